Context: an optimization exercise on an open-source flow, tuned for small area. The choices shown serve that exercise and are no tape-out recipe.
Function was checked by simulation only, so behaviour that the tests miss may differ from the original.
Order is by start time. A run may have started before the one above it ended, and the first run may already hold edits.
The series may have gaps, and a smaller design here may also do less where the tests do not look.
Power figures rest on the tool's default switching activity, not on a simulated workload.

File: config.mk
export PLATFORM = sky130hd
export DESIGN_NAME = pjon_rx
export DESIGN_NICKNAME = pjon_rx
export VERILOG_FILES = /design/flow/design.v
export SDC_FILE = /design/flow/constraint.sdc
export NUM_CORES = 4
export LEC_CHECK = 0
export CAP_MARGIN = 20
export CORE_MARGIN = 2
export CORE_UTILIZATION = 40
export SLEW_MARGIN = 20
File: design.v
module pjon_rx (
    input  wire        clk,
    input  wire        rst_n,           
    input  wire        cmd_valid,
    input  wire [31:0] cmd,
    input  wire [2:0]  ev_clr,
    input  wire        cfg_shared,
    input  wire        cfg_simplex,
    input  wire        cfg_router,
    input  wire [7:0]  device_id,
    input  wire [31:0] bus_id,
    input  wire [2:0]  irq_en,
    output reg  [2:0]  result_code,
    output reg         ev_deliver,
    output reg         ev_resp_valid,
    output reg         ev_overrun,
    output wire        rx_active,
    output wire        irq,
    output reg  [31:0] result,
    output reg  [7:0]  resp,
    output reg  [7:0]  meta_rx_id,
    output reg  [7:0]  meta_tx_id,
    output reg  [31:0] meta_rx_bus,
    output reg  [31:0] meta_tx_bus,
    output reg  [15:0] meta_header,
    output reg  [15:0] rx_length,
    output reg  [15:0] rx_count,
    output reg  [15:0] rx_payoff,
    output reg  [15:0] rx_paylen,
    output reg  [7:0]  crc8_acc,
    output reg  [31:0] crc32_acc
);
    localparam [15:0] MAX_LENGTH = 16'd1024;
    localparam [15:0] MIN_LENGTH = 16'd5;
    localparam [7:0]  BROADCAST  = 8'd255;
    localparam [7:0]  ACK_BYTE   = 8'h06;
    localparam [7:0]  NAK_BYTE   = 8'h15;
    localparam HB_MODE        = 0;
    localparam HB_SENDER_INFO = 1;
    localparam HB_ACK_REQUEST = 2;
    localparam HB_CRC_MODE    = 5;
    localparam HB_EXT_LENGTH  = 6;
    localparam HB_EXT_HEADER  = 7;
    localparam [2:0] R_NONE    = 3'd0;
    localparam [2:0] R_ACK     = 3'd1;
    localparam [2:0] R_NAK     = 3'd2;
    localparam [2:0] R_FAIL    = 3'd3;
    localparam [2:0] R_BUSY    = 3'd4;
    localparam [2:0] R_ILLEGAL = 3'd6;
    localparam [7:0] OP_NOP        = 8'h00;
    localparam [7:0] OP_CRC_INIT   = 8'h03;
    localparam [7:0] OP_CRC8_FEED  = 8'h04;
    localparam [7:0] OP_CRC32_FEED = 8'h05;
    localparam [7:0] OP_RX_BYTE    = 8'h10;
    localparam [7:0] OP_RX_FAIL    = 8'h11;
    localparam [7:0] OP_RX_RESET   = 8'h12;
    function [7:0] crc8_step;
        input [7:0] acc;
        input [7:0] b;
        integer k;
        reg [7:0] a;
        reg mix;
        begin
            a = acc;
            for (k = 0; k < 8; k = k + 1) begin
                mix = a[0] ^ b[k];
                a = a >> 1;
                if (mix) a = a ^ 8'h8C;
            end
            crc8_step = a;
        end
    endfunction
    function [31:0] crc32_step;
        input [31:0] acc;
        input [7:0]  b;
        integer k;
        reg [31:0] a;
        begin
            a = acc ^ {24'd0, b};
            for (k = 0; k < 8; k = k + 1)
                a = (a >> 1) ^ (a[0] ? 32'hEDB88320 : 32'h00000000);
            crc32_step = a;
        end
    endfunction
    reg [15:0] rx_hdr;        
    reg [7:0]  rx_byte0;      
    reg [7:0]  rx_lenhi;      
    reg [31:0] rx_busbuf;     
    reg [39:0] rx_sibuf;      
    reg [23:0] rx_tail;       
    reg [7:0]  rx_crc8;       
    reg [31:0] rx_crc32;      
    wire [7:0] opc  = cmd[7:0];
    wire [7:0] imm8 = cmd[15:8];
    wire       rsv_ok = (cmd[31:18] == 14'd0);
    wire is_nop   = cmd_valid && rsv_ok && opc == OP_NOP;
    wire is_init  = cmd_valid && rsv_ok && opc == OP_CRC_INIT;
    wire is_feed8 = cmd_valid && rsv_ok && opc == OP_CRC8_FEED;
    wire is_feed32= cmd_valid && rsv_ok && opc == OP_CRC32_FEED;
    wire is_byte  = cmd_valid && rsv_ok && opc == OP_RX_BYTE;
    wire is_fail  = cmd_valid && rsv_ok && opc == OP_RX_FAIL;
    wire is_reset = cmd_valid && rsv_ok && opc == OP_RX_RESET;
    wire is_illegal = cmd_valid && !(is_nop || is_init || is_feed8 || is_feed32 ||
                                     is_byte || is_fail || is_reset);
    wire [7:0]  b    = imm8;
    wire [15:0] i    = rx_count;
    wire        first = (i == 16'd0);
    wire [15:0] hdr_cur = (i == 16'd1) ? {8'd0, b} :
                          (i == 16'd0) ? 16'd0 : rx_hdr;
    wire [15:0] hdr_new = (i == 16'd2 && rx_hdr[HB_EXT_HEADER]) ? {b, rx_hdr[7:0]} : hdr_cur;
    wire [15:0] hdr_len   = hdr_cur[HB_EXT_HEADER] ? 16'd2 : 16'd1;
    wire [15:0] len_len   = hdr_cur[HB_EXT_LENGTH] ? 16'd2 : 16'd1;
    wire [15:0] crc_len   = hdr_cur[HB_CRC_MODE]   ? 16'd4 : 16'd1;
    wire [15:0] bus_len   = hdr_cur[HB_MODE]       ? 16'd4 : 16'd0;
    wire [15:0] si_len    = hdr_cur[HB_SENDER_INFO] ? (hdr_cur[HB_MODE] ? 16'd5 : 16'd1) : 16'd0;
    wire [15:0] pos_len   = 16'd1 + hdr_len;
    wire [15:0] pos_rxbus = pos_len + len_len;
    wire [15:0] pos_si    = pos_rxbus + bus_len;
    wire [15:0] pos_pay   = pos_si + si_len;
    wire [15:0] overhead  = pos_pay + crc_len;
    wire [15:0] len_end   = pos_len + len_len - 16'd1;
    wire [15:0] len_known = first ? 16'd0 : rx_length;
    wire bad_id  = first && !cfg_router && b != device_id && b != BROADCAST;
    wire bad_hdr = (i == 16'd1) && !cfg_router && (b[HB_MODE] != cfg_shared);
    wire        at_len  = (i >= 16'd2) && (i == len_end);
    wire [15:0] len_val = hdr_cur[HB_EXT_LENGTH] ? {rx_lenhi, b} : {8'd0, b};
    wire        bad_len = at_len && (len_val < MIN_LENGTH || len_val > MAX_LENGTH ||
                                     len_val < overhead);
    wire        in_bus  = hdr_cur[HB_MODE] && (i >= pos_rxbus) && (i < pos_rxbus + 16'd4);
    wire [15:0] bus_k   = i - pos_rxbus;
    reg  [7:0]  bus_exp;
    always @(*) begin
        case (bus_k[1:0])
            2'd0: bus_exp = bus_id[31:24];
            2'd1: bus_exp = bus_id[23:16];
            2'd2: bus_exp = bus_id[15:8];
            default: bus_exp = bus_id[7:0];
        endcase
    end
    wire bad_bus = !cfg_router && in_bus && (b != bus_exp);
    wire abort = bad_id || bad_hdr || bad_len || bad_bus;
    wire [15:0] len_new  = (at_len && !bad_len) ? len_val : len_known;
    wire        complete = !abort && (len_new != 16'd0) && (i + 16'd1 == len_new);
    wire crc_take = (len_known == 16'd0) || (i < len_known - crc_len);
    wire [7:0]  crc8_next  = crc8_step(first ? 8'h00 : rx_crc8, b);
    wire [31:0] crc32_next = crc32_step(first ? 32'hFFFFFFFF : rx_crc32, b);
    wire [7:0]  byte0_cur = first ? b : rx_byte0;
    wire        ok = hdr_cur[HB_CRC_MODE] ? ((rx_crc32 ^ 32'hFFFFFFFF) == {rx_tail, b})
                                          : (rx_crc8 == b);
    wire        warranted = hdr_cur[HB_ACK_REQUEST] && (byte0_cur != BROADCAST) &&
                            !cfg_simplex && !cfg_router &&
                            (!hdr_cur[HB_MODE] || rx_busbuf == bus_id);
    wire        in_si = (i >= pos_si) && (i < pos_si + 16'd5) && (i >= 16'd2);
    wire [15:0] si_k  = i - pos_si;
    always @(posedge clk) begin
        if (!rst_n) begin
            result_code   <= R_NONE;
            ev_deliver    <= 1'b0;
            ev_resp_valid <= 1'b0;
            ev_overrun    <= 1'b0;
            result        <= 32'd0;
            resp          <= 8'd0;
            meta_rx_id    <= 8'd0;
            meta_tx_id    <= 8'd0;
            meta_rx_bus   <= 32'd0;
            meta_tx_bus   <= 32'd0;
            meta_header   <= 16'd0;
            rx_length     <= 16'd0;
            rx_count      <= 16'd0;
            rx_payoff     <= 16'd0;
            rx_paylen     <= 16'd0;
            crc8_acc      <= 8'd0;
            crc32_acc     <= 32'hFFFFFFFF;
            rx_hdr        <= 16'd0;
            rx_byte0      <= 8'd0;
            rx_lenhi      <= 8'd0;
            rx_busbuf     <= 32'd0;
            rx_sibuf      <= 40'd0;
            rx_tail       <= 24'd0;
            rx_crc8       <= 8'd0;
            rx_crc32      <= 32'hFFFFFFFF;
        end else begin
            if (ev_clr[0]) ev_deliver    <= 1'b0;
            if (ev_clr[1]) ev_resp_valid <= 1'b0;
            if (ev_clr[2]) ev_overrun    <= 1'b0;
            if (is_illegal) begin
                result_code <= R_ILLEGAL;
            end
            if (is_nop) begin
                result_code <= R_NONE;
            end
            if (is_init) begin
                crc8_acc    <= 8'h00;
                crc32_acc   <= 32'hFFFFFFFF;
                result_code <= R_ACK;
            end
            if (is_feed8) begin
                crc8_acc    <= crc8_step(crc8_acc, imm8);
                result      <= {24'd0, crc8_step(crc8_acc, imm8)};
                result_code <= R_ACK;
            end
            if (is_feed32) begin
                crc32_acc   <= crc32_step(crc32_acc, imm8);
                result      <= crc32_step(crc32_acc, imm8) ^ 32'hFFFFFFFF;
                result_code <= R_ACK;
            end
            if (is_fail) begin
                rx_count    <= 16'd0;
                result_code <= R_FAIL;
            end
            if (is_reset) begin
                rx_count    <= 16'd0;
                result_code <= R_NONE;
            end
            if (is_byte) begin
                rx_hdr    <= hdr_new;
                rx_length <= len_new;
                rx_tail   <= {rx_tail[15:0], b};
                if (first) rx_byte0 <= b;
                if (i == pos_len && hdr_cur[HB_EXT_LENGTH] && i >= 16'd2) rx_lenhi <= b;
                if (in_bus) begin
                    case (bus_k[1:0])
                        2'd0: rx_busbuf[31:24] <= b;
                        2'd1: rx_busbuf[23:16] <= b;
                        2'd2: rx_busbuf[15:8]  <= b;
                        default: rx_busbuf[7:0] <= b;
                    endcase
                end
                if (in_si) begin
                    case (si_k[2:0])
                        3'd0: rx_sibuf[39:32] <= b;
                        3'd1: rx_sibuf[31:24] <= b;
                        3'd2: rx_sibuf[23:16] <= b;
                        3'd3: rx_sibuf[15:8]  <= b;
                        default: rx_sibuf[7:0] <= b;
                    endcase
                end
                if (crc_take) begin
                    rx_crc8  <= crc8_next;
                    rx_crc32 <= crc32_next;
                end
                if (abort) begin
                    rx_count    <= 16'd0;
                    result_code <= bad_len ? R_FAIL : R_BUSY;
                end else if (complete) begin
                    rx_count <= 16'd0;
                    result   <= {16'd0, len_new};
                    if (warranted) begin
                        if (ev_resp_valid && !ev_clr[1]) ev_overrun <= 1'b1;
                        resp          <= ok ? ACK_BYTE : NAK_BYTE;
                        ev_resp_valid <= 1'b1;
                    end
                    if (!ok) begin
                        result_code <= R_NAK;
                    end else begin
                        meta_rx_id  <= byte0_cur;
                        meta_header <= hdr_new;
                        meta_rx_bus <= hdr_cur[HB_MODE] ? rx_busbuf : 32'd0;
                        if (hdr_cur[HB_SENDER_INFO] && hdr_cur[HB_MODE]) begin
                            meta_tx_bus <= rx_sibuf[39:8];
                            meta_tx_id  <= rx_sibuf[7:0];
                        end else if (hdr_cur[HB_SENDER_INFO]) begin
                            meta_tx_bus <= 32'd0;
                            meta_tx_id  <= rx_sibuf[39:32];
                        end else begin
                            meta_tx_bus <= 32'd0;
                            meta_tx_id  <= 8'd0;
                        end
                        rx_payoff   <= pos_pay;
                        rx_paylen   <= len_new - overhead;
                        if (ev_deliver && !ev_clr[0]) ev_overrun <= 1'b1;
                        ev_deliver  <= 1'b1;
                        result_code <= R_ACK;
                    end
                end else begin
                    rx_count    <= i + 16'd1;
                    result_code <= R_NONE;
                end
            end
        end
    end
    assign rx_active = (rx_count != 16'd0);
    assign irq = (ev_deliver & irq_en[0]) | (ev_resp_valid & irq_en[1]) |
                 (ev_overrun & irq_en[2]);
endmodule
File: run.sh
#!/bin/bash
# synth_recipe.tcl (not shown) runs the flow's synth.tcl, then flattens the netlist and writes it again
# the make line also repeats each setting of config.mk as NAME=value (left out here)
make -C /OpenROAD-flow-scripts/flow DESIGN_CONFIG=/design/flow/config.mk WORK_HOME=/design/flow/orfs CLKGATE_MAP_FILE= SYNTH_SCRIPT=/design/flow/synth_recipe.tcl finish
File: constraint.sdc
create_clock -name core_clock -period 12.0 [get_ports {clk}]
set_input_delay 2.4000 -clock core_clock [delete_from_list [all_inputs] [get_ports {clk}]]
set_output_delay 2.4000 -clock core_clock [all_outputs]
set_load 0.01 [all_outputs]
==> results of run 1 <==
## cells by family after synthesis
family	synth area share, %
simple gates	21.2
flops	36.9
mux	6.23
other cells	0.0174
buf+inv	4.73
fa+ha+maj	3.31
xor+xnor	13.6
compound gates	14.0
## metal layers
metal  global-route usage [%]  part of all wire [%]  vias to the layer above
met5                        0                     0                        -
met4                     8.86                   3.2                        0
met3                     5.94                   7.5                      142
met2                     44.3                    47                      734
met1                     33.6                    42                     9516
li1                         -                     -                     9516
## worst max-delay path: cells and delay by family
kind / cells / cell delay [ns]
adders and majority gates: 6 / 2.01
AOI/OAI and AO/OA: 9 / 1.98
and+or+nand+nor: 9 / 1.91
buffers and inverters: 5 / 0.96
xor gates and xnor gates: 2 / 0.40
## cell type report
class                           instances  area, um^2  share of cell area [%]
Clock buffer                           66        1350                    5.03
Clock inverter                         18         279                    1.04
Inverter                               33         131                   0.491
Multi-Input combinational cell       2032       12700                    47.6
Sequential cell                       398        7970                    29.8
Tap cell                              696         871                    3.26
Timing Repair Buffer                  357        3430                    12.8
## final timing paths
kind              slack (ns)  cells after the start            end     startpoint
setup / recovery        2.82                     31  rx_paylen[15]        cmd[14]
hold / removal          0.45                      2  meta_rx_id[2]  meta_rx_id[2]
setup reg to reg        3.23                     32  rx_paylen[15]   rx_count[12]
hold reg to reg         0.45                      2  meta_rx_id[2]  meta_rx_id[2]
## power by group through the flow
stage          logic [mW]  registers (mW)  clock network (mW)
2_1_floorplan       0.163            1.35                   0
3_3_place_gp        0.240            1.35                   0
3_5_place_dp        0.242            1.35                   0
4_1_cts             0.243            1.32                1.53
5_1_grt             0.261            1.32                1.58
6_report            0.243            1.32                1.50
## sequential cells by signal (all words and copies together) (netlist names), 3 cells and up
| signal | count |
|---|---|
| rx_sibuf | 40 |
| crc32_acc | 32 |
| meta_rx_bus | 32 |
| meta_tx_bus | 32 |
| result | 32 |
| rx_busbuf | 32 |
| rx_crc32 | 32 |
| rx_tail | 24 |
| meta_header | 16 |
| rx_count | 16 |
| rx_hdr | 16 |
| rx_length | 16 |
| rx_paylen | 16 |
| crc8_acc | 8 |
| meta_rx_id | 8 |
| meta_tx_id | 8 |
| rx_byte0 | 8 |
| rx_crc8 | 8 |
| rx_lenhi | 8 |
| rx_payoff | 5 |
| resp | 3 |
| result_code | 3 |
## cell usage after synthesis, types with 7 or more instances
cell type and n:
nor4_1 32, or2_2 7, buf_1 21, xor2_1 115, nand3_1 117, inv_1 29
xnor2_1 220, nand2_1 381, o31ai_1 27, and2_0 7, a31oi_1 15, nor3_1 33
a21o_1 22, buf_2 15, a22oi_1 19, nand2b_1 10, nor2_1 289, and2_1 23
a211oi_1 33, o22ai_1 8, clkbuf_1 152, nor2b_1 10, mux4_2 8, mux2i_1 113
buf_4 20, a21oi_1 220, o21a_1 24, or3_1 14, ha_1 54, dfxtp_1 398
o21ai_0 71, and3_1 13, nand4_1 33
==> results by group, run 1 <==
Worst setup path
  • Startpoint types: input pin
  • Worst path required time: 12.50 ns
  • Critical path peak fanout: 13
  • Crit Path Class: input pin to flop
  • CP max stage cell: ha_1
  • CP arrival: 9.68 ns
  • CP max stage delay: 0.39 ns
  • Endpoint class of the critical path: flop
  • Most Frequent Cell on Critical Path: ha_1

Global routing
  • First-pass GRT wire length: 116000 um
  • Total GRT Usage: 26.5%
  • Initial antenna violation count: 1
  • Congestion Overflow GR: 0
  • Vias in the first global route: 19400
  • Pin count of the biggest net entering global routing: 135

Finish
  • FILL cells: 5239
  • Post-layout net count: 3007
  • Share of layout cells above drive strength 1: 5.99%
  • Post-route cell area: 26700 um^2
  • # diodes: 0
  • Fin cells: 3600
  • Post-Route Utilization: 49.9%
  • Most frequent cells in the layout: dfxtp_1 (398), nand2_1 (381), clkdlybuf4s50_1 (305)
  • Commonest non-fill, non-tap cell in the layout: dfxtp_1
  • Area growth syn-to-layout: 23.9%

Timing
  • Final setup margin: 2.82 ns
  • Tcrit/Tclk final: 76.5%
  • Final setup viols: 0
  • Max-slew headroom: 24.0%
  • FMAX: 0.109 GHz
  • Slew @ Worst Pin: 1.13 ns
  • Hold WS: 0.451 ns
  • RSZ-0062 raised after global routing: false
  • Max Clock Skew: 0.0287 ns
  • Fin Setup TNS: 0 ns
  • Tmin final: 9.18 ns
  • Slew Limit Fails: 0
  • Final hold violation count: 0

Clock tree
  • Setup Buffers After CTS: 0
  • CTS Buffer Depth: 3
  • CTS H-tree depth: 2
  • Post-cts sizing count: 0
  • Root buffer cell: clkbuf_16
  • Clk Latency, worst-skew pair: 0.61 ns
  • Inserted Clock Buffers: 45
  • TritonCTS clock tree: built
  • Worst-path clk slew: 0.06 ns
  • CTS Sinks: 398
  • Hold buffers post-CTS: 0

Floorplanning
  • Die area: 55900 um^2
  • Initial core utilization: 40.3%
  • IO Pins: 332
  • Die width: 236 um
  • # rows: 85
  • Die height: 236 um
  • Core footprint: 53600 um^2

Pwr
  • Sw frac: 24.6%
  • Gate power share: 7.9%
  • Clk pwr share: 49.0%
  • Total Power: 3.07 mW
  • Pwr dens: 115 nW/um^2
  • Part of the power in registers: 43.1%
  • Net Sw Power: 0.755 mW
  • Max VDD drop: 98.9 uV
  • P_int: 2.31 mW
  • Leakage: 9.68 nW

Route
  • Initial DRC Count: 1602
  • Avg WL per Cell: 21.1 um
  • Vias: 19900
  • Residual DRC count: 0
  • Pre-Repair DR Iteration Count: 6
  • Remaining antenna violation count: 0
  • Final WL: 76100 um
  • Vias per inst: 5.53

Logic synthesis
  • Syn. warnings: 1
  • Synth top area share: 36.9%
  • Unique masters post-synth: 79
  • Post-synth EDFFs: 0
  • #FFs+latches synth: 398
  • Mapped Area: 21600 um^2
  • Most used flip-flop cell after synthesis: dfxtp_1
  • Average cell area after synthesis: 8.12 um^2
  • Post-synth ARST share: 0%
  • Seq/Total Area, Yosys: 36.9%
  • Mapped Cells: 2659
  • Cell taking the most area after synthesis: dfxtp_1
  • Ranking of synthesized cells by area: dfxtp_1 (37%), xnor2_1 (8.9%), nand2_1 (6.6%)

Place
  • Dpl cells: 3515
  • Pre-CTS WS: 2.21 ns
  • Placer Congestion: 0.916
  • Buffers on Ports: 314
  • HPWL after detailed placement: 53300 um
  • Post-DP Area: 25100 um^2

Run status
  • Status: no timing/DRC/antenna violations

Worst hold path
  • Hold Path Class: flop to flop

Job
  • Max cap viols: 0
==> run 2, diff against run 1 <==
==> design.v (replaced) <==
module pjon_rx (
    input  wire        clk,
    input  wire        rst_n,           
    input  wire        cmd_valid,
    input  wire [31:0] cmd,
    input  wire [2:0]  ev_clr,
    input  wire        cfg_shared,
    input  wire        cfg_simplex,
    input  wire        cfg_router,
    input  wire [7:0]  device_id,
    input  wire [31:0] bus_id,
    input  wire [2:0]  irq_en,
    output reg  [2:0]  result_code,
    output reg         ev_deliver,
    output reg         ev_resp_valid,
    output reg         ev_overrun,
    output wire        rx_active,
    output wire        irq,
    output wire [31:0] result,
    output wire [7:0]  resp,
    output reg  [7:0]  meta_rx_id,
    output reg  [7:0]  meta_tx_id,
    output reg  [31:0] meta_rx_bus,
    output reg  [31:0] meta_tx_bus,
    output reg  [15:0] meta_header,
    output wire [15:0] rx_length,
    output wire [15:0] rx_count,
    output wire [15:0] rx_payoff,
    output wire [15:0] rx_paylen,
    output reg  [7:0]  crc8_acc,
    output reg  [31:0] crc32_acc
);
    localparam [2:0] R_NONE    = 3'd0;
    localparam [2:0] R_ACK     = 3'd1;
    localparam [2:0] R_NAK     = 3'd2;
    localparam [2:0] R_FAIL    = 3'd3;
    localparam [2:0] R_BUSY    = 3'd4;
    localparam [2:0] R_ILLEGAL = 3'd6;
    function [7:0] crc8_step;
        input [7:0] acc;
        input [7:0] b;
        integer k;
        reg [7:0] a;
        reg mix;
        begin
            a = acc;
            for (k = 0; k < 8; k = k + 1) begin
                mix = a[0] ^ b[k];
                a = a >> 1;
                if (mix) a = a ^ 8'h8C;
            end
            crc8_step = a;
        end
    endfunction
    function [31:0] crc32_step;
        input [31:0] acc;
        input [7:0]  b;
        integer k;
        reg [31:0] a;
        begin
            a = acc ^ {24'd0, b};
            for (k = 0; k < 8; k = k + 1)
                a = (a >> 1) ^ (a[0] ? 32'hEDB88320 : 32'h00000000);
            crc32_step = a;
        end
    endfunction
    reg [31:0] res_q;         
    reg        resp_ack, resp_nak;
    reg [10:0] len_q;         
    reg [9:0]  cnt_q;         
    reg [3:0]  payoff_q;      
    reg [9:0]  paylen_q;      
    reg [15:0] rx_hdr;        
    reg [7:0]  rx_byte0;      
    reg [31:0] rx_busbuf;     
    reg [31:0] rx_txbus;      
    reg [7:0]  rx_txid;       
    reg [31:0] rx_crc;        
    reg        rx_okf;        
    assign result    = res_q;
    assign resp      = {3'b000, resp_nak, 1'b0, resp_ack | resp_nak, resp_ack, resp_nak};
    assign rx_length = {5'd0, len_q};
    assign rx_count  = {6'd0, cnt_q};
    assign rx_payoff = {12'd0, payoff_q};
    assign rx_paylen = {6'd0, paylen_q};
    wire [7:0] opc  = cmd[7:0];
    wire [7:0] b    = cmd[15:8];
    wire       vld  = cmd_valid && (cmd[31:18] == 14'd0);
    wire is_nop    = vld && opc == 8'h00;
    wire is_init   = vld && opc == 8'h03;
    wire is_feed8  = vld && opc == 8'h04;
    wire is_feed32 = vld && opc == 8'h05;
    wire is_byte   = vld && opc == 8'h10;
    wire is_fail   = vld && opc == 8'h11;
    wire is_reset  = vld && opc == 8'h12;
    wire is_known  = is_nop | is_init | is_feed8 | is_feed32 | is_byte | is_fail | is_reset;
    wire [9:0] i     = cnt_q;
    wire       first = (i == 10'd0);
    wire       i_lo = (i[9:4] == 6'd0);
    wire       i1    = i_lo && i[3:0] == 4'd1;
    wire       i2    = i_lo && i[3:0] == 4'd2;
    wire h_mode = rx_hdr[0];
    wire h_si   = rx_hdr[1];
    wire h_ackr = rx_hdr[2];
    wire h_c32  = rx_hdr[5];
    wire h_el   = rx_hdr[6];
    wire h_eh   = rx_hdr[7];
    wire [3:0] j = i[3:0] - {3'd0, h_eh} - {3'd0, h_el};
    wire at_len   = i_lo && j == 4'd2;
    wire we_lenhi = i_lo && h_el && j == 4'd1;
    wire [3:0] we_bus;
    assign we_bus[0] = i_lo && h_mode && j == 4'd3;
    assign we_bus[1] = i_lo && h_mode && j == 4'd4;
    assign we_bus[2] = i_lo && h_mode && j == 4'd5;
    assign we_bus[3] = i_lo && h_mode && j == 4'd6;
    wire [3:0] we_txb;
    assign we_txb[0] = i_lo && h_mode && h_si && j == 4'd7;
    assign we_txb[1] = i_lo && h_mode && h_si && j == 4'd8;
    assign we_txb[2] = i_lo && h_mode && h_si && j == 4'd9;
    assign we_txb[3] = i_lo && h_mode && h_si && j == 4'd10;
    wire we_txid = i_lo && h_si && (h_mode ? j == 4'd11 : j == 4'd3);
    wire [3:0] pos_pay  = 4'd3 + {3'd0, h_eh} + {3'd0, h_el} + {1'b0, h_mode, 2'b00} +
                          (h_si ? (h_mode ? 4'd5 : 4'd1) : 4'd0);
    wire [4:0] overhead = {1'b0, pos_pay} + (h_c32 ? 5'd4 : 5'd1);
    wire [7:0] lhi     = h_el ? rx_txid : 8'd0;
    wire       len_big = (lhi[7:3] != 5'd0) || (lhi[2] && (lhi[1:0] != 2'd0 || b != 8'd0));
    wire [4:0] ovmin   = (overhead < 5'd5) ? 5'd5 : overhead;
    wire       len_sml = (lhi == 8'd0) && (b < {3'd0, ovmin});
    wire       bad_len = at_len && (len_big || len_sml);
    wire [10:0] d       = len_q + {1'b1, ~i};
    wire        complete = (d == 11'd0);
    wire        chk32    = h_c32 && (d[10:2] == 9'd0);
    wire [7:0]  a8  = is_feed8 ? crc8_acc :
                      first    ? 8'h00 :
                      i1       ? rx_hdr[7:0] : rx_crc[7:0];
    wire [31:0] a32 = is_feed32 ? crc32_acc :
                      first     ? 32'hFFFFFFFF : rx_crc;
    wire [7:0]  s8  = crc8_step(a8, b);
    wire [31:0] s32 = crc32_step(a32, b);
    wire c32_cur = i1 ? b[5] : h_c32;
    wire use8    = !first && !c32_cur;
    reg [7:0] cbyte;
    always @(*) begin
        case (d[1:0])
            2'd0: cbyte = rx_crc[7:0];
            2'd1: cbyte = rx_crc[15:8];
            2'd2: cbyte = rx_crc[23:16];
            default: cbyte = rx_crc[31:24];
        endcase
    end
    wire m  = (b == (cbyte ^ {8{h_c32}}));
    wire ok = m && rx_okf;
    wire bad_id  = first && !cfg_router && b != device_id && b != 8'hFF;
    wire bad_hdr = i1 && !cfg_router && (b[0] != cfg_shared);
    wire [31:0] bus_nx;
    assign bus_nx[31:24] = (is_byte && we_bus[0]) ? b : rx_busbuf[31:24];
    assign bus_nx[23:16] = (is_byte && we_bus[1]) ? b : rx_busbuf[23:16];
    assign bus_nx[15:8]  = (is_byte && we_bus[2]) ? b : rx_busbuf[15:8];
    assign bus_nx[7:0]   = (is_byte && we_bus[3]) ? b : rx_busbuf[7:0];
    wire [3:0] bus_eq = {bus_nx[31:24] == bus_id[31:24], bus_nx[23:16] == bus_id[23:16],
                         bus_nx[15:8] == bus_id[15:8], bus_nx[7:0] == bus_id[7:0]};
    wire bad_bus = !cfg_router && ((we_bus[0] && !bus_eq[3]) || (we_bus[1] && !bus_eq[2]) ||
                                   (we_bus[2] && !bus_eq[1]) || (we_bus[3] && !bus_eq[0]));
    wire abort = bad_id || bad_hdr || bad_len || bad_bus;
    wire done  = !abort && complete;
    wire warranted = h_ackr && (rx_byte0 != 8'hFF) && !cfg_simplex && !cfg_router &&
                     (!h_mode || bus_eq == 4'hF);
    wire rx_done = is_byte && done;
    wire raise_r = rx_done && warranted;
    wire raise_d = rx_done && ok;
    always @(posedge clk) begin
        if (!rst_n) begin
            result_code   <= R_NONE;
            ev_deliver    <= 1'b0;
            ev_resp_valid <= 1'b0;
            ev_overrun    <= 1'b0;
            res_q         <= 32'd0;
            resp_ack      <= 1'b0;
            resp_nak      <= 1'b0;
            meta_rx_id    <= 8'd0;
            meta_tx_id    <= 8'd0;
            meta_rx_bus   <= 32'd0;
            meta_tx_bus   <= 32'd0;
            meta_header   <= 16'd0;
            len_q         <= 11'd0;
            cnt_q         <= 10'd0;
            payoff_q      <= 4'd0;
            paylen_q      <= 10'd0;
            crc8_acc      <= 8'd0;
            crc32_acc     <= 32'hFFFFFFFF;
        end else begin
            ev_deliver    <= (ev_deliver & ~ev_clr[0]) | raise_d;
            ev_resp_valid <= (ev_resp_valid & ~ev_clr[1]) | raise_r;
            ev_overrun    <= (ev_overrun & ~ev_clr[2]) |
                             (raise_d & ev_deliver & ~ev_clr[0]) |
                             (raise_r & ev_resp_valid & ~ev_clr[1]);
            if (cmd_valid) begin
                if (!is_known)
                    result_code <= R_ILLEGAL;
                else if (is_nop || is_reset)
                    result_code <= R_NONE;
                else if (is_init || is_feed8 || is_feed32)
                    result_code <= R_ACK;
                else if (is_fail)
                    result_code <= R_FAIL;
                else if (abort)
                    result_code <= bad_len ? R_FAIL : R_BUSY;
                else if (complete)
                    result_code <= ok ? R_ACK : R_NAK;
                else
                    result_code <= R_NONE;
            end
            if (is_init) begin
                crc8_acc  <= 8'h00;
                crc32_acc <= 32'hFFFFFFFF;
            end
            if (is_feed8)  crc8_acc  <= s8;
            if (is_feed32) crc32_acc <= s32;
            if (is_feed8)       res_q <= {24'd0, s8};
            else if (is_feed32) res_q <= ~s32;
            else if (rx_done)   res_q <= {21'd0, len_q};
            if (is_fail || is_reset)
                cnt_q <= 10'd0;
            if (is_byte) begin
                cnt_q <= (abort || complete) ? 10'd0 : i + 10'd1;
                if (first)
                    len_q <= 11'd0;
                else if (at_len && !bad_len)
                    len_q <= {lhi[2:0], b};
            end
            if (raise_r) begin
                resp_ack <= ok;
                resp_nak <= !ok;
            end
            if (raise_d) begin
                meta_rx_id  <= rx_byte0;
                meta_header <= {h_eh ? rx_hdr[15:8] : 8'd0, rx_hdr[7:0]};
                meta_rx_bus <= h_mode ? rx_busbuf : 32'd0;
                meta_tx_bus <= (h_mode && h_si) ? rx_txbus : 32'd0;
                meta_tx_id  <= h_si ? rx_txid : 8'd0;
                payoff_q    <= pos_pay;
                paylen_q    <= len_q[9:0] - {5'd0, overhead};
            end
        end
    end
    always @(posedge clk) begin
        if (is_byte) begin
            if (first) begin
                rx_byte0    <= b;
                rx_hdr[7:0] <= s8;
            end
            if (i1)
                rx_hdr[7:0] <= b;
            if (i2 && h_eh)
                rx_hdr[15:8] <= b;
            if (we_lenhi || we_txid)
                rx_txid <= b;
            rx_busbuf <= bus_nx;
            if (we_txb[0]) rx_txbus[31:24] <= b;
            if (we_txb[1]) rx_txbus[23:16] <= b;
            if (we_txb[2]) rx_txbus[15:8]  <= b;
            if (we_txb[3]) rx_txbus[7:0]   <= b;
            if (!chk32) begin
                rx_crc[31:8] <= s32[31:8];
                rx_crc[7:0]  <= use8 ? s8 : s32[7:0];
            end
            rx_okf <= !chk32 || (rx_okf && m);
        end
    end
    assign rx_active = !first;
    assign irq = (ev_deliver & irq_en[0]) | (ev_resp_valid & irq_en[1]) |
                 (ev_overrun & irq_en[2]);
endmodule
==> run 2 against run 1 <==
Compared with the run above:
- still clean
- power shrank 17%
- sequential share of layout area grew 6.3 points
- sequential power shrank 9%
- cell area shrank 16%
- count of clock-buffer cells in the layout shrank 7
- clock power shrank 25%
- largest power group is now sequential cells
==> results by group, run 2 <==
Logic synthesis
  • Average cell area after synthesis: 9.65 um^2 (+19%)
  • #FFs+latches synth: 340 (-15%)
  • Mapped Cells: 1854 (-30%)
  • Mapped Area: 17900 um^2 (-17%)
  • Syn. warnings: 1 (unchanged)
  • Commonest cells post-synth: nand2_1 (258), dfxtp_1 (211), nand3_1 (146), a21oi_1 (140), edfxtp_1 (129)
  • Post-synth EDFFs: 129 (+129)
  • Ranking of synthesized cells by area: dfxtp_1 (24%), edfxtp_1 (22%), nand2_1 (5.4%)
  • Cell taking the most area after synthesis: dfxtp_1
  • Seq/Total Area, Yosys: 45.3% (+8.4 points)
  • Unique masters post-synth: 95 (+20%)
  • Post-synth ARST share: 0% (unchanged)
  • Synth top area share: 23.6% (-13 points)
  • Most frequent cell after synthesis: nand2_1
  • Most used flip-flop cell after synthesis: dfxtp_1

Floorplanning
  • Core footprint: 44100 um^2 (-18%)
  • # rows: 77 (-9.4%)
  • Die width: 215 um (-8.9%)
  • Initial core utilization: 40.5% (+0.24 points)
  • IO Pins: 332 (unchanged)
  • Die height: 215 um (-8.9%)
  • Die area: 46400 um^2 (-17%)

Finish
  • Share of layout cells above drive strength 1: 7.92% (+1.9 points)
  • Post-layout net count: 2223 (-26%)
  • Most frequent cells in the layout: clkdlybuf4s50_1 (295), nand2_1 (258), dfxtp_1 (211)
  • Area growth syn-to-layout: 25.5%
  • Commonest non-fill, non-tap cell in the layout: clkdlybuf4s50_1
  • FILL cells: 4192 (-20%)
  • Post-route cell area: 22400 um^2 (-16%)

Place
  • HPWL after detailed placement: 41900 um (-21%)
  • Post-DP Area: 21200 um^2 (-15%)
  • Placer Congestion: 0.892 (-2.6%)
  • Buffers on Ports: 296 (-5.7%)

Timing
  • Hold WS: 0.445 ns (-0.00604 ns)
  • RSZ-0062 raised after global routing: false
  • Max Clock Skew: 0.0167 ns (-0.0119 ns)
  • FMAX: 0.152 GHz (+40%)
  • Slew Limit Fails: 0 (unchanged)
  • Tcrit/Tclk final: 54.8% (-22 points)
  • Final setup viols: 0 (unchanged)
  • Max-slew headroom: 28.7% (+4.8 points)
  • Fin Setup TNS: 0 ns (unchanged)
  • Tmin final: 6.57 ns (-2.61 ns)
  • Slew @ Worst Pin: 1.07 ns (-0.0648 ns)
  • Final hold violation count: 0 (unchanged)

Clock tree
  • CTS Sinks: 340 (-15%)
  • Hold buffers post-CTS: 0 (unchanged)
  • CTS H-tree depth: 2 (unchanged)
  • Root buffer cell: clkbuf_16
  • Inserted Clock Buffers: 38 (-16%)
  • CTS Buffer Depth: 3 (unchanged)
  • TritonCTS clock tree: built
  • Post-cts sizing count: 0 (unchanged)
  • Setup Buffers After CTS: 0 (unchanged)
  • Worst-path clk slew: 0.06 ns (about the same)
  • Clk Latency, worst-skew pair: 0.56 ns (-0.05 ns)

Worst setup path
  • CP arrival: 7.02 ns (-2.66 ns)
  • Startpoint types: flop
  • R2R depth: 21 (-34%)
  • Critical path peak fanout: 83 (+70)
  • Reg2reg start: rx_hdr[1]
  • Endpoint class of the critical path: flop
  • Worst Setup SP: rx_hdr[1]
  • Crit Path Class: flop to flop
  • Crit Reg-Reg Endpoint: ev_overrun
  • R2R Setup Slk: 5.43 ns (+2.20 ns)
  • Worst path required time: 12.45 ns (-0.05 ns)

Pwr
  • Total Power: 2.54 mW (-17%)
  • Part of the power in registers: 47.2% (+4.1 points)
  • Max VDD drop: 91.9 uV (-7.0%)
  • P_int: 1.93 mW (-16%)
  • Net Sw Power: 0.608 mW (-19%)
  • Gate power share: 8.5% (+0.6 points)
  • Leakage: 7.87 nW (-19%)
  • Pwr dens: 113 nW/um^2 (-1.2%)
  • Sw frac: 23.9% (-0.71 points)
  • Clk pwr share: 44.3% (-4.7 points)

Global routing
  • Pin count of the biggest net entering global routing: 84 (-38%)
  • Congestion Overflow GR: 0 (unchanged)
  • First-pass GRT wire length: 88800 um (-24%)
  • Initial antenna violation count: 2 (+1)
  • Met1 GRT Util: 32.2% (-1.4 points)
  • Vias in the first global route: 14500 (-25%)
  • Met3 usage: 3.78% (-2.2 points)
  • Grt met2 use: 42.0% (-2.3 points)
  • Gr busiest metal: met2
  • Total GRT Usage: 24.8% (-1.7 points)

Run status
  • Status: no timing/DRC/antenna violations

Route
  • Final WL: 59600 um (-22%)
  • Remaining antenna violation count: 0 (unchanged)
  • Vias: 15100 (-24%)
  • Avg WL per Cell: 21.8 um (+3.4%)
  • Initial DRC Count: 1291 (-19%)
  • Pre-Repair DR Iteration Count: 5 (-1)
  • Vias per inst: 5.54 (about the same)
  • Residual DRC count: 0 (unchanged)

Worst hold path
  • Hold Path Class: flop to flop
  • Cells on Worst Hold Path: 2 (unchanged)
  • Min-delay src: meta_tx_bus[4]
  • Endpoint of the worst hold path: meta_tx_bus[4]

Job
  • Max cap viols: 0 (unchanged)
==> run 2: cell count changes after synthesis, moves of 22 or more <==
cell and delta:
nor2_1 -218, buf_4 +22, a21oi_1 -80, edfxtp_1 +129, a211oi_1 -23, o31ai_1 -23, xnor2_1 -138, nand2_1 -123
clkbuf_1 -72, ha_1 -22, xor2_1 -38, dfxtp_1 -187, nand3_1 +29, mux2i_1 -94
==> run 2: routing by layer <==
metal  vias up  part of all wire, %
met2       562                   48
met5         -                0.018
met4         2                  3.1
met1      7306                   43
li1       7112                    -
met3       113                  6.1
==> run 2: per-stage QoR <==
| stage | std cells | setup WS [ns] | utilization, % |
|---|---|---|---|
| floorplan | 1886 | 6.41 | - |
| global placement | 2654 | 4.62 | 48.1 |
| detailed placement | 2654 | 4.57 | 48.1 |
| CTS | 2724 | 5.14 | 50.8 |
| global route | 2727 | 4.91 | 50.9 |
| finish | 2727 | 5.43 | 50.9 |
==> run 2: layout make-up <==
class                      instances  area [um^2]  area share [%]
clock buffer                      59         1110            4.95
inverter                          37          144           0.641
multi-input combinational       1359         9070            40.4
clock inverter                    11         77.6           0.346
antenna                            1         2.50          0.0111
timing repair buffer             328         3210            14.3
tap                              592          741            3.30
sequential                       340         8100            36.1
==> run 2: worst max-delay path: stages (launching register included) <==
cell and delay (ns):
edfxtp_1 0.74, inv_1 0.28, ha_1 0.35, inv_1 0.05, ha_1 0.19, nor2b_1 0.07
xnor2_1 0.28, ha_1 0.35, and4b_1 0.21, mux2i_1 0.24, o31ai_1 0.12, ha_1 0.30
a2111oi_0 0.49, o21ai_0 0.17, and4b_1 0.23, o31a_1 0.16, o311a_1 0.46, o2111a_1 0.27
nand3_4 0.35, buf_4 0.77, nor2_1 0.11, o31a_1 0.26
==> run 2: kinds of logic (layout without fill, tap and decap cells) <==
family / Yosys count / in the layout / share of synthesized area (%)
AND/OR/NAND/NOR: 690 / 690 / 19.4
AO/OA/AOI/OAI: 365 / 365 / 13.1
flip-flops: 340 / 340 / 45.3
buffers and inverters: 187 / 435 / 5.06
XOR/XNOR: 185 / 185 / 11.1
multiplexers: 51 / 51 / 3.58
adder cells (fa/ha/maj): 35 / 35 / 2.57
other: 1 / 34 / 0.0210
==> run 2: worst max path at each step <==
stage	endpoint	cells after the start
after floorplan	rx_hdr[10]	6
after global placement	meta_tx_id[4]	13
after detailed placement	meta_rx_bus[25]	13
after CTS	meta_rx_bus[25]	13
after global routing	ev_overrun	21
final	ev_overrun	21
==> run 2: power by group through the flow <==
| stage | logic (mW) | registers [mW] | clock network, mW |
|---|---|---|---|
| after floorplan | 0.140 | 1.23 | 0 |
| after global placement | 0.211 | 1.23 | 0 |
| after detailed placement | 0.213 | 1.23 | 0 |
| after CTS | 0.214 | 1.20 | 1.14 |
| after global routing | 0.229 | 1.20 | 1.19 |
| final | 0.216 | 1.20 | 1.13 |
==> run 3, diff against run 2 <==
--- a/design.v
+++ b/design.v
@@ -28,7 +28,7 @@
     output wire [15:0] rx_payoff,
     output wire [15:0] rx_paylen,
     output reg  [7:0]  crc8_acc,
-    output reg  [31:0] crc32_acc
+    output wire [31:0] crc32_acc
 );
     localparam [2:0] R_NONE    = 3'd0;
     localparam [2:0] R_ACK     = 3'd1;
@@ -39,32 +39,63 @@
     function [7:0] crc8_step;
         input [7:0] acc;
         input [7:0] b;
-        integer k;
-        reg [7:0] a;
-        reg mix;
+        reg [7:0] t;
         begin
-            a = acc;
-            for (k = 0; k < 8; k = k + 1) begin
-                mix = a[0] ^ b[k];
-                a = a >> 1;
-                if (mix) a = a ^ 8'h8C;
-            end
-            crc8_step = a;
+            t = acc ^ b;
+            crc8_step[0] = t[2] ^ t[4] ^ t[5];
+            crc8_step[1] = t[0] ^ t[3] ^ t[5] ^ t[6];
+            crc8_step[2] = t[0] ^ t[1] ^ t[4] ^ t[6] ^ t[7];
+            crc8_step[3] = t[0] ^ t[1] ^ t[4] ^ t[7];
+            crc8_step[4] = t[0] ^ t[1] ^ t[4];
+            crc8_step[5] = t[1] ^ t[2] ^ t[5];
+            crc8_step[6] = t[0] ^ t[2] ^ t[3] ^ t[6];
+            crc8_step[7] = t[1] ^ t[3] ^ t[4] ^ t[7];
         end
     endfunction
     function [31:0] crc32_step;
         input [31:0] acc;
         input [7:0]  b;
-        integer k;
-        reg [31:0] a;
+        reg [7:0] t;
         begin
-            a = acc ^ {24'd0, b};
-            for (k = 0; k < 8; k = k + 1)
-                a = (a >> 1) ^ (a[0] ? 32'hEDB88320 : 32'h00000000);
-            crc32_step = a;
+            t = acc[7:0] ^ b;
+            crc32_step[0] = acc[8] ^ t[2];
+            crc32_step[1] = acc[9] ^ t[0] ^ t[3];
+            crc32_step[2] = acc[10] ^ t[0] ^ t[1] ^ t[4];
+            crc32_step[3] = acc[11] ^ t[1] ^ t[2] ^ t[5];
+            crc32_step[4] = acc[12] ^ t[0] ^ t[2] ^ t[3] ^ t[6];
+            crc32_step[5] = acc[13] ^ t[1] ^ t[3] ^ t[4] ^ t[7];
+            crc32_step[6] = acc[14] ^ t[4] ^ t[5];
+            crc32_step[7] = acc[15] ^ t[0] ^ t[5] ^ t[6];
+            crc32_step[8] = acc[16] ^ t[1] ^ t[6] ^ t[7];
+            crc32_step[9] = acc[17] ^ t[7];
+            crc32_step[10] = acc[18] ^ t[2];
+            crc32_step[11] = acc[19] ^ t[3];
+            crc32_step[12] = acc[20] ^ t[0] ^ t[4];
+            crc32_step[13] = acc[21] ^ t[0] ^ t[1] ^ t[5];
+            crc32_step[14] = acc[22] ^ t[1] ^ t[2] ^ t[6];
+            crc32_step[15] = acc[23] ^ t[2] ^ t[3] ^ t[7];
+            crc32_step[16] = acc[24] ^ t[0] ^ t[2] ^ t[3] ^ t[4];
+            crc32_step[17] = acc[25] ^ t[0] ^ t[1] ^ t[3] ^ t[4] ^ t[5];
+            crc32_step[18] = acc[26] ^ t[0] ^ t[1] ^ t[2] ^ t[4] ^ t[5] ^ t[6];
+            crc32_step[19] = acc[27] ^ t[1] ^ t[2] ^ t[3] ^ t[5] ^ t[6] ^ t[7];
+            crc32_step[20] = acc[28] ^ t[3] ^ t[4] ^ t[6] ^ t[7];
+            crc32_step[21] = acc[29] ^ t[2] ^ t[4] ^ t[5] ^ t[7];
+            crc32_step[22] = acc[30] ^ t[2] ^ t[3] ^ t[5] ^ t[6];
+            crc32_step[23] = acc[31] ^ t[3] ^ t[4] ^ t[6] ^ t[7];
+            crc32_step[24] = t[0] ^ t[2] ^ t[4] ^ t[5] ^ t[7];
+            crc32_step[25] = t[0] ^ t[1] ^ t[2] ^ t[3] ^ t[5] ^ t[6];
+            crc32_step[26] = t[0] ^ t[1] ^ t[2] ^ t[3] ^ t[4] ^ t[6] ^ t[7];
+            crc32_step[27] = t[1] ^ t[3] ^ t[4] ^ t[5] ^ t[7];
+            crc32_step[28] = t[0] ^ t[4] ^ t[5] ^ t[6];
+            crc32_step[29] = t[0] ^ t[1] ^ t[5] ^ t[6] ^ t[7];
+            crc32_step[30] = t[0] ^ t[1] ^ t[6] ^ t[7];
+            crc32_step[31] = t[1] ^ t[7];
         end
     endfunction
-    reg [31:0] res_q;         
+    reg [31:0] crc_x;
+    reg        crc_f;         
+    reg        res_x;         
+    reg [10:0] res_s;         
     reg        resp_ack, resp_nak;
     reg [10:0] len_q;         
     reg [9:0]  cnt_q;         
@@ -77,7 +108,8 @@
     reg [7:0]  rx_txid;       
     reg [31:0] rx_crc;        
     reg        rx_okf;        
-    assign result    = res_q;
+    assign crc32_acc = crc_x | {32{crc_f}};
+    assign result    = res_x ? ~crc_x : {21'd0, res_s};
     assign resp      = {3'b000, resp_nak, 1'b0, resp_ack | resp_nak, resp_ack, resp_nak};
     assign rx_length = {5'd0, len_q};
     assign rx_count  = {6'd0, cnt_q};
@@ -174,7 +206,8 @@
             ev_deliver    <= 1'b0;
             ev_resp_valid <= 1'b0;
             ev_overrun    <= 1'b0;
-            res_q         <= 32'd0;
+            res_x         <= 1'b0;
+            res_s         <= 11'd0;
             resp_ack      <= 1'b0;
             resp_nak      <= 1'b0;
             meta_rx_id    <= 8'd0;
@@ -187,7 +220,7 @@
             payoff_q      <= 4'd0;
             paylen_q      <= 10'd0;
             crc8_acc      <= 8'd0;
-            crc32_acc     <= 32'hFFFFFFFF;
+            crc_f         <= 1'b1;
         end else begin
             ev_deliver    <= (ev_deliver & ~ev_clr[0]) | raise_d;
             ev_resp_valid <= (ev_resp_valid & ~ev_clr[1]) | raise_r;
@@ -212,13 +245,16 @@
             end
             if (is_init) begin
                 crc8_acc  <= 8'h00;
-                crc32_acc <= 32'hFFFFFFFF;
+                crc_f     <= 1'b1;
             end
             if (is_feed8)  crc8_acc  <= s8;
-            if (is_feed32) crc32_acc <= s32;
-            if (is_feed8)       res_q <= {24'd0, s8};
-            else if (is_feed32) res_q <= ~s32;
-            else if (rx_done)   res_q <= {21'd0, len_q};
+            if (is_feed32) crc_f     <= 1'b0;
+            if (is_feed32)
+                res_x <= 1'b1;
+            else if (is_feed8 || rx_done)
+                res_x <= 1'b0;
+            if (is_feed8)       res_s <= {3'd0, s8};
+            else if (rx_done)   res_s <= len_q;
             if (is_fail || is_reset)
                 cnt_q <= 10'd0;
             if (is_byte) begin
@@ -242,6 +278,10 @@
                 paylen_q    <= len_q[9:0] - {5'd0, overhead};
             end
         end
+    end
+    always @(posedge clk) begin
+        if (is_feed32)
+            crc_x <= s32;
     end
     always @(posedge clk) begin
         if (is_byte) begin
==> flow/run.sh (new file) <==
#!/bin/bash
# Own layout flow: the standard ORFS flow, with smaller port buffers
# (buf_1 instead of the default pick) and a clock tree built from small
# clock buffers without dummy loads. Each tool's output goes to a log here.
set -euo pipefail
W=$(pwd)
CTS="-sink_clustering_enable -repair_clock_nets -dont_use_dummy_load -buf_list {sky130_fd_sc_hd__clkbuf_1 sky130_fd_sc_hd__clkbuf_2 sky130_fd_sc_hd__clkbuf_4}"
bash standard.sh \
  BUFFER_PORTS_ARGS="-buffer_cell sky130_fd_sc_hd__buf_1" \
  CTS_ARGS="$CTS" \
  finish > "$W/standard_flow.log" 2>&1
==> standard.sh (new file) <==
#!/bin/bash
# synth_recipe.tcl (not shown) runs the flow's synth.tcl, then flattens the netlist and writes it again
# the make line also repeats each setting of config.mk as NAME=value (left out here)
make -C /OpenROAD-flow-scripts/flow DESIGN_CONFIG=/design/flow/config.mk WORK_HOME=/design/flow/orfs CLKGATE_MAP_FILE= SYNTH_SCRIPT=/design/flow/synth_recipe.tcl "${@:-finish}"
removed: run.sh
==> run 3 against run 2 <==
Compared with the run above:
- synthesized cell count is 3.4% lower
- synthesized area is 3.3% lower
- fmax fell by 4.3%
- sequential share of layout area grew 5.3 points
- die area down 3.3%
- largest power group unchanged
- cell area decreased by 14%
- highest routed layer unchanged
- utilization down 5.6 points
- clock skew increased by 0.080 ns
==> results by group, run 3 <==
Run status
  • Status: no timing/DRC/antenna violations

Logic synthesis
  • Mapped Cells: 1791 (-3.4%)
  • Area share of fa/ha/maj cells after synthesis: 2.66% (+0.089 points)
  • Unique masters post-synth: 83 (-13%)
  • Most used flip-flop cell after synthesis: edfxtp_1
  • Syn. warnings: 1 (unchanged)
  • Most frequent cell after synthesis: nand2_1
  • Mapped Area: 17300 um^2 (-3.3%)
  • Simple-gate area share of the yosys netlist: 19.1% (-0.28 points)
  • Seq/Total Area, Yosys: 46.5% (+1.2 points)
  • Compound-Gate Fraction of Synth Area: 10.1% (-3.0 points)
  • Xor and xnor fraction of the mapped netlist area: 10.5% (-0.60 points)
  • Post-synthesis mux area share: 5.28% (+1.7 points)
  • Synth top area share: 28.0% (+4.3 points)
  • Post-synth EDFFs: 161 (+25%)
  • Commonest cells post-synth: nand2_1 (209), edfxtp_1 (161), dfxtp_1 (160), a21oi_1 (156), nand3_1 (139)
  • Average cell area after synthesis: 9.65 um^2 (about the same)
  • Ranking of synthesized cells by area: edfxtp_1 (28%), dfxtp_1 (19%), xnor2_1 (6.2%)
  • Main combinational cell family by area after synthesis: simple AND/OR/NAND/NOR gates
  • Cell taking the most area after synthesis: edfxtp_1
  • Post-synth ARST share: 0% (unchanged)
  • #FFs+latches synth: 321 (-5.6%)

Clock tree
  • Worst-path clk slew: 0.06 ns (about the same)
  • Root buffer cell: clkbuf_4
  • CTS Sinks: 321 (-5.6%)
  • Clk Latency, worst-skew pair: 0.80 ns (+0.24 ns)
  • Setup Buffers After CTS: 0 (unchanged)
  • Inserted Clock Buffers: 86 (+130%)
  • Post-cts sizing count: 0 (unchanged)
  • CTS H-tree depth: 3 (+1)
  • CTS Buffer Depth: 3 (unchanged)
  • TritonCTS clock tree: built
  • Hold buffers post-CTS: 0 (unchanged)

Worst setup path
  • Instance count on the critical path: 22 (+4.8%)
  • CP max stage cell: nor4_4
  • CP max stage delay: 0.82 ns (+0.05 ns)
  • CP bufs+invs: 3 (unchanged)
  • Worst path required time: 12.65 ns (+0.20 ns)
  • R2R depth: 22 (+4.8%)
  • Critical path peak fanout: 105 (+27%)
  • Reg2reg start: rx_hdr[1]
  • Most Frequent Cell on Critical Path: ha_1
  • R2R Setup Slk: 5.13 ns (-0.30 ns)
  • Crit Reg-Reg Endpoint: meta_rx_bus[25]
  • Crit Path Class: flop to flop
  • Crit-path cells: inv_1, ha_1, inv_1, ha_1, nor2b_1, xnor2_1, ha_1, and3_1, nor2_1, xnor2_1, a21oi_1, ha_1, nand3b_1, a311o_1, a221oi_1, o21ai_0, a221oi_1, o41ai_4, nor4_4, buf_6, nand3_1, a21oi_1
  • CP arrival: 7.52 ns (+0.50 ns)
  • Startpoint types: flop
  • Endpoint class of the critical path: flop
  • CP top delay family: compound AO/OA/AOI/OAI gates
  • Setup crit end: meta_rx_bus[25]
  • Worst Setup SP: rx_hdr[1]

Timing
  • RSZ-0062 raised after global routing: false
  • Final setup viols: 0 (unchanged)
  • Slew @ Worst Pin: 1.09 ns (+0.0216 ns)
  • Final hold violation count: 0 (unchanged)
  • Slew Limit Fails: 0 (unchanged)
  • Max Clock Skew: 0.0964 ns (+0.0796 ns)
  • Tcrit/Tclk final: 57.2% (+2.5 points)
  • Fin Setup TNS: 0 ns (unchanged)
  • Max-slew headroom: 27.0% (-1.8 points)
  • FMAX: 0.146 GHz (-4.3%)
  • Hold WS: 0.374 ns (-0.0712 ns)
  • Tmin final: 6.87 ns (+0.297 ns)

Pwr
  • Gate power share: 8.0% (-0.5 points)
  • Sw frac: 25.2% (+1.3 points)
  • Clk pwr share: 35.8% (-8.5 points)
  • Net Sw Power: 0.520 mW (-14%)
  • Total Power: 2.06 mW (-19%)
  • Part of the power in registers: 56.2% (+9.0 points)
  • Max VDD drop: 58.6 uV (-36%)
  • Leakage: 6.47 nW (-18%)
  • Pwr dens: 106 nW/um^2 (-6.3%)
  • P_int: 1.54 mW (-20%)

Global routing
  • Vias in the first global route: 13600 (-6.0%)
  • Congestion Overflow GR: 0 (unchanged)
  • First-pass GRT wire length: 79100 um (-11%)
  • Total GRT Usage: 23.1% (-1.7 points)
  • Initial antenna violation count: 7 (+5)
  • Pin count of the biggest net entering global routing: 106 (+26%)

Floorplanning
  • Die width: 212 um (-1.6%)
  • Initial core utilization: 40.3% (-0.22 points)
  • Die height: 212 um (-1.6%)
  • Core footprint: 42900 um^2 (-2.8%)
  • IO Pins: 332 (unchanged)
  • # rows: 76 (-1.3%)
  • Die area: 44900 um^2 (-3.3%)

Finish
  • Share of layout cells above drive strength 1: 10.4% (+2.5 points)
  • Post-layout net count: 2204 (-0.85%)
  • Area growth syn-to-layout: 12.3%
  • Most frequent cells in the layout: buf_1 (287), nand2_1 (209), edfxtp_1 (161)
  • Commonest non-fill, non-tap cell in the layout: buf_1
  • Post-Route Utilization: 45.3% (-5.6 points)

Route
  • Residual DRC count: 0 (unchanged)
  • Avg WL per Cell: 19.8 um (-9.4%)
  • Remaining antenna violation count: 0 (unchanged)
  • Pre-Repair DR Iteration Count: 5 (unchanged)
  • Initial DRC Count: 1015 (-21%)
  • Final WL: 52900 um (-11%)
  • Vias per inst: 5.37 (-3.1%)
  • Vias: 14300 (-5.0%)

Place
  • Buffers on Ports: 296 (unchanged)
  • Placer Congestion: 0.846 (-5.2%)
  • HPWL after detailed placement: 36800 um (-12%)

Worst hold path
  • Hold Path Class: flop to flop
  • Cells on Worst Hold Path: 2 (unchanged)

Job
  • Max cap viols: 0 (unchanged)
[run 3: cell types whose count changed after synthesis, moves of 16 or more]
| cell | previous run | this run |
|---|---|---|
| a21oi_1 | 140 | 156 |
| nor4_1 | 36 | 14 |
| nor2b_1 | 7 | 37 |
| xnor2_1 | 82 | 122 |
| edfxtp_1 | 129 | 161 |
| nand2_1 | 258 | 209 |
| xor2_1 | 77 | 53 |
| dfxtp_1 | 211 | 160 |
| o21ai_0 | 73 | 33 |
| or3_1 | 32 | 7 |
| nor2_1 | 71 | 118 |
| inv_1 | 36 | 75 |
[run 3: logic make-up after synthesis]
family	count (synthesis)
flops	321
other cells	1
fa+ha+maj	35
mux	76
buf+inv	224
compound gates	283
xor+xnor	190
simple gates	661
[run 3: metal layers]
metal | GRT usage, % | share of wire (%) | vias up
met4 | 8.52 | 2.9 | 6
li1 | - | - | 6801
met2 | 36.6 | 46 | 518
met1 | 30.4 | 43 | 6897
met5 | 0 | 0.083 | -
met3 | 6.10 | 8.2 | 114
[run 3: worst min-delay path, stage by stage, from the launching register on]
cell	delay, ns
edfxtp_1	0.32
nand3_1	0.06
nand2_1	0.06
[run 3: worst min-delay path by stage]
stage | from | to | slack, ns
3_5_place_dp | meta_rx_bus[15] | meta_rx_bus[15] | 0.44
5_1_grt | rx_txbus[24] | meta_tx_bus[24] | 0.40
2_1_floorplan | rx_txbus[0] | meta_tx_bus[0] | 0.44
3_3_place_gp | meta_tx_bus[29] | meta_tx_bus[29] | 0.44
4_1_cts | rx_txbus[24] | meta_tx_bus[24] | 0.36
6_report | rx_txbus[24] | meta_tx_bus[24] | 0.37
[run 3: power groups by stage]
stage / logic, mW / registers, mW / clock network, mW
floorplan: 0.114 / 1.18 / 0
global placement: 0.161 / 1.18 / 0
detailed placement: 0.162 / 1.18 / 0
CTS: 0.164 / 1.16 / 0.762
global route: 0.178 / 1.16 / 0.809
finish: 0.165 / 1.16 / 0.737
[run 3: stage by stage]
stage	instances	setup WS, ns	area [um^2]
2_1_floorplan	1823	5.63	17400
3_3_place_gp	2581	4.27	18700
3_5_place_dp	2581	4.18	18700
4_1_cts	2667	4.89	19400
5_1_grt	2671	4.57	19400
6_report	2672	5.13	19400
[run 3: cell type report]
| class | instances | area [um^2] |
|---|---|---|
| multi-input cells | 1278 | 8380 |
| well taps | 585 | 732 |
| fillers | 4246 | 23500 |
| inverters | 77 | 290 |
| clock buffers | 86 | 646 |
| diodes | 4 | 10.0 |
| flip-flops and latches | 321 | 8040 |
| repair buffers | 321 | 1320 |
==> run 4, diff against run 3 <==
==> flow/run.sh (replaced) <==
#!/bin/bash
# Own layout flow: the standard ORFS flow, with smaller port buffers
# (buf_1 instead of the default pick) and a clock tree built from small
# clock buffers in larger sink clusters, without dummy loads.
set -euo pipefail
W=$(pwd)
CTS="-sink_clustering_enable -repair_clock_nets -dont_use_dummy_load -sink_clustering_size 20 -sink_clustering_max_diameter 40 -buf_list {sky130_fd_sc_hd__clkbuf_2 sky130_fd_sc_hd__clkbuf_4 sky130_fd_sc_hd__clkbuf_8}"
bash standard.sh \
  BUFFER_PORTS_ARGS="-buffer_cell sky130_fd_sc_hd__buf_1" \
  CTS_ARGS="$CTS" \
  finish > "$W/standard_flow.log" 2>&1
--- a/config.mk
+++ b/config.mk
@@ -7,5 +7,5 @@
 export LEC_CHECK = 0
 export CAP_MARGIN = 20
 export CORE_MARGIN = 2
-export CORE_UTILIZATION = 40
+export CORE_UTILIZATION = 65
 export SLEW_MARGIN = 20
==> run 4 against run 3 <==
Compared with the run above:
- die area shrank 38%
- cell area decreased by 1.9%
- first-iteration DRC count up 39%
- sequential share of layout area increased by 0.81 points
- largest cell class unchanged
- largest power group unchanged
- clock skew fell by 0.031 ns
- critical path type is now input pin to flop
- still clean on timing, DRC and antenna
==> results by group, run 4 <==
Pwr
  • Max VDD drop: 110 uV (+88%)
  • Leakage: 6.38 nW (-1.3%)
  • Pwr dens: 104 nW/um^2 (-1.7%)

Timing
  • Tcrit/Tclk final: 58.3% (+1.0 points)
  • Tmin final: 6.99 ns (+0.122 ns)
  • FMAX: 0.143 GHz (-1.7%)
  • Final setup margin: 5.01 ns (-0.122 ns)
  • Max Clock Skew: 0.0656 ns (-0.0307 ns)
  • Hold WS: 0.438 ns (+0.0641 ns)
  • Slew Limit Fails: 0 (unchanged)
  • Final hold violation count: 0 (unchanged)
  • Max-slew headroom: 29.8% (+2.8 points)
  • Slew @ Worst Pin: 1.05 ns (-0.0350 ns)
  • Final setup viols: 0 (unchanged)
  • RSZ-0062 raised after global routing: false
  • Fin Setup TNS: 0 ns (unchanged)

Floorplanning
  • # rows: 59 (-22%)
  • Die width: 167 um (-21%)
  • Core footprint: 26100 um^2 (-39%)
  • Die height: 167 um (-21%)
  • IO Pins: 332 (unchanged)
  • Initial core utilization: 66.3% (+26 points)
  • Die area: 27900 um^2 (-38%)

Logic synthesis
  • Syn. warnings: 1 (unchanged)
  • Mapped Area: 17300 um^2 (unchanged)
  • Seq/Total Area, Yosys: 46.5% (unchanged)
  • Unique masters post-synth: 83 (unchanged)
  • #FFs+latches synth: 321 (unchanged)
  • Average cell area after synthesis: 9.65 um^2 (unchanged)
  • Ranking of synthesized cells by area: edfxtp_1 (28%), dfxtp_1 (19%), xnor2_1 (6.2%)
  • Mapped Cells: 1791 (unchanged)
  • Cell taking the most area after synthesis: edfxtp_1
  • Synth top area share: 28.0% (unchanged)
  • Post-synth ARST share: 0% (unchanged)
  • Most used flip-flop cell after synthesis: edfxtp_1
  • Most frequent cell after synthesis: nand2_1
  • Commonest cells post-synth: nand2_1 (209), edfxtp_1 (161), dfxtp_1 (160), a21oi_1 (156), nand3_1 (139)
  • Post-synth EDFFs: 161 (unchanged)

Worst setup path
  • Crit Path Class: input pin to flop
  • CP arrival: 7.44 ns (-0.08 ns)
  • Worst Setup SP: cmd[24]
  • CP max stage delay: 0.83 ns (about the same)
  • CP bufs+invs: 3 (unchanged)
  • Startpoint types: input pin
  • CP max stage cell: a311oi_2
  • CP top delay family: simple AND/OR/NAND/NOR gates
  • Crit-path cells: buf_1, or4_4, or4_4, or3_1, inv_2, a31o_2, nand3_1, a311oi_2, or4_4, buf_16, nand2_1, a21oi_1
  • Critical path peak fanout: 71 (-32%)
  • Reg2reg start: rx_hdr[1]
  • Worst path required time: 12.45 ns (-0.20 ns)
  • Endpoint class of the critical path: flop
  • Most Frequent Cell on Critical Path: or4_4

Finish
  • Register area: 8040 um^2 (unchanged)
  • Share of layout cells above drive strength 1: 8.33% (-2.0 points)
  • FILL cells: 1983 (-53%)
  • Post-layout net count: 2161 (-2.0%)
  • Commonest non-fill, non-tap cell in the layout: buf_1
  • Most frequent cells in the layout: buf_1 (289), nand2_1 (209), edfxtp_1 (161)
  • Multi-input gate area: 8370 um^2 (-0.16%)
  • Fin cells: 2376 (-11%)
  • Area growth syn-to-layout: 10.2%

Clock tree
  • Worst-path clk slew: 0.11 ns (+0.05 ns)
  • Post-cts sizing count: 0 (unchanged)
  • Clk Latency, worst-skew pair: 0.57 ns (-0.23 ns)
  • CTS Sinks: 321 (unchanged)
  • TritonCTS clock tree: built
  • Root buffer cell: clkbuf_8
  • Setup Buffers After CTS: 0 (unchanged)
  • Hold buffers post-CTS: 0 (unchanged)
  • CTS Buffer Depth: 3 (unchanged)
  • CTS H-tree depth: 2 (-1)
  • Inserted Clock Buffers: 41 (-52%)

Route
  • Pre-Repair DR Iteration Count: 8 (+3)
  • Residual DRC count: 0 (unchanged)
  • Final WL: 47900 um (-9.4%)
  • Vias: 14300 (+0.084%)
  • Vias per inst: 6.04 (+13%)
  • Remaining antenna violation count: 0 (unchanged)
  • Avg WL per Cell: 20.2 um (+1.9%)
  • Initial DRC Count: 1412 (+39%)

Run status
  • Status: no timing/DRC/antenna violations

Global routing
  • First-pass GRT wire length: 74200 um (-6.3%)
  • Initial antenna violation count: 1 (-6)
  • Congestion Overflow GR: 0 (unchanged)
  • Pin count of the biggest net entering global routing: 104 (-1.9%)
  • Total GRT Usage: 33.4% (+10 points)
  • Vias in the first global route: 13400 (-1.3%)

Place
  • Pre-CTS WS: 4.27 ns (+0.0909 ns)
  • HPWL after detailed placement: 33000 um (-10%)
  • Placer Congestion: 0.942 (+11%)
  • Buffers on Ports: 296 (unchanged)
  • Dpl cells: 2332 (-9.6%)

Job
  • Max cap viols: 0 (unchanged)

Worst hold path
  • Hold Path Class: flop to flop
  • Min-delay src: rx_txbus[23]
-- run 4: cell counts after synthesis --
Identical to the previous run, type by type.
-- run 4: worst paths after layout --
path	cells after the start	slack, ns	end
max reg2reg	23	5.44	meta_rx_bus[1]
max	12	5.01	meta_header[4]
min	2	0.44	meta_tx_bus[23]
min reg2reg	2	0.44	meta_tx_bus[23]
-- run 4: kinds of logic (layout without fill, tap and decap cells) --
kind of cell	after synthesis	in the layout	synth area share (%)
xor+xnor	190	190	10.5
simple gates	661	661	19.1
flops	321	321	46.5
fa+ha+maj	35	35	2.66
other cells	1	34	0.0217
compound gates	283	283	10.1
buf+inv	224	441	5.94
mux	76	76	5.28
-- run 4: where the power goes --
| part | internal, mW | switching (mW) | leakage [nW] |
|---|---|---|---|
| Combinational | 0.0585 | 0.104 | 3.46 |
| Clock | 0.303 | 0.364 | 0.295 |
| Sequential | 1.16 | 0.000228 | 2.62 |
| Total | 1.52 | 0.468 | 6.38 |
-- run 4: metrics by stage --
stage / utilization [%] / cell area [um^2] / power [mW]
after floorplan: - / 17400 / 1.30
after global placement: 70.6 / 18400 / 1.34
after detailed placement: 70.8 / 18400 / 1.34
after CTS: 72.9 / 19000 / 1.99
after global routing: 73.1 / 19000 / 2.04
final: 73.1 / 19000 / 1.99
-- run 4: cell type report --
class                           count  area share, %
Antenna cell                        1         0.0131
Sequential cell                   321           42.2
Multi-Input combinational cell   1278           43.9
Clock buffer                       41           2.96
Timing Repair Buffer              323           7.16
Inverter                           77           1.52
Tap cell                          335           2.20
-- run 4: worst min-delay path: cells and delay by family, from the launching register on --
family / cells / cell delay, ns
and+or+nand+nor: 2 / 0.13
DFF: 1 / 0.33
-- run 4: metal layers --
layer | vias up | wire length [um] | GRT usage, % | share of wire, %
met3 | 108 | 4430 | 6.80 | 9.2
li1 | 6678 | - | - | -
met5 | - | 0 | 0 | 0
met2 | 680 | 22400 | 53.8 | 47
met4 | 0 | 1400 | 10.9 | 2.9
met1 | 6882 | 19700 | 45.5 | 41
==> run 5, diff against run 4 <==
==> flow/run.sh (replaced) <==
#!/bin/bash
# Own layout flow: the standard ORFS flow, with smaller port buffers
# (buf_1 instead of the default pick) and a clock tree built from small
# clock buffers in larger sink clusters, without dummy loads.
set -euo pipefail
W=$(pwd)
CTS="-sink_clustering_enable -repair_clock_nets -dont_use_dummy_load -sink_clustering_size 15 -sink_clustering_max_diameter 60 -buf_list {sky130_fd_sc_hd__clkbuf_2 sky130_fd_sc_hd__clkbuf_4 sky130_fd_sc_hd__clkbuf_8}"
bash standard.sh \
  BUFFER_PORTS_ARGS="-buffer_cell sky130_fd_sc_hd__buf_1" \
  CTS_ARGS="$CTS" \
  finish > "$W/standard_flow.log" 2>&1
--- a/config.mk
+++ b/config.mk
@@ -7,5 +7,5 @@
 export LEC_CHECK = 0
 export CAP_MARGIN = 20
 export CORE_MARGIN = 2
-export CORE_UTILIZATION = 65
+export CORE_UTILIZATION = 40
 export SLEW_MARGIN = 20
==> run 5 against run 4 <==
Compared with the run above:
- setup slack better by 0.050 ns
- fmax up 0.72%
- worst hold slack better by 0.012 ns
- sequential power about the same
- register-to-register slack worse by 0.38 ns
- cell area up 0.72%
- die area up 61%
- sequential share of layout area down 0.30 points
- count of clock-buffer cells in the layout down 11
- clock skew down 0.0049 ns
- first-iteration DRC count down 23%
- critical path depth up 10
- largest power group unchanged
==> results by group, run 5 <==
Finish
  • Fin cells: 2615 (+10%)
  • Post-Route Utilization: 44.7% (-28 points)
  • Share of layout cells above drive strength 1: 7.89% (-0.44 points)
  • Most frequent cells in the layout: buf_1 (287), nand2_1 (209), edfxtp_1 (161)
  • Commonest non-fill, non-tap cell in the layout: buf_1
  • Area growth syn-to-layout: 11.0%
  • Post-layout net count: 2148 (-0.60%)
  • FILL cells: 4231 (+110%)

Logic synthesis
  • Post-synth ARST share: 0% (unchanged)
  • Commonest cells post-synth: nand2_1 (209), edfxtp_1 (161), dfxtp_1 (160), a21oi_1 (156), nand3_1 (139)
  • Cell taking the most area after synthesis: edfxtp_1
  • #FFs+latches synth: 321 (unchanged)
  • Most used flip-flop cell after synthesis: edfxtp_1
  • Mapped Area: 17300 um^2 (unchanged)
  • Ranking of synthesized cells by area: edfxtp_1 (28%), dfxtp_1 (19%), xnor2_1 (6.2%)
  • Average cell area after synthesis: 9.65 um^2 (unchanged)
  • Syn. warnings: 1 (unchanged)
  • Unique masters post-synth: 83 (unchanged)
  • Mapped Cells: 1791 (unchanged)
  • Post-synth EDFFs: 161 (unchanged)
  • Seq/Total Area, Yosys: 46.5% (unchanged)
  • Synth top area share: 28.0% (unchanged)
  • Most frequent cell after synthesis: nand2_1

Clock tree
  • CTS Buffer Depth: 3 (unchanged)
  • Clk Latency, worst-skew pair: 0.64 ns (+0.07 ns)
  • TritonCTS clock tree: built
  • CTS Sinks: 321 (unchanged)
  • Hold buffers post-CTS: 0 (unchanged)
  • Setup Buffers After CTS: 0 (unchanged)
  • CTS H-tree depth: 1 (-1)
  • Post-cts sizing count: 0 (unchanged)
  • Inserted Clock Buffers: 30 (-27%)
  • Root buffer cell: clkbuf_8
  • Worst-path clk slew: 0.07 ns (-0.04 ns)

Floorplanning
  • Die area: 44900 um^2 (+61%)
  • Die width: 212 um (+27%)
  • # rows: 76 (+29%)
  • IO Pins: 332 (unchanged)
  • Core footprint: 42900 um^2 (+65%)
  • Initial core utilization: 40.3% (-26 points)
  • Die height: 212 um (+27%)

Timing
  • Max-slew headroom: 26.7% (-3.1 points)
  • Tmin final: 6.94 ns (-0.0503 ns)
  • Slew Limit Fails: 0 (unchanged)
  • Slew @ Worst Pin: 1.09 ns (+0.0389 ns)
  • Fin Setup TNS: 0 ns (unchanged)
  • RSZ-0062 raised after global routing: false
  • Final setup viols: 0 (unchanged)
  • Final hold violation count: 0 (unchanged)
  • Max Clock Skew: 0.0607 ns (-0.00493 ns)
  • Tcrit/Tclk final: 57.8% (-0.42 points)
  • FMAX: 0.144 GHz (+0.72%)

Worst setup path
  • CP top delay family: compound AO/OA/AOI/OAI gates
  • CP max stage cell: nor4_4
  • Crit Path Class: flop to flop
  • CP bufs+invs: 3 (unchanged)
  • Crit-path cells: inv_1, ha_1, inv_1, ha_1, nor2b_1, xnor2_1, ha_1, and3_1, nor2_1, xnor2_1, a21oi_1, ha_1, nand3b_1, a311o_1, a221oi_1, o21ai_0, a221oi_1, o41ai_4, nor4_4, buf_6, nand3_1, a21oi_1
  • CP arrival: 7.47 ns (+0.03 ns)
  • Worst path required time: 12.53 ns (+0.08 ns)
  • Critical path peak fanout: 105 (+48%)
  • Startpoint types: flop
  • Endpoint class of the critical path: flop
  • CP max stage delay: 0.83 ns (about the same)
  • Most Frequent Cell on Critical Path: ha_1

Place
  • Buffers on Ports: 296 (unchanged)
  • Placer Congestion: 0.846 (-10%)
  • Dpl cells: 2581 (+11%)
  • HPWL after detailed placement: 36800 um (+11%)

Pwr
  • Pwr dens: 99.1 nW/um^2 (-5.0%)
  • Max VDD drop: 72.0 uV (-35%)
  • Leakage: 6.29 nW (-1.5%)

Route
  • Vias per inst: 5.37 (-11%)
  • Vias: 14000 (-2.2%)
  • Remaining antenna violation count: 0 (unchanged)
  • Pre-Repair DR Iteration Count: 6 (-2)
  • Residual DRC count: 0 (unchanged)
  • Final WL: 52000 um (+8.5%)
  • Initial DRC Count: 1085 (-23%)
  • Avg WL per Cell: 19.9 um (-1.5%)

Job
  • Max cap viols: 0 (unchanged)

Worst hold path
  • Hold Path Class: flop to flop

Global routing
  • Total GRT Usage: 22.5% (-11 points)
  • Congestion Overflow GR: 0 (unchanged)
  • First-pass GRT wire length: 77300 um (+4.1%)
  • Initial antenna violation count: 4 (+3)
  • Pin count of the biggest net entering global routing: 106 (+1.9%)
  • Vias in the first global route: 13100 (-2.8%)

Run status
  • Status: no timing/DRC/antenna violations
-- run 5: stage by stage --
stage               instance area, um^2  hold slack (ns)  power [mW]  setup slack, ns
floorplan                         17400            0.436        1.30             5.63
CTS                               19100            0.455        1.91             4.84
global route                      19200            0.470        1.96             4.57
global placement                  18700            0.436        1.34             4.27
finish                            19200            0.449        1.90             5.06
detailed placement                18700            0.443        1.35             4.18
-- run 5: kinds of logic (layout without fill, tap and decap cells) --
kind of cell	Yosys count	after routing	share of synthesized area, %
mux	76	76	5.28
fa+ha+maj	35	35	2.66
simple gates	661	661	19.1
buf+inv	224	428	5.94
compound gates	283	283	10.1
xor+xnor	190	190	10.5
other cells	1	36	0.0217
flops	321	321	46.5
-- run 5: final timing paths --
kind,startpoint,end,slack (ns),cells past startpoint
worst max-delay path,rx_hdr[1],meta_rx_bus[25],5.06,22
worst min-delay path,meta_rx_bus[28],meta_rx_bus[28],0.45,2
worst max register to register,rx_hdr[1],meta_rx_bus[25],5.06,22
worst min register to register,meta_rx_bus[28],meta_rx_bus[28],0.45,2
-- run 5: final cells by class --
| class | instances | area, um^2 | share of cell area (%) |
|---|---|---|---|
| clock buffer | 30 | 413 | 2.15 |
| inverter | 77 | 290 | 1.51 |
| timing repair buffer | 321 | 1320 | 6.89 |
| tap | 585 | 732 | 3.82 |
| multi-input combinational | 1278 | 8380 | 43.7 |
| antenna | 3 | 7.51 | 0.0391 |
| sequential | 321 | 8040 | 41.9 |
-- run 5: per-layer routing --
metal / GRT usage, % / vias to the layer above / wire (um)
li1: - / 6676 / -
met4: 7.09 / 6 / 1410
met2: 36.1 / 477 / 24000
met1: 30.4 / 6794 / 22500
met3: 4.57 / 81 / 4020
met5: 0 / - / 43
-- run 5: worst register-to-register path, cell delays in order (launching register included) --
cell and delay, ns:
edfxtp_1 0.59, inv_1 0.27, ha_1 0.35, inv_1 0.04, ha_1 0.21, nor2b_1 0.14
xnor2_1 0.16, ha_1 0.31, and3_1 0.17, nor2_1 0.18, xnor2_1 0.21, a21oi_1 0.12
ha_1 0.32, nand3b_1 0.08, a311o_1 0.36, a221oi_1 0.26, o21ai_0 0.32, a221oi_1 0.51
o41ai_4 0.26, nor4_4 0.84, buf_6 0.70, nand3_1 0.28, a21oi_1 0.18
-- run 5: power by group --
group | leakage [nW] | switching [mW] | internal (mW)
logic | 3.45 | 0.107 | 0.0585
registers | 2.62 | 0.000285 | 1.16
clock network | 0.216 | 0.357 | 0.221
total | 6.29 | 0.464 | 1.44
==> run 6, diff against run 5 <==
==> flow/run.sh (replaced) <==
#!/bin/bash
# Own layout flow: the standard ORFS flow (standard.sh) with three changes
#  - synthesis maps logic with an area-oriented ABC script (flow/abc_map.script)
#    instead of ORFS's delay-oriented one; the rest of synthesis, and so the
#    registers, are unchanged;
#  - ports are buffered with buf_1 instead of the default buffer pick;
#  - the clock tree uses small clock buffers in sink clusters of up to 15,
#    without dummy loads.
# Each tool's output goes to a log file in this folder.
set -euo pipefail
W=$(pwd)
rm -rf "$W/scripts_mod"
cp -r "$FLOW_HOME/scripts" "$W/scripts_mod"
cp "$W/flow/abc_map.script" "$W/scripts_mod/abc_speed.script"
CTS="-sink_clustering_enable -repair_clock_nets -dont_use_dummy_load -sink_clustering_size 15 -sink_clustering_max_diameter 60 -buf_list {sky130_fd_sc_hd__clkbuf_2 sky130_fd_sc_hd__clkbuf_4 sky130_fd_sc_hd__clkbuf_8}"
bash standard.sh \
  SCRIPTS_DIR="$W/scripts_mod" \
  BUFFER_PORTS_ARGS="-buffer_cell sky130_fd_sc_hd__buf_1" \
  CTS_ARGS="$CTS" \
  finish > "$W/standard_flow.log" 2>&1
==> flow/abc_map.script (new file) <==
strash
dc2
dch -f
map -a
mfs2
strash
dc2
dch -f
map -a
topo
==> run 6 against run 5 <==
Compared with the run above:
- critical path type is now input pin to flop
- sequential power is essentially flat
- still clean
- clock skew grew 0.019 ns
- sequential share of layout area grew 3.3 points
- worst hold slack gained 0.019 ns
- first-iteration DRC count shrank 15%
- highest routed layer is now met4
- utilization grew 1.5 points
- sequential cell count is the same
- cell area shrank 7.4%
- synthesized cell count shrank 4.9%
- global-route usage grew 1.7 points
- critical path depth grew 4
==> results by group, run 6 <==
Logic synthesis
  • Mapped Cells: 1704 (-4.9%)
  • Commonest cells post-synth: nor2_1 (327), edfxtp_1 (161), dfxtp_1 (160), clkinv_1 (149), nand2_1 (146)
  • Ranking of synthesized cells by area: edfxtp_1 (31%), dfxtp_1 (21%), nor2_1 (7.9%)
  • Seq/Total Area, Yosys: 51.8% (+5.3 points)
  • Mapped Area: 15500 um^2 (-10%)
  • Post-synth ARST share: 0% (unchanged)
  • Syn. warnings: 1 (unchanged)
  • #FFs+latches synth: 321 (unchanged)
  • Most used flip-flop cell after synthesis: edfxtp_1
  • Most frequent cell after synthesis: nor2_1
  • Synth top area share: 31.2% (+3.2 points)
  • Post-synth EDFFs: 161 (unchanged)
  • Unique masters post-synth: 40 (-52%)
  • Cell taking the most area after synthesis: edfxtp_1
  • Average cell area after synthesis: 9.10 um^2 (-5.7%)

Pwr
  • Net Sw Power: 0.459 mW (-1.1%)
  • Clk pwr share: 31.3% (+0.9 points)
  • Part of the power in registers: 61.4% (+0.5 points)
  • Pwr dens: 106 nW/um^2 (+7.1%)
  • P_int: 1.43 mW (-0.72%)
  • Leakage: 6.05 nW (-3.8%)
  • Max VDD drop: 72.2 uV (+0.31%)
  • Sw frac: 24.3% (-0.068 points)
  • Gate power share: 7.2% (-1.5 points)

Global routing
  • Met3 usage: 4.25% (-0.32 points)
  • First-pass GRT wire length: 75400 um (-2.3%)
  • Vias in the first global route: 12700 (-2.7%)
  • Gr busiest metal: met2
  • Met1 GRT Util: 32.1% (+1.7 points)
  • Initial antenna violation count: 1 (-3)
  • Pin count of the biggest net entering global routing: 94 (-11%)
  • Congestion Overflow GR: 0 (unchanged)
  • Total GRT Usage: 24.1% (+1.7 points)
  • Grt met2 use: 40.5% (+4.4 points)

Finish
  • Area growth syn-to-layout: 14.6%
  • Commonest non-fill, non-tap cell in the layout: nor2_1
  • Share of layout cells above drive strength 1: 4.63% (-3.3 points)
  • Post-Route Utilization: 46.2% (+1.5 points)
  • Fin cells: 2570 (-1.7%)
  • Post-route cell area: 17800 um^2 (-7.4%)
  • Most frequent cells in the layout: nor2_1 (323), buf_1 (296), edfxtp_1 (161)
  • Post-layout net count: 2172 (+1.1%)

Clock tree
  • CTS Buffer Depth: 3 (unchanged)
  • Worst-path clk slew: 0.08 ns (about the same)
  • Setup Buffers After CTS: 0 (unchanged)
  • Hold buffers post-CTS: 0 (unchanged)
  • Clk Latency, worst-skew pair: 0.66 ns (+0.02 ns)
  • TritonCTS clock tree: built
  • Root buffer cell: clkbuf_8
  • Post-cts sizing count: 0 (unchanged)
  • Inserted Clock Buffers: 31 (+3.3%)
  • CTS H-tree depth: 1 (unchanged)
  • CTS Sinks: 321 (unchanged)

Worst setup path
  • Most Frequent Cell on Critical Path: nor2_1
  • Crit Reg-Reg Endpoint: meta_tx_bus[9]
  • CP max stage delay: 0.58 ns (-0.25 ns)
  • Worst path required time: 12.56 ns (+0.03 ns)
  • Startpoint types: input pin
  • Reg2reg start: cnt_q[0]
  • R2R Setup Slk: 4.26 ns (-0.80 ns)
  • Critical path peak fanout: 43 (-59%)
  • Crit Path Class: input pin to flop
  • CP max stage cell: nor4_1
  • CP arrival: 9.47 ns (+2.00 ns)
  • R2R depth: 32 (+45%)
  • Endpoint class of the critical path: flop

Route
  • Pre-Repair DR Iteration Count: 5 (-1)
  • Vias: 13600 (-3.2%)
  • Final WL: 50400 um (-3.0%)
  • Remaining antenna violation count: 0 (unchanged)
  • Vias per inst: 5.29 (-1.5%)
  • Initial DRC Count: 922 (-15%)
  • Avg WL per Cell: 19.6 um (-1.3%)
  • Residual DRC count: 0 (unchanged)

Floorplanning
  • Die area: 40400 um^2 (-10%)
  • Initial core utilization: 40.3% (about the same)
  • IO Pins: 332 (unchanged)
  • # rows: 72 (-5.3%)
  • Die width: 201 um (-5.2%)
  • Die height: 201 um (-5.2%)
  • Core footprint: 38500 um^2 (-10%)

Timing
  • Final hold violation count: 0 (unchanged)
  • Tmin final: 8.91 ns (+1.97 ns)
  • Max-slew headroom: 29.1% (+2.4 points)
  • FMAX: 0.112 GHz (-22%)
  • Slew @ Worst Pin: 1.06 ns (-0.0281 ns)
  • Slew Limit Fails: 0 (unchanged)
  • Tcrit/Tclk final: 74.3% (+16 points)
  • RSZ-0062 raised after global routing: false
  • Max Clock Skew: 0.0796 ns (+0.0189 ns)
  • Final setup viols: 0 (unchanged)
  • Fin Setup TNS: 0 ns (unchanged)

Place
  • HPWL after detailed placement: 36300 um (-1.1%)
  • Dpl cells: 2538 (-1.7%)
  • Post-DP Area: 17300 um^2 (-7.4%)
  • Buffers on Ports: 296 (unchanged)
  • Placer Congestion: 0.963 (+14%)

Run status
  • Status: no timing/DRC/antenna violations

Worst hold path
  • Hold Path Class: flop to flop
  • Cells on Worst Hold Path: 2 (unchanged)
  • Endpoint of the worst hold path: res_s[4]
  • Min-delay src: res_s[4]

Job
  • Max cap viols: 0 (unchanged)
run 6: changes by cell type after synthesis, moves of 68 or more:
cell      previous run  this run
nor2_1             118       327
inv_1               75         0
o21ai_0             33       135
a22oi_1              5        73
clkbuf_1            78         0
clkinv_1             0       149
nand3_1            139        21
run 6: logic make-up after synthesis:
logic type | after synthesis | share of synthesized area [%]
adder cells (fa/ha/maj) | 35 | 2.97
AO/OA/AOI/OAI | 387 | 14.6
XOR/XNOR | 144 | 8.13
flip-flops | 321 | 51.8
other | 1 | 0.0242
AND/OR/NAND/NOR | 629 | 17.0
buffers and inverters | 187 | 5.40
run 6: layer usage:
| layer | share of wire, % | up-vias |
|---|---|---|
| li1 | - | 6537 |
| met1 | 43 | 6472 |
| met2 | 48 | 506 |
| met3 | 7.1 | 71 |
| met4 | 2.3 | 0 |
| met5 | 0 | - |
run 6: critical path, delay by kind of cell:
kind	cells	cell delay, ns
compound gates	5	1.28
buf+inv	6	2.49
simple gates	15	3.24
run 6: power groups by stage:
stage               logic (mW)  clock network (mW)  registers, mW
floorplan               0.0849                   0           1.18
global placement         0.133                   0           1.18
detailed placement       0.134                   0           1.18
CTS                      0.136               0.608           1.16
global route             0.149               0.644           1.16
finish                   0.137               0.591           1.16
run 6: final cells by class:
type	instances	area, um^2
fill	3843	20700
sequential	321	8040
antenna	1	2.50
clock buffer	31	427
multi-input combinational	1228	6790
timing repair buffer	322	1310
inverter	149	562
tap	518	648
run 6: how the worst max path moves through the flow:
stage | cells after the start | end | startpoint | slack (ns)
3_5_place_dp | 27 | meta_tx_bus[2] | cmd_valid | 2.51
2_1_floorplan | 22 | paylen_q[0] | cmd[24] | 1.14
6_report | 26 | meta_tx_bus[9] | cmd[24] | 3.09
3_3_place_gp | 27 | meta_tx_bus[3] | cmd_valid | 2.60
5_1_grt | 27 | meta_tx_bus[29] | cmd_valid | 2.33
4_1_cts | 27 | meta_tx_bus[2] | cmd_valid | 3.17
run 6: per-stage QoR:
stage,setup slack [ns],power [mW],hold WS [ns]
2_1_floorplan,1.14,1.27,0.441
3_3_place_gp,2.60,1.32,0.449
3_5_place_dp,2.51,1.32,0.453
4_1_cts,3.17,1.90,0.470
5_1_grt,2.33,1.95,0.496
6_report,3.09,1.89,0.469
==> run 7, diff against run 6 <==
--- a/flow/run.sh
+++ b/flow/run.sh
@@ -12,7 +12,7 @@
 rm -rf "$W/scripts_mod"
 cp -r "$FLOW_HOME/scripts" "$W/scripts_mod"
 cp "$W/flow/abc_map.script" "$W/scripts_mod/abc_speed.script"
-CTS="-sink_clustering_enable -repair_clock_nets -dont_use_dummy_load -sink_clustering_size 15 -sink_clustering_max_diameter 60 -buf_list {sky130_fd_sc_hd__clkbuf_2 sky130_fd_sc_hd__clkbuf_4 sky130_fd_sc_hd__clkbuf_8}"
+CTS="-sink_clustering_enable -repair_clock_nets -dont_use_dummy_load -sink_clustering_size 22 -sink_clustering_max_diameter 50 -buf_list {sky130_fd_sc_hd__clkbuf_2 sky130_fd_sc_hd__clkbuf_4 sky130_fd_sc_hd__clkbuf_8}"
 bash standard.sh \
   SCRIPTS_DIR="$W/scripts_mod" \
   BUFFER_PORTS_ARGS="-buffer_cell sky130_fd_sc_hd__buf_1" \
==> run 7 against run 6 <==
Compared with the run above:
- largest cell class unchanged
- sequential cell count did not move
- critical path type unchanged
- global-route usage is 0.17 points higher
- synthesized cell count did not move
- via count increased by 0.12%
- combinational power barely moved
- synthesized area is the same
- count of clock-buffer cells in the layout grew 9
- highest routed layer unchanged
- still clean on timing, DRC and antenna
- sequential power about the same
- cell area grew 0.70%
- utilization rose by 0.32 points
- non-clock buffer count did not move
- wire length about the same
==> results by group, run 7 <==
Run status
  • Status: no timing/DRC/antenna violations

Global routing
  • Vias in the first global route: 12800 (+0.63%)
  • Initial antenna violation count: 1 (unchanged)
  • Total GRT Usage: 24.3% (+0.17 points)
  • First-pass GRT wire length: 75800 um (+0.46%)
  • Pin count of the biggest net entering global routing: 94 (unchanged)
  • Congestion Overflow GR: 0 (unchanged)

Logic synthesis
  • Mapped Area: 15500 um^2 (unchanged)
  • #FFs+latches synth: 321 (unchanged)
  • Mapped Cells: 1704 (unchanged)
  • Unique masters post-synth: 40 (unchanged)
  • Most used flip-flop cell after synthesis: edfxtp_1
  • Commonest cells post-synth: nor2_1 (327), edfxtp_1 (161), dfxtp_1 (160), clkinv_1 (149), nand2_1 (146)
  • Average cell area after synthesis: 9.10 um^2 (unchanged)
  • Cell taking the most area after synthesis: edfxtp_1
  • Post-synth ARST share: 0% (unchanged)
  • Most frequent cell after synthesis: nor2_1
  • Synth top area share: 31.2% (unchanged)
  • Ranking of synthesized cells by area: edfxtp_1 (31%), dfxtp_1 (21%), nor2_1 (7.9%)
  • Seq/Total Area, Yosys: 51.8% (unchanged)
  • Post-synth EDFFs: 161 (unchanged)
  • Syn. warnings: 1 (unchanged)

Timing
  • Slew Limit Fails: 0 (unchanged)
  • Final hold violation count: 0 (unchanged)
  • Max Clock Skew: 0.0624 ns (-0.0172 ns)
  • Final setup viols: 0 (unchanged)
  • Tcrit/Tclk final: 74.3% (about the same)
  • Slew @ Worst Pin: 1.06 ns (-0.00666 ns)
  • FMAX: 0.112 GHz (about the same)
  • Hold WS: 0.450 ns (-0.0191 ns)
  • RSZ-0062 raised after global routing: false
  • Fin Setup TNS: 0 ns (unchanged)
  • Max-slew headroom: 29.5% (+0.44 points)
  • Tmin final: 8.91 ns (-0.000450 ns)

Clock tree
  • Worst-path clk slew: 0.10 ns (+0.02 ns)
  • CTS H-tree depth: 2 (+1)
  • Inserted Clock Buffers: 40 (+29%)
  • Hold buffers post-CTS: 0 (unchanged)
  • CTS Buffer Depth: 3 (unchanged)
  • Root buffer cell: clkbuf_8
  • Setup Buffers After CTS: 0 (unchanged)
  • TritonCTS clock tree: built
  • Clk Latency, worst-skew pair: 0.59 ns (-0.07 ns)
  • Post-cts sizing count: 0 (unchanged)
  • CTS Sinks: 321 (unchanged)

Pwr
  • Pwr dens: 110 nW/um^2 (+3.9%)
  • Total Power: 1.97 mW (+4.6%)
  • P_int: 1.50 mW (+4.8%)
  • Clk pwr share: 34.3% (+3.0 points)
  • Max VDD drop: 69.4 uV (-3.9%)
  • Leakage: 6.11 nW (+1.1%)
  • Sw frac: 24.2% (-0.15 points)
  • Net Sw Power: 0.477 mW (+4.0%)
  • Part of the power in registers: 58.7% (-2.7 points)
  • Gate power share: 6.9% (-0.3 points)

Worst setup path
  • CP arrival: 9.40 ns (-0.07 ns)
  • Crit Reg-Reg Endpoint: meta_tx_bus[9]
  • Crit Path Class: input pin to flop
  • R2R Setup Slk: 4.28 ns (+0.02 ns)
  • Critical path peak fanout: 43 (unchanged)
  • Worst Setup SP: cmd_valid
  • Setup crit end: meta_tx_bus[9]
  • Worst path required time: 12.49 ns (-0.07 ns)
  • Startpoint types: input pin
  • Reg2reg start: cnt_q[0]
  • R2R depth: 32 (unchanged)
  • Endpoint class of the critical path: flop

Worst hold path
  • Hold Path Class: flop to flop

Finish
  • Area growth syn-to-layout: 15.4%
  • Share of layout cells above drive strength 1: 5.05% (+0.42 points)
  • Most frequent cells in the layout: nor2_1 (323), buf_1 (296), edfxtp_1 (161)
  • Commonest non-fill, non-tap cell in the layout: nor2_1
  • Post-layout net count: 2181 (+0.41%)

Route
  • Initial DRC Count: 903 (-2.1%)
  • Final WL: 50400 um (about the same)
  • Vias: 13600 (+0.12%)
  • Pre-Repair DR Iteration Count: 5 (unchanged)
  • Residual DRC count: 0 (unchanged)
  • Avg WL per Cell: 19.5 um (-0.44%)
  • Vias per inst: 5.27 (-0.23%)
  • Remaining antenna violation count: 0 (unchanged)

Floorplanning
  • # rows: 72 (unchanged)
  • Die area: 40400 um^2 (unchanged)
  • IO Pins: 332 (unchanged)
  • Die height: 201 um (unchanged)
  • Die width: 201 um (unchanged)
  • Core footprint: 38500 um^2 (unchanged)
  • Initial core utilization: 40.3% (unchanged)

Place
  • Buffers on Ports: 296 (unchanged)
  • HPWL after detailed placement: 36300 um (unchanged)
  • Placer Congestion: 0.963 (unchanged)

Job
  • Max cap viols: 0 (unchanged)
-- run 7: power by group through the flow --
stage / logic, mW / registers (mW) / clock network [mW]
after global placement: 0.133 / 1.18 / 0
final: 0.136 / 1.16 / 0.677
after CTS: 0.136 / 1.16 / 0.693
after floorplan: 0.0849 / 1.18 / 0
after detailed placement: 0.134 / 1.18 / 0
after global routing: 0.149 / 1.16 / 0.733
-- run 7: layout make-up --
| class | instances | area, um^2 |
|---|---|---|
| fillers | 3839 | 20600 |
| flip-flops and latches | 321 | 8040 |
| multi-input cells | 1228 | 6790 |
| repair buffers | 322 | 1310 |
| well taps | 518 | 648 |
| inverters | 149 | 562 |
| clock buffers | 40 | 551 |
| diodes | 1 | 2.50 |
-- run 7: routing by layer --
metal	vias to the layer above	track usage, %	routed length (um)
met5	-	0	0
met4	0	7.38	1330
met3	92	4.48	3230
met2	488	40.4	23900
met1	6463	32.2	22000
li1	6559	-	-
-- run 7: cells by family (layout without fill, tap and decap cells) --
| logic type | Yosys count | in the layout | share of synthesized area [%] |
|---|---|---|---|
| xor+xnor | 144 | 144 | 8.13 |
| other cells | 1 | 34 | 0.0242 |
| buf+inv | 187 | 511 | 5.40 |
| compound gates | 387 | 387 | 14.6 |
| fa+ha+maj | 35 | 35 | 2.97 |
| simple gates | 629 | 629 | 17.0 |
| flops | 321 | 321 | 51.8 |
-- run 7: worst min-delay path by stage --
stage,depth (start not counted),startpoint,end
floorplan,2,res_s[0],res_s[0]
global placement,2,payoff_q[2],payoff_q[2]
detailed placement,2,res_s[0],res_s[0]
CTS,2,rx_hdr[9],meta_header[9]
global route,2,rx_hdr[9],meta_header[9]
finish,2,rx_hdr[9],meta_header[9]
-- run 7: worst max-delay path, cell delays in order --
cell	delay (ns)
buf_1	0.19
clkinv_1	0.16
nor4_1	0.17
nand2_1	0.08
nor2_1	0.27
nand3_1	0.26
nor2_4	0.13
buf_4	0.45
clkinv_1	0.55
nor2_1	0.33
clkinv_1	0.36
o21ai_0	0.35
clkinv_1	0.14
a221oi_1	0.32
o2111ai_1	0.15
nor4_1	0.56
nor2_1	0.14
nor2_1	0.11
nand4_1	0.20
a21oi_1	0.33
nand3_1	0.12
nor3_1	0.24
nand2_2	0.10
inv_2	0.57
buf_4	0.45
nor2_1	0.08
nor3_1	0.14
-- run 7: per-stage QoR --
stage / cells / setup slack (ns) / area, um^2 / utilization, %
floorplan: 1736 / 1.14 / 15600 / -
global placement: 2538 / 2.60 / 17300 / 45.1
detailed placement: 2538 / 2.51 / 17300 / 45.1
CTS: 2578 / 3.09 / 17900 / 46.5
global route: 2579 / 2.24 / 17900 / 46.5
finish: 2579 / 3.09 / 17900 / 46.5
==> run 8, diff against run 7 <==
--- a/flow/run.sh
+++ b/flow/run.sh
@@ -12,7 +12,7 @@
 rm -rf "$W/scripts_mod"
 cp -r "$FLOW_HOME/scripts" "$W/scripts_mod"
 cp "$W/flow/abc_map.script" "$W/scripts_mod/abc_speed.script"
-CTS="-sink_clustering_enable -repair_clock_nets -dont_use_dummy_load -sink_clustering_size 22 -sink_clustering_max_diameter 50 -buf_list {sky130_fd_sc_hd__clkbuf_2 sky130_fd_sc_hd__clkbuf_4 sky130_fd_sc_hd__clkbuf_8}"
+CTS="-sink_clustering_enable -repair_clock_nets -dont_use_dummy_load -sink_clustering_size 10 -sink_clustering_max_diameter 40 -buf_list {sky130_fd_sc_hd__clkbuf_2 sky130_fd_sc_hd__clkbuf_4}"
 bash standard.sh \
   SCRIPTS_DIR="$W/scripts_mod" \
   BUFFER_PORTS_ARGS="-buffer_cell sky130_fd_sc_hd__buf_1" \
==> run 8 against run 7 <==
Compared with the run above:
- clock power down 16%
- sequential cell count unchanged
- via count rose by 0.68%
- critical path depth is the same
- cell count is 0.47% higher
- global-route usage rose by 0.23 points
- combinational power is essentially flat
- synthesized cell count unchanged
- sequential power about the same
- synthesized area did not move
- critical endpoint is now meta_tx_bus[31]
- largest cell class unchanged
- highest routed layer unchanged
==> results by group, run 8 <==
Worst setup path
  • Critical path peak fanout: 43 (unchanged)
  • R2R Setup Slk: 4.21 ns (-0.07 ns)
  • Setup crit end: meta_tx_bus[31]
  • Crit Path Class: input pin to flop
  • Crit Reg-Reg Endpoint: meta_tx_bus[31]
  • Endpoint class of the critical path: flop
  • Reg2reg start: cnt_q[0]
  • CP arrival: 9.46 ns (+0.06 ns)
  • R2R depth: 32 (unchanged)
  • Startpoint types: input pin
  • Worst Setup SP: cmd_valid
  • Worst path required time: 12.69 ns (+0.20 ns)

Job
  • Max cap viols: 0 (unchanged)

Floorplanning
  • Die height: 201 um (unchanged)
  • Die area: 40400 um^2 (unchanged)
  • # rows: 72 (unchanged)
  • IO Pins: 332 (unchanged)
  • Initial core utilization: 40.3% (unchanged)
  • Core footprint: 38500 um^2 (unchanged)
  • Die width: 201 um (unchanged)

Logic synthesis
  • Most used flip-flop cell after synthesis: edfxtp_1
  • Compound-Gate Fraction of Synth Area: 14.6% (unchanged)
  • Commonest cells post-synth: nor2_1 (327), edfxtp_1 (161), dfxtp_1 (160), clkinv_1 (149), nand2_1 (146)
  • Post-synth ARST share: 0% (unchanged)
  • Post-synthesis mux area share: 0% (unchanged)
  • Syn. warnings: 1 (unchanged)
  • Cell taking the most area after synthesis: edfxtp_1
  • Post-synth EDFFs: 161 (unchanged)
  • Ranking of synthesized cells by area: edfxtp_1 (31%), dfxtp_1 (21%), nor2_1 (7.9%)
  • Area share of fa/ha/maj cells after synthesis: 2.97% (unchanged)
  • Average cell area after synthesis: 9.10 um^2 (unchanged)
  • Synth top area share: 31.2% (unchanged)
  • Seq/Total Area, Yosys: 51.8% (unchanged)
  • Mapped Cells: 1704 (unchanged)
  • Unique masters post-synth: 40 (unchanged)
  • Main combinational cell family by area after synthesis: simple AND/OR/NAND/NOR gates
  • Xor and xnor fraction of the mapped netlist area: 8.13% (unchanged)
  • Simple-gate area share of the yosys netlist: 17.0% (unchanged)
  • #FFs+latches synth: 321 (unchanged)
  • Most frequent cell after synthesis: nor2_1
  • Mapped Area: 15500 um^2 (unchanged)

Place
  • Placer Congestion: 0.963 (unchanged)
  • Buffers on Ports: 296 (unchanged)
  • HPWL after detailed placement: 36300 um (unchanged)
  • Dpl cells: 2538 (unchanged)

Clock tree
  • Clk Latency, worst-skew pair: 0.81 ns (+0.22 ns)
  • Root buffer cell: clkbuf_4
  • Setup Buffers After CTS: 0 (unchanged)
  • Hold buffers post-CTS: 0 (unchanged)
  • Worst-path clk slew: 0.11 ns (about the same)
  • CTS Sinks: 321 (unchanged)
  • Inserted Clock Buffers: 51 (+28%)
  • CTS Buffer Depth: 3 (unchanged)
  • CTS H-tree depth: 2 (unchanged)
  • TritonCTS clock tree: built
  • Post-cts sizing count: 0 (unchanged)

Global routing
  • Total GRT Usage: 24.5% (+0.23 points)
  • First-pass GRT wire length: 76200 um (+0.56%)
  • Vias in the first global route: 12900 (+0.96%)
  • Pin count of the biggest net entering global routing: 94 (unchanged)
  • Congestion Overflow GR: 0 (unchanged)
  • Initial antenna violation count: 2 (+1)

Timing
  • Hold WS: 0.450 ns (+0.000208 ns)
  • Slew @ Worst Pin: 1.08 ns (+0.0199 ns)
  • Fin Setup TNS: 0 ns (unchanged)
  • Tcrit/Tclk final: 73.1% (-1.2 points)
  • Max-slew headroom: 28.2% (-1.3 points)
  • FMAX: 0.114 GHz (+1.6%)
  • Tmin final: 8.77 ns (-0.142 ns)
  • Slew Limit Fails: 0 (unchanged)
  • Final setup viols: 0 (unchanged)
  • RSZ-0062 raised after global routing: false
  • Max Clock Skew: 0.110 ns (+0.0479 ns)
  • Final hold violation count: 0 (unchanged)

Route
  • Remaining antenna violation count: 0 (unchanged)
  • Vias: 13700 (+0.68%)
  • Residual DRC count: 0 (unchanged)
  • Final WL: 50800 um (+0.78%)
  • Initial DRC Count: 929 (+2.9%)
  • Vias per inst: 5.29 (+0.22%)
  • Pre-Repair DR Iteration Count: 5 (unchanged)
  • Avg WL per Cell: 19.6 um (+0.31%)

Finish
  • Area growth syn-to-layout: 14.3%
  • Share of layout cells above drive strength 1: 5.55% (+0.50 points)
  • Most frequent cells in the layout: nor2_1 (323), buf_1 (296), edfxtp_1 (161)
  • Post-layout net count: 2192 (+0.50%)
  • Fin cells: 2591 (+0.47%)
  • Commonest non-fill, non-tap cell in the layout: nor2_1

Worst hold path
  • Hold Path Class: flop to flop

Pwr
  • Pwr dens: 105 nW/um^2 (-4.7%)
  • Max VDD drop: 50.7 uV (-27%)
  • Leakage: 6.06 nW (-0.87%)
  • Total Power: 1.86 mW (-5.6%)

Run status
  • Status: no timing/DRC/antenna violations
[run 8: metrics by stage]
| stage | worst slack [ns] | utilization [%] | cell area, um^2 |
|---|---|---|---|
| 2_1_floorplan | 1.14 | - | 15600 |
| 4_1_cts | 3.33 | 46.1 | 17700 |
| 5_1_grt | 2.45 | 46.1 | 17700 |
| 6_report | 3.23 | 46.1 | 17700 |
| 3_5_place_dp | 2.51 | 45.1 | 17300 |
| 3_3_place_gp | 2.60 | 45.1 | 17300 |
[run 8: layer usage]
layer / vias up / wire length, um / track usage (%)
met4: 0 / 1350 / 8.31
met2: 517 / 24000 / 40.6
li1: 6597 / - / -
met3: 92 / 3460 / 4.87
met5: - / 0 / 0
met1: 6489 / 21900 / 32.1
[run 8: report_power, final]
group	switching, mW	internal (mW)
logic	0.0960	0.0408
registers	0.000314	1.16
clock network	0.374	0.193
total	0.471	1.39
[run 8: worst min path at each step]
stage                          endpoint  cells past startpoint  slack [ns]         from
final                     meta_tx_id[5]                      2        0.45   rx_txid[5]
after global routing      meta_tx_id[5]                      2        0.47   rx_txid[5]
after CTS                 meta_tx_id[5]                      2        0.45   rx_txid[5]
after detailed placement       res_s[0]                      2        0.45     res_s[0]
after global placement      payoff_q[2]                      2        0.45  payoff_q[2]
after floorplan                res_s[0]                      2        0.44     res_s[0]
[run 8: area by class of cell]
class,instances,area (um^2)
Antenna cell,2,5.00
Multi-Input combinational cell,1228,6790
Fill cell,3877,20700
Timing Repair Buffer,322,1310
Clock buffer,51,383
Sequential cell,321,8040
Inverter,149,562
Tap cell,518,648
[run 8: logic make-up after synthesis]
family                     count (synthesis)
xor gates and xnor gates                 144
other                                      1
DFF                                      321
AOI/OAI and AO/OA                        387
buffers and inverters                    187
adders and majority gates                 35
and+or+nand+nor                          629
[run 8: critical path, cell delays in order]
cell	delay, ns
buf_1	0.19
clkinv_1	0.15
nor4_1	0.17
nand2_1	0.07
nor2_1	0.27
nand3_1	0.26
nor2_4	0.13
buf_4	0.46
clkinv_1	0.56
nor2_1	0.34
clkinv_1	0.37
o21ai_0	0.43
o21ai_0	0.14
a221oi_1	0.26
o2111ai_1	0.15
nor4_1	0.56
nor2_1	0.14
nor2_1	0.11
nand4_1	0.19
a21oi_1	0.34
nand3_1	0.12
nor3_1	0.24
nand2_2	0.10
inv_2	0.57
buf_4	0.45
nor2_1	0.08
nor3_1	0.15
==> run 9, diff against run 8 <==
==> flow/run.sh (replaced) <==
#!/bin/bash
# Own layout flow: the standard ORFS flow (standard.sh) with three changes
#  - synthesis maps logic with an area-oriented ABC script (flow/abc_map.script)
#    instead of ORFS's delay-oriented one, and leaves adders to ABC instead of
#    mapping them to half/full adder cells first; the rest of synthesis, and
#    so the registers, are unchanged;
#  - ports are buffered with buf_1 instead of the default buffer pick;
#  - the clock tree uses small clock buffers in sink clusters of up to 10,
#    without dummy loads.
# Each tool's output goes to a log file in this folder.
set -euo pipefail
W=$(pwd)
rm -rf "$W/scripts_mod"
cp -r "$FLOW_HOME/scripts" "$W/scripts_mod"
cp "$W/flow/abc_map.script" "$W/scripts_mod/abc_speed.script"
CTS="-sink_clustering_enable -repair_clock_nets -dont_use_dummy_load -sink_clustering_size 10 -sink_clustering_max_diameter 40 -buf_list {sky130_fd_sc_hd__clkbuf_2 sky130_fd_sc_hd__clkbuf_4}"
bash standard.sh \
  SCRIPTS_DIR="$W/scripts_mod" \
  ADDER_MAP_FILE= \
  BUFFER_PORTS_ARGS="-buffer_cell sky130_fd_sc_hd__buf_1" \
  CTS_ARGS="$CTS" \
  finish > "$W/standard_flow.log" 2>&1
==> run 9 against run 8 <==
Compared with the run above:
- still clean
- synthesized area shrank 4.3%
- fmax grew 0.59%
- non-clock buffer count shrank 1
- global-route usage shrank 0.27 points
- sequential power is essentially flat
- clock power shrank 3%
- power shrank 1.2%
- combinational power shrank 3%
- cell area shrank 3.9%
- cell count shrank 5.9%
- via count shrank 4.6%
- clock skew shrank 0.025 ns
==> results by group, run 9 <==
Run status
  • Status: no timing/DRC/antenna violations

Timing
  • Final hold violation count: 0 (unchanged)
  • Final setup viols: 0 (unchanged)
  • Tcrit/Tclk final: 72.6% (-0.43 points)
  • RSZ-0062 raised after global routing: false
  • Fin Setup TNS: 0 ns (unchanged)
  • Hold WS: 0.464 ns (+0.0138 ns)
  • Max-slew headroom: 26.1% (-2.1 points)
  • Slew @ Worst Pin: 1.10 ns (+0.0275 ns)
  • Tmin final: 8.72 ns (-0.0512 ns)
  • FMAX: 0.115 GHz (+0.59%)
  • Max Clock Skew: 0.0851 ns (-0.0253 ns)
  • Slew Limit Fails: 0 (unchanged)

Clock tree
  • Inserted Clock Buffers: 49 (-3.9%)
  • Setup Buffers After CTS: 0 (unchanged)
  • CTS H-tree depth: 2 (unchanged)
  • Hold buffers post-CTS: 0 (unchanged)
  • CTS Buffer Depth: 3 (unchanged)
  • Post-cts sizing count: 0 (unchanged)
  • Root buffer cell: clkbuf_4
  • Clk Latency, worst-skew pair: 0.74 ns (-0.07 ns)
  • Worst-path clk slew: 0.12 ns (about the same)
  • TritonCTS clock tree: built
  • CTS Sinks: 321 (unchanged)

Pwr
  • Max VDD drop: 55.0 uV (+8.4%)
  • Total Power: 1.84 mW (-1.2%)
  • Pwr dens: 108 nW/um^2 (+2.8%)
  • Leakage: 5.80 nW (-4.4%)

Finish
  • Most frequent cells in the layout: buf_1 (296), nor2_1 (281), edfxtp_1 (161)
  • Area growth syn-to-layout: 14.8%
  • Fin cells: 2439 (-5.9%)
  • Post-route cell area: 17000 um^2 (-3.9%)
  • Share of layout cells above drive strength 1: 6.75% (+1.2 points)
  • Commonest non-fill, non-tap cell in the layout: buf_1
  • Post-layout net count: 2055 (-6.3%)
  • Multi-input gate area: 6330 um^2 (-6.7%)
  • Register area: 8040 um^2 (about the same)
  • FILL cells: 3646 (-6.0%)

Floorplanning
  • Die area: 38700 um^2 (-4.2%)
  • Die height: 197 um (-2.1%)
  • # rows: 70 (-2.8%)
  • IO Pins: 332 (unchanged)
  • Core footprint: 36600 um^2 (-4.8%)
  • Die width: 197 um (-2.1%)
  • Initial core utilization: 40.6% (+0.24 points)

Logic synthesis
  • #FFs+latches synth: 321 (unchanged)
  • Post-synth EDFFs: 161 (unchanged)
  • Post-synth ARST share: 0% (unchanged)
  • Area share of fa/ha/maj cells after synthesis: 0% (-3.0 points)
  • Most frequent cell after synthesis: nor2_1
  • Ranking of synthesized cells by area: edfxtp_1 (33%), dfxtp_1 (22%), nor2_1 (7.2%)
  • Average cell area after synthesis: 9.26 um^2 (+1.8%)
  • Mapped Cells: 1603 (-5.9%)
  • Mapped Area: 14800 um^2 (-4.3%)
  • Post-synthesis mux area share: 0% (unchanged)
  • Simple-gate area share of the yosys netlist: 17.9% (+0.83 points)
  • Main combinational cell family by area after synthesis: simple AND/OR/NAND/NOR gates
  • Cell taking the most area after synthesis: edfxtp_1
  • Commonest cells post-synth: nor2_1 (286), edfxtp_1 (161), dfxtp_1 (160), nand2_1 (158), a21oi_1 (121)
  • Xor and xnor fraction of the mapped netlist area: 8.85% (+0.72 points)
  • Seq/Total Area, Yosys: 54.1% (+2.3 points)
  • Unique masters post-synth: 31 (-23%)
  • Synth top area share: 32.6% (+1.4 points)
  • Compound-Gate Fraction of Synth Area: 14.5% (-0.066 points)
  • Syn. warnings: 1 (unchanged)
  • Most used flip-flop cell after synthesis: edfxtp_1

Place
  • Placer Congestion: 0.908 (-5.7%)
  • Dpl cells: 2388 (-5.9%)
  • Buffers on Ports: 296 (unchanged)
  • HPWL after detailed placement: 34200 um (-5.8%)
  • Post-DP Area: 16600 um^2 (-4.0%)

Worst setup path
  • Worst path required time: 12.62 ns (-0.07 ns)
  • Crit Reg-Reg Endpoint: payoff_q[3]
  • CP arrival: 9.34 ns (-0.12 ns)
  • Critical path peak fanout: 55 (+28%)
  • R2R Setup Slk: 4.83 ns (+0.62 ns)
  • Setup crit end: payoff_q[3]
  • Worst Setup SP: cmd_valid
  • Reg2reg start: cnt_q[4]
  • R2R depth: 21 (-34%)
  • Startpoint types: input pin
  • Endpoint class of the critical path: flop
  • Crit Path Class: input pin to flop

Global routing
  • Met1 GRT Util: 32.3% (+0.20 points)
  • Initial antenna violation count: 2 (unchanged)
  • Total GRT Usage: 24.2% (-0.27 points)
  • Gr busiest metal: met2
  • First-pass GRT wire length: 72000 um (-5.5%)
  • Met3 usage: 4.47% (-0.40 points)
  • Congestion Overflow GR: 0 (unchanged)
  • Pin count of the biggest net entering global routing: 79 (-16%)
  • Vias in the first global route: 12300 (-4.6%)
  • Grt met2 use: 39.7% (-0.88 points)

Route
  • Initial DRC Count: 993 (+6.9%)
  • Avg WL per Cell: 19.6 um (about the same)
  • Final WL: 47800 um (-5.8%)
  • Pre-Repair DR Iteration Count: 5 (unchanged)
  • Residual DRC count: 0 (unchanged)
  • Remaining antenna violation count: 0 (unchanged)
  • Vias per inst: 5.36 (+1.3%)
  • Vias: 13100 (-4.6%)

Job
  • Max cap viols: 0 (unchanged)

Worst hold path
  • Hold Path Class: flop to flop
run 9: cell types whose count changed in the layout (fill, tap and decap cells not counted), sizes merged, moves of 5 or more:
| cell | previous run | this run |
|---|---|---|
| nor2 | 327 | 286 |
| clkinv | 147 | 108 |
| nor3 | 72 | 54 |
| ha | 32 | 0 |
| nand4 | 15 | 20 |
| nand2 | 146 | 158 |
| o21ai | 135 | 110 |
| o22ai | 3 | 35 |
| a211oi | 13 | 5 |
| or2 | 23 | 43 |
| a21oi | 128 | 121 |
| nand3 | 21 | 28 |
| xor2 | 89 | 97 |
run 9: critical path, stage by stage:
cell,delay [ns]
buf_1,0.26
clkinv_1,0.14
nor4_1,0.19
nand2_1,0.07
nor2_1,0.44
nand3_1,0.25
nor2_4,0.12
buf_4,0.51
clkinv_1,0.46
nor2_1,0.30
clkinv_1,0.37
o21ai_0,0.37
clkinv_1,0.14
a22oi_1,0.16
nand4_1,0.11
nor4_1,0.46
o32ai_1,0.15
nor3_1,0.18
nor2_1,0.06
nor3_1,0.49
nand4_1,0.15
buf_4,0.36
nor2_4,0.78
o21ai_0,0.23
a21oi_1,0.17
run 9: final cells by class:
cell class              count  area share [%]
multi-input cells        1169            37.2
diodes                      2          0.0294
repair buffers            321            7.62
inverters                 109            2.42
clock buffers              49            2.16
flip-flops and latches    321            47.2
well taps                 468            3.44
run 9: worst min-delay path by stage:
stage / start / to / slack (ns) / cells past startpoint
2_1_floorplan: res_s[0] / res_s[0] / 0.44 / 2
5_1_grt: rx_busbuf[26] / meta_rx_bus[26] / 0.50 / 2
6_report: rx_busbuf[26] / meta_rx_bus[26] / 0.46 / 2
4_1_cts: rx_busbuf[26] / meta_rx_bus[26] / 0.47 / 2
3_5_place_dp: res_s[5] / res_s[5] / 0.46 / 2
3_3_place_gp: res_s[7] / res_s[7] / 0.45 / 2
run 9: per-stage QoR:
step	util, %	setup WS (ns)
floorplan	-	1.28
global placement	45.4	2.62
detailed placement	45.5	2.52
CTS	46.5	3.28
global route	46.5	2.48
finish	46.5	3.28
run 9: layer usage:
metal / share of wire (%) / vias up
met3: 7.4 / 95
met1: 43 / 6132
met5: 0 / -
li1: - / 6303
met4: 3.1 / 0
met2: 46 / 532
run 9: cells by family (layout without fill, tap and decap cells):
kind of cell | after synthesis | count (layout)
xor+xnor | 150 | 150
simple gates | 616 | 616
compound gates | 370 | 370
flops | 321 | 321
other cells | 1 | 35
buf+inv | 145 | 479
run 9: power by group:
part	leakage, nW	internal [mW]	switching, mW
clock	0.225	0.186	0.362
sequential	2.65	1.16	0.000274
combinational	2.92	0.0408	0.0922
total	5.80	1.38	0.455
==> run 10, diff against run 9 <==
--- a/design.v
+++ b/design.v
@@ -184,19 +184,21 @@
     wire ok = m && rx_okf;
     wire bad_id  = first && !cfg_router && b != device_id && b != 8'hFF;
     wire bad_hdr = i1 && !cfg_router && (b[0] != cfg_shared);
-    wire [31:0] bus_nx;
-    assign bus_nx[31:24] = (is_byte && we_bus[0]) ? b : rx_busbuf[31:24];
-    assign bus_nx[23:16] = (is_byte && we_bus[1]) ? b : rx_busbuf[23:16];
-    assign bus_nx[15:8]  = (is_byte && we_bus[2]) ? b : rx_busbuf[15:8];
-    assign bus_nx[7:0]   = (is_byte && we_bus[3]) ? b : rx_busbuf[7:0];
-    wire [3:0] bus_eq = {bus_nx[31:24] == bus_id[31:24], bus_nx[23:16] == bus_id[23:16],
-                         bus_nx[15:8] == bus_id[15:8], bus_nx[7:0] == bus_id[7:0]};
-    wire bad_bus = !cfg_router && ((we_bus[0] && !bus_eq[3]) || (we_bus[1] && !bus_eq[2]) ||
-                                   (we_bus[2] && !bus_eq[1]) || (we_bus[3] && !bus_eq[0]));
+    wire [1:0] bus_k = j[1:0] - 2'd3;
+    reg  [7:0] bus_exp;
+    always @(*) begin
+        case (bus_k)
+            2'd0: bus_exp = bus_id[31:24];
+            2'd1: bus_exp = bus_id[23:16];
+            2'd2: bus_exp = bus_id[15:8];
+            default: bus_exp = bus_id[7:0];
+        endcase
+    end
+    wire bad_bus = !cfg_router && (we_bus != 4'd0) && (b != bus_exp);
     wire abort = bad_id || bad_hdr || bad_len || bad_bus;
     wire done  = !abort && complete;
     wire warranted = h_ackr && (rx_byte0 != 8'hFF) && !cfg_simplex && !cfg_router &&
-                     (!h_mode || bus_eq == 4'hF);
+                     (!h_mode || rx_busbuf == bus_id);
     wire rx_done = is_byte && done;
     wire raise_r = rx_done && warranted;
     wire raise_d = rx_done && ok;
@@ -295,7 +297,10 @@
                 rx_hdr[15:8] <= b;
             if (we_lenhi || we_txid)
                 rx_txid <= b;
-            rx_busbuf <= bus_nx;
+            if (we_bus[0]) rx_busbuf[31:24] <= b;
+            if (we_bus[1]) rx_busbuf[23:16] <= b;
+            if (we_bus[2]) rx_busbuf[15:8]  <= b;
+            if (we_bus[3]) rx_busbuf[7:0]   <= b;
             if (we_txb[0]) rx_txbus[31:24] <= b;
             if (we_txb[1]) rx_txbus[23:16] <= b;
             if (we_txb[2]) rx_txbus[15:8]  <= b;
==> run 10 against run 9 <==
Compared with the run above:
- power grew 1.3%
- still clean
- largest power group unchanged
- sequential power is essentially flat
- highest routed layer is now met5
- wire length up 5.6%
- die area shrank 0.43%
==> results by group, run 10 <==
Finish
  • Post-layout net count: 2027 (-1.4%)
  • Commonest non-fill, non-tap cell in the layout: buf_1
  • FILL cells: 3696 (+1.4%)
  • Register area: 8040 um^2 (about the same)
  • Post-Route Utilization: 46.4% (-0.19 points)
  • Share of layout cells above drive strength 1: 6.75% (about the same)
  • Area growth syn-to-layout: 14.5%
  • Multi-input gate area: 6190 um^2 (-2.3%)
  • Most frequent cells in the layout: buf_1 (296), nor2_1 (226), nand2_1 (204)

Logic synthesis
  • Most used flip-flop cell after synthesis: edfxtp_1
  • Mapped Cells: 1573 (-1.9%)
  • Main combinational cell family by area after synthesis: simple AND/OR/NAND/NOR gates
  • Mapped Area: 14800 um^2 (-0.44%)
  • Seq/Total Area, Yosys: 54.4% (+0.24 points)
  • Post-synthesis mux area share: 0% (unchanged)
  • Area share of fa/ha/maj cells after synthesis: 0% (unchanged)
  • Cell taking the most area after synthesis: edfxtp_1
  • Commonest cells post-synth: nor2_1 (229), nand2_1 (205), edfxtp_1 (161), dfxtp_1 (160), clkinv_1 (115)
  • Ranking of synthesized cells by area: edfxtp_1 (33%), dfxtp_1 (22%), nor2_1 (5.8%)
  • Average cell area after synthesis: 9.40 um^2 (+1.5%)
  • #FFs+latches synth: 321 (unchanged)
  • Post-synth ARST share: 0% (unchanged)
  • Xor and xnor fraction of the mapped netlist area: 8.83% (-0.020 points)
  • Most frequent cell after synthesis: nor2_1
  • Synth top area share: 32.7% (+0.14 points)
  • Simple-gate area share of the yosys netlist: 16.9% (-1.0 points)
  • Syn. warnings: 1 (unchanged)
  • Unique masters post-synth: 35 (+13%)
  • Compound-Gate Fraction of Synth Area: 15.2% (+0.62 points)
  • Post-synth EDFFs: 161 (unchanged)

Global routing
  • Pin count of the biggest net entering global routing: 84 (+6.3%)
  • First-pass GRT wire length: 75900 um (+5.4%)
  • Total GRT Usage: 26.0% (+1.8 points)
  • Initial antenna violation count: 2 (unchanged)
  • Congestion Overflow GR: 0 (unchanged)
  • Vias in the first global route: 12700 (+2.8%)

Clock tree
  • Worst-path clk slew: 0.06 ns (-0.06 ns)
  • Post-cts sizing count: 0 (unchanged)
  • CTS H-tree depth: 2 (unchanged)
  • CTS Sinks: 321 (unchanged)
  • Root buffer cell: clkbuf_4
  • Hold buffers post-CTS: 0 (unchanged)
  • Clk Latency, worst-skew pair: 0.80 ns (+0.06 ns)
  • TritonCTS clock tree: built
  • Setup Buffers After CTS: 0 (unchanged)
  • Inserted Clock Buffers: 51 (+4.1%)
  • CTS Buffer Depth: 3 (unchanged)

Worst setup path
  • CP top delay family: simple AND/OR/NAND/NOR gates
  • Instance count on the critical path: 25 (unchanged)
  • Worst path required time: 12.70 ns (+0.08 ns)
  • Startpoint types: flop
  • Setup crit end: meta_header[14]
  • Crit Reg-Reg Endpoint: meta_header[14]
  • Worst Setup SP: rx_hdr[6]
  • R2R Setup Slk: 5.47 ns (+0.64 ns)
  • R2R depth: 25 (+19%)
  • CP arrival: 7.23 ns (-2.11 ns)
  • Reg2reg start: rx_hdr[6]
  • CP max stage delay: 0.71 ns (-0.07 ns)
  • CP bufs+invs: 6 (-1)
  • CP max stage cell: nor2_1
  • Endpoint class of the critical path: flop
  • Critical path peak fanout: 83 (+51%)
  • Crit Path Class: flop to flop
  • Most Frequent Cell on Critical Path: nor2_1

Floorplanning
  • Initial core utilization: 40.5% (-0.081 points)
  • Die height: 196 um (-0.21%)
  • # rows: 70 (unchanged)
  • Die width: 196 um (-0.21%)
  • Die area: 38500 um^2 (-0.43%)
  • Core footprint: 36500 um^2 (-0.24%)
  • IO Pins: 332 (unchanged)

Timing
  • Fin Setup TNS: 0 ns (unchanged)
  • Final hold violation count: 0 (unchanged)
  • Slew Limit Fails: 0 (unchanged)
  • Tcrit/Tclk final: 54.4% (-18 points)
  • RSZ-0062 raised after global routing: false
  • Final setup viols: 0 (unchanged)
  • Slew @ Worst Pin: 1.01 ns (-0.0984 ns)
  • Tmin final: 6.53 ns (-2.19 ns)
  • FMAX: 0.153 GHz (+33%)
  • Max Clock Skew: 0.0916 ns (+0.00649 ns)
  • Max-slew headroom: 32.5% (+6.4 points)

Pwr
  • Pwr dens: 110 nW/um^2 (+1.9%)
  • Leakage: 5.59 nW (-3.6%)
  • Max VDD drop: 63.8 uV (+16%)

Route
  • Initial DRC Count: 1020 (+2.7%)
  • Avg WL per Cell: 21.0 um (+6.9%)
  • Final WL: 50500 um (+5.6%)
  • Residual DRC count: 0 (unchanged)
  • Vias: 13200 (+1.2%)
  • Remaining antenna violation count: 0 (unchanged)
  • Pre-Repair DR Iteration Count: 6 (+1)
  • Vias per inst: 5.49 (+2.4%)

Run status
  • Status: no timing/DRC/antenna violations

Place
  • Placer Congestion: 0.889 (-2.0%)
  • Buffers on Ports: 296 (unchanged)
  • HPWL after detailed placement: 35900 um (+4.9%)

Worst hold path
  • Hold Path Class: flop to flop

Job
  • Max cap viols: 0 (unchanged)
run 10: tightest hold or removal path: stages, from the launching register on:
cell and delay (ns):
dfxtp_1 0.30, nand2_1 0.06, a21oi_1 0.06
run 10: logic make-up (layout without fill, tap and decap cells):
logic type	count (synthesis)	in the layout
and+or+nand+nor	584	584
AOI/OAI and AO/OA	367	367
DFF	321	321
buffers and inverters	151	487
xor gates and xnor gates	149	149
other	1	34
run 10: worst min path at each step:
stage,start,to,slack [ns],cells past startpoint
4_1_cts,meta_tx_bus[31],meta_tx_bus[31],0.46,2
3_5_place_dp,meta_tx_bus[31],meta_tx_bus[31],0.46,2
5_1_grt,meta_tx_bus[6],meta_tx_bus[6],0.49,2
2_1_floorplan,resp_ack,resp_ack,0.44,2
3_3_place_gp,resp_ack,resp_ack,0.45,2
6_report,meta_tx_bus[31],meta_tx_bus[31],0.46,2
run 10: where the power goes:
group          internal [mW]  switching (mW)  leakage [nW]  total (mW)
Clock                  0.193           0.370         0.235       0.563
Sequential              1.16        0.000217          2.74        1.16
Combinational         0.0421          0.0984          2.62       0.141
Total                   1.39           0.469          5.59        1.86
run 10: layer usage:
metal / wire length [um] / vias up / part of all wire [%] / GRT usage [%]
met5: 13 / - / 0.026 / 0
met4: 1590 / 2 / 3.1 / 9.93
met2: 23900 / 608 / 47 / 43.1
met3: 3660 / 102 / 7.2 / 4.47
met1: 21400 / 6286 / 42 / 34.2
li1: - / 6223 / - / -
run 10: metrics by stage:
stage	total power [mW]	hold slack (ns)	setup slack, ns	cell area (um^2)	cells
after floorplan	1.27	0.436	4.39	14900	1605
after global placement	1.32	0.452	4.92	16500	2358
after detailed placement	1.32	0.456	4.91	16500	2358
after CTS	1.88	0.464	5.57	16900	2409
after global routing	1.93	0.490	4.90	16900	2410
final	1.86	0.464	5.47	16900	2410
run 10: cell type report:
cell class | instances | area share, %
Tap cell | 468 | 3.46
Multi-Input combinational cell | 1133 | 36.6
Clock buffer | 51 | 2.26
Timing Repair Buffer | 321 | 7.67
Sequential cell | 321 | 47.5
Inverter | 115 | 2.56
Antenna cell | 1 | 0.0148
==> run 11, diff against run 10 <==
--- a/flow/run.sh
+++ b/flow/run.sh
@@ -1,6 +1,7 @@
 #!/bin/bash
 # Own layout flow: the standard ORFS flow (standard.sh) with three changes
-#  - synthesis maps logic with an area-oriented ABC script (flow/abc_map.script)
+#  - synthesis maps logic with an area-oriented ABC script (flow/abc_map.script,
+#    a 30 s &deepsyn pass, then area mapping with don't-care resynthesis)
 #    instead of ORFS's delay-oriented one, and leaves adders to ABC instead of
 #    mapping them to half/full adder cells first; the rest of synthesis, and
 #    so the registers, are unchanged;
==> flow/abc_map.script (replaced) <==
strash
&get -n
&deepsyn -T 30
&put
dch -f
map -a
mfs2
strash
dc2
dch -f
map -a
mfs2
strash
dc2
dch -f
map -a
topo
==> run 11 against run 10 <==
Compared with the run above:
- sequential power barely moved
- wire length fell by 1.9%
- critical path type is now input pin to flop
- count of clock-buffer cells in the layout fell by 5
- non-clock buffer count fell by 4
- critical path depth fell by 9
- sequential share of layout area rose by 0.80 points
- fmax fell by 5.2%
- die area fell by 1.5%
- clock skew rose by 0.0085 ns
- cell area fell by 1.7%
- first-iteration DRC count rose by 3.7%
==> results by group, run 11 <==
Logic synthesis
  • Synth top area share: 33.2% (+0.49 points)
  • Post-synth EDFFs: 161 (unchanged)
  • #FFs+latches synth: 321 (unchanged)
  • Post-synth ARST share: 0% (unchanged)
  • Unique masters post-synth: 39 (+11%)
  • Syn. warnings: 1 (unchanged)
  • Average cell area after synthesis: 9.44 um^2 (+0.43%)
  • Most frequent cell after synthesis: nand2_1
  • Mapped Cells: 1543 (-1.9%)
  • Most used flip-flop cell after synthesis: edfxtp_1
  • Seq/Total Area, Yosys: 55.2% (+0.82 points)
  • Cell taking the most area after synthesis: edfxtp_1
  • Commonest cells post-synth: nand2_1 (205), o21ai_0 (170), edfxtp_1 (161), dfxtp_1 (160), clkinv_1 (142)
  • Mapped Area: 14600 um^2 (-1.5%)
  • Ranking of synthesized cells by area: edfxtp_1 (33%), dfxtp_1 (22%), o21ai_0 (5.8%)

Route
  • Remaining antenna violation count: 0 (unchanged)
  • Vias: 13000 (-1.8%)
  • Final WL: 49600 um (-1.9%)
  • Pre-Repair DR Iteration Count: 5 (-1)
  • Avg WL per Cell: 20.9 um (about the same)
  • Residual DRC count: 0 (unchanged)
  • Initial DRC Count: 1058 (+3.7%)
  • Vias per inst: 5.49 (about the same)

Clock tree
  • TritonCTS clock tree: built
  • CTS Buffer Depth: 3 (unchanged)
  • Inserted Clock Buffers: 46 (-9.8%)
  • CTS H-tree depth: 2 (unchanged)
  • Post-cts sizing count: 0 (unchanged)
  • Setup Buffers After CTS: 0 (unchanged)
  • CTS Sinks: 321 (unchanged)
  • Clk Latency, worst-skew pair: 0.72 ns (-0.08 ns)
  • Root buffer cell: clkbuf_4
  • Worst-path clk slew: 0.10 ns (+0.04 ns)
  • Hold buffers post-CTS: 0 (unchanged)

Finish
  • Share of layout cells above drive strength 1: 6.94% (+0.19 points)
  • Area growth syn-to-layout: 14.3%
  • Commonest non-fill, non-tap cell in the layout: buf_1
  • Post-layout net count: 1988 (-1.9%)
  • Fin cells: 2366 (-1.8%)
  • Post-route cell area: 16600 um^2 (-1.7%)
  • Most frequent cells in the layout: buf_1 (295), nand2_1 (205), o21ai_0 (170)

Place
  • Pre-CTS WS: 4.40 ns (-0.513 ns)
  • Placer Congestion: 0.913 (+2.7%)
  • Post-DP Area: 16300 um^2 (-1.5%)
  • HPWL after detailed placement: 35200 um (-2.1%)
  • Dpl cells: 2317 (-1.7%)
  • Buffers on Ports: 296 (unchanged)

Pwr
  • Leakage: 5.50 nW (-1.5%)
  • Pwr dens: 110 nW/um^2 (-0.24%)
  • Total Power: 1.83 mW (-1.9%)
  • Max VDD drop: 50.7 uV (-21%)

Floorplanning
  • IO Pins: 332 (unchanged)
  • Die height: 195 um (-0.73%)
  • Core footprint: 35700 um^2 (-2.1%)
  • Initial core utilization: 40.7% (+0.27 points)
  • Die width: 195 um (-0.73%)
  • # rows: 69 (-1.4%)
  • Die area: 37900 um^2 (-1.5%)

Timing
  • FMAX: 0.145 GHz (-5.2%)
  • Slew @ Worst Pin: 1.13 ns (+0.123 ns)
  • Final setup viols: 0 (unchanged)
  • Tmin final: 6.89 ns (+0.357 ns)
  • Fin Setup TNS: 0 ns (unchanged)
  • Slew Limit Fails: 0 (unchanged)
  • Final setup margin: 5.11 ns (-0.357 ns)
  • RSZ-0062 raised after global routing: false
  • Final hold violation count: 0 (unchanged)
  • Tcrit/Tclk final: 57.4% (+3.0 points)
  • Max Clock Skew: 0.100 ns (+0.00849 ns)
  • Max-slew headroom: 23.7% (-8.8 points)

Worst setup path
  • CP arrival: 7.27 ns (+0.04 ns)
  • CP max stage delay: 0.96 ns (+0.25 ns)
  • Crit-path cells: buf_1, clkinv_1, nor4_1, nand2_1, nor3_1, nand2_1, nor2_2, buf_4, clkinv_1, o22ai_1, xor2_1, xor2_1, xnor2_1, xor2_1, nand2_1, o21ai_0
  • Worst path required time: 12.38 ns (-0.32 ns)
  • CP max stage cell: clkinv_1
  • R2R Setup Slk: 5.79 ns (+0.32 ns)
  • Reg2reg start: rx_hdr[7]
  • Crit Path Class: input pin to flop
  • Critical path peak fanout: 34 (-59%)
  • Startpoint types: input pin
  • Endpoint class of the critical path: flop
  • R2R depth: 20 (-20%)
  • Crit Reg-Reg Endpoint: meta_rx_bus[22]

Global routing
  • Pin count of the biggest net entering global routing: 82 (-2.4%)
  • Total GRT Usage: 25.4% (-0.69 points)
  • Vias in the first global route: 12300 (-2.9%)
  • First-pass GRT wire length: 74200 um (-2.2%)
  • Congestion Overflow GR: 0 (unchanged)
  • Initial antenna violation count: 3 (+1)

Worst hold path
  • Cells on Worst Hold Path: 2 (unchanged)
  • Endpoint of the worst hold path: meta_header[13]
  • Hold Path Class: flop to flop
  • Min-delay src: rx_hdr[13]

Run status
  • Status: no timing/DRC/antenna violations

Job
  • Max cap viols: 0 (unchanged)
## run 11: cell types whose count changed in the layout (fill, tap and decap cells not counted), moves of 11 or more
| cell | change |
|---|---|
| a22oi_1 | -59 |
| xnor2_1 | -16 |
| xor2_1 | -11 |
| a21oi_1 | -46 |
| a31oi_1 | -14 |
| nand3_1 | +51 |
| clkinv_1 | +27 |
| o22ai_1 | +13 |
| o21ai_0 | +93 |
| nor2_1 | -92 |
## run 11: worst max-delay path by stage
stage | from | to | slack (ns) | cells after the start
floorplan | cmd[19] | crc_x[19] | 4.04 | 12
global placement | cmd_valid | rx_crc[5] | 4.38 | 16
detailed placement | cmd_valid | rx_crc[5] | 4.40 | 16
CTS | cmd_valid | rx_crc[5] | 5.05 | 16
global route | cmd_valid | rx_crc[5] | 4.72 | 16
finish | cmd_valid | rx_crc[5] | 5.11 | 16
## run 11: metal layers
metal	GRT usage (%)	vias up	wire length [um]
li1	-	6148	-
met1	34.4	6202	21100
met2	41.0	546	23300
met3	4.18	91	3690
met4	9.05	2	1450
met5	0	-	13
## run 11: critical path, delay by kind of cell
| kind | cells | cell delay (ns) |
|---|---|---|
| buffers and inverters | 4 | 1.65 |
| AO/OA/AOI/OAI | 2 | 0.56 |
| XOR/XNOR | 4 | 1.62 |
| AND/OR/NAND/NOR | 6 | 1.01 |
## run 11: area by class of cell
| cell class | count | area [um^2] |
|---|---|---|
| antenna | 3 | 7.51 |
| fill | 3546 | 19100 |
| timing repair buffer | 317 | 1270 |
| sequential | 321 | 8040 |
| tap | 461 | 577 |
| clock buffer | 46 | 345 |
| inverter | 142 | 534 |
| multi-input combinational | 1076 | 5870 |
## run 11: through the flow
| stage | util, % | hold slack (ns) |
|---|---|---|
| finish | 46.6 | 0.438 |
| detailed placement | 45.6 | 0.450 |
| global route | 46.6 | 0.454 |
| global placement | 45.6 | 0.445 |
| floorplan | - | 0.429 |
| CTS | 46.5 | 0.445 |
## run 11: logic make-up (layout without fill, tap and decap cells)
| kind of cell | count (synthesis) | after routing | share of synthesized area, % |
|---|---|---|---|
| buffers and inverters | 178 | 505 | 5.52 |
| AND/OR/NAND/NOR | 544 | 544 | 16.4 |
| AO/OA/AOI/OAI | 377 | 377 | 15.5 |
| flip-flops | 321 | 321 | 55.2 |
| XOR/XNOR | 122 | 122 | 7.34 |
| other | 1 | 36 | 0.0258 |
## run 11: where the power goes
group | internal, mW | switching (mW)
Sequential | 1.16 | 0.000186
Clock | 0.176 | 0.354
Combinational | 0.0394 | 0.0987
==> run 12, diff against run 11 <==
--- a/flow/run.sh
+++ b/flow/run.sh
@@ -14,7 +14,7 @@
 rm -rf "$W/scripts_mod"
 cp -r "$FLOW_HOME/scripts" "$W/scripts_mod"
 cp "$W/flow/abc_map.script" "$W/scripts_mod/abc_speed.script"
-CTS="-sink_clustering_enable -repair_clock_nets -dont_use_dummy_load -sink_clustering_size 10 -sink_clustering_max_diameter 40 -buf_list {sky130_fd_sc_hd__clkbuf_2 sky130_fd_sc_hd__clkbuf_4}"
+CTS="-sink_clustering_enable -repair_clock_nets -dont_use_dummy_load -sink_clustering_size 20 -sink_clustering_max_diameter 45 -buf_list {sky130_fd_sc_hd__clkbuf_8}"
 bash standard.sh \
   SCRIPTS_DIR="$W/scripts_mod" \
   ADDER_MAP_FILE= \
==> run 12 against run 11 <==
Compared with the run above:
- fmax shrank 2.4%
- register-to-register slack lost 0.08 ns
- count of clock-buffer cells in the layout shrank 4
- sequential cell count is the same
- worst hold slack is essentially flat
- synthesized area is the same
- combinational power is essentially flat
- non-clock buffer count is the same
- largest power group unchanged
==> results by group, run 12 <==
Worst setup path
  • CP max stage delay: 0.98 ns (+0.02 ns)
  • CP arrival: 7.29 ns (+0.02 ns)
  • CP bufs+invs: 4 (unchanged)
  • Startpoint types: input pin
  • Reg2reg start: rx_hdr[7]
  • R2R depth: 20 (unchanged)
  • Crit Reg-Reg Endpoint: meta_rx_bus[22]
  • Crit Path Class: input pin to flop
  • Worst path required time: 12.23 ns (-0.15 ns)
  • R2R Setup Slk: 5.71 ns (-0.08 ns)
  • CP top delay family: buffers and inverters
  • Instance count on the critical path: 16 (unchanged)
  • CP max stage cell: clkinv_1
  • Endpoint class of the critical path: flop
  • Setup crit end: rx_crc[5]
  • Worst Setup SP: cmd_valid
  • Critical path peak fanout: 34 (unchanged)
  • Crit-path cells: buf_1, clkinv_1, nor4_1, nand2_1, nor3_1, nand2_1, nor2_2, buf_4, clkinv_1, o22ai_1, xor2_1, xor2_1, xnor2_1, xor2_1, nand2_1, o21ai_0

Place
  • Pre-CTS WS: 4.40 ns (unchanged)
  • Dpl cells: 2317 (unchanged)
  • HPWL after detailed placement: 35200 um (unchanged)
  • Placer Congestion: 0.913 (unchanged)
  • Post-DP Area: 16300 um^2 (unchanged)
  • Buffers on Ports: 296 (unchanged)

Clock tree
  • Post-cts sizing count: 0 (unchanged)
  • Worst-path clk slew: 0.12 ns (+0.02 ns)
  • CTS Buffer Depth: 3 (unchanged)
  • TritonCTS clock tree: built
  • Hold buffers post-CTS: 0 (unchanged)
  • CTS Sinks: 321 (unchanged)
  • CTS H-tree depth: 2 (unchanged)
  • Root buffer cell: clkbuf_8
  • Inserted Clock Buffers: 42 (-8.7%)
  • Clk Latency, worst-skew pair: 0.59 ns (-0.13 ns)
  • Setup Buffers After CTS: 0 (unchanged)

Logic synthesis
  • Mapped Area: 14600 um^2 (unchanged)
  • Post-synth ARST share: 0% (unchanged)
  • Seq/Total Area, Yosys: 55.2% (unchanged)
  • Most used flip-flop cell after synthesis: edfxtp_1
  • Most frequent cell after synthesis: nand2_1
  • Average cell area after synthesis: 9.44 um^2 (unchanged)
  • #FFs+latches synth: 321 (unchanged)
  • Commonest cells post-synth: nand2_1 (205), o21ai_0 (170), edfxtp_1 (161), dfxtp_1 (160), clkinv_1 (142)
  • Synth top area share: 33.2% (unchanged)
  • Unique masters post-synth: 39 (unchanged)
  • Syn. warnings: 1 (unchanged)
  • Ranking of synthesized cells by area: edfxtp_1 (33%), dfxtp_1 (22%), o21ai_0 (5.8%)
  • Cell taking the most area after synthesis: edfxtp_1
  • Mapped Cells: 1543 (unchanged)
  • Post-synth EDFFs: 161 (unchanged)

Floorplanning
  • Die area: 37900 um^2 (unchanged)
  • IO Pins: 332 (unchanged)
  • Core footprint: 35700 um^2 (unchanged)
  • Die height: 195 um (unchanged)
  • Initial core utilization: 40.7% (unchanged)
  • Die width: 195 um (unchanged)
  • # rows: 69 (unchanged)

Global routing
  • First-pass GRT wire length: 74000 um (-0.25%)
  • Grt met2 use: 41.0% (about the same)
  • Met1 GRT Util: 34.3% (-0.11 points)
  • Pin count of the biggest net entering global routing: 82 (unchanged)
  • Gr busiest metal: met2
  • Congestion Overflow GR: 0 (unchanged)
  • Met3 usage: 4.15% (-0.035 points)
  • Initial antenna violation count: 1 (-2)
  • Vias in the first global route: 12300 (-0.46%)
  • Total GRT Usage: 25.3% (-0.073 points)

Job
  • Max cap viols: 0 (unchanged)

Route
  • Avg WL per Cell: 21.1 um (+0.51%)
  • Vias per inst: 5.51 (+0.30%)
  • Remaining antenna violation count: 0 (unchanged)
  • Vias: 13000 (unchanged)
  • Final WL: 49700 um (+0.21%)
  • Initial DRC Count: 1110 (+4.9%)
  • Residual DRC count: 0 (unchanged)
  • Pre-Repair DR Iteration Count: 7 (+2)

Timing
  • Final hold violation count: 0 (unchanged)
  • Tcrit/Tclk final: 58.8% (+1.4 points)
  • Final setup margin: 4.94 ns (-0.170 ns)
  • Fin Setup TNS: 0 ns (unchanged)
  • RSZ-0062 raised after global routing: false
  • Final setup viols: 0 (unchanged)
  • Tmin final: 7.06 ns (+0.170 ns)
  • FMAX: 0.142 GHz (-2.4%)
  • Slew Limit Fails: 0 (unchanged)
  • Hold WS: 0.438 ns (-0.000154 ns)
  • Slew @ Worst Pin: 1.16 ns (+0.0285 ns)
  • Max Clock Skew: 0.101 ns (+0.00113 ns)
  • Max-slew headroom: 21.8% (-1.9 points)

Run status
  • Status: no timing/DRC/antenna violations

Finish
  • Commonest non-fill, non-tap cell in the layout: buf_1
  • Post-layout net count: 1984 (-0.20%)
  • Area growth syn-to-layout: 15.9%
  • Register area: 8040 um^2 (unchanged)
  • Most frequent cells in the layout: buf_1 (295), nand2_1 (205), o21ai_0 (170)
  • Fin cells: 2359 (-0.30%)
  • FILL cells: 3516 (-0.85%)
  • Share of layout cells above drive strength 1: 6.74% (-0.20 points)
  • Post-Route Utilization: 47.2% (+0.63 points)
  • Multi-input gate area: 5870 um^2 (unchanged)
  • # diodes: 0 (-3)
  • Post-route cell area: 16900 um^2 (+1.4%)

Worst hold path
  • Hold Path Class: flop to flop

Pwr
  • Max VDD drop: 65.7 uV (+30%)
  • Pwr dens: 117 nW/um^2 (+6.9%)
  • Leakage: 5.59 nW (+1.6%)
  • Total Power: 1.98 mW (+8.4%)
[run 12: kinds of logic after synthesis]
logic type | after synthesis | synth area share, %
AND/OR/NAND/NOR | 544 | 16.4
AO/OA/AOI/OAI | 377 | 15.5
flip-flops | 321 | 55.2
buffers and inverters | 178 | 5.52
XOR/XNOR | 122 | 7.34
other | 1 | 0.0258
[run 12: layout make-up]
cell class	count	area share, %
clock buffer	42	3.43
sequential	321	47.6
timing repair buffer	317	7.54
multi-input combinational	1076	34.8
inverter	142	3.17
tap	461	3.42
[run 12: power breakdown]
| group | total, mW | switching [mW] | internal, mW |
|---|---|---|---|
| Combinational | 0.138 | 0.0987 | 0.0394 |
| Sequential | 1.16 | 0.000216 | 1.16 |
| Clock | 0.682 | 0.373 | 0.309 |
[run 12: routing by layer]
| layer | up-vias | part of all wire, % |
|---|---|---|
| li1 | 6123 | - |
| met1 | 6195 | 43 |
| met2 | 563 | 47 |
| met3 | 106 | 7.2 |
| met4 | 2 | 3.2 |
| met5 | - | 0.026 |
[run 12: how the worst min path moves through the flow]
stage | from | to | slack (ns) | cells past startpoint
6_report | rx_txbus[20] | meta_tx_bus[20] | 0.44 | 2
3_5_place_dp | meta_header[0] | meta_header[0] | 0.45 | 2
4_1_cts | rx_txbus[20] | meta_tx_bus[20] | 0.45 | 2
3_3_place_gp | meta_tx_bus[29] | meta_tx_bus[29] | 0.44 | 2
5_1_grt | rx_txbus[20] | meta_tx_bus[20] | 0.46 | 2
2_1_floorplan | res_s[10] | res_s[10] | 0.43 | 2
[run 12: worst register-to-register path: cells and delay by family, from the launching register on]
family / cells / cell delay, ns
simple gates: 7 / 1.56
flops: 1 / 0.69
compound gates: 8 / 2.37
buf+inv: 5 / 1.57
==> run 13, diff against run 12 <==
--- a/flow/run.sh
+++ b/flow/run.sh
@@ -14,7 +14,7 @@
 rm -rf "$W/scripts_mod"
 cp -r "$FLOW_HOME/scripts" "$W/scripts_mod"
 cp "$W/flow/abc_map.script" "$W/scripts_mod/abc_speed.script"
-CTS="-sink_clustering_enable -repair_clock_nets -dont_use_dummy_load -sink_clustering_size 20 -sink_clustering_max_diameter 45 -buf_list {sky130_fd_sc_hd__clkbuf_8}"
+CTS="-sink_clustering_enable -repair_clock_nets -dont_use_dummy_load -sink_clustering_size 12 -sink_clustering_max_diameter 50 -buf_list {sky130_fd_sc_hd__clkbuf_2 sky130_fd_sc_hd__clkbuf_4 sky130_fd_sc_hd__clkbuf_8}"
 bash standard.sh \
   SCRIPTS_DIR="$W/scripts_mod" \
   ADDER_MAP_FILE= \
==> run 13 against run 12 <==
Compared with the run above:
- non-clock buffer count is the same
- still clean on timing, DRC and antenna
- global-route usage is essentially flat
- sequential power is essentially flat
- count of clock-buffer cells in the layout shrank 2
- sequential share of layout area grew 0.078 points
- utilization shrank 0.077 points
- first-iteration DRC count shrank 1.4%
==> results by group, run 13 <==
Worst setup path
  • Crit Reg-Reg Endpoint: meta_rx_bus[22]
  • Critical path peak fanout: 34 (unchanged)
  • Worst path required time: 12.24 ns (about the same)
  • Reg2reg start: rx_hdr[7]
  • Crit Path Class: input pin to flop
  • R2R Setup Slk: 5.72 ns (about the same)
  • R2R depth: 20 (unchanged)
  • Endpoint class of the critical path: flop
  • Startpoint types: input pin
  • CP arrival: 7.28 ns (about the same)

Finish
  • Share of layout cells above drive strength 1: 6.65% (-0.098 points)
  • Commonest non-fill, non-tap cell in the layout: buf_1
  • Most frequent cells in the layout: buf_1 (295), nand2_1 (205), o21ai_0 (170)
  • Post-route cell area: 16800 um^2 (-0.16%)
  • Post-layout net count: 1982 (-0.10%)
  • # diodes: 0 (unchanged)
  • Area growth syn-to-layout: 15.7%

Route
  • Avg WL per Cell: 21.0 um (about the same)
  • Initial DRC Count: 1094 (-1.4%)
  • Remaining antenna violation count: 0 (unchanged)
  • Final WL: 49600 um (-0.11%)
  • Vias: 12900 (-0.35%)
  • Pre-Repair DR Iteration Count: 5 (-2)
  • Residual DRC count: 0 (unchanged)
  • Vias per inst: 5.49 (-0.27%)

Floorplanning
  • Die height: 195 um (unchanged)
  • # rows: 69 (unchanged)
  • IO Pins: 332 (unchanged)
  • Die area: 37900 um^2 (unchanged)
  • Die width: 195 um (unchanged)
  • Core footprint: 35700 um^2 (unchanged)
  • Initial core utilization: 40.7% (unchanged)

Logic synthesis
  • Compound-Gate Fraction of Synth Area: 15.5% (unchanged)
  • Mapped Cells: 1543 (unchanged)
  • Simple-gate area share of the yosys netlist: 16.4% (unchanged)
  • Syn. warnings: 1 (unchanged)
  • Cell taking the most area after synthesis: edfxtp_1
  • Unique masters post-synth: 39 (unchanged)
  • Ranking of synthesized cells by area: edfxtp_1 (33%), dfxtp_1 (22%), o21ai_0 (5.8%)
  • Main combinational cell family by area after synthesis: simple AND/OR/NAND/NOR gates
  • Post-synth EDFFs: 161 (unchanged)
  • Commonest cells post-synth: nand2_1 (205), o21ai_0 (170), edfxtp_1 (161), dfxtp_1 (160), clkinv_1 (142)
  • Seq/Total Area, Yosys: 55.2% (unchanged)
  • Mapped Area: 14600 um^2 (unchanged)
  • Most used flip-flop cell after synthesis: edfxtp_1
  • Area share of fa/ha/maj cells after synthesis: 0% (unchanged)
  • Most frequent cell after synthesis: nand2_1
  • Post-synth ARST share: 0% (unchanged)
  • Post-synthesis mux area share: 0% (unchanged)
  • #FFs+latches synth: 321 (unchanged)
  • Synth top area share: 33.2% (unchanged)
  • Average cell area after synthesis: 9.44 um^2 (unchanged)
  • Xor and xnor fraction of the mapped netlist area: 7.34% (unchanged)

Pwr
  • Net Sw Power: 0.471 mW (-0.21%)
  • P_int: 1.50 mW (-0.93%)
  • Part of the power in registers: 59.0% (+0.4 points)
  • Gate power share: 7.0% (about the same)
  • Max VDD drop: 66.2 uV (+0.71%)
  • Clk pwr share: 34.0% (-0.4 points)
  • Pwr dens: 117 nW/um^2 (-0.60%)
  • Sw frac: 24.0% (+0.13 points)
  • Leakage: 5.58 nW (-0.26%)

Timing
  • Final setup margin: 4.96 ns (+0.0157 ns)
  • RSZ-0062 raised after global routing: false
  • FMAX: 0.142 GHz (+0.22%)
  • Max-slew headroom: 24.3% (+2.5 points)
  • Final setup viols: 0 (unchanged)
  • Final hold violation count: 0 (unchanged)
  • Tcrit/Tclk final: 58.7% (-0.13 points)
  • Slew Limit Fails: 0 (unchanged)
  • Tmin final: 7.04 ns (-0.0157 ns)
  • Max Clock Skew: 0.0712 ns (-0.0300 ns)
  • Slew @ Worst Pin: 1.12 ns (-0.0364 ns)
  • Fin Setup TNS: 0 ns (unchanged)

Clock tree
  • Root buffer cell: clkbuf_8
  • Post-cts sizing count: 0 (unchanged)
  • Inserted Clock Buffers: 40 (-4.8%)
  • Setup Buffers After CTS: 0 (unchanged)
  • CTS H-tree depth: 2 (unchanged)
  • TritonCTS clock tree: built
  • CTS Sinks: 321 (unchanged)
  • Worst-path clk slew: 0.08 ns (-0.04 ns)
  • Hold buffers post-CTS: 0 (unchanged)
  • CTS Buffer Depth: 3 (unchanged)
  • Clk Latency, worst-skew pair: 0.55 ns (-0.04 ns)

Place
  • Buffers on Ports: 296 (unchanged)
  • Pre-CTS WS: 4.40 ns (unchanged)
  • HPWL after detailed placement: 35200 um (unchanged)
  • Post-DP Area: 16300 um^2 (unchanged)
  • Placer Congestion: 0.913 (unchanged)

Worst hold path
  • Hold Path Class: flop to flop
  • Cells on Worst Hold Path: 2 (unchanged)
  • Min-delay src: meta_tx_bus[2]
  • Endpoint of the worst hold path: meta_tx_bus[2]

Job
  • Max cap viols: 0 (unchanged)

Run status
  • Status: no timing/DRC/antenna violations

Global routing
  • Total GRT Usage: 25.3% (-0.026 points)
  • Pin count of the biggest net entering global routing: 82 (unchanged)
  • Initial antenna violation count: 1 (unchanged)
  • Vias in the first global route: 12200 (-0.43%)
  • Congestion Overflow GR: 0 (unchanged)
  • First-pass GRT wire length: 74000 um (about the same)
run 13: cell counts after synthesis:
Identical to the previous run, type by type.
run 13: worst max-delay path by stage:
stage	from	endpoint	slack, ns
2_1_floorplan	cmd[19]	crc_x[19]	4.04
3_3_place_gp	cmd_valid	rx_crc[5]	4.38
3_5_place_dp	cmd_valid	rx_crc[5]	4.40
4_1_cts	cmd_valid	rx_crc[5]	4.91
5_1_grt	cmd_valid	rx_crc[5]	4.59
6_report	cmd_valid	rx_crc[5]	4.96
run 13: critical path, cell delays in order:
cell and delay (ns):
buf_1 0.13, clkinv_1 0.11, nor4_1 0.18, nand2_1 0.09, nor3_1 0.32, nand2_1 0.22
nor2_2 0.13, buf_4 0.45, clkinv_1 0.96, o22ai_1 0.48, xor2_1 0.57, xor2_1 0.52
xnor2_1 0.29, xor2_1 0.23, nand2_1 0.09, o21ai_0 0.09
run 13: power by group through the flow:
stage / logic (mW) / clock network (mW) / registers, mW
after floorplan: 0.0784 / 0 / 1.18
after global placement: 0.134 / 0 / 1.18
after detailed placement: 0.135 / 0 / 1.18
after CTS: 0.137 / 0.681 / 1.16
after global routing: 0.149 / 0.721 / 1.16
final: 0.138 / 0.668 / 1.16
run 13: area by class of cell:
class / count / area, um^2
tap: 461 / 577
fill: 3511 / 18900
clock buffer: 40 / 551
multi-input combinational: 1076 / 5870
sequential: 321 / 8040
inverter: 142 / 534
timing repair buffer: 317 / 1270
run 13: stage by stage:
step	hold slack, ns	instances	power, mW	util, %
after detailed placement	0.450	2317	1.32	45.6
after CTS	0.460	2357	1.98	47.1
final	0.454	2357	1.97	47.1
after global routing	0.476	2357	2.03	47.1
after global placement	0.445	2317	1.32	45.6
after floorplan	0.429	1575	1.26	-
run 13: metal layers:
metal / part of all wire, % / wire length, um / vias up / global-route usage [%]
li1: - / - / 6116 / -
met4: 3.1 / 1550 / 2 / 7.83
met2: 46 / 22900 / 586 / 40.8
met1: 43 / 21400 / 6133 / 34.7
met5: 0.026 / 13 / - / 0
met3: 7.6 / 3750 / 106 / 4.20
run 13: kinds of logic after synthesis:
family          count (synthesis)
simple gates                  544
compound gates                377
flops                         321
buf+inv                       178
xor+xnor                      122
other cells                     1
==> run 14, diff against run 13 <==
--- a/flow/run.sh
+++ b/flow/run.sh
@@ -14,7 +14,7 @@
 rm -rf "$W/scripts_mod"
 cp -r "$FLOW_HOME/scripts" "$W/scripts_mod"
 cp "$W/flow/abc_map.script" "$W/scripts_mod/abc_speed.script"
-CTS="-sink_clustering_enable -repair_clock_nets -dont_use_dummy_load -sink_clustering_size 12 -sink_clustering_max_diameter 50 -buf_list {sky130_fd_sc_hd__clkbuf_2 sky130_fd_sc_hd__clkbuf_4 sky130_fd_sc_hd__clkbuf_8}"
+CTS="-sink_clustering_enable -repair_clock_nets -dont_use_dummy_load -sink_clustering_size 10 -sink_clustering_max_diameter 40 -buf_list {sky130_fd_sc_hd__clkbuf_2 sky130_fd_sc_hd__clkbuf_4}"
 bash standard.sh \
   SCRIPTS_DIR="$W/scripts_mod" \
   ADDER_MAP_FILE= \
--- a/config.mk
+++ b/config.mk
@@ -7,5 +7,5 @@
 export LEC_CHECK = 0
 export CAP_MARGIN = 20
 export CORE_MARGIN = 2
-export CORE_UTILIZATION = 40
+export CORE_UTILIZATION = 60
 export SLEW_MARGIN = 20
==> run 14 against run 13 <==
Compared with the run above:
- sequential cell count unchanged
- register-to-register slack gained 0.36 ns
- synthesized cell count did not move
- global-route usage increased by 9.2 points
- still clean on timing, DRC and antenna
- sequential power about the same
- via count increased by 0.93%
- critical path type unchanged
==> results by group, run 14 <==
Global routing
  • Vias in the first global route: 12100 (-0.81%)
  • Pin count of the biggest net entering global routing: 87 (+6.1%)
  • Initial antenna violation count: 2 (+1)
  • Congestion Overflow GR: 0 (unchanged)
  • Total GRT Usage: 34.4% (+9.2 points)
  • First-pass GRT wire length: 67900 um (-8.2%)

Logic synthesis
  • Synth top area share: 33.2% (unchanged)
  • Cell taking the most area after synthesis: edfxtp_1
  • Seq/Total Area, Yosys: 55.2% (unchanged)
  • Commonest cells post-synth: nand2_1 (205), o21ai_0 (170), edfxtp_1 (161), dfxtp_1 (160), clkinv_1 (142)
  • Average cell area after synthesis: 9.44 um^2 (unchanged)
  • #FFs+latches synth: 321 (unchanged)
  • Post-synth ARST share: 0% (unchanged)
  • Syn. warnings: 1 (unchanged)
  • Most frequent cell after synthesis: nand2_1
  • Ranking of synthesized cells by area: edfxtp_1 (33%), dfxtp_1 (22%), o21ai_0 (5.8%)
  • Mapped Cells: 1543 (unchanged)
  • Unique masters post-synth: 39 (unchanged)
  • Most used flip-flop cell after synthesis: edfxtp_1
  • Post-synth EDFFs: 161 (unchanged)
  • Mapped Area: 14600 um^2 (unchanged)

Clock tree
  • Clk Latency, worst-skew pair: 0.70 ns (+0.15 ns)
  • Hold buffers post-CTS: 0 (unchanged)
  • Root buffer cell: clkbuf_4
  • Inserted Clock Buffers: 46 (+15%)
  • Post-cts sizing count: 0 (unchanged)
  • CTS H-tree depth: 2 (unchanged)
  • TritonCTS clock tree: built
  • CTS Buffer Depth: 3 (unchanged)
  • Worst-path clk slew: 0.10 ns (+0.02 ns)
  • Setup Buffers After CTS: 0 (unchanged)
  • CTS Sinks: 321 (unchanged)

Floorplanning
  • Die height: 160 um (-18%)
  • Core footprint: 24100 um^2 (-33%)
  • Die area: 25500 um^2 (-33%)
  • IO Pins: 332 (unchanged)
  • Die width: 160 um (-18%)
  • # rows: 57 (-17%)
  • Initial core utilization: 60.4% (+20 points)

Worst setup path
  • Crit Path Class: input pin to flop
  • Critical path peak fanout: 34 (unchanged)
  • R2R Setup Slk: 6.08 ns (+0.36 ns)
  • Crit Reg-Reg Endpoint: meta_rx_bus[23]
  • Worst path required time: 12.40 ns (+0.16 ns)
  • Startpoint types: input pin
  • Reg2reg start: rx_hdr[7]
  • CP arrival: 7.44 ns (+0.16 ns)
  • Endpoint class of the critical path: flop
  • R2R depth: 23 (+15%)

Finish
  • Post-layout net count: 1989 (+0.35%)
  • Area growth syn-to-layout: 13.1%
  • FILL cells: 2040 (-42%)
  • Commonest non-fill, non-tap cell in the layout: buf_1
  • Most frequent cells in the layout: buf_1 (295), nand2_1 (205), o21ai_0 (169)
  • Share of layout cells above drive strength 1: 6.94% (+0.29 points)
  • Fin cells: 2228 (-5.5%)

Worst hold path
  • Hold Path Class: flop to flop
  • Min-delay src: paylen_q[7]
  • Endpoint of the worst hold path: paylen_q[7]
  • Cells on Worst Hold Path: 2 (unchanged)

Place
  • HPWL after detailed placement: 32000 um (-8.9%)
  • Placer Congestion: 0.948 (+3.9%)
  • Buffers on Ports: 296 (unchanged)
  • Dpl cells: 2181 (-5.9%)

Run status
  • Status: no timing/DRC/antenna violations

Pwr
  • Pwr dens: 110 nW/um^2 (-5.4%)
  • Leakage: 5.51 nW (-1.3%)
  • Max VDD drop: 83.8 uV (+26%)

Route
  • Residual DRC count: 0 (unchanged)
  • Remaining antenna violation count: 0 (unchanged)
  • Vias: 13100 (+0.93%)
  • Pre-Repair DR Iteration Count: 5 (unchanged)
  • Final WL: 45200 um (-8.9%)
  • Initial DRC Count: 1467 (+34%)
  • Avg WL per Cell: 20.3 um (-3.7%)
  • Vias per inst: 5.86 (+6.8%)

Timing
  • FMAX: 0.142 GHz (about the same)
  • Max-slew headroom: 21.3% (-3.0 points)
  • Final hold violation count: 0 (unchanged)
  • Tcrit/Tclk final: 58.7% (about the same)
  • Slew @ Worst Pin: 1.16 ns (+0.0437 ns)
  • Max Clock Skew: 0.0914 ns (+0.0201 ns)
  • Tmin final: 7.04 ns (-0.000690 ns)
  • Fin Setup TNS: 0 ns (unchanged)
  • Slew Limit Fails: 0 (unchanged)
  • Final setup viols: 0 (unchanged)
  • RSZ-0062 raised after global routing: false

Job
  • Max cap viols: 0 (unchanged)
## run 14: worst max path at each step
stage	endpoint	slack [ns]	from
6_report	rx_crc[5]	4.96	cmd_valid
5_1_grt	rx_crc[5]	4.56	cmd_valid
4_1_cts	rx_crc[5]	5.06	cmd_valid
3_5_place_dp	rx_crc[5]	4.39	cmd_valid
3_3_place_gp	rx_crc[5]	4.50	cmd_valid
2_1_floorplan	crc_x[19]	4.04	cmd[19]
## run 14: layout make-up
cell class / count / area, um^2 / share of cell area [%]
repair buffers: 318 / 1280 / 7.77
flip-flops and latches: 321 / 8040 / 48.8
inverters: 142 / 533 / 3.23
clock buffers: 46 / 345 / 2.10
well taps: 324 / 405 / 2.46
multi-input cells: 1076 / 5870 / 35.6
diodes: 1 / 2.50 / 0.0152
## run 14: worst max-delay path, stage by stage
cell and delay (ns):
buf_1 0.11, clkinv_1 0.13, nor4_1 0.18, nand2_1 0.07, nor3_1 0.37, nand2_1 0.24
nor2_2 0.15, buf_4 0.43, clkinv_1 0.92, o22ai_1 0.50, xor2_1 0.55, xor2_1 0.56
xnor2_1 0.34, xor2_1 0.24, nand2_1 0.11, o21ai_0 0.08
## run 14: through the flow
step / util, % / hold WS [ns] / area [um^2] / total power, mW / setup WS [ns]
after floorplan: - / 0.429 / 14700 / 1.26 / 4.04
after global placement: 66.9 / 0.443 / 16100 / 1.32 / 4.50
after detailed placement: 66.9 / 0.448 / 16100 / 1.32 / 4.39
after CTS: 68.3 / 0.460 / 16500 / 1.82 / 5.06
after global routing: 68.4 / 0.477 / 16500 / 1.88 / 4.56
final: 68.4 / 0.457 / 16500 / 1.82 / 4.96
## run 14: kinds of logic (layout without fill, tap and decap cells)
kind of cell           count (synthesis)  after routing  share of synthesized area, %
XOR/XNOR                             122            122                          7.34
other                                  1             34                        0.0258
AO/OA/AOI/OAI                        377            377                          15.5
buffers and inverters                178            506                          5.52
flip-flops                           321            321                          55.2
AND/OR/NAND/NOR                      544            544                          16.4
## run 14: where the power goes
part | switching, mW | internal (mW) | total, mW
Combinational | 0.0985 | 0.0394 | 0.138
Sequential | 0.000208 | 1.16 | 1.16
Clock | 0.346 | 0.176 | 0.521
Total | 0.445 | 1.37 | 1.82
## run 14: routing by layer
metal  GRT usage [%]  routed length, um
met1            44.3              17600
met2            56.5              21500
met3            6.57               4120
met4            16.4               1970
met5               0                  0
==> run 15, diff against run 14 <==
--- a/design.v
+++ b/design.v
@@ -99,7 +99,7 @@
     reg        resp_ack, resp_nak;
     reg [10:0] len_q;         
     reg [9:0]  cnt_q;         
-    reg [3:0]  payoff_q;      
+    reg        dlv_q;         
     reg [9:0]  paylen_q;      
     reg [15:0] rx_hdr;        
     reg [7:0]  rx_byte0;      
@@ -113,7 +113,10 @@
     assign resp      = {3'b000, resp_nak, 1'b0, resp_ack | resp_nak, resp_ack, resp_nak};
     assign rx_length = {5'd0, len_q};
     assign rx_count  = {6'd0, cnt_q};
-    assign rx_payoff = {12'd0, payoff_q};
+    wire [3:0] mh_pay = 4'd3 + {3'd0, meta_header[7]} + {3'd0, meta_header[6]} +
+                        {1'b0, meta_header[0], 2'b00} +
+                        (meta_header[1] ? (meta_header[0] ? 4'd5 : 4'd1) : 4'd0);
+    assign rx_payoff = {12'd0, mh_pay & {4{dlv_q}}};
     assign rx_paylen = {6'd0, paylen_q};
     wire [7:0] opc  = cmd[7:0];
     wire [7:0] b    = cmd[15:8];
@@ -219,7 +222,7 @@
             meta_header   <= 16'd0;
             len_q         <= 11'd0;
             cnt_q         <= 10'd0;
-            payoff_q      <= 4'd0;
+            dlv_q         <= 1'b0;
             paylen_q      <= 10'd0;
             crc8_acc      <= 8'd0;
             crc_f         <= 1'b1;
@@ -276,7 +279,7 @@
                 meta_rx_bus <= h_mode ? rx_busbuf : 32'd0;
                 meta_tx_bus <= (h_mode && h_si) ? rx_txbus : 32'd0;
                 meta_tx_id  <= h_si ? rx_txid : 8'd0;
-                payoff_q    <= pos_pay;
+                dlv_q       <= 1'b1;
                 paylen_q    <= len_q[9:0] - {5'd0, overhead};
             end
         end
--- a/flow/abc_map.script
+++ b/flow/abc_map.script
@@ -1,4 +1,5 @@
 strash
+dc2
 &get -n
 &deepsyn -T 30
 &put
--- a/config.mk
+++ b/config.mk
@@ -7,5 +7,5 @@
 export LEC_CHECK = 0
 export CAP_MARGIN = 20
 export CORE_MARGIN = 2
-export CORE_UTILIZATION = 60
+export CORE_UTILIZATION = 40
 export SLEW_MARGIN = 20
==> run 15 against run 14 <==
Compared with the run above:
- still clean
- count of clock-buffer cells in the layout grew 1
- wire length grew 13%
- utilization shrank 22 points
- combinational power grew 73%
- clock power grew 3%
- power grew 6.8%
- non-clock buffer count shrank 1
- worst hold slack lost 0.052 ns
==> results by group, run 15 <==
Logic synthesis
  • #FFs+latches synth: 318 (-0.93%)
  • Most frequent cell after synthesis: nand2_1
  • Compound-Gate Fraction of Synth Area: 17.8% (+2.3 points)
  • Simple-gate area share of the yosys netlist: 14.4% (-2.0 points)
  • Post-synthesis mux area share: 0% (unchanged)
  • Area share of fa/ha/maj cells after synthesis: 0% (unchanged)
  • Ranking of synthesized cells by area: edfxtp_1 (34%), dfxtp_1 (22%), a32o_1 (5.4%)
  • Most used flip-flop cell after synthesis: edfxtp_1
  • Main combinational cell family by area after synthesis: compound AO/OA/AOI/OAI gates
  • Seq/Total Area, Yosys: 55.4% (+0.19 points)
  • Synth top area share: 33.6% (+0.36 points)
  • Cell taking the most area after synthesis: edfxtp_1
  • Unique masters post-synth: 40 (+2.6%)
  • Average cell area after synthesis: 9.82 um^2 (+4.0%)
  • Mapped Area: 14400 um^2 (-1.1%)
  • Post-synth EDFFs: 161 (unchanged)
  • Post-synth ARST share: 0% (unchanged)
  • Xor and xnor fraction of the mapped netlist area: 6.63% (-0.71 points)
  • Mapped Cells: 1467 (-4.9%)
  • Commonest cells post-synth: nand2_1 (191), nor2_1 (173), edfxtp_1 (161), dfxtp_1 (157), clkinv_1 (149)
  • Syn. warnings: 1 (unchanged)

Clock tree
  • Setup Buffers After CTS: 0 (unchanged)
  • TritonCTS clock tree: built
  • CTS H-tree depth: 2 (unchanged)
  • CTS Sinks: 318 (-0.93%)
  • Worst-path clk slew: 0.10 ns (about the same)
  • Inserted Clock Buffers: 47 (+2.2%)
  • Root buffer cell: clkbuf_4
  • CTS Buffer Depth: 3 (unchanged)
  • Hold buffers post-CTS: 0 (unchanged)
  • Post-cts sizing count: 0 (unchanged)
  • Clk Latency, worst-skew pair: 0.77 ns (+0.07 ns)

Finish
  • Fin cells: 2289 (+2.7%)
  • Most frequent cells in the layout: buf_1 (296), nand2_1 (191), nor2_1 (169)
  • Post-layout net count: 1913 (-3.8%)
  • Share of layout cells above drive strength 1: 7.01% (+0.070 points)
  • Commonest non-fill, non-tap cell in the layout: buf_1
  • Area growth syn-to-layout: 14.6%

Worst hold path
  • Hold Path Class: flop to flop
  • Cells on Worst Hold Path: 1 (-1)
  • Endpoint of the worst hold path: meta_tx_bus[2]
  • Min-delay src: rx_txbus[2]

Worst setup path
  • CP bufs+invs: 4 (unchanged)
  • Crit Path Class: input pin to flop
  • Startpoint types: input pin
  • R2R Setup Slk: 5.62 ns (-0.46 ns)
  • Instance count on the critical path: 19 (+3)
  • CP top delay family: buffers and inverters
  • CP max stage delay: 1.03 ns (+0.11 ns)
  • CP max stage cell: clkinv_1
  • CP arrival: 7.33 ns (-0.11 ns)
  • Worst path required time: 12.52 ns (+0.12 ns)
  • R2R depth: 22 (-4.3%)
  • Crit-path cells: buf_1, buf_4, clkinv_1, a32oi_1, a21oi_1, a31oi_1, o21ai_0, a32o_1, o2111ai_1, nor4_1, nor3_1, o31ai_1, nand3_1, a2111oi_0, nand2_1, nor2_4, nand2_1, clkinv_1, a32o_1
  • Reg2reg start: rx_hdr[7]
  • Endpoint class of the critical path: flop
  • Critical path peak fanout: 32 (-5.9%)
  • Crit Reg-Reg Endpoint: meta_tx_bus[12]

Floorplanning
  • Die area: 37500 um^2 (+47%)
  • Die width: 194 um (+21%)
  • IO Pins: 332 (unchanged)
  • # rows: 69 (+21%)
  • Initial core utilization: 40.6% (-20 points)
  • Core footprint: 35500 um^2 (+47%)
  • Die height: 194 um (+21%)

Pwr
  • Gate power share: 12.3% (+4.7 points)
  • Pwr dens: 118 nW/um^2 (+6.6%)
  • Leakage: 5.53 nW (+0.37%)
  • P_int: 1.42 mW (+3.3%)
  • Part of the power in registers: 60.0% (-3.7 points)
  • Net Sw Power: 0.524 mW (+18%)
  • Clk pwr share: 27.7% (-1.0 points)
  • Max VDD drop: 74.4 uV (-11%)
  • Sw frac: 27.0% (+2.5 points)

Timing
  • Max-slew headroom: 29.1% (+7.8 points)
  • Final setup viols: 0 (unchanged)
  • Tmin final: 6.82 ns (-0.225 ns)
  • Max Clock Skew: 0.175 ns (+0.0838 ns)
  • Fin Setup TNS: 0 ns (unchanged)
  • Slew @ Worst Pin: 1.06 ns (-0.102 ns)
  • Slew Limit Fails: 0 (unchanged)
  • Final hold violation count: 0 (unchanged)
  • Tcrit/Tclk final: 56.8% (-1.9 points)
  • RSZ-0062 raised after global routing: false
  • FMAX: 0.147 GHz (+3.3%)

Route
  • Vias: 12700 (-2.4%)
  • Remaining antenna violation count: 0 (unchanged)
  • Vias per inst: 5.57 (-5.0%)
  • Initial DRC Count: 1045 (-29%)
  • Residual DRC count: 0 (unchanged)
  • Pre-Repair DR Iteration Count: 5 (unchanged)
  • Final WL: 51000 um (+13%)
  • Avg WL per Cell: 22.3 um (+10%)

Run status
  • Status: no timing/DRC/antenna violations

Global routing
  • Initial antenna violation count: 1 (-1)
  • Congestion Overflow GR: 0 (unchanged)
  • First-pass GRT wire length: 75600 um (+11%)
  • Total GRT Usage: 26.2% (-8.2 points)
  • Vias in the first global route: 12100 (-0.074%)
  • Pin count of the biggest net entering global routing: 86 (-1.1%)

Place
  • Dpl cells: 2240 (+2.7%)
  • Buffers on Ports: 296 (unchanged)
  • HPWL after detailed placement: 37300 um (+16%)
  • Placer Congestion: 0.938 (-1.0%)

Job
  • Max cap viols: 0 (unchanged)
[run 15: cell count changes after synthesis, moves of 14 or more]
cell and delta:
nand3_1 -89, a32o_1 +78, o21ai_0 -65, nor2_1 +34, xor2_1 -18, a21oi_1 -17
nand2_1 -14
[run 15: routing by layer]
| metal | global-route usage (%) | wire length [um] |
|---|---|---|
| met5 | 0 | 0 |
| met4 | 6.64 | 1050 |
| met3 | 4.64 | 4150 |
| met2 | 42.5 | 23700 |
| met1 | 36.4 | 22200 |
[run 15: cell families (layout without fill, tap and decap cells)]
group / count (synthesis) / after routing
flip-flops: 318 / 318
XOR/XNOR: 109 / 109
AND/OR/NAND/NOR: 485 / 485
AO/OA/AOI/OAI: 369 / 369
other: 1 / 34
buffers and inverters: 185 / 513
[run 15: cell type report]
class                      count  area (um^2)
sequential                   318         7980
multi-input combinational    996         5750
tap                          461          577
timing repair buffer         317         1290
clock buffer                  47          353
inverter                     149          559
fill                        3537        19000
antenna                        1         2.50
[run 15: how the worst max path moves through the flow]
stage / startpoint / to / slack (ns)
detailed placement: cmd[9] / meta_tx_bus[15] / 4.69
finish: cmd[9] / meta_tx_bus[12] / 5.18
CTS: cmd[9] / meta_tx_bus[12] / 5.38
global placement: cmd[9] / meta_tx_bus[20] / 4.74
floorplan: cmd[19] / crc_x[29] / 4.16
global route: cmd[9] / meta_tx_bus[16] / 4.86
[run 15: metrics by stage]
stage	power [mW]	worst slack (ns)	util [%]	instance area (um^2)	hold WS (ns)
floorplan	1.35	4.16	-	14500	0.429
global placement	1.42	4.74	45.4	16100	0.432
detailed placement	1.42	4.69	45.4	16100	0.444
CTS	1.95	5.38	46.4	16500	0.397
global route	2.02	4.86	46.5	16500	0.405
finish	1.94	5.18	46.5	16500	0.405
[run 15: power by group through the flow]
stage	logic, mW	registers, mW	clock network (mW)
after floorplan	0.154	1.19	0
after global placement	0.232	1.19	0
after detailed placement	0.232	1.19	0
after CTS	0.235	1.17	0.550
after global routing	0.261	1.17	0.591
final	0.239	1.17	0.538
[run 15: worst reg2reg max path: cells and delay by family (launching register included)]
| kind | cells | cell delay [ns] |
|---|---|---|
| and+or+nand+nor | 12 | 2.62 |
| DFF | 1 | 0.71 |
| AOI/OAI and AO/OA | 6 | 1.44 |
| buffers and inverters | 4 | 1.52 |
==> run 16, diff against run 15 <==
--- a/flow/run.sh
+++ b/flow/run.sh
@@ -18,6 +18,7 @@
 bash standard.sh \
   SCRIPTS_DIR="$W/scripts_mod" \
   ADDER_MAP_FILE= \
+  SKIP_REPAIR_TIE_FANOUT=1 \
   BUFFER_PORTS_ARGS="-buffer_cell sky130_fd_sc_hd__buf_1" \
   CTS_ARGS="$CTS" \
   finish > "$W/standard_flow.log" 2>&1
==> run 16 against run 15 <==
Compared with the run above:
- non-clock buffer count is the same
- wire length increased by 3.3%
- clock skew fell by 0.014 ns
- register-to-register slack worse by 0.08 ns
- synthesized cell count unchanged
- critical path depth decreased by 2
- sequential share of layout area up 0.33 points
- combinational power about the same
- largest cell class unchanged
- highest routed layer unchanged
==> results by group, run 16 <==
Global routing
  • First-pass GRT wire length: 77100 um (+2.0%)
  • Total GRT Usage: 27.3% (+1.0 points)
  • Congestion Overflow GR: 0 (unchanged)
  • Vias in the first global route: 12300 (+1.7%)
  • Initial antenna violation count: 5 (+4)
  • Pin count of the biggest net entering global routing: 72 (-16%)

Route
  • Final WL: 52700 um (+3.3%)
  • Vias per inst: 5.67 (+1.8%)
  • Avg WL per Cell: 23.3 um (+4.5%)
  • Remaining antenna violation count: 0 (unchanged)
  • Pre-Repair DR Iteration Count: 8 (+3)
  • Initial DRC Count: 1091 (+4.4%)
  • Residual DRC count: 0 (unchanged)
  • Vias: 12800 (+0.64%)

Worst setup path
  • R2R Setup Slk: 5.54 ns (-0.08 ns)
  • Crit Reg-Reg Endpoint: meta_tx_bus[11]
  • Startpoint types: input pin
  • Crit Path Class: input pin to flop
  • R2R depth: 22 (unchanged)
  • CP arrival: 7.33 ns (about the same)
  • CP top delay family: simple AND/OR/NAND/NOR gates
  • Endpoint class of the critical path: flop
  • Reg2reg start: rx_hdr[7]
  • Critical path peak fanout: 34 (+6.3%)
  • CP max stage delay: 0.61 ns (-0.42 ns)
  • CP bufs+invs: 4 (unchanged)
  • CP max stage cell: nor4b_1
  • Crit-path cells: buf_1, clkinv_1, nor4_1, and2_2, nor4b_1, nand2_1, nor2_2, buf_4, nor2_1, clkinv_1, o22ai_1, or2_2, nand2_1, xor2_1, xor2_1, xor2_1, xor2_1
  • Worst path required time: 12.51 ns (about the same)
  • Most Frequent Cell on Critical Path: xor2_1

Pwr
  • Pwr dens: 120 nW/um^2 (+1.7%)
  • Max VDD drop: 64.1 uV (-14%)
  • Leakage: 5.42 nW (-1.9%)
  • Total Power: 1.96 mW (+0.96%)

Finish
  • Register area: 7980 um^2 (about the same)
  • Area growth syn-to-layout: 13.8%
  • Post-layout net count: 1883 (-1.6%)
  • Most frequent cells in the layout: buf_1 (296), nand2_1 (191), nor2_1 (169)
  • Post-route cell area: 16400 um^2 (-0.70%)
  • FILL cells: 3579 (+1.2%)
  • Share of layout cells above drive strength 1: 7.23% (+0.23 points)
  • Multi-input gate area: 5640 um^2 (-2.0%)
  • Commonest non-fill, non-tap cell in the layout: buf_1
  • Fin cells: 2263 (-1.1%)

Clock tree
  • Worst-path clk slew: 0.10 ns (about the same)
  • Setup Buffers After CTS: 0 (unchanged)
  • Inserted Clock Buffers: 49 (+4.3%)
  • CTS Sinks: 318 (unchanged)
  • Clk Latency, worst-skew pair: 0.83 ns (+0.06 ns)
  • CTS H-tree depth: 2 (unchanged)
  • Post-cts sizing count: 0 (unchanged)
  • TritonCTS clock tree: built
  • Hold buffers post-CTS: 0 (unchanged)
  • CTS Buffer Depth: 3 (unchanged)
  • Root buffer cell: clkbuf_4

Timing
  • Tmin final: 6.81 ns (-0.00456 ns)
  • Fin Setup TNS: 0 ns (unchanged)
  • Final setup viols: 0 (unchanged)
  • Slew @ Worst Pin: 1.03 ns (-0.0301 ns)
  • Tcrit/Tclk final: 56.8% (about the same)
  • Max-slew headroom: 31.0% (+1.9 points)
  • FMAX: 0.147 GHz (about the same)
  • Max Clock Skew: 0.161 ns (-0.0136 ns)
  • Final setup margin: 5.19 ns (+0.00456 ns)
  • Slew Limit Fails: 0 (unchanged)
  • RSZ-0062 raised after global routing: false
  • Final hold violation count: 0 (unchanged)

Logic synthesis
  • Mapped Cells: 1467 (unchanged)
  • Post-synth ARST share: 0% (unchanged)
  • #FFs+latches synth: 318 (unchanged)
  • Average cell area after synthesis: 9.82 um^2 (unchanged)
  • Commonest cells post-synth: nand2_1 (191), nor2_1 (173), edfxtp_1 (161), dfxtp_1 (157), clkinv_1 (149)
  • Synth top area share: 33.6% (unchanged)
  • Unique masters post-synth: 40 (unchanged)
  • Syn. warnings: 1 (unchanged)
  • Most frequent cell after synthesis: nand2_1
  • Cell taking the most area after synthesis: edfxtp_1
  • Post-synth EDFFs: 161 (unchanged)
  • Ranking of synthesized cells by area: edfxtp_1 (34%), dfxtp_1 (22%), a32o_1 (5.4%)
  • Most used flip-flop cell after synthesis: edfxtp_1
  • Seq/Total Area, Yosys: 55.4% (unchanged)
  • Mapped Area: 14400 um^2 (unchanged)

Floorplanning
  • Die width: 194 um (unchanged)
  • Die area: 37500 um^2 (unchanged)
  • # rows: 69 (unchanged)
  • Die height: 194 um (unchanged)
  • Core footprint: 35500 um^2 (unchanged)
  • IO Pins: 332 (unchanged)
  • Initial core utilization: 40.6% (unchanged)

Place
  • Dpl cells: 2208 (-1.4%)
  • Placer Congestion: 0.918 (-2.2%)
  • Buffers on Ports: 296 (unchanged)
  • Pre-CTS WS: 4.50 ns (-0.186 ns)
  • Post-DP Area: 16000 um^2 (-0.71%)
  • HPWL after detailed placement: 38700 um (+3.8%)

Worst hold path
  • Endpoint of the worst hold path: meta_tx_bus[9]
  • Cells on Worst Hold Path: 1 (unchanged)
  • Hold Path Class: flop to flop
  • Min-delay src: rx_txbus[9]

Run status
  • Status: no timing/DRC/antenna violations

Job
  • Max cap viols: 0 (unchanged)
==> run 16: final cells by class <==
cell class | count | area share (%)
sequential | 318 | 48.6
multi-input combinational | 964 | 34.4
timing repair buffer | 317 | 7.72
tap | 461 | 3.52
inverter | 149 | 3.41
clock buffer | 49 | 2.24
antenna | 5 | 0.0763
==> run 16: cell families after synthesis <==
| kind of cell | Yosys count | synth area share [%] |
|---|---|---|
| AND/OR/NAND/NOR | 485 | 14.4 |
| flip-flops | 318 | 55.4 |
| XOR/XNOR | 109 | 6.63 |
| buffers and inverters | 185 | 5.76 |
| AO/OA/AOI/OAI | 369 | 17.8 |
| other | 1 | 0.0260 |
==> run 16: through the flow <==
stage | utilization [%] | hold slack (ns)
2_1_floorplan | - | 0.429
3_3_place_gp | 45.1 | 0.432
3_5_place_dp | 45.1 | 0.436
4_1_cts | 46.1 | 0.435
5_1_grt | 46.2 | 0.447
6_report | 46.2 | 0.407
==> run 16: layer usage <==
metal  global-route usage, %  vias to the layer above  part of all wire, %
met2                    43.5                      579                   45
met4                    11.1                        0                  3.7
met3                    6.70                      103                  8.9
li1                        -                     5933                    -
met5                       0                        -                    0
met1                    35.5                     6214                   42
==> run 16: how the worst max path moves through the flow <==
stage          startpoint          to  slack [ns]  depth (start not counted)
3_3_place_gp    cmd_valid   crc_x[29]        4.56                         17
6_report        cmd_valid   crc_x[29]        5.19                         17
4_1_cts         cmd_valid   crc_x[29]        5.32                         17
5_1_grt         cmd_valid  rx_crc[29]        4.87                         17
3_5_place_dp    cmd_valid   crc_x[29]        4.50                         17
2_1_floorplan     cmd[19]   crc_x[29]        4.16                         13
==> run 16: power by group <==
part | switching (mW) | internal (mW)
Sequential | 0.000800 | 1.17
Clock | 0.370 | 0.186
Combinational | 0.167 | 0.0726
==> run 17, diff against run 16 <==
--- a/flow/run.sh
+++ b/flow/run.sh
@@ -1,11 +1,14 @@
 #!/bin/bash
-# Own layout flow: the standard ORFS flow (standard.sh) with three changes
+# Own layout flow: the standard ORFS flow (standard.sh) with these changes
 #  - synthesis maps logic with an area-oriented ABC script (flow/abc_map.script,
-#    a 30 s &deepsyn pass, then area mapping with don't-care resynthesis)
+#    an &deepsyn pass of up to 200 s, then area mapping with don't-care
+#    resynthesis)
 #    instead of ORFS's delay-oriented one, and leaves adders to ABC instead of
 #    mapping them to half/full adder cells first; the rest of synthesis, and
 #    so the registers, are unchanged;
 #  - ports are buffered with buf_1 instead of the default buffer pick;
+#  - the constant outputs share synthesis's single tie cell (no per-port
+#    tie cells);
 #  - the clock tree uses small clock buffers in sink clusters of up to 10,
 #    without dummy loads.
 # Each tool's output goes to a log file in this folder.
==> flow/abc_map.script (replaced) <==
strash
dc2
&get -n
&deepsyn -J 100 -T 200
&put
dch -f
map -a
mfs2
strash
dc2
dch -f
map -a
mfs2
strash
dc2
dch -f
map -a
topo
==> run 17 against run 16 <==
Compared with the run above:
- first-iteration DRC count decreased by 5.9%
- fmax is 0.12% higher
- largest cell class unchanged
- clock power shrank 4.1%
- clock skew down 0.068 ns
- synthesized cell count grew 1.6%
- setup slack better by 0.0082 ns
- synthesized area down 0.67%
- critical path depth up 2
- still clean on timing, DRC and antenna
- count of clock-buffer cells in the layout decreased by 3
==> results by group, run 17 <==
Place
  • Buffers on Ports: 296 (unchanged)
  • HPWL after detailed placement: 35700 um (-7.6%)
  • Placer Congestion: 0.920 (+0.16%)

Worst setup path
  • Crit-path cells: buf_1, buf_4, clkinv_1, o22ai_1, o21ai_0, a22oi_1, o311ai_0, a31oi_1, nor3_1, o31ai_1, nand2_1, nor2_1, clkinv_1, nor2_1, nand2_1, nor2_4, buf_4, clkinv_1, o21ai_0
  • CP max stage delay: 0.58 ns (-0.03 ns)
  • Critical path peak fanout: 49 (+44%)
  • Worst path required time: 12.59 ns (+0.08 ns)
  • Startpoint types: input pin
  • CP max stage cell: clkinv_1
  • Crit Path Class: input pin to flop
  • Endpoint class of the critical path: flop
  • CP arrival: 7.39 ns (+0.06 ns)
  • CP bufs+invs: 6 (+2)
  • Most Frequent Cell on Critical Path: clkinv_1
  • CP top delay family: buffers and inverters

Floorplanning
  • Die width: 193 um (-0.33%)
  • Initial core utilization: 40.4% (-0.17 points)
  • IO Pins: 332 (unchanged)
  • Die height: 193 um (-0.33%)
  • # rows: 69 (unchanged)
  • Core footprint: 35400 um^2 (-0.24%)
  • Die area: 37300 um^2 (-0.65%)

Timing
  • Fin Setup TNS: 0 ns (unchanged)
  • Max Clock Skew: 0.0939 ns (-0.0676 ns)
  • FMAX: 0.147 GHz (+0.12%)
  • Tcrit/Tclk final: 56.7% (-0.068 points)
  • RSZ-0062 raised after global routing: false
  • Final hold violation count: 0 (unchanged)
  • Slew Limit Fails: 0 (unchanged)
  • Max-slew headroom: 23.0% (-8.0 points)
  • Slew @ Worst Pin: 1.15 ns (+0.113 ns)
  • Tmin final: 6.80 ns (-0.00819 ns)
  • Final setup viols: 0 (unchanged)

Pwr
  • Clk pwr share: 29.3% (+1.0 points)
  • Leakage: 5.59 nW (+3.1%)
  • Total Power: 1.82 mW (-7.3%)
  • Sw frac: 25.0% (-2.4 points)
  • Max VDD drop: 76.0 uV (+19%)
  • Part of the power in registers: 63.2% (+3.7 points)
  • Gate power share: 7.5% (-4.7 points)
  • P_int: 1.36 mW (-4.3%)
  • Net Sw Power: 0.456 mW (-15%)
  • Pwr dens: 112 nW/um^2 (-6.6%)

Global routing
  • Pin count of the biggest net entering global routing: 76 (+5.6%)
  • Initial antenna violation count: 6 (+1)
  • First-pass GRT wire length: 73200 um (-5.1%)
  • Congestion Overflow GR: 0 (unchanged)
  • Total GRT Usage: 26.2% (-1.1 points)
  • Vias in the first global route: 12100 (-1.7%)

Clock tree
  • CTS H-tree depth: 2 (unchanged)
  • Worst-path clk slew: 0.10 ns (about the same)
  • TritonCTS clock tree: built
  • Hold buffers post-CTS: 0 (unchanged)
  • Inserted Clock Buffers: 46 (-6.1%)
  • Clk Latency, worst-skew pair: 0.74 ns (-0.09 ns)
  • Post-cts sizing count: 0 (unchanged)
  • Setup Buffers After CTS: 0 (unchanged)
  • Root buffer cell: clkbuf_4
  • CTS Buffer Depth: 3 (unchanged)
  • CTS Sinks: 318 (unchanged)

Logic synthesis
  • Area share of fa/ha/maj cells after synthesis: 0% (unchanged)
  • Simple-gate area share of the yosys netlist: 16.5% (+2.0 points)
  • #FFs+latches synth: 318 (unchanged)
  • Main combinational cell family by area after synthesis: simple AND/OR/NAND/NOR gates
  • Most frequent cell after synthesis: nand2_1
  • Seq/Total Area, Yosys: 55.8% (+0.37 points)
  • Cell taking the most area after synthesis: edfxtp_1
  • Unique masters post-synth: 36 (-10%)
  • Syn. warnings: 1 (unchanged)
  • Compound-Gate Fraction of Synth Area: 14.6% (-3.2 points)
  • Ranking of synthesized cells by area: edfxtp_1 (34%), dfxtp_1 (22%), xor2_1 (5.3%)
  • Xor and xnor fraction of the mapped netlist area: 7.04% (+0.41 points)
  • Post-synthesis mux area share: 0% (unchanged)
  • Commonest cells post-synth: nand2_1 (172), clkinv_1 (161), edfxtp_1 (161), dfxtp_1 (157), nor2_1 (150)
  • Synth top area share: 33.8% (+0.23 points)
  • Post-synth ARST share: 0% (unchanged)
  • Mapped Area: 14300 um^2 (-0.67%)
  • Post-synth EDFFs: 161 (unchanged)
  • Mapped Cells: 1490 (+1.6%)
  • Most used flip-flop cell after synthesis: edfxtp_1
  • Average cell area after synthesis: 9.60 um^2 (-2.2%)

Finish
  • Area growth syn-to-layout: 13.7% (about the same)
  • Post-layout net count: 1903 (+1.1%)
  • Post-Route Utilization: 46.0% (-0.24 points)
  • Share of layout cells above drive strength 1: 6.22% (-1.0 points)
  • Most frequent cells in the layout: buf_1 (295), nand2_1 (171), clkinv_1 (161), edfxtp_1 (161), dfxtp_1 (157)
  • Commonest non-fill, non-tap cell in the layout: buf_1

Job
  • Max cap viols: 0 (unchanged)

Route
  • Avg WL per Cell: 21.6 um (-7.1%)
  • Residual DRC count: 0 (unchanged)
  • Pre-Repair DR Iteration Count: 5 (-3)
  • Vias per inst: 5.55 (-2.0%)
  • Final WL: 49400 um (-6.3%)
  • Vias: 12700 (-1.1%)
  • Remaining antenna violation count: 0 (unchanged)
  • Initial DRC Count: 1027 (-5.9%)

Run status
  • Status: no timing/DRC/antenna violations

Worst hold path
  • Hold Path Class: flop to flop
## run 17: worst min-delay path, cell delays in order (launching register included)
cell and delay [ns]:
edfxtp_1 0.32, nand3_1 0.07, nand2_1 0.05
## run 17: worst paths after layout
check / from / endpoint / slack [ns] / depth (start not counted)
worst max-delay path: cmd[8] / meta_rx_bus[19] / 5.20 / 19
worst min-delay path: rx_txbus[6] / meta_tx_bus[6] / 0.45 / 2
worst max register to register: rx_hdr[7] / meta_tx_id[2] / 5.56 / 26
worst min register to register: rx_txbus[6] / meta_tx_bus[6] / 0.45 / 2
## run 17: cell type report
| type | instances | area [um^2] |
|---|---|---|
| fillers | 3587 | 19100 |
| clock buffers | 46 | 345 |
| multi-input cells | 975 | 5480 |
| diodes | 6 | 15.0 |
| well taps | 461 | 577 |
| repair buffers | 317 | 1270 |
| flip-flops and latches | 318 | 7980 |
| inverters | 161 | 604 |
## run 17: cell families after synthesis
kind of cell,Yosys count
buffers and inverters,197
flip-flops,318
XOR/XNOR,115
AND/OR/NAND/NOR,534
other,1
AO/OA/AOI/OAI,325
## run 17: layer usage
metal / part of all wire (%) / up-vias / GRT usage, %
li1: - / 5946 / -
met1: 42 / 6083 / 34.6
met2: 46 / 582 / 42.6
met3: 8.6 / 75 / 5.16
met4: 2.6 / 0 / 9.70
met5: 0 / - / 0
## run 17: per-stage QoR
| step | instances | setup slack [ns] | area [um^2] | hold slack, ns |
|---|---|---|---|---|
| floorplan | 1490 | 4.82 | 14300 | 0.429 |
| global placement | 2232 | 4.62 | 15900 | 0.446 |
| detailed placement | 2232 | 4.58 | 15900 | 0.450 |
| CTS | 2278 | 5.33 | 16300 | 0.453 |
| global route | 2284 | 4.75 | 16300 | 0.468 |
| finish | 2284 | 5.20 | 16300 | 0.446 |
## run 17: power groups by stage
stage | Sequential, mW | Clock, mW | Combinational (mW)
4_1_cts | 1.15 | 0.553 | 0.135
5_1_grt | 1.15 | 0.594 | 0.150
3_5_place_dp | 1.17 | 0 | 0.133
2_1_floorplan | 1.17 | 0 | 0.0775
6_report | 1.15 | 0.533 | 0.136
3_3_place_gp | 1.17 | 0 | 0.133
==> run 18, diff against run 17 <==
==> flow/run.sh (replaced) <==
#!/bin/bash
# Own layout flow: the standard ORFS flow (standard.sh) with three changes
#  - synthesis maps logic with an area-oriented ABC script (flow/abc_map.script,
#    a 30 s &deepsyn pass, then area mapping with don't-care resynthesis)
#    instead of ORFS's delay-oriented one, and leaves adders to ABC instead of
#    mapping them to half/full adder cells first; the rest of synthesis, and
#    so the registers, are unchanged;
#  - ports are buffered with buf_1 instead of the default buffer pick;
#  - the clock tree uses small clock buffers in sink clusters of up to 10,
#    without dummy loads.
# Each tool's output goes to a log file in this folder.
set -euo pipefail
W=$(pwd)
rm -rf "$W/scripts_mod"
cp -r "$FLOW_HOME/scripts" "$W/scripts_mod"
cp "$W/flow/abc_map.script" "$W/scripts_mod/abc_speed.script"
CTS="-sink_clustering_enable -repair_clock_nets -dont_use_dummy_load -sink_clustering_size 10 -sink_clustering_max_diameter 40 -buf_list {sky130_fd_sc_hd__clkbuf_1 sky130_fd_sc_hd__clkbuf_2 sky130_fd_sc_hd__clkbuf_4}"
bash standard.sh \
  SCRIPTS_DIR="$W/scripts_mod" \
  ADDER_MAP_FILE= \
  SKIP_REPAIR_TIE_FANOUT=1 \
  BUFFER_PORTS_ARGS="-buffer_cell sky130_fd_sc_hd__buf_1" \
  CTS_ARGS="$CTS" \
  finish > "$W/standard_flow.log" 2>&1
==> flow/abc_map.script (replaced) <==
strash
dc2
&get -n
&deepsyn -T 30
&put
dch -f
map -a
mfs2
strash
dc2
dch -f
map -a
mfs2
strash
dc2
dch -f
map -a
topo
==> run 18 against run 17 <==
Compared with the run above:
- synthesized cell count shrank 1.5%
- sequential power is essentially flat
- cell area grew 0.77%
- die area grew 0.66%
- sequential share of layout area shrank 0.37 points
- non-clock buffer count is the same
- critical endpoint is now crc_x[29]
- largest cell class unchanged
- highest routed layer unchanged
==> results by group, run 18 <==
Timing
  • Fin Setup TNS: 0 ns (unchanged)
  • Slew @ Worst Pin: 1.03 ns (-0.113 ns)
  • FMAX: 0.147 GHz (-0.12%)
  • Tmin final: 6.81 ns (+0.00819 ns)
  • RSZ-0062 raised after global routing: false
  • Max-slew headroom: 31.0% (+8.0 points)
  • Slew Limit Fails: 0 (unchanged)
  • Final setup margin: 5.19 ns (-0.00819 ns)
  • Tcrit/Tclk final: 56.8% (+0.068 points)
  • Max Clock Skew: 0.161 ns (+0.0676 ns)
  • Final hold violation count: 0 (unchanged)
  • Final setup viols: 0 (unchanged)

Worst hold path
  • Hold Path Class: flop to flop

Finish
  • FILL cells: 3579 (-0.22%)
  • Commonest non-fill, non-tap cell in the layout: buf_1
  • Post-layout net count: 1883 (-1.1%)
  • Area growth syn-to-layout: 13.8% (about the same)
  • Share of layout cells above drive strength 1: 7.23% (+1.0 points)
  • Most frequent cells in the layout: buf_1 (296), nand2_1 (191), nor2_1 (169)

Clock tree
  • Inserted Clock Buffers: 49 (+6.5%)
  • Post-cts sizing count: 0 (unchanged)
  • Worst-path clk slew: 0.10 ns (about the same)
  • Setup Buffers After CTS: 0 (unchanged)
  • Hold buffers post-CTS: 0 (unchanged)
  • Root buffer cell: clkbuf_4
  • CTS H-tree depth: 2 (unchanged)
  • CTS Buffer Depth: 3 (unchanged)
  • CTS Sinks: 318 (unchanged)
  • Clk Latency, worst-skew pair: 0.83 ns (+0.09 ns)
  • TritonCTS clock tree: built

Route
  • Vias: 12800 (+1.1%)
  • Initial DRC Count: 1091 (+6.2%)
  • Residual DRC count: 0 (unchanged)
  • Pre-Repair DR Iteration Count: 8 (+3)
  • Remaining antenna violation count: 0 (unchanged)
  • Avg WL per Cell: 23.3 um (+7.7%)
  • Final WL: 52700 um (+6.7%)
  • Vias per inst: 5.67 (+2.1%)

Pwr
  • Max VDD drop: 64.1 uV (-16%)
  • Leakage: 5.42 nW (-3.0%)
  • Pwr dens: 120 nW/um^2 (+7.0%)

Logic synthesis
  • Commonest cells post-synth: nand2_1 (191), nor2_1 (173), edfxtp_1 (161), dfxtp_1 (157), clkinv_1 (149)
  • Unique masters post-synth: 40 (+11%)
  • Most used flip-flop cell after synthesis: edfxtp_1
  • Synth top area share: 33.6% (-0.23 points)
  • Most frequent cell after synthesis: nand2_1
  • #FFs+latches synth: 318 (unchanged)
  • Post-synth EDFFs: 161 (unchanged)
  • Mapped Cells: 1467 (-1.5%)
  • Syn. warnings: 1 (unchanged)
  • Ranking of synthesized cells by area: edfxtp_1 (34%), dfxtp_1 (22%), a32o_1 (5.4%)
  • Seq/Total Area, Yosys: 55.4% (-0.37 points)
  • Mapped Area: 14400 um^2 (+0.67%)
  • Post-synth ARST share: 0% (unchanged)
  • Average cell area after synthesis: 9.82 um^2 (+2.3%)
  • Cell taking the most area after synthesis: edfxtp_1

Floorplanning
  • # rows: 69 (unchanged)
  • Core footprint: 35500 um^2 (+0.24%)
  • Die area: 37500 um^2 (+0.66%)
  • Initial core utilization: 40.6% (+0.17 points)
  • Die height: 194 um (+0.33%)
  • Die width: 194 um (+0.33%)
  • IO Pins: 332 (unchanged)

Place
  • Buffers on Ports: 296 (unchanged)
  • Pre-CTS WS: 4.50 ns (-0.0792 ns)
  • Placer Congestion: 0.918 (-0.16%)
  • HPWL after detailed placement: 38700 um (+8.3%)

Global routing
  • First-pass GRT wire length: 77100 um (+5.3%)
  • Vias in the first global route: 12300 (+1.7%)
  • Total GRT Usage: 27.3% (+1.1 points)
  • Initial antenna violation count: 5 (-1)
  • Congestion Overflow GR: 0 (unchanged)
  • Pin count of the biggest net entering global routing: 72 (-5.3%)

Run status
  • Status: no timing/DRC/antenna violations

Worst setup path
  • Crit Path Class: input pin to flop
  • CP max stage delay: 0.61 ns (+0.03 ns)
  • Endpoint class of the critical path: flop
  • Critical path peak fanout: 34 (-31%)
  • Crit-path cells: buf_1, clkinv_1, nor4_1, and2_2, nor4b_1, nand2_1, nor2_2, buf_4, nor2_1, clkinv_1, o22ai_1, or2_2, nand2_1, xor2_1, xor2_1, xor2_1, xor2_1
  • CP max stage cell: nor4b_1
  • Most Frequent Cell on Critical Path: xor2_1
  • Worst path required time: 12.51 ns (-0.08 ns)
  • Startpoint types: input pin
  • CP arrival: 7.33 ns (-0.06 ns)

Job
  • Max cap viols: 0 (unchanged)
==> run 18: cell count changes in the layout (fill, tap and decap cells not counted), sizes merged, moves of 12 or more <==
cell,change
a32o,+47
xor2,-17
nor2,+23
or2,+12
nand2,+19
clkinv,-12
nand3,-107
==> run 18: area by class of cell <==
| type | instances | area (um^2) | area share [%] |
|---|---|---|---|
| sequential | 318 | 7980 | 48.6 |
| multi-input combinational | 964 | 5640 | 34.4 |
| timing repair buffer | 317 | 1270 | 7.72 |
| tap | 461 | 577 | 3.52 |
| inverter | 149 | 559 | 3.41 |
| clock buffer | 49 | 368 | 2.24 |
| antenna | 5 | 12.5 | 0.0763 |
==> run 18: path summary, 6_finish.rpt <==
path	startpoint	end	slack (ns)	cells past startpoint
max	cmd_valid	crc_x[29]	5.19	17
min	rx_txbus[9]	meta_tx_bus[9]	0.41	1
max reg2reg	rx_hdr[7]	meta_tx_bus[11]	5.54	22
min reg2reg	rx_txbus[9]	meta_tx_bus[9]	0.41	1
==> run 18: cell families (layout without fill, tap and decap cells) <==
family                 count (synthesis)  count (layout)  share of synthesized area, %
other                                  1               6                        0.0260
XOR/XNOR                             109             109                          6.63
flip-flops                           318             318                          55.4
AND/OR/NAND/NOR                      485             485                          14.4
buffers and inverters                185             515                          5.76
AO/OA/AOI/OAI                        369             369                          17.8
==> run 18: where the power goes <==
part	leakage, nW	total [mW]	switching (mW)	internal [mW]
clock	0.225	0.556	0.370	0.186
combinational	2.48	0.240	0.167	0.0726
sequential	2.71	1.17	0.000800	1.17
==> run 18: layer usage <==
layer	global-route usage, %	routed length (um)	vias to the layer above
met1	35.5	22100	6214
met2	43.5	24000	579
met5	0	0	-
li1	-	-	5933
met4	11.1	1940	0
met3	6.70	4680	103
==> run 18: metrics by stage <==
stage	utilization, %	hold WS, ns	cell area (um^2)	power [mW]	cells
finish	46.2	0.407	16400	1.96	2263
CTS	46.1	0.435	16400	1.97	2257
floorplan	-	0.429	14400	1.35	1467
global route	46.2	0.447	16400	2.04	2262
global placement	45.1	0.432	16000	1.42	2208
detailed placement	45.1	0.436	16000	1.43	2208
==> run 18: worst max-delay path, delay by kind of cell <==
kind            cells  cell delay, ns
xor+xnor            4            1.31
compound gates      1            0.17
buf+inv             4            1.39
simple gates        8            2.01
==> run 19, diff against run 18 <==
--- a/flow/run.sh
+++ b/flow/run.sh
@@ -14,7 +14,7 @@
 rm -rf "$W/scripts_mod"
 cp -r "$FLOW_HOME/scripts" "$W/scripts_mod"
 cp "$W/flow/abc_map.script" "$W/scripts_mod/abc_speed.script"
-CTS="-sink_clustering_enable -repair_clock_nets -dont_use_dummy_load -sink_clustering_size 10 -sink_clustering_max_diameter 40 -buf_list {sky130_fd_sc_hd__clkbuf_1 sky130_fd_sc_hd__clkbuf_2 sky130_fd_sc_hd__clkbuf_4}"
+CTS="-sink_clustering_enable -repair_clock_nets -dont_use_dummy_load -sink_clustering_size 10 -sink_clustering_max_diameter 40 -buf_list {sky130_fd_sc_hd__clkbuf_2 sky130_fd_sc_hd__clkbuf_4}"
 bash standard.sh \
   SCRIPTS_DIR="$W/scripts_mod" \
   ADDER_MAP_FILE= \
--- a/config.mk
+++ b/config.mk
@@ -5,7 +5,7 @@
 export SDC_FILE = /design/flow/constraint.sdc
 export NUM_CORES = 4
 export LEC_CHECK = 0
-export CAP_MARGIN = 20
+export CAP_MARGIN = 0
 export CORE_MARGIN = 2
 export CORE_UTILIZATION = 40
-export SLEW_MARGIN = 20
+export SLEW_MARGIN = 0
==> run 19 against run 18 <==
Compared with the run above:
- sequential cell count did not move
- worst hold slack improved by 0.044 ns
- count of clock-buffer cells in the layout rose by 1
- largest power group unchanged
- combinational power barely moved
==> results by group, run 19 <==
Worst setup path
  • Endpoint class of the critical path: flop
  • Critical path peak fanout: 34 (unchanged)
  • CP bufs+invs: 4 (unchanged)
  • CP top delay family: simple AND/OR/NAND/NOR gates
  • Crit Path Class: input pin to flop
  • Worst Setup SP: cmd_valid
  • CP max stage cell: nor4b_1
  • Instance count on the critical path: 16 (-1)
  • Startpoint types: input pin
  • Worst path required time: 12.49 ns (-0.02 ns)
  • CP max stage delay: 0.64 ns (+0.03 ns)
  • R2R depth: 22 (unchanged)
  • Setup crit end: crc_x[18]
  • CP arrival: 7.39 ns (+0.06 ns)
  • Reg2reg start: rx_hdr[7]
  • Crit Reg-Reg Endpoint: meta_tx_bus[11]
  • R2R Setup Slk: 5.61 ns (+0.07 ns)
  • Crit-path cells: buf_1, clkinv_1, nor4_1, and2_2, nor4b_1, nand2_1, nor2_2, buf_4, nor2_1, clkinv_1, o22ai_1, or2_2, nand2_1, xor2_1, xnor2_1, xnor2_1

Floorplanning
  • IO Pins: 332 (unchanged)
  • Initial core utilization: 40.6% (unchanged)
  • Core footprint: 35500 um^2 (unchanged)
  • # rows: 69 (unchanged)
  • Die area: 37500 um^2 (unchanged)
  • Die height: 194 um (unchanged)
  • Die width: 194 um (unchanged)

Logic synthesis
  • Post-synth EDFFs: 161 (unchanged)
  • Average cell area after synthesis: 9.82 um^2 (unchanged)
  • Simple-gate area share of the yosys netlist: 14.4% (unchanged)
  • Commonest cells post-synth: nand2_1 (191), nor2_1 (173), edfxtp_1 (161), dfxtp_1 (157), clkinv_1 (149)
  • Cell taking the most area after synthesis: edfxtp_1
  • #FFs+latches synth: 318 (unchanged)
  • Main combinational cell family by area after synthesis: compound AO/OA/AOI/OAI gates
  • Most frequent cell after synthesis: nand2_1
  • Synth top area share: 33.6% (unchanged)
  • Most used flip-flop cell after synthesis: edfxtp_1
  • Xor and xnor fraction of the mapped netlist area: 6.63% (unchanged)
  • Area share of fa/ha/maj cells after synthesis: 0% (unchanged)
  • Mapped Area: 14400 um^2 (unchanged)
  • Post-synth ARST share: 0% (unchanged)
  • Seq/Total Area, Yosys: 55.4% (unchanged)
  • Mapped Cells: 1467 (unchanged)
  • Post-synthesis mux area share: 0% (unchanged)
  • Unique masters post-synth: 40 (unchanged)
  • Syn. warnings: 1 (unchanged)
  • Compound-Gate Fraction of Synth Area: 17.8% (unchanged)
  • Ranking of synthesized cells by area: edfxtp_1 (34%), dfxtp_1 (22%), a32o_1 (5.4%)

Clock tree
  • CTS H-tree depth: 2 (unchanged)
  • Post-cts sizing count: 0 (unchanged)
  • Hold buffers post-CTS: 0 (unchanged)
  • CTS Buffer Depth: 3 (unchanged)
  • Setup Buffers After CTS: 0 (unchanged)
  • Root buffer cell: clkbuf_4
  • Clk Latency, worst-skew pair: 0.81 ns (-0.02 ns)
  • TritonCTS clock tree: built
  • Worst-path clk slew: 0.10 ns (about the same)
  • CTS Sinks: 318 (unchanged)
  • Inserted Clock Buffers: 50 (+2.0%)

Finish
  • Share of layout cells above drive strength 1: 7.01% (-0.22 points)
  • Area growth syn-to-layout: 13.7%
  • Most frequent cells in the layout: buf_1 (296), nand2_1 (191), nor2_1 (169)
  • Register area: 7980 um^2 (unchanged)
  • Multi-input gate area: 5620 um^2 (-0.36%)
  • Post-layout net count: 1883 (unchanged)
  • Commonest non-fill, non-tap cell in the layout: buf_1
  • FILL cells: 3541 (-1.1%)

Worst hold path
  • Min-delay src: rx_txbus[5]
  • Hold Path Class: flop to flop

Route
  • Vias: 12900 (+0.25%)
  • Remaining antenna violation count: 0 (unchanged)
  • Residual DRC count: 0 (unchanged)
  • Final WL: 52900 um (+0.41%)
  • Avg WL per Cell: 23.4 um (+0.41%)
  • Vias per inst: 5.68 (+0.25%)
  • Initial DRC Count: 1108 (+1.6%)
  • Pre-Repair DR Iteration Count: 6 (-2)

Global routing
  • First-pass GRT wire length: 77000 um (about the same)
  • Vias in the first global route: 12200 (-0.64%)
  • Congestion Overflow GR: 0 (unchanged)
  • Total GRT Usage: 27.2% (about the same)
  • Pin count of the biggest net entering global routing: 72 (unchanged)
  • Initial antenna violation count: 6 (+1)

Pwr
  • Total Power: 1.97 mW (+0.36%)
  • Max VDD drop: 77.0 uV (+20%)
  • Leakage: 5.42 nW (about the same)
  • Pwr dens: 120 nW/um^2 (+0.47%)

Place
  • Placer Congestion: 0.918 (unchanged)
  • HPWL after detailed placement: 38700 um (+0.12%)
  • Buffers on Ports: 296 (unchanged)
  • Pre-CTS WS: 4.48 ns (-0.0231 ns)

Timing
  • Max Clock Skew: 0.119 ns (-0.0427 ns)
  • Tcrit/Tclk final: 57.5% (+0.71 points)
  • FMAX: 0.145 GHz (-1.2%)
  • Final setup margin: 5.10 ns (-0.0852 ns)
  • Max-slew headroom: 15.7% (-15 points)
  • Tmin final: 6.90 ns (+0.0852 ns)
  • Final setup viols: 0 (unchanged)
  • Fin Setup TNS: 0 ns (unchanged)
  • Final hold violation count: 0 (unchanged)
  • RSZ-0062 raised after global routing: false
  • Slew @ Worst Pin: 1.26 ns (+0.228 ns)
  • Slew Limit Fails: 0 (unchanged)
  • Hold WS: 0.451 ns (+0.0436 ns)

Job
  • Max cap viols: 0 (unchanged)

Run status
  • Status: no timing/DRC/antenna violations
## run 19: cell counts after synthesis
No cell type changed its count.
## run 19: cell type report
type | count | area share [%]
sequential | 318 | 48.7
multi-input combinational | 964 | 34.3
timing repair buffer | 316 | 7.70
tap | 461 | 3.52
inverter | 149 | 3.41
clock buffer | 50 | 2.29
antenna | 5 | 0.0764
## run 19: cell families (layout without fill, tap and decap cells)
group           after synthesis  after routing
flops                       318            318
compound gates              369            369
buf+inv                     185            515
xor+xnor                    109            109
simple gates                485            485
other cells                   1              6
## run 19: power breakdown
| part | internal (mW) | switching [mW] |
|---|---|---|
| Combinational | 0.0724 | 0.168 |
| Clock | 0.190 | 0.373 |
| Sequential | 1.17 | 0.000846 |
| Total | 1.43 | 0.541 |
## run 19: per-layer routing
| layer | share of wire, % | up-vias | routed length, um | global-route usage [%] |
|---|---|---|---|---|
| met5 | 0.017 | - | 9 | 0 |
| met1 | 42 | 6218 | 22400 | 36.2 |
| met4 | 3.3 | 2 | 1740 | 9.47 |
| met3 | 8.5 | 98 | 4500 | 5.83 |
| li1 | - | 5943 | - | - |
| met2 | 46 | 600 | 24300 | 44.1 |
## run 19: worst min-delay path by stage
stage	endpoint	slack (ns)	depth (start not counted)
2_1_floorplan	res_s[8]	0.43	2
3_3_place_gp	paylen_q[8]	0.43	2
3_5_place_dp	paylen_q[8]	0.44	2
4_1_cts	meta_header[10]	0.45	1
5_1_grt	meta_header[10]	0.44	1
6_report	meta_tx_bus[5]	0.45	1
## run 19: worst reg2reg max path: cells and delay by family (launching register included)
| family | cells | cell delay [ns] |
|---|---|---|
| simple gates | 12 | 2.58 |
| compound gates | 6 | 1.55 |
| buf+inv | 4 | 1.51 |
| flops | 1 | 0.68 |
## run 19: stage by stage
| stage | std cells | area (um^2) | utilization [%] |
|---|---|---|---|
| finish | 2263 | 16400 | 46.2 |
| global route | 2263 | 16400 | 46.2 |
| CTS | 2258 | 16400 | 46.1 |
| detailed placement | 2208 | 16000 | 45.1 |
| global placement | 2208 | 16000 | 45.1 |
| floorplan | 1467 | 14400 | - |
==> run 20, diff against run 19 <==
--- a/config.mk
+++ b/config.mk
@@ -5,7 +5,8 @@
 export SDC_FILE = /design/flow/constraint.sdc
 export NUM_CORES = 4
 export LEC_CHECK = 0
-export CAP_MARGIN = 0
+export CAP_MARGIN = 20
 export CORE_MARGIN = 2
 export CORE_UTILIZATION = 40
-export SLEW_MARGIN = 0
+export PLACE_DENSITY = 0.8
+export SLEW_MARGIN = 20
==> run 20 against run 19 <==
Compared with the run above:
- still clean
- sequential cell count unchanged
- register-to-register slack got worse by 0.16 ns
- critical path depth increased by 2
- setup slack got worse by 0.057 ns
- combinational power increased by 2%
- worst hold slack got worse by 0.040 ns
- global-route usage decreased by 1.2 points
- power decreased by 1.2%
- synthesized area unchanged
- sequential share of layout area about the same
- wire length decreased by 4.3%
- via count increased by 1.7%
- critical endpoint is now meta_tx_bus[21]
- highest routed layer is now met4
==> results by group, run 20 <==
Run status
  • Status: no timing/DRC/antenna violations

Logic synthesis
  • Most frequent cell after synthesis: nand2_1
  • Seq/Total Area, Yosys: 55.4% (unchanged)
  • Syn. warnings: 1 (unchanged)
  • Mapped Cells: 1467 (unchanged)
  • Most used flip-flop cell after synthesis: edfxtp_1
  • Average cell area after synthesis: 9.82 um^2 (unchanged)
  • Cell taking the most area after synthesis: edfxtp_1
  • Synth top area share: 33.6% (unchanged)
  • Post-synth ARST share: 0% (unchanged)
  • Ranking of synthesized cells by area: edfxtp_1 (34%), dfxtp_1 (22%), a32o_1 (5.4%)
  • #FFs+latches synth: 318 (unchanged)
  • Commonest cells post-synth: nand2_1 (191), nor2_1 (173), edfxtp_1 (161), dfxtp_1 (157), clkinv_1 (149)
  • Mapped Area: 14400 um^2 (unchanged)
  • Unique masters post-synth: 40 (unchanged)
  • Post-synth EDFFs: 161 (unchanged)

Finish
  • Post-Route Utilization: 46.1% (about the same)
  • Share of layout cells above drive strength 1: 7.07% (+0.056 points)
  • Most frequent cells in the layout: buf_1 (296), nand2_1 (191), nor2_1 (169)
  • FILL cells: 3393 (-4.2%)
  • Commonest non-fill, non-tap cell in the layout: buf_1
  • Area growth syn-to-layout: 13.7% (about the same)
  • Fin cells: 2259 (-0.18%)
  • Post-layout net count: 1883 (unchanged)

Clock tree
  • Worst-path clk slew: 0.10 ns (about the same)
  • Inserted Clock Buffers: 46 (-8.0%)
  • CTS Sinks: 318 (unchanged)
  • Clk Latency, worst-skew pair: 0.82 ns (about the same)
  • Post-cts sizing count: 0 (unchanged)
  • CTS H-tree depth: 2 (unchanged)
  • CTS Buffer Depth: 3 (unchanged)
  • Setup Buffers After CTS: 0 (unchanged)
  • Root buffer cell: clkbuf_4
  • Hold buffers post-CTS: 0 (unchanged)
  • TritonCTS clock tree: built

Floorplanning
  • Die width: 194 um (unchanged)
  • Initial core utilization: 40.6% (unchanged)
  • # rows: 69 (unchanged)
  • Core footprint: 35500 um^2 (unchanged)
  • Die height: 194 um (unchanged)
  • IO Pins: 332 (unchanged)
  • Die area: 37500 um^2 (unchanged)

Global routing
  • First-pass GRT wire length: 75100 um (-2.6%)
  • Congestion Overflow GR: 0 (unchanged)
  • Vias in the first global route: 12500 (+2.6%)
  • Total GRT Usage: 26.1% (-1.2 points)
  • Initial antenna violation count: 1 (-5)
  • Pin count of the biggest net entering global routing: 50 (-31%)

Worst setup path
  • Crit Reg-Reg Endpoint: meta_tx_bus[21]
  • R2R Setup Slk: 5.45 ns (-0.16 ns)
  • Crit Path Class: input pin to flop
  • Critical path peak fanout: 32 (-5.9%)
  • Startpoint types: input pin
  • Worst path required time: 12.60 ns (+0.11 ns)
  • CP max stage delay: 0.77 ns (+0.13 ns)
  • Crit-path cells: buf_1, buf_4, clkinv_1, a32oi_1, a21oi_1, a31oi_1, o21ai_0, a32o_1, o2111ai_1, a31oi_1, o31ai_1, nand3_1, a2111oi_0, nand2_1, nor2_4, nand2_1, clkinv_1, a32o_1
  • CP arrival: 7.55 ns (+0.16 ns)
  • CP max stage cell: a2111oi_0
  • R2R depth: 22 (unchanged)
  • Endpoint class of the critical path: flop
  • Reg2reg start: rx_hdr[7]

Timing
  • Final hold violation count: 0 (unchanged)
  • Tcrit/Tclk final: 58.0% (+0.48 points)
  • RSZ-0062 raised after global routing: false
  • Tmin final: 6.96 ns (+0.0574 ns)
  • Fin Setup TNS: 0 ns (unchanged)
  • Max Clock Skew: 0.164 ns (+0.0455 ns)
  • Final setup viols: 0 (unchanged)
  • Slew @ Worst Pin: 1.08 ns (-0.181 ns)
  • Max-slew headroom: 27.9% (+12 points)
  • Slew Limit Fails: 0 (unchanged)
  • Final setup margin: 5.04 ns (-0.0574 ns)
  • FMAX: 0.144 GHz (-0.83%)

Place
  • Placer Congestion: 0.960 (+4.6%)
  • HPWL after detailed placement: 37000 um (-4.4%)
  • Pre-CTS WS: 4.52 ns (+0.0424 ns)
  • Buffers on Ports: 296 (unchanged)
  • Dpl cells: 2212 (+0.18%)

Route
  • Initial DRC Count: 1233 (+11%)
  • Pre-Repair DR Iteration Count: 5 (-1)
  • Final WL: 50600 um (-4.3%)
  • Vias per inst: 5.79 (+1.9%)
  • Remaining antenna violation count: 0 (unchanged)
  • Vias: 13100 (+1.7%)
  • Residual DRC count: 0 (unchanged)
  • Avg WL per Cell: 22.4 um (-4.2%)

Pwr
  • Pwr dens: 119 nW/um^2 (-1.2%)
  • Max VDD drop: 82.9 uV (+7.7%)
  • Leakage: 5.42 nW (about the same)

Worst hold path
  • Endpoint of the worst hold path: meta_tx_bus[17]
  • Hold Path Class: flop to flop
  • Min-delay src: rx_txbus[17]
  • Cells on Worst Hold Path: 1 (unchanged)

Job
  • Max cap viols: 0 (unchanged)
[run 20: area by class of cell]
type | count | area [um^2] | area share [%]
Timing Repair Buffer | 320 | 1290 | 7.87
Sequential cell | 318 | 7980 | 48.7
Clock buffer | 46 | 345 | 2.11
Tap cell | 461 | 577 | 3.52
Inverter | 149 | 559 | 3.42
Antenna cell | 1 | 2.50 | 0.0153
Multi-Input combinational cell | 964 | 5620 | 34.3
[run 20: routing by layer]
metal	share of wire, %	vias up	global-route usage, %
li1	-	5932	-
met1	39	6264	33.3
met2	47	757	42.7
met3	10	127	6.05
met4	4.0	0	10.4
met5	0	-	0
[run 20: stage by stage]
step / cell area (um^2) / hold slack, ns / total power, mW
after floorplan: 14400 / 0.429 / 1.35
after global placement: 16000 / 0.428 / 1.42
after detailed placement: 16000 / 0.437 / 1.43
after CTS: 16400 / 0.422 / 1.95
after global routing: 16400 / 0.450 / 2.02
final: 16400 / 0.411 / 1.94
[run 20: power breakdown]
group          total [mW]  switching [mW]  internal, mW
Clock               0.534           0.359         0.175
Sequential           1.17         0.00115          1.17
Combinational       0.244           0.171        0.0731
Total                1.94           0.531          1.41
[run 20: cells by family after synthesis]
logic type	Yosys count	synth area share, %
other	1	0.0260
AOI/OAI and AO/OA	369	17.8
and+or+nand+nor	485	14.4
xor gates and xnor gates	109	6.63
DFF	318	55.4
buffers and inverters	185	5.76
[run 20: worst max-delay path by stage]
stage                  from               to  slack [ns]
floorplan           cmd[19]        crc_x[29]        4.16
global placement     cmd[9]  meta_tx_bus[22]        4.73
detailed placement   cmd[9]  meta_tx_bus[23]        4.52
CTS                  cmd[9]  meta_tx_bus[21]        5.24
global route         cmd[9]  meta_tx_bus[21]        4.79
finish               cmd[9]  meta_tx_bus[21]        5.04
[run 20: critical path: cells and delay by family]
kind,cells,cell delay (ns)
buffers and inverters,4,1.51
AND/OR/NAND/NOR,4,1.05
AO/OA/AOI/OAI,10,2.55
==> run 21, diff against run 20 <==
--- a/config.mk
+++ b/config.mk
@@ -8,5 +8,5 @@
 export CAP_MARGIN = 20
 export CORE_MARGIN = 2
 export CORE_UTILIZATION = 40
-export PLACE_DENSITY = 0.8
+export GPL_TIMING_DRIVEN = 0
 export SLEW_MARGIN = 20
==> run 21 against run 20 <==
Compared with the run above:
- synthesized area stayed put
- setup slack worse by 0.92 ns
- largest power group unchanged
- non-clock buffer count is 21 higher
- still clean
- critical endpoint is now meta_tx_bus[13]
- register-to-register slack worse by 1.3 ns
- sequential cell count stayed put
==> results by group, run 21 <==
Logic synthesis
  • Mapped Cells: 1467 (unchanged)
  • Compound-Gate Fraction of Synth Area: 17.8% (unchanged)
  • Area share of fa/ha/maj cells after synthesis: 0% (unchanged)
  • Post-synth ARST share: 0% (unchanged)
  • Seq/Total Area, Yosys: 55.4% (unchanged)
  • Synth top area share: 33.6% (unchanged)
  • Commonest cells post-synth: nand2_1 (191), nor2_1 (173), edfxtp_1 (161), dfxtp_1 (157), clkinv_1 (149)
  • Most frequent cell after synthesis: nand2_1
  • Average cell area after synthesis: 9.82 um^2 (unchanged)
  • Syn. warnings: 1 (unchanged)
  • Xor and xnor fraction of the mapped netlist area: 6.63% (unchanged)
  • Most used flip-flop cell after synthesis: edfxtp_1
  • Unique masters post-synth: 40 (unchanged)
  • Main combinational cell family by area after synthesis: compound AO/OA/AOI/OAI gates
  • Post-synth EDFFs: 161 (unchanged)
  • Ranking of synthesized cells by area: edfxtp_1 (34%), dfxtp_1 (22%), a32o_1 (5.4%)
  • Cell taking the most area after synthesis: edfxtp_1
  • Mapped Area: 14400 um^2 (unchanged)
  • Post-synthesis mux area share: 0% (unchanged)
  • #FFs+latches synth: 318 (unchanged)
  • Simple-gate area share of the yosys netlist: 14.4% (unchanged)

Worst setup path
  • CP arrival: 8.49 ns (+0.94 ns)
  • CP max stage delay: 0.77 ns (about the same)
  • Worst path required time: 12.61 ns (about the same)
  • Startpoint types: flop
  • Crit-path cells: clkinv_1, nor2_1, nor2_1, nor2_1, clkinv_1, o21ai_1, nor2_1, nand2_1, o22ai_1, a211oi_1, o21ai_0, nor4_1, nand4_1, nand2_1, nand3b_1, a2111oi_0, nand2_1, nor2_4, nand2_1, clkinv_1, a32o_1
  • Endpoint class of the critical path: flop
  • Crit Path Class: flop to flop
  • CP top delay family: simple AND/OR/NAND/NOR gates
  • CP max stage cell: clkinv_1
  • CP bufs+invs: 3 (-1)
  • Critical path peak fanout: 32 (unchanged)

Timing
  • Final hold violation count: 0 (unchanged)
  • Slew @ Worst Pin: 1.19 ns (+0.113 ns)
  • RSZ-0062 raised after global routing: false
  • Tmin final: 7.87 ns (+0.918 ns)
  • Slew Limit Fails: 0 (unchanged)
  • Max Clock Skew: 0.121 ns (-0.0429 ns)
  • Tcrit/Tclk final: 65.6% (+7.7 points)
  • Final setup viols: 0 (unchanged)
  • FMAX: 0.127 GHz (-12%)
  • Max-slew headroom: 19.9% (-8.0 points)

Clock tree
  • Root buffer cell: clkbuf_4
  • CTS Buffer Depth: 3 (unchanged)
  • CTS H-tree depth: 2 (unchanged)
  • Worst-path clk slew: 0.10 ns (about the same)
  • Setup Buffers After CTS: 0 (unchanged)
  • Inserted Clock Buffers: 48 (+4.3%)
  • TritonCTS clock tree: built
  • CTS Sinks: 318 (unchanged)
  • Hold buffers post-CTS: 0 (unchanged)
  • Post-cts sizing count: 0 (unchanged)
  • Clk Latency, worst-skew pair: 0.79 ns (-0.03 ns)

Route
  • Initial DRC Count: 1114 (-9.7%)
  • Vias: 13000 (-0.58%)
  • Remaining antenna violation count: 0 (unchanged)
  • Pre-Repair DR Iteration Count: 5 (unchanged)
  • Final WL: 53200 um (+5.0%)
  • Vias per inst: 5.70 (-1.6%)
  • Avg WL per Cell: 23.3 um (+4.0%)
  • Residual DRC count: 0 (unchanged)

Global routing
  • Pin count of the biggest net entering global routing: 36 (-28%)
  • Initial antenna violation count: 1 (unchanged)
  • Congestion Overflow GR: 0 (unchanged)
  • Total GRT Usage: 27.5% (+1.4 points)
  • First-pass GRT wire length: 77900 um (+3.8%)
  • Vias in the first global route: 12100 (-3.5%)

Finish
  • Fin cells: 2282 (+1.0%)
  • Post-layout net count: 1906 (+1.2%)
  • Area growth syn-to-layout: 15.9%
  • Post-Route Utilization: 47.1% (+0.92 points)
  • Commonest non-fill, non-tap cell in the layout: buf_1
  • Share of layout cells above drive strength 1: 8.90% (+1.8 points)
  • Most frequent cells in the layout: buf_1 (287), nand2_1 (191), nor2_1 (169)

Floorplanning
  • Initial core utilization: 40.6% (unchanged)
  • Die area: 37500 um^2 (unchanged)
  • Die height: 194 um (unchanged)
  • IO Pins: 332 (unchanged)
  • Core footprint: 35500 um^2 (unchanged)
  • # rows: 69 (unchanged)
  • Die width: 194 um (unchanged)

Place
  • Placer Congestion: 0.888 (-7.5%)
  • HPWL after detailed placement: 39700 um (+7.1%)
  • Dpl cells: 2232 (+0.90%)
  • Buffers on Ports: 296 (unchanged)

Pwr
  • P_int: 1.43 mW (+0.99%)
  • Gate power share: 12.7% (about the same)
  • Leakage: 5.62 nW (+3.7%)
  • Pwr dens: 117 nW/um^2 (-1.2%)
  • Clk pwr share: 27.7% (+0.3 points)
  • Sw frac: 27.1% (-0.20 points)
  • Net Sw Power: 0.531 mW (about the same)
  • Part of the power in registers: 59.5% (-0.5 points)
  • Max VDD drop: 72.1 uV (-13%)

Worst hold path
  • Hold Path Class: flop to flop

Job
  • Max cap viols: 0 (unchanged)

Run status
  • Status: no timing/DRC/antenna violations
[run 21: cell counts after synthesis]
Identical to the previous run, type by type.
[run 21: path summary, 6_finish.rpt]
kind | start | slack, ns | cells past startpoint | endpoint
hold / removal | paylen_q[8] | 0.44 | 2 | paylen_q[8]
setup reg to reg | rx_hdr[7] | 4.13 | 21 | meta_tx_bus[13]
setup / recovery | rx_hdr[7] | 4.13 | 21 | meta_tx_bus[13]
hold reg to reg | paylen_q[8] | 0.44 | 2 | paylen_q[8]
[run 21: layer usage]
| metal | vias to the layer above | share of wire [%] | GRT usage (%) |
|---|---|---|---|
| li1 | 5977 | - | - |
| met1 | 6309 | 43 | 37.6 |
| met2 | 622 | 46 | 44.5 |
| met3 | 96 | 7.8 | 4.54 |
| met4 | 0 | 2.7 | 8.88 |
| met5 | - | 0 | 0 |
[run 21: cell type report]
cell class                 count  area, um^2
antenna                        1        2.50
multi-input combinational    964        5650
fill                        3557       18800
timing repair buffer         305        1300
clock buffer                  48         360
buffer                        36         270
sequential                   318        7980
tap                          461         577
inverter                     149         559
[run 21: tightest hold or removal path, stage by stage (launching register included)]
cell     delay (ns)
dfxtp_1        0.32
nand2_1        0.05
nand2_1        0.04
[run 21: kinds of logic after synthesis]
logic type,after synthesis
other,1
AND/OR/NAND/NOR,485
buffers and inverters,185
flip-flops,318
AO/OA/AOI/OAI,369
XOR/XNOR,109
[run 21: through the flow]
stage	setup TNS (ns)	cell area, um^2	worst slack [ns]	total power [mW]	hold WS (ns)
4_1_cts	0	16700	4.35	1.97	0.450
6_report	0	16700	4.13	1.96	0.444
2_1_floorplan	0	14400	4.16	1.35	0.429
3_3_place_gp	-2.68	16100	-0.579	1.43	0.433
3_5_place_dp	0	16300	3.72	1.43	0.436
5_1_grt	0	16700	3.65	2.04	0.467
[run 21: power groups by stage]
stage	clock network, mW	registers (mW)	logic [mW]
6_report	0.544	1.17	0.249
5_1_grt	0.602	1.17	0.269
3_3_place_gp	0	1.19	0.238
4_1_cts	0.558	1.17	0.246
2_1_floorplan	0	1.19	0.154
3_5_place_dp	0	1.19	0.243
==> run 22, diff against run 21 <==
--- a/flow/run.sh
+++ b/flow/run.sh
@@ -14,7 +14,7 @@
 rm -rf "$W/scripts_mod"
 cp -r "$FLOW_HOME/scripts" "$W/scripts_mod"
 cp "$W/flow/abc_map.script" "$W/scripts_mod/abc_speed.script"
-CTS="-sink_clustering_enable -repair_clock_nets -dont_use_dummy_load -sink_clustering_size 10 -sink_clustering_max_diameter 40 -buf_list {sky130_fd_sc_hd__clkbuf_2 sky130_fd_sc_hd__clkbuf_4}"
+CTS="-sink_clustering_enable -repair_clock_nets -dont_use_dummy_load -sink_clustering_size 12 -sink_clustering_max_diameter 40 -buf_list {sky130_fd_sc_hd__clkbuf_2 sky130_fd_sc_hd__clkbuf_4}"
 bash standard.sh \
   SCRIPTS_DIR="$W/scripts_mod" \
   ADDER_MAP_FILE= \
--- a/config.mk
+++ b/config.mk
@@ -8,5 +8,4 @@
 export CAP_MARGIN = 20
 export CORE_MARGIN = 2
 export CORE_UTILIZATION = 40
-export GPL_TIMING_DRIVEN = 0
 export SLEW_MARGIN = 20
==> run 22 against run 21 <==
Compared with the run above:
- fmax rose by 14%
- largest cell class unchanged
- sequential cell count did not move
- wire length fell by 1.2%
- largest power group unchanged
- cell count fell by 0.88%
- cell area fell by 1.8%
- power fell by 0.37%
- synthesized area did not move
- worst hold slack got worse by 0.0066 ns
- register-to-register slack improved by 1.4 ns
- non-clock buffer count fell by 24
==> results by group, run 22 <==
Run status
  • Status: no timing/DRC/antenna violations

Route
  • Initial DRC Count: 1067 (-4.2%)
  • Vias: 12800 (-1.4%)
  • Vias per inst: 5.67 (-0.49%)
  • Remaining antenna violation count: 0 (unchanged)
  • Avg WL per Cell: 23.2 um (-0.30%)
  • Final WL: 52600 um (-1.2%)
  • Residual DRC count: 0 (unchanged)
  • Pre-Repair DR Iteration Count: 7 (+2)

Logic synthesis
  • Seq/Total Area, Yosys: 55.4% (unchanged)
  • Most used flip-flop cell after synthesis: edfxtp_1
  • Commonest cells post-synth: nand2_1 (191), nor2_1 (173), edfxtp_1 (161), dfxtp_1 (157), clkinv_1 (149)
  • Mapped Area: 14400 um^2 (unchanged)
  • Unique masters post-synth: 40 (unchanged)
  • Post-synth EDFFs: 161 (unchanged)
  • Post-synth ARST share: 0% (unchanged)
  • Most frequent cell after synthesis: nand2_1
  • Ranking of synthesized cells by area: edfxtp_1 (34%), dfxtp_1 (22%), a32o_1 (5.4%)
  • Cell taking the most area after synthesis: edfxtp_1
  • Mapped Cells: 1467 (unchanged)
  • Syn. warnings: 1 (unchanged)
  • Synth top area share: 33.6% (unchanged)
  • #FFs+latches synth: 318 (unchanged)
  • Average cell area after synthesis: 9.82 um^2 (unchanged)

Place
  • Buffers on Ports: 296 (unchanged)
  • HPWL after detailed placement: 38700 um (-2.4%)
  • Placer Congestion: 0.918 (+3.4%)
  • Post-DP Area: 16000 um^2 (-1.8%)
  • Pre-CTS WS: 4.50 ns (+0.784 ns)

Worst setup path
  • CP arrival: 7.39 ns (-1.10 ns)
  • Most Frequent Cell on Critical Path: xor2_1
  • Worst path required time: 12.51 ns (-0.10 ns)
  • CP max stage delay: 0.67 ns (-0.10 ns)
  • Crit Path Class: input pin to flop
  • Endpoint class of the critical path: flop
  • CP top delay family: simple AND/OR/NAND/NOR gates
  • CP max stage cell: nor4b_1
  • Crit-path cells: buf_1, clkinv_1, nor4_1, and2_2, nor4b_1, nand2_1, nor2_2, buf_4, nor2_1, clkinv_1, o22ai_1, or2_2, nand2_1, xor2_1, xor2_1, xor2_1, xor2_1
  • Critical path peak fanout: 34 (+6.3%)
  • CP bufs+invs: 4 (+1)
  • Startpoint types: input pin

Finish
  • Multi-input gate area: 5640 um^2 (-0.20%)
  • FILL cells: 3572 (+0.42%)
  • Post-route cell area: 16400 um^2 (-1.8%)
  • Post-layout net count: 1882 (-1.3%)
  • Register area: 7980 um^2 (unchanged)
  • Share of layout cells above drive strength 1: 7.18% (-1.7 points)
  • Area growth syn-to-layout: 13.8%
  • Commonest non-fill, non-tap cell in the layout: buf_1
  • Most frequent cells in the layout: buf_1 (296), nand2_1 (191), nor2_1 (169)

Timing
  • RSZ-0062 raised after global routing: false
  • Max Clock Skew: 0.120 ns (-0.00166 ns)
  • Tmin final: 6.88 ns (-0.997 ns)
  • Final hold violation count: 0 (unchanged)
  • Hold WS: 0.438 ns (-0.00664 ns)
  • Slew @ Worst Pin: 1.04 ns (-0.158 ns)
  • Final setup margin: 5.12 ns (+0.997 ns)
  • Tcrit/Tclk final: 57.3% (-8.3 points)
  • Slew Limit Fails: 0 (unchanged)
  • FMAX: 0.145 GHz (+14%)
  • Final setup viols: 0 (unchanged)
  • Max-slew headroom: 30.9% (+11 points)
  • Fin Setup TNS: 0 ns (unchanged)

Global routing
  • Total GRT Usage: 27.2% (-0.24 points)
  • Initial antenna violation count: 4 (+3)
  • First-pass GRT wire length: 77000 um (-1.2%)
  • Vias in the first global route: 12300 (+1.4%)
  • Congestion Overflow GR: 0 (unchanged)
  • Pin count of the biggest net entering global routing: 72 (+100%)

Job
  • Max cap viols: 0 (unchanged)

Pwr
  • Pwr dens: 119 nW/um^2 (+1.5%)
  • Max VDD drop: 70.6 uV (-2.1%)
  • Leakage: 5.42 nW (-3.6%)

Clock tree
  • CTS H-tree depth: 2 (unchanged)
  • Clk Latency, worst-skew pair: 0.81 ns (+0.02 ns)
  • CTS Sinks: 318 (unchanged)
  • TritonCTS clock tree: built
  • Setup Buffers After CTS: 0 (unchanged)
  • Worst-path clk slew: 0.08 ns (-0.02 ns)
  • Root buffer cell: clkbuf_4
  • Post-cts sizing count: 0 (unchanged)
  • Inserted Clock Buffers: 48 (unchanged)
  • Hold buffers post-CTS: 0 (unchanged)
  • CTS Buffer Depth: 3 (unchanged)

Floorplanning
  • # rows: 69 (unchanged)
  • Die width: 194 um (unchanged)
  • Core footprint: 35500 um^2 (unchanged)
  • IO Pins: 332 (unchanged)
  • Initial core utilization: 40.6% (unchanged)
  • Die area: 37500 um^2 (unchanged)
  • Die height: 194 um (unchanged)

Worst hold path
  • Hold Path Class: flop to flop
## run 22: logic make-up after synthesis
family          after synthesis  synth area share, %
other cells                   1               0.0260
xor+xnor                    109                 6.63
simple gates                485                 14.4
compound gates              369                 17.8
buf+inv                     185                 5.76
flops                       318                 55.4
## run 22: worst paths after layout
kind	slack [ns]	endpoint	startpoint	cells past startpoint
worst max-delay path	5.12	crc_x[29]	cmd_valid	17
worst min-delay path	0.44	paylen_q[8]	paylen_q[8]	2
worst max register to register	5.55	meta_tx_bus[11]	rx_hdr[7]	22
worst min register to register	0.44	paylen_q[8]	paylen_q[8]	2
## run 22: power by group
group / switching, mW / total, mW / internal, mW
Combinational: 0.166 / 0.239 / 0.0726
Sequential: 0.000809 / 1.17 / 1.17
Clock: 0.364 / 0.546 / 0.182
Total: 0.531 / 1.95 / 1.42
## run 22: tightest hold or removal path, cell delays in order (launching register included)
cell and delay (ns):
dfxtp_1 0.31, nand2_1 0.05, nand2_1 0.04
## run 22: through the flow
stage,power [mW],util [%],std cells
6_report,1.95,46.2,2262
3_3_place_gp,1.42,45.1,2208
2_1_floorplan,1.35,-,1467
4_1_cts,1.97,46.1,2256
5_1_grt,2.03,46.2,2262
3_5_place_dp,1.43,45.1,2208
## run 22: routing by layer
metal  up-vias  part of all wire [%]  track usage (%)
li1       5939                     -                -
met1      6176                    42             35.8
met2       604                    45             43.3
met3       108                   8.8             6.52
met4         0                   3.7             11.1
met5         -                     0                0
## run 22: area by class of cell
type	count	share of cell area, %
timing repair buffer	317	7.73
antenna	5	0.0763
tap	461	3.52
inverter	149	3.41
multi-input combinational	964	34.4
sequential	318	48.7
clock buffer	48	2.20
==> run 23, diff against run 22 <==
--- a/flow/run.sh
+++ b/flow/run.sh
@@ -14,7 +14,7 @@
 rm -rf "$W/scripts_mod"
 cp -r "$FLOW_HOME/scripts" "$W/scripts_mod"
 cp "$W/flow/abc_map.script" "$W/scripts_mod/abc_speed.script"
-CTS="-sink_clustering_enable -repair_clock_nets -dont_use_dummy_load -sink_clustering_size 12 -sink_clustering_max_diameter 40 -buf_list {sky130_fd_sc_hd__clkbuf_2 sky130_fd_sc_hd__clkbuf_4}"
+CTS="-sink_clustering_enable -repair_clock_nets -dont_use_dummy_load -sink_clustering_size 10 -sink_clustering_max_diameter 55 -buf_list {sky130_fd_sc_hd__clkbuf_2 sky130_fd_sc_hd__clkbuf_4}"
 bash standard.sh \
   SCRIPTS_DIR="$W/scripts_mod" \
   ADDER_MAP_FILE= \
==> run 23 against run 22 <==
Compared with the run above:
- still clean
- die area unchanged
- clock skew fell by 0.035 ns
- register-to-register slack about the same
- sequential cell count unchanged
- critical path depth stayed put
- synthesized area unchanged
- setup slack lost 0.042 ns
- synthesized cell count stayed put
- via count shrank 0.88%
- wire length fell by 0.24%
- critical path type unchanged
- highest routed layer unchanged
==> results by group, run 23 <==
Logic synthesis
  • Cell taking the most area after synthesis: edfxtp_1
  • Post-synth ARST share: 0% (unchanged)
  • Synth top area share: 33.6% (unchanged)
  • Most used flip-flop cell after synthesis: edfxtp_1
  • Seq/Total Area, Yosys: 55.4% (unchanged)
  • Mapped Cells: 1467 (unchanged)
  • Commonest cells post-synth: nand2_1 (191), nor2_1 (173), edfxtp_1 (161), dfxtp_1 (157), clkinv_1 (149)
  • Unique masters post-synth: 40 (unchanged)
  • Post-synth EDFFs: 161 (unchanged)
  • Ranking of synthesized cells by area: edfxtp_1 (34%), dfxtp_1 (22%), a32o_1 (5.4%)
  • Syn. warnings: 1 (unchanged)
  • #FFs+latches synth: 318 (unchanged)
  • Mapped Area: 14400 um^2 (unchanged)
  • Most frequent cell after synthesis: nand2_1
  • Average cell area after synthesis: 9.82 um^2 (unchanged)

Clock tree
  • Hold buffers post-CTS: 0 (unchanged)
  • CTS H-tree depth: 2 (unchanged)
  • Setup Buffers After CTS: 0 (unchanged)
  • TritonCTS clock tree: built
  • Root buffer cell: clkbuf_4
  • Clk Latency, worst-skew pair: 0.70 ns (-0.11 ns)
  • Inserted Clock Buffers: 40 (-17%)
  • Post-cts sizing count: 0 (unchanged)
  • Worst-path clk slew: 0.11 ns (+0.03 ns)
  • CTS Sinks: 318 (unchanged)
  • CTS Buffer Depth: 3 (unchanged)

Worst hold path
  • Min-delay src: paylen_q[8]
  • Hold Path Class: flop to flop
  • Endpoint of the worst hold path: paylen_q[8]
  • Cells on Worst Hold Path: 2 (unchanged)

Worst setup path
  • R2R depth: 22 (unchanged)
  • Critical path peak fanout: 34 (unchanged)
  • Reg2reg start: rx_hdr[7]
  • Worst path required time: 12.44 ns (-0.07 ns)
  • R2R Setup Slk: 5.55 ns (about the same)
  • Startpoint types: input pin
  • Crit Reg-Reg Endpoint: meta_tx_bus[16]
  • CP arrival: 7.36 ns (-0.03 ns)
  • Crit Path Class: input pin to flop
  • Endpoint class of the critical path: flop

Pwr
  • P_int: 1.39 mW (-2.0%)
  • Max VDD drop: 80.6 uV (+14%)
  • Leakage: 5.38 nW (-0.68%)
  • Gate power share: 12.6% (+0.4 points)
  • Clk pwr share: 26.5% (-1.5 points)
  • Net Sw Power: 0.523 mW (-1.6%)
  • Total Power: 1.91 mW (-1.9%)
  • Sw frac: 27.3% (+0.083 points)
  • Pwr dens: 117 nW/um^2 (-1.5%)
  • Part of the power in registers: 60.9% (+1.1 points)

Global routing
  • Total GRT Usage: 27.0% (-0.23 points)
  • Initial antenna violation count: 2 (-2)
  • First-pass GRT wire length: 76800 um (-0.21%)
  • Met1 GRT Util: 36.0% (+0.28 points)
  • Congestion Overflow GR: 0 (unchanged)
  • Gr busiest metal: met2
  • Vias in the first global route: 12100 (-0.96%)
  • Grt met2 use: 43.8% (+0.54 points)
  • Met3 usage: 5.60% (-0.92 points)
  • Pin count of the biggest net entering global routing: 72 (unchanged)

Place
  • HPWL after detailed placement: 38700 um (unchanged)
  • Placer Congestion: 0.918 (unchanged)
  • Dpl cells: 2208 (unchanged)
  • Buffers on Ports: 296 (unchanged)
  • Post-DP Area: 16000 um^2 (unchanged)
  • Pre-CTS WS: 4.50 ns (unchanged)

Floorplanning
  • Initial core utilization: 40.6% (unchanged)
  • Core footprint: 35500 um^2 (unchanged)
  • Die height: 194 um (unchanged)
  • # rows: 69 (unchanged)
  • IO Pins: 332 (unchanged)
  • Die area: 37500 um^2 (unchanged)
  • Die width: 194 um (unchanged)

Finish
  • Fin cells: 2251 (-0.49%)
  • Post-layout net count: 1874 (-0.43%)
  • Area growth syn-to-layout: 13.3%
  • Most frequent cells in the layout: buf_1 (296), nand2_1 (191), nor2_1 (169)
  • Post-route cell area: 16300 um^2 (-0.41%)
  • Multi-input gate area: 5640 um^2 (unchanged)
  • Register area: 7980 um^2 (unchanged)
  • Commonest non-fill, non-tap cell in the layout: buf_1
  • FILL cells: 3564 (-0.22%)
  • Post-Route Utilization: 46.0% (-0.19 points)
  • Share of layout cells above drive strength 1: 6.77% (-0.42 points)

Timing
  • Hold WS: 0.447 ns (+0.00876 ns)
  • Slew Limit Fails: 0 (unchanged)
  • Max Clock Skew: 0.0852 ns (-0.0345 ns)
  • Final setup viols: 0 (unchanged)
  • FMAX: 0.145 GHz (-0.60%)
  • Final setup margin: 5.08 ns (-0.0418 ns)
  • RSZ-0062 raised after global routing: false
  • Final hold violation count: 0 (unchanged)
  • Fin Setup TNS: 0 ns (unchanged)
  • Tcrit/Tclk final: 57.7% (+0.35 points)
  • Tmin final: 6.92 ns (+0.0418 ns)
  • Max-slew headroom: 30.6% (-0.29 points)
  • Slew @ Worst Pin: 1.04 ns (+0.00428 ns)

Route
  • Final WL: 52500 um (-0.24%)
  • Vias per inst: 5.65 (-0.40%)
  • Residual DRC count: 0 (unchanged)
  • Initial DRC Count: 1124 (+5.3%)
  • Remaining antenna violation count: 0 (unchanged)
  • Pre-Repair DR Iteration Count: 5 (-2)
  • Avg WL per Cell: 23.3 um (+0.25%)
  • Vias: 12700 (-0.88%)

Run status
  • Status: no timing/DRC/antenna violations

Job
  • Max cap viols: 0 (unchanged)
run 23: cell count changes in the layout (fill, tap and decap cells not counted):
cell / before / now
clkbuf_4: 48 / 40
diode_2: 5 / 2
run 23: power by group through the flow:
| stage | combinational [mW] | sequential, mW | clock [mW] |
|---|---|---|---|
| floorplan | 0.154 | 1.19 | 0 |
| global placement | 0.234 | 1.19 | 0 |
| detailed placement | 0.234 | 1.19 | 0 |
| CTS | 0.237 | 1.17 | 0.522 |
| global route | 0.261 | 1.17 | 0.561 |
| finish | 0.241 | 1.17 | 0.508 |
run 23: logic make-up after synthesis:
kind of cell / share of synthesized area, %
other: 0.0260
xor gates and xnor gates: 6.63
buffers and inverters: 5.76
and+or+nand+nor: 14.4
DFF: 55.4
AOI/OAI and AO/OA: 17.8
run 23: per-layer routing:
layer | part of all wire [%] | wire length, um
met1 | 42 | 22200
met2 | 46 | 24200
met3 | 8.5 | 4450
met4 | 3.0 | 1560
met5 | 0 | 0
run 23: area by class of cell:
| type | count | area share, % |
|---|---|---|
| Tap cell | 461 | 3.53 |
| Antenna cell | 2 | 0.0307 |
| Multi-Input combinational cell | 964 | 34.5 |
| Inverter | 149 | 3.43 |
| Timing Repair Buffer | 317 | 7.76 |
| Sequential cell | 318 | 48.9 |
| Clock buffer | 40 | 1.84 |
run 23: worst max path at each step:
stage | startpoint | endpoint | slack (ns) | cells past startpoint
4_1_cts | cmd_valid | crc_x[29] | 5.21 | 17
3_3_place_gp | cmd_valid | crc_x[29] | 4.56 | 17
5_1_grt | cmd_valid | rx_crc[29] | 4.78 | 17
6_report | cmd_valid | crc_x[29] | 5.08 | 17
3_5_place_dp | cmd_valid | crc_x[29] | 4.50 | 17
2_1_floorplan | cmd[19] | crc_x[29] | 4.16 | 13
run 23: critical path, cell delays in order:
cell      delay [ns]
buf_1           0.23
clkinv_1        0.16
nor4_1          0.17
and2_2          0.21
nor4b_1         0.64
nand2_1         0.26
nor2_2          0.14
buf_4           0.44
nor2_1          0.09
clkinv_1        0.55
o22ai_1         0.17
or2_2           0.31
nand2_1         0.23
xor2_1          0.43
xor2_1          0.40
xor2_1          0.36
xor2_1          0.13
==> run 24, diff against run 23 <==
--- a/flow/run.sh
+++ b/flow/run.sh
@@ -14,7 +14,7 @@
 rm -rf "$W/scripts_mod"
 cp -r "$FLOW_HOME/scripts" "$W/scripts_mod"
 cp "$W/flow/abc_map.script" "$W/scripts_mod/abc_speed.script"
-CTS="-sink_clustering_enable -repair_clock_nets -dont_use_dummy_load -sink_clustering_size 10 -sink_clustering_max_diameter 55 -buf_list {sky130_fd_sc_hd__clkbuf_2 sky130_fd_sc_hd__clkbuf_4}"
+CTS="-sink_clustering_enable -repair_clock_nets -dont_use_dummy_load -sink_clustering_size 10 -sink_clustering_max_diameter 70 -buf_list {sky130_fd_sc_hd__clkbuf_2 sky130_fd_sc_hd__clkbuf_4}"
 bash standard.sh \
   SCRIPTS_DIR="$W/scripts_mod" \
   ADDER_MAP_FILE= \
==> run 24 against run 23 <==
Compared with the run above:
- sequential cell count unchanged
- via count increased by 0.69%
- cell count hardly changed
- global-route usage increased by 0.25 points
- cell area is essentially flat
- clock power hardly changed
- die area unchanged
- fmax rose by 1.2%
- sequential power barely moved
- utilization is essentially flat
- critical endpoint unchanged
- largest cell class unchanged
- largest power group unchanged
==> results by group, run 24 <==
Run status
  • Status: no timing/DRC/antenna violations

Finish
  • Commonest non-fill, non-tap cell in the layout: buf_1
  • Area growth syn-to-layout: 13.3% (about the same)
  • Post-layout net count: 1873 (-0.053%)
  • Most frequent cells in the layout: buf_1 (296), nand2_1 (191), nor2_1 (169)
  • Share of layout cells above drive strength 1: 6.72% (-0.052 points)
  • Post-Route Utilization: 46.0% (about the same)

Timing
  • Final setup viols: 0 (unchanged)
  • Final hold violation count: 0 (unchanged)
  • Slew @ Worst Pin: 1.06 ns (+0.0243 ns)
  • Slew Limit Fails: 0 (unchanged)
  • FMAX: 0.146 GHz (+1.2%)
  • Max-slew headroom: 29.0% (-1.6 points)
  • Tmin final: 6.84 ns (-0.0790 ns)
  • Tcrit/Tclk final: 57.0% (-0.66 points)
  • Fin Setup TNS: 0 ns (unchanged)
  • RSZ-0062 raised after global routing: false
  • Max Clock Skew: 0.109 ns (+0.0236 ns)

Logic synthesis
  • Mapped Cells: 1467 (unchanged)
  • Cell taking the most area after synthesis: edfxtp_1
  • Commonest cells post-synth: nand2_1 (191), nor2_1 (173), edfxtp_1 (161), dfxtp_1 (157), clkinv_1 (149)
  • Most frequent cell after synthesis: nand2_1
  • Syn. warnings: 1 (unchanged)
  • Mapped Area: 14400 um^2 (unchanged)
  • Average cell area after synthesis: 9.82 um^2 (unchanged)
  • Unique masters post-synth: 40 (unchanged)
  • Post-synth ARST share: 0% (unchanged)
  • Synth top area share: 33.6% (unchanged)
  • #FFs+latches synth: 318 (unchanged)
  • Most used flip-flop cell after synthesis: edfxtp_1
  • Post-synth EDFFs: 161 (unchanged)
  • Seq/Total Area, Yosys: 55.4% (unchanged)
  • Ranking of synthesized cells by area: edfxtp_1 (34%), dfxtp_1 (22%), a32o_1 (5.4%)

Worst setup path
  • Crit Path Class: input pin to flop
  • CP bufs+invs: 4 (unchanged)
  • Endpoint class of the critical path: flop
  • Startpoint types: input pin
  • CP max stage delay: 0.66 ns (+0.02 ns)
  • CP top delay family: simple AND/OR/NAND/NOR gates
  • CP arrival: 7.34 ns (-0.02 ns)
  • Critical path peak fanout: 34 (unchanged)
  • Most Frequent Cell on Critical Path: xor2_1
  • Crit-path cells: buf_1, clkinv_1, nor4_1, and2_2, nor4b_1, nand2_1, nor2_2, buf_4, nor2_1, clkinv_1, o22ai_1, or2_2, nand2_1, xor2_1, xor2_1, xor2_1, xor2_1
  • Worst path required time: 12.50 ns (+0.06 ns)
  • CP max stage cell: nor4b_1

Clock tree
  • Post-cts sizing count: 0 (unchanged)
  • CTS Sinks: 318 (unchanged)
  • CTS H-tree depth: 2 (unchanged)
  • Setup Buffers After CTS: 0 (unchanged)
  • Inserted Clock Buffers: 39 (-2.5%)
  • Worst-path clk slew: 0.11 ns (about the same)
  • TritonCTS clock tree: built
  • CTS Buffer Depth: 3 (unchanged)
  • Hold buffers post-CTS: 0 (unchanged)
  • Root buffer cell: clkbuf_4
  • Clk Latency, worst-skew pair: 0.78 ns (+0.08 ns)

Pwr
  • Pwr dens: 117 nW/um^2 (+0.11%)
  • P_int: 1.39 mW (-0.28%)
  • Gate power share: 12.5% (about the same)
  • Sw frac: 27.5% (+0.25 points)
  • Net Sw Power: 0.528 mW (+0.98%)
  • Max VDD drop: 71.6 uV (-11%)
  • Part of the power in registers: 60.9% (about the same)
  • Clk pwr share: 26.6% (about the same)
  • Leakage: 5.38 nW (about the same)

Global routing
  • Pin count of the biggest net entering global routing: 72 (unchanged)
  • Total GRT Usage: 27.3% (+0.25 points)
  • Vias in the first global route: 12200 (+0.082%)
  • First-pass GRT wire length: 77000 um (+0.30%)
  • Congestion Overflow GR: 0 (unchanged)
  • Initial antenna violation count: 2 (unchanged)

Route
  • Vias: 12800 (+0.69%)
  • Residual DRC count: 0 (unchanged)
  • Vias per inst: 5.69 (+0.74%)
  • Final WL: 52600 um (+0.30%)
  • Remaining antenna violation count: 0 (unchanged)
  • Initial DRC Count: 1080 (-3.9%)
  • Pre-Repair DR Iteration Count: 5 (unchanged)
  • Avg WL per Cell: 23.4 um (+0.35%)

Job
  • Max cap viols: 0 (unchanged)

Floorplanning
  • Die height: 194 um (unchanged)
  • Die area: 37500 um^2 (unchanged)
  • # rows: 69 (unchanged)
  • Core footprint: 35500 um^2 (unchanged)
  • Die width: 194 um (unchanged)
  • Initial core utilization: 40.6% (unchanged)
  • IO Pins: 332 (unchanged)

Place
  • Placer Congestion: 0.918 (unchanged)
  • Buffers on Ports: 296 (unchanged)
  • HPWL after detailed placement: 38700 um (unchanged)

Worst hold path
  • Hold Path Class: flop to flop
run 24: cell types whose count changed in the layout (fill, tap and decap cells not counted):
cell | before | now
clkbuf_4 | 40 | 39
run 24: final timing paths:
check                           cells past startpoint         from  slack (ns)         endpoint
worst max register to register                     22    rx_hdr[7]        5.64  meta_tx_bus[16]
worst min register to register                      2  paylen_q[8]        0.45      paylen_q[8]
worst max-delay path                               17    cmd_valid        5.16        crc_x[29]
worst min-delay path                                2  paylen_q[8]        0.45      paylen_q[8]
run 24: cell families (layout without fill, tap and decap cells):
group / Yosys count / after routing / share of synthesized area [%]
buf+inv: 185 / 505 / 5.76
compound gates: 369 / 369 / 17.8
other cells: 1 / 3 / 0.0260
flops: 318 / 318 / 55.4
simple gates: 485 / 485 / 14.4
xor+xnor: 109 / 109 / 6.63
run 24: worst min-delay path, stage by stage (launching register included):
cell and delay, ns:
dfxtp_1 0.32, nand2_1 0.06, nand2_1 0.04
run 24: area by class of cell:
cell class                      count  area, um^2
Sequential cell                   318        7980
Fill cell                        3574       19200
Multi-Input combinational cell    964        5640
Timing Repair Buffer              317        1270
Tap cell                          461         577
Inverter                          149         559
Clock buffer                       39         293
Antenna cell                        2        5.00
run 24: power groups by stage:
stage / sequential (mW) / combinational, mW / clock, mW
finish: 1.17 / 0.240 / 0.510
global route: 1.17 / 0.261 / 0.562
CTS: 1.17 / 0.237 / 0.527
detailed placement: 1.19 / 0.234 / 0
global placement: 1.19 / 0.234 / 0
floorplan: 1.19 / 0.154 / 0
run 24: stage by stage:
step,cells,setup WS [ns],area (um^2),power [mW],hold slack [ns]
final,2250,5.16,16300,1.92,0.450
after global routing,2250,4.84,16300,1.99,0.483
after CTS,2247,5.30,16300,1.93,0.458
after detailed placement,2208,4.50,16000,1.43,0.436
after global placement,2208,4.56,16000,1.42,0.432
after floorplan,1467,4.16,14400,1.35,0.429
run 24: routing by layer:
| layer | GRT usage (%) | up-vias | share of wire, % |
|---|---|---|---|
| li1 | - | 5916 | - |
| met2 | 43.8 | 594 | 46 |
| met4 | 9.78 | 0 | 3.5 |
| met3 | 6.17 | 102 | 8.0 |
| met1 | 36.2 | 6190 | 43 |
| met5 | 0 | - | 0 |
==> run 25, diff against run 24 <==
==> flow/run.sh (replaced) <==
#!/bin/bash
# Own layout flow: the standard ORFS flow (standard.sh) with these changes
#  - synthesis maps logic with an area-oriented ABC script (flow/abc_map.script,
#    an &deepsyn pass of up to 200 s, then area mapping with don't-care
#    resynthesis)
#    instead of ORFS's delay-oriented one, and leaves adders to ABC instead of
#    mapping them to half/full adder cells first; the rest of synthesis, and
#    so the registers, are unchanged;
#  - ports are buffered with buf_1 instead of the default buffer pick;
#  - the constant outputs share synthesis's single tie cell (no per-port
#    tie cells);
#  - the clock tree uses small clock buffers in sink clusters of up to 10,
#    without dummy loads.
# Each tool's output goes to a log file in this folder.
set -euo pipefail
W=$(pwd)
rm -rf "$W/scripts_mod"
cp -r "$FLOW_HOME/scripts" "$W/scripts_mod"
cp "$W/flow/abc_map.script" "$W/scripts_mod/abc_speed.script"
CTS="-sink_clustering_enable -repair_clock_nets -dont_use_dummy_load -sink_clustering_size 10 -sink_clustering_max_diameter 45 -buf_list {sky130_fd_sc_hd__clkbuf_2 sky130_fd_sc_hd__clkbuf_4}"
bash standard.sh \
  SCRIPTS_DIR="$W/scripts_mod" \
  ADDER_MAP_FILE= \
  SKIP_REPAIR_TIE_FANOUT=1 \
  BUFFER_PORTS_ARGS="-buffer_cell sky130_fd_sc_hd__buf_1" \
  CTS_ARGS="$CTS" \
  finish > "$W/standard_flow.log" 2>&1
==> flow/abc_map.script (replaced) <==
strash
dc2
&get -n
&deepsyn -J 100 -T 200
&put
dch -f
map -a
mfs2
strash
dc2
dch -f
map -a
mfs2
strash
dc2
dch -f
map -a
topo
--- a/config.mk
+++ b/config.mk
@@ -5,7 +5,7 @@
 export SDC_FILE = /design/flow/constraint.sdc
 export NUM_CORES = 4
 export LEC_CHECK = 0
-export CAP_MARGIN = 20
+export CAP_MARGIN = 0
 export CORE_MARGIN = 2
 export CORE_UTILIZATION = 40
-export SLEW_MARGIN = 20
+export SLEW_MARGIN = 0
==> run 25 against run 24 <==
Compared with the run above:
- clock skew is 0.036 ns lower
- global-route usage is 1.1 points lower
- cell area is 0.43% lower
- worst hold slack better by 0.0017 ns
- critical path type unchanged
- count of clock-buffer cells in the layout is 4 higher
==> results by group, run 25 <==
Logic synthesis
  • Ranking of synthesized cells by area: edfxtp_1 (34%), dfxtp_1 (22%), xor2_1 (5.3%)
  • Most frequent cell after synthesis: nand2_1
  • Post-synth EDFFs: 161 (unchanged)
  • Commonest cells post-synth: nand2_1 (172), clkinv_1 (161), edfxtp_1 (161), dfxtp_1 (157), nor2_1 (150)
  • Average cell area after synthesis: 9.60 um^2 (-2.2%)
  • Mapped Cells: 1490 (+1.6%)
  • #FFs+latches synth: 318 (unchanged)
  • Simple-gate area share of the yosys netlist: 16.5% (+2.0 points)
  • Mapped Area: 14300 um^2 (-0.67%)
  • Post-synthesis mux area share: 0% (unchanged)
  • Cell taking the most area after synthesis: edfxtp_1
  • Area share of fa/ha/maj cells after synthesis: 0% (unchanged)
  • Seq/Total Area, Yosys: 55.8% (+0.37 points)
  • Syn. warnings: 1 (unchanged)
  • Synth top area share: 33.8% (+0.23 points)
  • Unique masters post-synth: 36 (-10%)
  • Post-synth ARST share: 0% (unchanged)
  • Most used flip-flop cell after synthesis: edfxtp_1
  • Main combinational cell family by area after synthesis: simple AND/OR/NAND/NOR gates
  • Xor and xnor fraction of the mapped netlist area: 7.04% (+0.41 points)
  • Compound-Gate Fraction of Synth Area: 14.6% (-3.2 points)

Pwr
  • Pwr dens: 111 nW/um^2 (-5.4%)
  • Leakage: 5.58 nW (+3.7%)
  • Total Power: 1.80 mW (-5.8%)
  • P_int: 1.35 mW (-2.6%)
  • Max VDD drop: 76.9 uV (+7.5%)
  • Clk pwr share: 28.8% (+2.2 points)
  • Net Sw Power: 0.452 mW (-14%)
  • Gate power share: 7.5% (-5.0 points)
  • Sw frac: 25.1% (-2.5 points)
  • Part of the power in registers: 63.7% (+2.8 points)

Floorplanning
  • IO Pins: 332 (unchanged)
  • Die height: 193 um (-0.33%)
  • Die width: 193 um (-0.33%)
  • Core footprint: 35400 um^2 (-0.24%)
  • Initial core utilization: 40.4% (-0.17 points)
  • # rows: 69 (unchanged)
  • Die area: 37300 um^2 (-0.65%)

Global routing
  • Congestion Overflow GR: 0 (unchanged)
  • Initial antenna violation count: 7 (+5)
  • First-pass GRT wire length: 73300 um (-4.8%)
  • Total GRT Usage: 26.2% (-1.1 points)
  • Pin count of the biggest net entering global routing: 76 (+5.6%)
  • Vias in the first global route: 12100 (-0.43%)

Worst setup path
  • Endpoint class of the critical path: flop
  • Crit Reg-Reg Endpoint: meta_tx_id[0]
  • Critical path peak fanout: 49 (+44%)
  • Worst path required time: 12.59 ns (+0.09 ns)
  • R2R depth: 26 (+18%)
  • R2R Setup Slk: 5.54 ns (-0.10 ns)
  • Crit Path Class: input pin to flop
  • Reg2reg start: rx_hdr[7]
  • Startpoint types: input pin
  • CP arrival: 7.46 ns (+0.12 ns)

Timing
  • Final hold violation count: 0 (unchanged)
  • Max Clock Skew: 0.0728 ns (-0.0360 ns)
  • Fin Setup TNS: 0 ns (unchanged)
  • Tmin final: 6.87 ns (+0.0302 ns)
  • Slew Limit Fails: 0 (unchanged)
  • RSZ-0062 raised after global routing: false
  • Final setup margin: 5.13 ns (-0.0302 ns)
  • FMAX: 0.146 GHz (-0.44%)
  • Final setup viols: 0 (unchanged)
  • Slew @ Worst Pin: 1.25 ns (+0.182 ns)
  • Tcrit/Tclk final: 57.2% (+0.25 points)
  • Max-slew headroom: 16.4% (-13 points)

Place
  • HPWL after detailed placement: 35800 um (-7.6%)
  • Buffers on Ports: 296 (unchanged)
  • Placer Congestion: 0.920 (+0.16%)
  • Dpl cells: 2232 (+1.1%)
  • Pre-CTS WS: 4.54 ns (+0.0412 ns)

Route
  • Residual DRC count: 0 (unchanged)
  • Vias: 12700 (-0.73%)
  • Vias per inst: 5.57 (-2.1%)
  • Final WL: 49400 um (-6.1%)
  • Pre-Repair DR Iteration Count: 5 (unchanged)
  • Initial DRC Count: 1062 (-1.7%)
  • Remaining antenna violation count: 0 (unchanged)
  • Avg WL per Cell: 21.7 um (-7.3%)

Worst hold path
  • Endpoint of the worst hold path: meta_tx_bus[12]
  • Min-delay src: rx_txbus[12]
  • Hold Path Class: flop to flop
  • Cells on Worst Hold Path: 2 (unchanged)

Finish
  • FILL cells: 3587 (+0.36%)
  • Share of layout cells above drive strength 1: 6.01% (-0.71 points)
  • Area growth syn-to-layout: 13.5%
  • Commonest non-fill, non-tap cell in the layout: buf_1
  • Most frequent cells in the layout: buf_1 (295), nand2_1 (171), clkinv_1 (161), edfxtp_1 (161), dfxtp_1 (157)
  • Fin cells: 2281 (+1.4%)
  • Post-layout net count: 1900 (+1.4%)

Clock tree
  • Worst-path clk slew: 0.10 ns (about the same)
  • Hold buffers post-CTS: 0 (unchanged)
  • Clk Latency, worst-skew pair: 0.72 ns (-0.06 ns)
  • Post-cts sizing count: 0 (unchanged)
  • CTS Sinks: 318 (unchanged)
  • TritonCTS clock tree: built
  • Root buffer cell: clkbuf_4
  • Setup Buffers After CTS: 0 (unchanged)
  • CTS Buffer Depth: 3 (unchanged)
  • Inserted Clock Buffers: 43 (+10%)
  • CTS H-tree depth: 2 (unchanged)

Run status
  • Status: no timing/DRC/antenna violations

Job
  • Max cap viols: 0 (unchanged)
run 25: cell count changes in the layout (fill, tap and decap cells not counted), sizes merged, moves of 5 or more:
cell,before,now
a32o,78,31
clkbuf,39,44
clkinv,149,161
nand2,191,172
nand3,13,120
nor2,173,150
o21ai,105,116
o22ai,56,50
or2,48,36
xnor2,40,29
xor2,69,86
run 25: worst max-delay path, cell delays in order:
cell and delay (ns):
buf_1 0.10, buf_4 0.32, clkinv_1 0.49, o22ai_1 0.29, o21ai_0 0.11, a22oi_1 0.18, o311ai_0 0.18, a31oi_1 0.22
nor3_1 0.07, o31ai_1 0.21, nand2_1 0.15, nor2_1 0.31, clkinv_1 0.16, nor2_1 0.15, nand2_1 0.47, nor2_4 0.22
buf_4 0.47, clkinv_1 0.58, o21ai_0 0.32
run 25: worst max path at each step:
stage,from,endpoint,slack [ns]
floorplan,cmd[8],meta_rx_bus[0],4.82
global placement,cmd[8],meta_rx_bus[27],4.62
detailed placement,cmd[8],meta_rx_bus[13],4.54
CTS,cmd[8],meta_rx_bus[13],5.28
global route,cmd[8],meta_rx_bus[19],4.70
finish,cmd[8],meta_rx_bus[14],5.13
run 25: final cells by class:
class	instances	area, um^2	area share (%)
Tap cell	461	577	3.55
Clock buffer	43	323	1.99
Multi-Input combinational cell	975	5480	33.7
Inverter	161	604	3.72
Sequential cell	318	7980	49.1
Timing Repair Buffer	317	1270	7.83
Antenna cell	6	15.0	0.0924
run 25: logic make-up (layout without fill, tap and decap cells):
kind of cell / after synthesis / count (layout)
AO/OA/AOI/OAI: 325 / 325
buffers and inverters: 197 / 521
flip-flops: 318 / 318
AND/OR/NAND/NOR: 534 / 534
XOR/XNOR: 115 / 115
other: 1 / 7
run 25: layer usage:
metal  GRT usage [%]  vias up  routed length (um)
li1                -     5938                   -
met1            34.9     6048               20500
met2            42.8      639               23000
met3            5.14       82                4710
met4            8.80        2                1160
met5               0        -                  13
run 25: metrics by stage:
stage,util (%),cell area (um^2),hold WS [ns]
2_1_floorplan,-,14300,0.429
3_3_place_gp,44.9,15900,0.446
3_5_place_dp,44.9,15900,0.450
4_1_cts,45.9,16200,0.455
5_1_grt,45.9,16200,0.496
6_report,45.9,16200,0.452
run 25: power groups by stage:
stage	Combinational [mW]	Sequential, mW	Clock, mW
after floorplan	0.0775	1.17	0
after global placement	0.133	1.17	0
after detailed placement	0.133	1.17	0
after CTS	0.135	1.15	0.537
after global routing	0.149	1.15	0.577
final	0.135	1.15	0.519
==> run 26, diff against run 25 <==
--- a/config.mk
+++ b/config.mk
@@ -5,7 +5,7 @@
 export SDC_FILE = /design/flow/constraint.sdc
 export NUM_CORES = 4
 export LEC_CHECK = 0
-export CAP_MARGIN = 0
+export CAP_MARGIN = 20
 export CORE_MARGIN = 2
 export CORE_UTILIZATION = 40
-export SLEW_MARGIN = 0
+export SLEW_MARGIN = 20
==> run 26 against run 25 <==
Compared with the run above:
- largest cell class unchanged
- highest routed layer unchanged
- still clean on timing, DRC and antenna
- power increased by 0.31%
- critical endpoint is now meta_rx_bus[19]
- register-to-register slack improved by 0.11 ns
- non-clock buffer count unchanged
- first-iteration DRC count decreased by 4.7%
==> results by group, run 26 <==
Floorplanning
  • Die height: 193 um (unchanged)
  • Initial core utilization: 40.4% (unchanged)
  • # rows: 69 (unchanged)
  • IO Pins: 332 (unchanged)
  • Core footprint: 35400 um^2 (unchanged)
  • Die width: 193 um (unchanged)
  • Die area: 37300 um^2 (unchanged)

Worst setup path
  • CP top delay family: buffers and inverters
  • Crit Path Class: input pin to flop
  • Crit-path cells: buf_1, buf_4, clkinv_1, o22ai_1, o21ai_0, a22oi_1, o311ai_0, a31oi_1, nor3_1, o31ai_1, nand2_1, nor2_1, clkinv_1, nor2_1, nand2_1, nor2_4, buf_4, clkinv_1, o21ai_0
  • Endpoint class of the critical path: flop
  • Critical path peak fanout: 49 (unchanged)
  • Reg2reg start: rx_hdr[7]
  • R2R Setup Slk: 5.65 ns (+0.11 ns)
  • Worst path required time: 12.59 ns (about the same)
  • CP max stage delay: 0.59 ns (about the same)
  • R2R depth: 27 (+3.8%)
  • Startpoint types: input pin
  • Crit Reg-Reg Endpoint: meta_rx_bus[19]
  • CP max stage cell: clkinv_1
  • Most Frequent Cell on Critical Path: clkinv_1
  • CP arrival: 7.37 ns (-0.09 ns)
  • CP bufs+invs: 6 (unchanged)

Logic synthesis
  • Commonest cells post-synth: nand2_1 (172), clkinv_1 (161), edfxtp_1 (161), dfxtp_1 (157), nor2_1 (150)
  • Post-synth ARST share: 0% (unchanged)
  • Syn. warnings: 1 (unchanged)
  • Most used flip-flop cell after synthesis: edfxtp_1
  • Most frequent cell after synthesis: nand2_1
  • Ranking of synthesized cells by area: edfxtp_1 (34%), dfxtp_1 (22%), xor2_1 (5.3%)
  • Average cell area after synthesis: 9.60 um^2 (unchanged)
  • #FFs+latches synth: 318 (unchanged)
  • Synth top area share: 33.8% (unchanged)
  • Mapped Area: 14300 um^2 (unchanged)
  • Cell taking the most area after synthesis: edfxtp_1
  • Post-synth EDFFs: 161 (unchanged)
  • Unique masters post-synth: 36 (unchanged)
  • Mapped Cells: 1490 (unchanged)
  • Seq/Total Area, Yosys: 55.8% (unchanged)

Route
  • Vias per inst: 5.55 (-0.36%)
  • Pre-Repair DR Iteration Count: 5 (unchanged)
  • Initial DRC Count: 1012 (-4.7%)
  • Avg WL per Cell: 21.7 um (+0.13%)
  • Final WL: 49500 um (about the same)
  • Remaining antenna violation count: 0 (unchanged)
  • Vias: 12700 (-0.40%)
  • Residual DRC count: 0 (unchanged)

Timing
  • Max-slew headroom: 25.6% (+9.2 points)
  • Final setup margin: 5.22 ns (+0.0936 ns)
  • Fin Setup TNS: 0 ns (unchanged)
  • Slew Limit Fails: 0 (unchanged)
  • FMAX: 0.148 GHz (+1.4%)
  • Final setup viols: 0 (unchanged)
  • RSZ-0062 raised after global routing: false
  • Tcrit/Tclk final: 56.5% (-0.78 points)
  • Tmin final: 6.78 ns (-0.0936 ns)
  • Slew @ Worst Pin: 1.11 ns (-0.139 ns)
  • Max Clock Skew: 0.0939 ns (+0.0212 ns)
  • Final hold violation count: 0 (unchanged)

Global routing
  • Total GRT Usage: 26.1% (-0.054 points)
  • Congestion Overflow GR: 0 (unchanged)
  • First-pass GRT wire length: 73200 um (-0.12%)
  • Initial antenna violation count: 5 (-2)
  • Vias in the first global route: 12100 (+0.041%)
  • Pin count of the biggest net entering global routing: 76 (unchanged)

Pwr
  • Leakage: 5.58 nW (about the same)
  • Pwr dens: 111 nW/um^2 (+0.30%)
  • Max VDD drop: 76.6 uV (-0.47%)
  • Total Power: 1.81 mW (+0.31%)

Clock tree
  • CTS Buffer Depth: 3 (unchanged)
  • CTS H-tree depth: 2 (unchanged)
  • Clk Latency, worst-skew pair: 0.73 ns (about the same)
  • CTS Sinks: 318 (unchanged)
  • Setup Buffers After CTS: 0 (unchanged)
  • Inserted Clock Buffers: 43 (unchanged)
  • TritonCTS clock tree: built
  • Hold buffers post-CTS: 0 (unchanged)
  • Post-cts sizing count: 0 (unchanged)
  • Root buffer cell: clkbuf_4
  • Worst-path clk slew: 0.10 ns (about the same)

Worst hold path
  • Cells on Worst Hold Path: 2 (unchanged)
  • Endpoint of the worst hold path: meta_tx_bus[12]
  • Hold Path Class: flop to flop
  • Min-delay src: rx_txbus[12]

Run status
  • Status: no timing/DRC/antenna violations

Finish
  • Share of layout cells above drive strength 1: 6.06% (+0.055 points)
  • Fin cells: 2280 (-0.044%)
  • Area growth syn-to-layout: 13.6% (about the same)
  • Most frequent cells in the layout: buf_1 (295), nand2_1 (171), clkinv_1 (161), edfxtp_1 (161), dfxtp_1 (157)
  • Register area: 7980 um^2 (unchanged)
  • Multi-input gate area: 5480 um^2 (about the same)
  • Post-layout net count: 1900 (unchanged)
  • FILL cells: 3584 (-0.084%)
  • Post-Route Utilization: 45.9% (about the same)
  • Commonest non-fill, non-tap cell in the layout: buf_1

Job
  • Max cap viols: 0 (unchanged)

Place
  • Buffers on Ports: 296 (unchanged)
  • HPWL after detailed placement: 35700 um (about the same)
  • Placer Congestion: 0.920 (unchanged)
  • Pre-CTS WS: 4.58 ns (+0.0380 ns)
  • Dpl cells: 2232 (unchanged)
==> run 26: cell counts after synthesis <==
No cell type changed its count.
==> run 26: routing by layer <==
layer / track usage (%) / vias to the layer above / share of wire, %
met5: 0 / - / 0.026
met2: 43.2 / 559 / 47
li1: - / 5929 / -
met3: 4.80 / 88 / 8.3
met1: 34.7 / 6080 / 43
met4: 8.65 / 2 / 2.4
==> run 26: power by group <==
group,switching (mW),internal (mW),leakage (nW)
Sequential,0.000305,1.15,2.71
Combinational,0.0979,0.0380,2.67
Clock,0.360,0.165,0.198
Total,0.458,1.35,5.58
==> run 26: how the worst max path moves through the flow <==
stage / start / end / cells past startpoint / slack [ns]
2_1_floorplan: cmd[8] / meta_rx_bus[0] / 16 / 4.82
3_3_place_gp: cmd[8] / meta_rx_bus[27] / 19 / 4.62
3_5_place_dp: cmd[8] / meta_rx_bus[13] / 19 / 4.58
4_1_cts: cmd[20] / rx_crc[25] / 17 / 5.29
5_1_grt: cmd[8] / meta_rx_bus[19] / 19 / 4.72
6_report: cmd[8] / meta_rx_bus[19] / 19 / 5.22
==> run 26: cell families (layout without fill, tap and decap cells) <==
family	count (synthesis)	in the layout	synth area share (%)
simple gates	534	534	16.5
compound gates	325	325	14.6
flops	318	318	55.8
buf+inv	197	521	6.11
xor+xnor	115	115	7.04
other cells	1	6	0.0262
==> run 26: layout make-up <==
class                           count  area share (%)
Multi-Input combinational cell    975            33.7
Timing Repair Buffer              317            7.83
Tap cell                          461            3.55
Sequential cell                   318            49.1
Antenna cell                        5          0.0770
Inverter                          161            3.72
Clock buffer                       43            1.99
==> run 26: worst reg2reg max path, delay by kind of cell (launching register included) <==
| family | cells | cell delay (ns) |
|---|---|---|
| AND/OR/NAND/NOR | 12 | 2.18 |
| flip-flops | 1 | 0.62 |
| AO/OA/AOI/OAI | 7 | 1.24 |
| buffers and inverters | 7 | 2.02 |
| XOR/XNOR | 1 | 0.18 |
==> run 26: per-stage QoR <==
stage | instance area (um^2) | hold WS [ns]
2_1_floorplan | 14300 | 0.429
3_3_place_gp | 15900 | 0.446
3_5_place_dp | 15900 | 0.450
4_1_cts | 16200 | 0.451
5_1_grt | 16200 | 0.484
6_report | 16200 | 0.445
==> run 27, diff against run 26 <==
--- a/flow/run.sh
+++ b/flow/run.sh
@@ -9,7 +9,8 @@
 #  - ports are buffered with buf_1 instead of the default buffer pick;
 #  - the constant outputs share synthesis's single tie cell (no per-port
 #    tie cells);
-#  - the clock tree uses small clock buffers in sink clusters of up to 10,
+#  - the clock tree uses small clock buffers in sink clusters of up to 10
+#    sinks and 45 um,
 #    without dummy loads.
 # Each tool's output goes to a log file in this folder.
 set -euo pipefail
--- a/config.mk
+++ b/config.mk
@@ -5,7 +5,7 @@
 export SDC_FILE = /design/flow/constraint.sdc
 export NUM_CORES = 4
 export LEC_CHECK = 0
-export CAP_MARGIN = 20
+export CAP_MARGIN = 0
 export CORE_MARGIN = 2
 export CORE_UTILIZATION = 40
-export SLEW_MARGIN = 20
+export SLEW_MARGIN = 0
==> run 27 against run 26 <==
Compared with the run above:
- synthesized area unchanged
- sequential share of layout area about the same
- cell count barely moved
- register-to-register slack worse by 0.11 ns
- fmax shrank 1.4%
- still clean on timing, DRC and antenna
- critical endpoint is now meta_rx_bus[14]
- count of clock-buffer cells in the layout is the same
- largest cell class unchanged
- sequential cell count unchanged
- critical path depth is the same
==> results by group, run 27 <==
Pwr
  • Max VDD drop: 76.9 uV (+0.47%)
  • Pwr dens: 111 nW/um^2 (-0.30%)
  • Total Power: 1.80 mW (-0.31%)
  • Leakage: 5.58 nW (about the same)

Place
  • Buffers on Ports: 296 (unchanged)
  • Dpl cells: 2232 (unchanged)
  • Placer Congestion: 0.920 (unchanged)
  • HPWL after detailed placement: 35800 um (about the same)

Logic synthesis
  • Mapped Area: 14300 um^2 (unchanged)
  • Average cell area after synthesis: 9.60 um^2 (unchanged)
  • Cell taking the most area after synthesis: edfxtp_1
  • Synth top area share: 33.8% (unchanged)
  • Post-synthesis mux area share: 0% (unchanged)
  • Area share of fa/ha/maj cells after synthesis: 0% (unchanged)
  • Simple-gate area share of the yosys netlist: 16.5% (unchanged)
  • Ranking of synthesized cells by area: edfxtp_1 (34%), dfxtp_1 (22%), xor2_1 (5.3%)
  • Main combinational cell family by area after synthesis: simple AND/OR/NAND/NOR gates
  • Commonest cells post-synth: nand2_1 (172), clkinv_1 (161), edfxtp_1 (161), dfxtp_1 (157), nor2_1 (150)
  • Unique masters post-synth: 36 (unchanged)
  • Post-synth ARST share: 0% (unchanged)
  • Xor and xnor fraction of the mapped netlist area: 7.04% (unchanged)
  • Post-synth EDFFs: 161 (unchanged)
  • Mapped Cells: 1490 (unchanged)
  • Most used flip-flop cell after synthesis: edfxtp_1
  • #FFs+latches synth: 318 (unchanged)
  • Seq/Total Area, Yosys: 55.8% (unchanged)
  • Syn. warnings: 1 (unchanged)
  • Compound-Gate Fraction of Synth Area: 14.6% (unchanged)
  • Most frequent cell after synthesis: nand2_1

Floorplanning
  • IO Pins: 332 (unchanged)
  • # rows: 69 (unchanged)
  • Initial core utilization: 40.4% (unchanged)
  • Die height: 193 um (unchanged)
  • Core footprint: 35400 um^2 (unchanged)
  • Die width: 193 um (unchanged)
  • Die area: 37300 um^2 (unchanged)

Clock tree
  • Inserted Clock Buffers: 43 (unchanged)
  • Root buffer cell: clkbuf_4
  • Worst-path clk slew: 0.10 ns (about the same)
  • Setup Buffers After CTS: 0 (unchanged)
  • CTS Buffer Depth: 3 (unchanged)
  • Hold buffers post-CTS: 0 (unchanged)
  • CTS Sinks: 318 (unchanged)
  • Post-cts sizing count: 0 (unchanged)
  • TritonCTS clock tree: built
  • Clk Latency, worst-skew pair: 0.72 ns (about the same)
  • CTS H-tree depth: 2 (unchanged)

Worst setup path
  • R2R depth: 26 (-3.7%)
  • Reg2reg start: rx_hdr[7]
  • Startpoint types: input pin
  • Endpoint class of the critical path: flop
  • Crit-path cells: buf_1, buf_4, clkinv_1, o22ai_1, o21ai_0, a22oi_1, o311ai_0, a31oi_1, nor3_1, o31ai_1, nand2_1, nor2_1, clkinv_1, nor2_1, nand2_1, nor2_4, buf_4, clkinv_1, o21ai_0
  • Crit Path Class: input pin to flop
  • R2R Setup Slk: 5.54 ns (-0.11 ns)
  • CP max stage cell: clkinv_1
  • Worst path required time: 12.59 ns (about the same)
  • CP max stage delay: 0.58 ns (about the same)
  • Most Frequent Cell on Critical Path: clkinv_1
  • Critical path peak fanout: 49 (unchanged)
  • Crit Reg-Reg Endpoint: meta_tx_id[0]
  • CP arrival: 7.46 ns (+0.09 ns)

Global routing
  • First-pass GRT wire length: 73300 um (+0.12%)
  • Total GRT Usage: 26.2% (+0.054 points)
  • Vias in the first global route: 12100 (-0.041%)
  • Congestion Overflow GR: 0 (unchanged)
  • Initial antenna violation count: 7 (+2)
  • Pin count of the biggest net entering global routing: 76 (unchanged)

Route
  • Residual DRC count: 0 (unchanged)
  • Vias: 12700 (+0.40%)
  • Final WL: 49400 um (about the same)
  • Pre-Repair DR Iteration Count: 5 (unchanged)
  • Remaining antenna violation count: 0 (unchanged)
  • Vias per inst: 5.57 (+0.36%)
  • Avg WL per Cell: 21.7 um (-0.13%)
  • Initial DRC Count: 1062 (+4.9%)

Worst hold path
  • Cells on Worst Hold Path: 2 (unchanged)
  • Endpoint of the worst hold path: meta_tx_bus[12]
  • Hold Path Class: flop to flop
  • Min-delay src: rx_txbus[12]

Timing
  • Fin Setup TNS: 0 ns (unchanged)
  • Slew @ Worst Pin: 1.25 ns (+0.139 ns)
  • Tcrit/Tclk final: 57.2% (+0.78 points)
  • RSZ-0062 raised after global routing: false
  • Final setup viols: 0 (unchanged)
  • Max-slew headroom: 16.4% (-9.2 points)
  • Max Clock Skew: 0.0728 ns (-0.0212 ns)
  • FMAX: 0.146 GHz (-1.4%)
  • Slew Limit Fails: 0 (unchanged)
  • Tmin final: 6.87 ns (+0.0936 ns)
  • Final hold violation count: 0 (unchanged)

Finish
  • Fin cells: 2281 (+0.044%)
  • Area growth syn-to-layout: 13.5% (about the same)
  • Share of layout cells above drive strength 1: 6.01% (-0.055 points)
  • FILL cells: 3587 (+0.084%)
  • Most frequent cells in the layout: buf_1 (295), nand2_1 (171), clkinv_1 (161), edfxtp_1 (161), dfxtp_1 (157)
  • Commonest non-fill, non-tap cell in the layout: buf_1
  • Post-layout net count: 1900 (unchanged)

Run status
  • Status: no timing/DRC/antenna violations

Job
  • Max cap viols: 0 (unchanged)
-- run 27: cell counts after synthesis --
No cell type changed its count.
-- run 27: worst max-delay path by stage --
| stage | startpoint | end | slack, ns |
|---|---|---|---|
| floorplan | cmd[8] | meta_rx_bus[0] | 4.82 |
| global placement | cmd[8] | meta_rx_bus[27] | 4.62 |
| detailed placement | cmd[8] | meta_rx_bus[13] | 4.54 |
| CTS | cmd[8] | meta_rx_bus[13] | 5.28 |
| global route | cmd[8] | meta_rx_bus[19] | 4.70 |
| finish | cmd[8] | meta_rx_bus[14] | 5.13 |
-- run 27: kinds of logic (layout without fill, tap and decap cells) --
logic type | after synthesis | count (layout)
simple gates | 534 | 534
compound gates | 325 | 325
flops | 318 | 318
other cells | 1 | 7
buf+inv | 197 | 521
xor+xnor | 115 | 115
-- run 27: metal layers --
| layer | routed length (um) | track usage (%) | vias up | part of all wire, % |
|---|---|---|---|---|
| met5 | 13 | 0 | - | 0.026 |
| met4 | 1160 | 8.80 | 2 | 2.3 |
| met3 | 4710 | 5.14 | 82 | 9.5 |
| met2 | 23000 | 42.8 | 639 | 47 |
| met1 | 20500 | 34.9 | 6048 | 41 |
| li1 | - | - | 5938 | - |
-- run 27: area by class of cell --
| type | count | area [um^2] | share of cell area, % |
|---|---|---|---|
| clock buffer | 43 | 323 | 1.99 |
| multi-input combinational | 975 | 5480 | 33.7 |
| antenna | 6 | 15.0 | 0.0924 |
| tap | 461 | 577 | 3.55 |
| sequential | 318 | 7980 | 49.1 |
| inverter | 161 | 604 | 3.72 |
| timing repair buffer | 317 | 1270 | 7.83 |
-- run 27: critical path: cells and delay by family --
kind / cells / cell delay [ns]
AND/OR/NAND/NOR: 6 / 1.37
AO/OA/AOI/OAI: 7 / 1.51
buffers and inverters: 6 / 2.12
-- run 27: stage by stage --
stage | setup WS [ns] | hold WS [ns] | area (um^2) | util (%)
floorplan | 4.82 | 0.429 | 14300 | -
global route | 4.70 | 0.496 | 16200 | 45.9
finish | 5.13 | 0.452 | 16200 | 45.9
CTS | 5.28 | 0.455 | 16200 | 45.9
global placement | 4.62 | 0.446 | 15900 | 44.9
detailed placement | 4.54 | 0.450 | 15900 | 44.9
-- run 27: power breakdown --
part	switching, mW	internal, mW
sequential	0.000350	1.15
combinational	0.0972	0.0380
clock	0.355	0.165
total	0.452	1.35

[port drivers added, routing unchanged]
Ports are ideal in the flow. The routed layouts listed here were re-timed in OpenROAD.
Step 1: set_driving_cell puts a clkbuf_16 on clk and a buf_2 on each other input, an assumption about the parent block.
Step 2, shift: input delay + t, output delay - t, t = (earliest + latest rising clock arrival at the registers) / 2. This alone moves slack from input paths to output paths.
Slacks: ideal / step 1 / step 2; pairs: ideal / step 1.
run	t (ns)	setup WS [ns]	worst setup path after step 2	clock arrival spread, ns	worst slew at a driven data input, ns
run 1	0.650	2.816 / 2.855 / 2.205	input to register	0.028 / 0.028	0.10
run 2	0.609	5.428 / 5.428 / 4.910	input to register	0.016 / 0.017	0.08
run 3	0.803	5.131 / 5.131 / 4.396	input to register	0.096 / 0.097	0.08
run 4	0.582	5.009 / 5.029 / 4.447	input to register	0.066 / 0.066	0.07
run 5	0.665	5.059 / 5.059 / 4.426	input to register	0.061 / 0.061	0.08
run 6	0.667	3.089 / 3.115 / 2.448	input to register	0.080 / 0.080	0.08
run 7	0.613	3.090 / 3.115 / 2.502	input to register	0.063 / 0.062	0.08
run 8	0.810	3.232 / 3.256 / 2.446	input to register	0.114 / 0.114	0.09
run 9	0.744	3.283 / 3.311 / 2.568	input to register	0.085 / 0.085	0.08
run 10	0.803	5.469 / 5.469 / 4.893	input to register	0.096 / 0.096	0.07
run 11	0.722	5.112 / 5.139 / 4.417	input to register	0.100 / 0.101	0.10
run 12	0.589	4.942 / 4.967 / 4.378	input to register	0.101 / 0.102	0.10
run 13	0.578	4.957 / 4.982 / 4.405	input to register	0.087 / 0.087	0.11
run 14	0.696	4.958 / 4.981 / 4.285	input to register	0.091 / 0.092	0.06
run 15	0.728	5.183 / 5.211 / 4.483	input to register	0.175 / 0.176	0.10
run 16	0.808	5.187 / 5.160 / 4.351	input to register	0.161 / 0.161	0.16
run 17	0.737	5.196 / 5.205 / 4.468	input to register	0.094 / 0.094	0.12
run 18	0.808	5.187 / 5.160 / 4.351	input to register	0.161 / 0.161	0.16
run 19	0.804	5.102 / 5.077 / 4.272	input to register	0.119 / 0.119	0.14
run 20	0.786	5.045 / 5.069 / 4.283	input to register	0.164 / 0.164	0.06
run 21	0.781	4.127 / 4.127 / 3.574	input to register	0.122 / 0.121	0.12
run 22	0.802	5.123 / 5.088 / 4.286	input to register	0.120 / 0.120	0.15
run 23	0.710	5.081 / 5.057 / 4.347	input to register	0.085 / 0.085	0.15
run 24	0.778	5.160 / 5.135 / 4.356	input to register	0.109 / 0.109	0.15
run 25	0.730	5.130 / 5.154 / 4.423	input to register	0.072 / 0.073	0.12
run 26	0.727	5.224 / 5.235 / 4.508	input to register	0.094 / 0.094	0.12
run 27	0.730	5.130 / 5.154 / 4.423	input to register	0.072 / 0.073	0.12
After both steps every run listed still meets setup and hold. For run 22, which loses most, drivers alone change the setup slack by -0.035 ns; drivers and shift together by -0.837 ns.
